This design comes from an exercise in tuning for small area and a short achievable clock period on the open sky130 flow, not from production work. Where RTL was checked, it was by simulation tests only, not by an equivalence proof against the original. Order is by start time. A run may have started before the one above it ended, and the first run may already hold edits. Some runs may be left out. An edit can pass the tests and still lose a function that they never use. For runs 1 to 3, only the layout was checked, not whether the RTL still works.

### flow/design.v
module circus_crc3 (
    input  wire [7:0] b0,
    input  wire [7:0] b1,
    input  wire [7:0] b2,
    output reg  [7:0] crc
);
    localparam [7:0] CRC_POLY = 8'h07;
    localparam [7:0] CRC_SEED = 8'hFF;
    reg [7:0] x;
    integer   k;
    integer   n;
    always @* begin
        x = CRC_SEED;
        for (n = 0; n < 3; n = n + 1) begin
            case (n)
                0:       x = x ^ b0;
                1:       x = x ^ b1;
                default: x = x ^ b2;
            endcase
            for (k = 0; k < 8; k = k + 1) begin
                if (x[7]) x = {x[6:0], 1'b0} ^ CRC_POLY;
                else      x = {x[6:0], 1'b0};
            end
        end
        crc = x;
    end
endmodule
module circus_core (
    input  wire        clk,
    input  wire        rst,           
    input  wire        tick,          
    input  wire        rx_valid,      
    input  wire [7:0]  rx_data,
    input  wire [1:0]  rx_err,
    input  wire        tx_ready,      
    input  wire        h_valid,       
    input  wire [39:0] h_cmd,
    output reg         tx_valid,      
    output reg  [7:0]  tx_data,
    output reg         act_valid,     
    output reg  [7:0]  act_addr,
    output reg         alarm_valid,   
    output reg  [2:0]  alarm_id,
    output reg         milli_strobe,  
    output reg         h_rvalid,      
    output reg         h_ok,
    output reg  [15:0] h_rdata
);
    localparam [7:0] NODE_ID         = 8'h30;
    localparam [7:0] DEADTIME_RELOAD = 8'd4;
    localparam [3:0] BUFFER_ERROR    = 4'h1;
    localparam [3:0] CRC_ERROR       = 4'h2;
    localparam [3:0] TRANSPORT_ERROR = 4'h3;
    localparam [3:0] IDHI            = NODE_ID[7:4];
    localparam [3:0] H_NOP      = 4'h0;
    localparam [3:0] H_NOW      = 4'h1;
    localparam [3:0] H_MILLINOW = 4'h2;
    localparam [3:0] H_FINENOW  = 4'h3;
    localparam [3:0] H_RDDOW    = 4'h4;
    localparam [3:0] H_RDREG    = 4'h5;
    localparam [3:0] H_WRREG    = 4'h6;
    localparam [3:0] H_RMWREG   = 4'h7;
    localparam [3:0] H_RDALARM  = 4'h8;
    localparam [3:0] H_WRALARM  = 4'h9;
    localparam [3:0] H_SETTIME  = 4'hA;
    reg [127:0] rf;         
    reg [63:0]  alarm_t;    
    reg [3:0]   stf;
    reg [15:0]  tic;
    reg [15:0]  milli;
    reg [7:0]   micro;
    reg [2:0]   dow;
    reg [7:0]   deadtime;
    reg [31:0]  frame;      
    reg [7:0]   rxidx;
    reg [7:0]   txidx;
    reg [7:0]   rxerr;
    reg         tx_en;
    reg [3:0]  stf_a;
    reg [15:0] tic_a;
    reg [15:0] milli_a;
    reg [7:0]  micro_a;
    reg [2:0]  dow_a;
    reg [7:0]  dead_a;
    reg [31:0] frame_a;
    reg [7:0]  rxidx_a;
    reg [7:0]  txidx_a;
    reg [7:0]  rxerr_a;
    reg        tx_en_a;
    reg        milli_emit;
    reg        tx_emit;
    reg [7:0]  tx_byte;
    reg [7:0]  pos;
    always @* begin
        stf_a      = stf;
        tic_a      = tic;
        milli_a    = milli;
        micro_a    = micro;
        dow_a      = dow;
        dead_a     = deadtime;
        frame_a    = frame;
        rxidx_a    = rxidx;
        txidx_a    = txidx;
        rxerr_a    = rxerr;
        tx_en_a    = tx_en;
        milli_emit = 1'b0;
        tx_emit    = 1'b0;
        tx_byte    = 8'h00;
        pos        = 8'h00;
        if (tick) begin
            micro_a = micro + 8'd1;
            if (micro_a == 8'd0) begin
                milli_a    = milli + 16'd1;
                milli_emit = 1'b1;
                if (milli_a[9:0] == 10'd0) begin
                    tic_a = tic + 16'd1;
                    if (tic_a == 16'd0) begin
                        dow_a = (dow == 3'd7) ? 3'd1 : dow + 3'd1;
                        stf_a = rf[3:0];
                    end
                end
            end
            if (deadtime != 8'd0)
                dead_a = deadtime - 8'd1;
        end
        if (rx_valid) begin
            pos    = (dead_a != 8'd0) ? rxidx : 8'd0;
            dead_a = DEADTIME_RELOAD;
            if (pos < 8'd4)
                frame_a[8*pos[1:0] +: 8] = rx_data;
            rxidx_a = (pos == 8'd255) ? 8'd255 : pos + 8'd1;
            if (rxerr == 8'd0)
                rxerr_a = {6'd0, rx_err};
        end
        if (tx_ready && tx_en) begin
            if (txidx < 8'd4) begin
                tx_emit = 1'b1;
                tx_byte = frame_a[8*txidx[1:0] +: 8];
                txidx_a = txidx + 8'd1;
                if (txidx_a == 8'd4)
                    tx_en_a = 1'b0;
            end else begin
                tx_en_a = 1'b0;
            end
        end
    end
    wire [7:0] crc_in;
    circus_crc3 u_crc_check (
        .b0 (frame_a[7:0]),
        .b1 (frame_a[15:8]),
        .b2 (frame_a[23:16]),
        .crc(crc_in)
    );
    reg         proc_en;
    reg [7:0]   f0, f1, f2;
    reg         act;
    reg [127:0] rf_p;
    reg [3:0]   nib;
    reg [3:0]   tgt;
    reg         wbit;
    reg [2:0]   idx;
    reg [15:0]  old;
    reg [15:0]  newv;
    always @* begin
        proc_en = (rxidx >= 8'd4) && (rxidx_a >= 8'd4);
        nib     = frame_a[19:16];
        tgt     = frame_a[23:20];
        wbit    = frame_a[19];
        idx     = frame_a[18:16];
        f0      = 8'h00;
        f1      = 8'h00;
        f2      = 8'h00;
        act     = 1'b0;
        rf_p    = rf;
        old     = 16'h0000;
        newv    = 16'h0000;
        if (proc_en) begin
            if (rxidx_a != 8'd4) begin                  
                f0 = rxidx_a;
                f1 = txidx_a;
                f2 = {IDHI, BUFFER_ERROR ^ nib};
            end else if (rxerr_a != 8'd0) begin         
                f0 = rxerr_a;
                f1 = 8'h00;
                f2 = {IDHI, TRANSPORT_ERROR ^ nib};
            end else if (crc_in != frame_a[31:24]) begin  
                f0 = crc_in;
                f1 = frame_a[31:24];
                f2 = {IDHI, CRC_ERROR ^ nib};
            end else begin                                
                f0 = frame_a[7:0];
                f1 = frame_a[15:8];
                f2 = frame_a[23:16];
                if (tgt == IDHI || tgt == 4'd0) begin
                    old  = rf[16*idx +: 16];
                    newv = wbit ? {frame_a[15:8], frame_a[7:0]} : old;
                    if (tgt == IDHI) begin
                        f0 = old[7:0];
                        f1 = old[15:8];
                        if (idx == 3'd0)
                            newv = newv & 16'hFFDF;
                    end
                    rf_p[16*idx +: 16] = newv;
                    act = 1'b1;
                end
            end
        end
    end
    wire [7:0] crc_out;
    circus_crc3 u_crc_reply (
        .b0 (f0),
        .b1 (f1),
        .b2 (f2),
        .crc(crc_out)
    );
    reg [31:0]  frame_n;
    reg [7:0]   rxidx_n;
    reg [7:0]   txidx_n;
    reg [7:0]   rxerr_n;
    reg         tx_en_n;
    reg [3:0]   stf_n;
    reg [15:0]  tic_n;
    reg [15:0]  milli_n;
    reg [127:0] rf_n;
    reg [63:0]  alarm_t_n;
    reg         alarm_emit;
    reg [2:0]   alarm_num;
    reg [3:0]   due0;
    reg [3:0]   due;
    reg         sched_en;
    reg         h_okv;
    reg [15:0]  h_data;
    reg [3:0]   op;
    reg [3:0]   ha;
    reg [15:0]  w1;
    reg [15:0]  w0;
    reg [15:0]  hold;
    reg [1:0]   aidx;
    integer     i;
    always @* begin
        frame_n   = frame_a;
        rxidx_n   = rxidx_a;
        txidx_n   = txidx_a;
        rxerr_n   = rxerr_a;
        tx_en_n   = tx_en_a;
        stf_n     = stf_a;
        tic_n     = tic_a;
        milli_n   = milli_a;
        rf_n      = rf_p;
        alarm_t_n = alarm_t;
        if (proc_en) begin
            frame_n = {crc_out, f2, f1, f0};
            txidx_n = 8'd0;
            tx_en_n = 1'b1;
            rxidx_n = 8'd0;
            rxerr_n = 8'd0;
        end
        for (i = 0; i < 4; i = i + 1) begin
            due0[i] = stf[i] && (tic >= alarm_t[16*i +: 16]);
            due[i]  = stf_n[i] && (tic_n >= alarm_t[16*i +: 16]);
        end
        sched_en   = (due0 != 4'd0);
        alarm_emit = 1'b0;
        alarm_num  = 3'd0;
        if (!sched_en) begin
        end else if (due[0]) begin
            alarm_num = 3'd1;
            alarm_emit = rf_n[0];
            stf_n[0] = 1'b0;
        end else if (due[1]) begin
            alarm_num = 3'd2;
            alarm_emit = rf_n[1];
            stf_n[1] = 1'b0;
        end else if (due[2]) begin
            alarm_num = 3'd3;
            alarm_emit = rf_n[2];
            stf_n[2] = 1'b0;
        end else if (due[3]) begin
            alarm_num = 3'd4;
            alarm_emit = rf_n[3];
            stf_n[3] = 1'b0;
        end
        op     = h_cmd[39:36];
        ha     = h_cmd[35:32];
        w1     = h_cmd[31:16];
        w0     = h_cmd[15:0];
        h_okv  = 1'b0;
        h_data = 16'h0000;
        hold   = rf_n[16*ha[2:0] +: 16];
        aidx   = ha[1:0] - 2'd1;
        if (h_valid) begin
            case (op)
                H_NOP: begin
                    h_okv = 1'b1;
                end
                H_NOW: begin
                    h_okv  = 1'b1;
                    h_data = tic_a;
                end
                H_MILLINOW: begin
                    h_okv  = 1'b1;
                    h_data = milli_a;
                end
                H_FINENOW: begin
                    h_okv  = 1'b1;
                    h_data = {8'h00, micro_a};
                end
                H_RDDOW: begin
                    h_okv  = 1'b1;
                    h_data = {13'd0, dow_a};
                end
                H_RDREG: begin
                    h_okv  = 1'b1;
                    h_data = hold;
                end
                H_WRREG: begin
                    h_okv = 1'b1;
                    rf_n[16*ha[2:0] +: 16] = w0;
                end
                H_RMWREG: begin
                    h_okv  = 1'b1;
                    h_data = hold;
                    rf_n[16*ha[2:0] +: 16] = (hold & w1) | w0;
                end
                H_RDALARM: begin
                    if (ha >= 4'd1 && ha <= 4'd4) begin
                        h_okv  = 1'b1;
                        h_data = alarm_t[16*aidx +: 16];
                    end
                end
                H_WRALARM: begin
                    if (ha >= 4'd1 && ha <= 4'd4) begin
                        h_okv = 1'b1;
                        alarm_t_n[16*aidx +: 16] = w0;
                    end
                end
                H_SETTIME: begin
                    h_okv   = 1'b1;
                    tic_n   = w0;
                    milli_n = w1;
                end
                default: ;
            endcase
        end
    end
    always @(posedge clk) begin
        if (rst) begin
            rf           <= 128'd0;
            alarm_t      <= 64'd0;
            stf          <= 4'd0;
            tic          <= 16'd0;
            milli        <= 16'd0;
            micro        <= 8'd0;
            dow          <= 3'd1;
            deadtime     <= 8'd0;
            frame        <= 32'd0;
            rxidx        <= 8'd0;
            txidx        <= 8'd0;
            rxerr        <= 8'd0;
            tx_en        <= 1'b0;
            tx_valid     <= 1'b0;
            tx_data      <= 8'h00;
            act_valid    <= 1'b0;
            act_addr     <= 8'h00;
            alarm_valid  <= 1'b0;
            alarm_id     <= 3'd0;
            milli_strobe <= 1'b0;
            h_rvalid     <= 1'b0;
            h_ok         <= 1'b0;
            h_rdata      <= 16'h0000;
        end else begin
            rf           <= rf_n;
            alarm_t      <= alarm_t_n;
            stf          <= stf_n;
            tic          <= tic_n;
            milli        <= milli_n;
            micro        <= micro_a;
            dow          <= dow_a;
            deadtime     <= dead_a;
            frame        <= frame_n;
            rxidx        <= rxidx_n;
            txidx        <= txidx_n;
            rxerr        <= rxerr_n;
            tx_en        <= tx_en_n;
            tx_valid     <= tx_emit;
            tx_data      <= tx_byte;
            act_valid    <= act;
            act_addr     <= f2;
            alarm_valid  <= alarm_emit;
            alarm_id     <= alarm_num;
            milli_strobe <= milli_emit;
            h_rvalid     <= h_valid;
            h_ok         <= h_okv;
            h_rdata      <= h_data;
        end
    end
endmodule
### flow/constraint.sdc
create_clock -name core_clock -period 11.0 [get_ports {clk}]
set_input_delay 2.2000 -clock core_clock [delete_from_list [all_inputs] [get_ports {clk}]]
set_output_delay 2.2000 -clock core_clock [all_outputs]
set_load 0.01 [all_outputs]
### flow/run.sh
#!/bin/bash
# synth_recipe.tcl (not shown) runs the flow's synth.tcl, then flattens the netlist and writes it again
# the make line also repeats each setting of config.mk as NAME=value (left out here)
make -C /OpenROAD-flow-scripts/flow DESIGN_CONFIG=/design/flow/config.mk WORK_HOME=/design/flow/orfs CLKGATE_MAP_FILE= SYNTH_SCRIPT=/design/flow/synth_recipe.tcl finish
### flow/config.mk
export PLATFORM = sky130hd
export DESIGN_NAME = circus_core
export DESIGN_NICKNAME = circus_core
export VERILOG_FILES = /design/flow/design.v
export SDC_FILE = /design/flow/constraint.sdc
export NUM_CORES = 4
export LEC_CHECK = 0
export CAP_MARGIN = 20
export CORE_MARGIN = 2
export CORE_UTILIZATION = 40
export SLEW_MARGIN = 20
==> results of run 1 <==
## sequential cells by signal, summed over array words and instances (netlist names), 3 cells and up
name and count:
frame 32, tx_data 8, txidx 8, rxidx 8
deadtime 8, stf 4, act_addr 8, milli 16
alarm_t 64, h_rdata 16, micro 8, alarm_id 3
rf 128, tic 16, rxerr 8, dow 3
## routing by layer
metal / routed length (um) / vias up / part of all wire, % / global-route usage [%]
met5: 21 / - / 0.020 / 0
met3: 9910 / 376 / 9.5 / 7.32
met1: 40800 / 11967 / 39 / 39.1
met4: 6990 / 4 / 6.7 / 19.5
met2: 46300 / 1405 / 44 / 51.0
li1: - / 11729 / - / -
## how the worst min path moves through the flow
stage / from / end / slack (ps) / cells past startpoint
floorplan: tx_en$_SDFFE_PP0P_ / tx_en$_SDFFE_PP0P_ / 440 / 2
global placement: tx_en$_SDFFE_PP0P_ / tx_en$_SDFFE_PP0P_ / 450 / 2
detailed placement: tx_en$_SDFFE_PP0P_ / tx_en$_SDFFE_PP0P_ / 450 / 2
CTS: tx_en$_SDFFE_PP0P_ / tx_en$_SDFFE_PP0P_ / 460 / 2
global route: alarm_t[11]$_SDFFE_PP0P_ / alarm_t[11]$_SDFFE_PP0P_ / 490 / 2
finish: tx_en$_SDFFE_PP0P_ / tx_en$_SDFFE_PP0P_ / 460 / 2
## critical path: cells and delay by family
kind	cells	cell delay, ps
simple gates	9	2730
buf+inv	4	1210
compound gates	11	2780
fa+ha+maj	1	410
xor+xnor	6	1590
## layout by cell type (no fill, tap or decap), drive strengths merged, types with 22 or more instances in the layout
| cell | synthesis | layout |
|---|---|---|
| nand2 | 468 | 468 |
| nor2 | 390 | 390 |
| dfxtp | 345 | 345 |
| a21oi | 176 | 176 |
| o21ai | 162 | 162 |
| ha | 155 | 155 |
| nand3 | 146 | 146 |
| a22oi | 146 | 146 |
| buf | 37 | 105 |
| inv | 98 | 99 |
| clkdlybuf4s50 | 0 | 94 |
| xnor2 | 94 | 94 |
| a21o | 82 | 82 |
| nor3 | 58 | 58 |
| a211oi | 55 | 55 |
| clkbuf | 177 | 55 |
| and2 | 51 | 51 |
| xor2 | 46 | 46 |
| nand2b | 45 | 45 |
| nor2b | 43 | 43 |
| o211ai | 39 | 39 |
| and3 | 39 | 39 |
| a31oi | 38 | 38 |
| nand4 | 34 | 34 |
| or2 | 27 | 27 |
| mux2i | 24 | 24 |
| o22ai | 24 | 24 |
| mux4 | 22 | 22 |
| nor4 | 22 | 22 |
## per-stage QoR
stage	instances	utilization (%)	cell area (um^2)
floorplan	3269	-	24700
global placement	4044	43.5	26700
detailed placement	4044	43.5	26700
CTS	4119	46.0	28200
global route	4119	46.0	28200
finish	4119	46.0	28200
## cells in the mapped netlist, types with 9 or more instances
cell | number | area [um^2]
ha_1 | 155 | 1940
a21oi_1 | 176 | 881
xnor3_1 | 12 | 270
clkbuf_1 | 176 | 661
xnor2_1 | 88 | 771
mux2i_1 | 24 | 240
nand3_1 | 145 | 726
and2_1 | 49 | 307
nor3_1 | 57 | 285
a31oi_1 | 38 | 238
o32ai_1 | 11 | 96.3
xor2_1 | 44 | 385
o21ai_0 | 150 | 751
and4_1 | 9 | 78.8
a22o_1 | 13 | 114
a21o_1 | 82 | 616
nor2_1 | 390 | 1460
mux4_2 | 22 | 495
a221oi_1 | 12 | 105
buf_1 | 25 | 93.8
a22oi_1 | 141 | 1060
o211ai_1 | 39 | 293
o21ai_1 | 11 | 55.1
or3_1 | 13 | 81.3
nand2b_1 | 45 | 282
nor2b_1 | 43 | 269
o221ai_1 | 13 | 114
nor4_1 | 19 | 119
nand2_1 | 468 | 1760
or2_2 | 20 | 125
a211oi_1 | 51 | 383
o22ai_1 | 24 | 150
inv_1 | 96 | 360
dfxtp_1 | 345 | 6910
nand4_1 | 34 | 213
and3_1 | 39 | 244
buf_2 | 10 | 50.1
## kinds of logic (layout without fill, tap and decap cells)
family	Yosys count	in the layout	synth area share, %
compound gates	872	872	24.1
xor+xnor	154	154	6.49
fa+ha+maj	155	155	7.85
buf+inv	314	374	4.87
flops	345	345	27.9
mux	51	51	3.20
other cells	1	5	0.0152
simple gates	1373	1373	25.5
## cell type report
cell class              count  area [um^2]  area share [%]
multi-input cells        2610        16700            59.2
flip-flops and latches    345         6910            24.5
repair buffers            199         1750            6.19
clock buffers              55         1180            4.19
well taps                 790          988            3.50
inverters                 100          375            1.33
clock inverters            20          308            1.09
==> metrics.md, run 1 <==
| Metric | Value |
|---|---|
| Kind of critical path | in -> reg |
| CTS Buf Count | 42 |
| DIE WIDTH | 253 um |
| Clock slew at reported path FFs | roughly 60 ps |
| First-pass GRT wire length | 154 mm |
| Layout filler cell count | roughly 6200 |
| Final Skew | roughly 49 ps |
| Synth Flop Type | dfxtp_1 |
| Pre-antenna DRT Iters | 8 |
| GR Util All Layers | 31.9% |
| Unrepaired setup endpoints after global routing | no |
| Antenna cell count | 0 |
| Final setup violating endpoints | 0 |
| CP endpoint | rf[25]$_SDFF_PP0_ |
| Share of layout cells above drive strength 1 | 8.53% |
| Register area share after synthesis | between 20 and 30% |
| Reg2reg setup slack | 1860 ps |
| CP max-delay cell | or4b_1 |
| Post-CTS Setup Bufs | 0 |
| Final ANT Viol Nets | 0 |
| Worst skew pair latency | between 600 and 700 ps |
| Flops & latches, synth | 345 |
| Routability cong. | 1.04 |
| Initial antenna violation count | 2 |
| Post-Synthesis Cells | 3265 |
| Final slew viol count | 0 |
| Worst EP required | 11510 ps |
| Hold Vio Cnt, Final | 0 |
| Reg2Reg Depth | 32 |
| Distinct cells, synth | 100 |
| Nets@finish | between 3000 and 4000 |
| Die Area | 63800 um^2 |
| Via density | 6.19 |
| Fin Setup TNS | 0 ps |
| Buffers added on ports | between 90 and 100 |
| Die Height | 253 um |
| DR vias | between 20000 and 30000 |
| Yosys Warn Count | 2 |
| DRC Markers | 0 |
| Clock Sinks | 345 |
| Critical path arrival | roughly 11000 ps |
| CTS tree | built |
| Crit path time final | 10440 ps |
| Outcome | timing/DRC/antenna clean |
| Avg WL per Cell | approximately 25 um |
| Vias in the first global route | around 24000 |
| Synthesized area per cell | roughly 7.6 um^2 |
| FF-to-FF End | rf[25]$_SDFF_PP0_ |
| Setup crit start | tick |
| Max frequency | ~96 MHz |
| Largest net degree at the start of global routing | between 70 and 80 |
| Worst flop-to-flop path startpoint | deadtime[0]$_SDFF_PP0_ |
| Core area | 61400 um^2 |
| Buffer depth of the longest clock path | 3 |
| Initial Utilization | 40.3% |
| Critical Path Start Type | input port |
| Max incr delay on CP | 590 ps |
| Initial drt markers | between 2000 and 3000 |
| Max-Cap Viols | 0 |
| Cell Area, Synth | 24700 um^2 |
| Post-synth ARST share | 0% |
| Critical path capture point type | flop |
| Critical path peak fanout | 22 |
| Setup slack after layout | 558 ps |
| GR Overflow Total | 0 |
| Worst Tran Pin Value | 1220 ps |
| WHS | 463 ps |
| Area grow syn2layout | 14.2% |
| Dpl ws | 174 ps |
| CTS resizes | 0 |
| Post-synth EDFFs | 0 |
| # rows | 91 |
| I/O pins | a little under 100 |
| Hpwl dp | 76.0 mm |
| Fin crit share | 94.9% |
| CTS H-tree lvls | 2 |
| Cts hold-fix bufs | 0 |
| WL final | 104 mm |
| Min-Delay Path Class | reg -> reg |
| Slew headroom | 18.1% |
| Clk root buf | clkbuf_16 |
Power of run 1 is not shown: the default activity estimate is doubtful for this run.
==> inputs of run 2 (changes only) <==
==> flow/design.v (replaced) <==
module circus_crc3 (
    input  wire [7:0] b0,
    input  wire [7:0] b1,
    input  wire [7:0] b2,
    output reg  [7:0] crc
);
    localparam [7:0] CRC_POLY = 8'h07;
    localparam [7:0] CRC_SEED = 8'hFF;
    reg [7:0] x;
    integer   k;
    integer   n;
    always @* begin
        x = CRC_SEED;
        for (n = 0; n < 3; n = n + 1) begin
            case (n)
                0:       x = x ^ b0;
                1:       x = x ^ b1;
                default: x = x ^ b2;
            endcase
            for (k = 0; k < 8; k = k + 1) begin
                if (x[7]) x = {x[6:0], 1'b0} ^ CRC_POLY;
                else      x = {x[6:0], 1'b0};
            end
        end
        crc = x;
    end
endmodule
module circus_core (
    input  wire        clk,
    input  wire        rst,           
    input  wire        tick,          
    input  wire        rx_valid,      
    input  wire [7:0]  rx_data,
    input  wire [1:0]  rx_err,
    input  wire        tx_ready,      
    input  wire        h_valid,       
    input  wire [39:0] h_cmd,
    output reg         tx_valid,      
    output reg  [7:0]  tx_data,
    output reg         act_valid,     
    output wire [7:0]  act_addr,
    output reg         alarm_valid,   
    output reg  [2:0]  alarm_id,
    output reg         milli_strobe,  
    output reg         h_rvalid,      
    output reg         h_ok,
    output reg  [15:0] h_rdata
);
    reg [127:0] rf;         
    reg [63:0]  at;         
    reg [3:0]   stf;
    reg [15:0]  tic;
    reg [15:0]  milli;
    reg [7:0]   micro;
    reg [2:0]   dow;
    reg [2:0]   dead;       
    reg [31:0]  frame;      
    reg [2:0]   rxidx;      
    reg [2:0]   txidx;      
    reg [1:0]   rxerr;
    reg         tx_en;
    assign act_addr = frame[23:16];
    wire        cm        = tick & (&micro);           
    wire        ct        = cm & (&milli[9:0]);        
    wire        mid       = ct & (&tic);               
    wire [7:0]  micro_a   = micro + {7'd0, tick};
    wire [15:0] milli_inc = milli + 16'd1;
    wire [15:0] tic_inc   = tic + 16'd1;
    wire [15:0] milli_a   = cm ? milli_inc : milli;
    wire [15:0] tic_a     = ct ? tic_inc : tic;
    wire [2:0]  dow_inc   = (dow == 3'd7) ? 3'd1 : dow + 3'd1;
    wire [2:0]  dow_a     = mid ? dow_inc : dow;
    wire [3:0]  stf_a     = mid ? rf[3:0] : stf;
    wire        dnz       = (dead != 3'd0);
    wire        dnz_a     = dnz & ~(tick & (dead == 3'd1));
    wire [2:0]  dead_t    = (tick & dnz) ? dead - 3'd1 : dead;
    wire [2:0]  pos     = dnz_a ? rxidx : 3'd0;
    wire        rxw     = rx_valid & ~pos[2];
    wire [2:0]  rxidx_a = rx_valid ? pos + 3'd1 : rxidx;
    wire [1:0]  rxerr_a = (rx_valid & (rxerr == 2'd0)) ? rx_err : rxerr;
    wire [2:0]  dead_n  = rx_valid ? 3'd4 : dead_t;
    reg  [31:0] frame_a;
    integer b;
    always @* begin
        frame_a = frame;
        for (b = 0; b < 4; b = b + 1)
            if (rxw && pos[1:0] == b[1:0])
                frame_a[8*b +: 8] = rx_data;
    end
    wire        go      = tx_ready & tx_en;
    wire [7:0]  tx_byte = frame_a[8*txidx[1:0] +: 8];
    wire [2:0]  tx_inc  = txidx + 3'd1;
    wire [2:0]  txidx_a = go ? tx_inc : txidx;
    wire        tx_en_a = go ? ~(txidx[1] & txidx[0]) : tx_en;
    wire        full  = rxidx[2];
    wire        p_ok  = full & ~rx_valid;                  
    wire        p_ovr = full & rx_valid & dnz_a;           
    wire        proc  = p_ok | p_ovr;
    wire [7:0]  crc_in;
    circus_crc3 u_crc_in (
        .b0(frame[7:0]), .b1(frame[15:8]), .b2(frame[23:16]), .crc(crc_in)
    );
    wire        crc_ok = (crc_in == frame[31:24]);
    wire        err    = (rxerr != 2'd0);
    wire [3:0]  nib    = frame[19:16];
    wire [3:0]  tgt    = frame[23:20];
    wire        wbit   = frame[19];
    wire [2:0]  idx    = frame[18:16];
    wire        valid  = ~err & crc_ok;
    wire        own    = (tgt == 4'd3);
    wire        hit    = valid & (own | (tgt == 4'd0));
    wire [15:0] old    = rf[16*idx +: 16];
    wire [7:0]  e2 = {4'd3, 4'd3 ^ nib};
    wire [7:0]  c2 = {4'd3, 4'd2 ^ nib};
    wire [7:0]  v2 = {4'd3, 4'd1 ^ nib};
    wire [7:0]  crc_e, crc_c, crc_o;
    circus_crc3 u_crc_e (.b0({6'd0, rxerr}), .b1(8'd0), .b2(e2), .crc(crc_e));
    circus_crc3 u_crc_c (.b0(crc_in), .b1(frame[31:24]), .b2(c2), .crc(crc_c));
    circus_crc3 u_crc_o (.b0(old[7:0]), .b1(old[15:8]), .b2(frame[23:16]), .crc(crc_o));
    reg  [31:0] f_ok;
    always @* begin
        if (err)
            f_ok = {crc_e, e2, 8'd0, 6'd0, rxerr};
        else if (!crc_ok)
            f_ok = {crc_c, c2, frame[31:24], crc_in};
        else if (own)
            f_ok = {crc_o, frame[23:16], old};
        else
            f_ok = frame;
    end
    wire [7:0]  crc_v0, crc_v1;
    circus_crc3 u_crc_v0 (.b0(8'd5), .b1({5'd0, txidx}),  .b2(v2), .crc(crc_v0));
    circus_crc3 u_crc_v1 (.b0(8'd5), .b1({5'd0, tx_inc}), .b2(v2), .crc(crc_v1));
    wire [31:0] f_ovr = go ? {crc_v1, v2, 5'd0, tx_inc, 8'd5}
                           : {crc_v0, v2, 5'd0, txidx,  8'd5};
    wire [31:0] frame_n = p_ok ? f_ok : p_ovr ? f_ovr : frame_a;
    wire [2:0]  rxidx_n = proc ? 3'd0 : rxidx_a;
    wire [2:0]  txidx_n = proc ? 3'd0 : txidx_a;
    wire        tx_en_n = proc | tx_en_a;
    wire [1:0]  rxerr_n = proc ? 2'd0 : rxerr_a;
    wire        act     = p_ok & hit;
    wire        pw   = p_ok & hit & wbit;                  
    wire        pclr = p_ok & valid & own & (idx == 3'd0);  
    reg  [3:0] ge0, ge1;
    integer i;
    always @* begin
        for (i = 0; i < 4; i = i + 1) begin
            ge0[i] = (tic     >= at[16*i +: 16]);
            ge1[i] = (tic_inc >= at[16*i +: 16]);
        end
    end
    wire        sched_en = |(stf & ge0);
    wire [3:0]  due      = stf_a & (ct ? ge1 : ge0);
    wire [3:0]  r0p      = (pw & (idx == 3'd0)) ? frame[3:0] : rf[3:0];
    reg  [3:0]  clr;
    reg  [2:0]  anum;
    reg         aemit;
    always @* begin
        clr   = 4'd0;
        anum  = 3'd0;
        aemit = 1'b0;
        if (sched_en) begin
            if (due[0]) begin
                clr[0] = 1'b1; anum = 3'd1; aemit = r0p[0];
            end else if (due[1]) begin
                clr[1] = 1'b1; anum = 3'd2; aemit = r0p[1];
            end else if (due[2]) begin
                clr[2] = 1'b1; anum = 3'd3; aemit = r0p[2];
            end else if (due[3]) begin
                clr[3] = 1'b1; anum = 3'd4; aemit = r0p[3];
            end
        end
    end
    wire [3:0]  stf_n = stf_a & ~clr;
    wire [3:0]  op   = h_cmd[39:36];
    wire [3:0]  ha   = h_cmd[35:32];
    wire [15:0] w1   = h_cmd[31:16];
    wire [15:0] w0   = h_cmd[15:0];
    wire [2:0]  r    = ha[2:0];
    wire        aok  = (ha == 4'd1) | (ha == 4'd2) | (ha == 4'd3) | (ha == 4'd4);
    wire [1:0]  aidx = ha[1:0] - 2'd1;
    reg  [15:0] hold;
    always @* begin
        hold = ((pw & (idx == r)) ? frame[15:0] : rf[16*r +: 16]);
        if (pclr & (r == 3'd0))
            hold[5] = 1'b0;
    end
    reg  [15:0] h_data;
    reg         h_okv;
    always @* begin
        h_okv  = 1'b0;
        h_data = 16'h0000;
        case (op)
            4'h0: h_okv = 1'b1;
            4'h1: begin h_okv = 1'b1; h_data = tic_a; end
            4'h2: begin h_okv = 1'b1; h_data = milli_a; end
            4'h3: begin h_okv = 1'b1; h_data = {8'h00, micro_a}; end
            4'h4: begin h_okv = 1'b1; h_data = {13'd0, dow_a}; end
            4'h5: begin h_okv = 1'b1; h_data = hold; end
            4'h6: h_okv = 1'b1;
            4'h7: begin h_okv = 1'b1; h_data = hold; end
            4'h8: if (aok) begin h_okv = 1'b1; h_data = at[16*aidx +: 16]; end
            4'h9: h_okv = aok;
            4'hA: h_okv = 1'b1;
            default: ;
        endcase
    end
    wire        hw      = h_valid & (op[3:1] == 3'b011);    
    wire [15:0] hw_data = w0 | (hold & w1 & {16{op[0]}});
    wire        aw      = h_valid & (op == 4'h9) & aok;
    wire        settime = h_valid & (op == 4'hA);
    integer k;
    always @(posedge clk) begin
        if (rst) begin
            rf           <= 128'd0;
            at           <= 64'd0;
            stf          <= 4'd0;
            tic          <= 16'd0;
            milli        <= 16'd0;
            micro        <= 8'd0;
            dow          <= 3'd1;
            rxidx        <= 3'd0;
            txidx        <= 3'd0;
            rxerr        <= 2'd0;
            tx_en        <= 1'b0;
            tx_valid     <= 1'b0;
            act_valid    <= 1'b0;
            alarm_valid  <= 1'b0;
            milli_strobe <= 1'b0;
            h_rvalid     <= 1'b0;
        end else begin
            for (k = 0; k < 8; k = k + 1) begin
                if (hw && r == k[2:0])
                    rf[16*k +: 16] <= hw_data;
                else if (pw && idx == k[2:0])
                    rf[16*k +: 16] <= frame[15:0];
            end
            if (pclr && !(hw && r == 3'd0))
                rf[5] <= 1'b0;
            if (aw)
                at[16*aidx +: 16] <= w0;
            stf          <= stf_n;
            tic          <= settime ? w0 : tic_a;
            milli        <= settime ? w1 : milli_a;
            micro        <= micro_a;
            dow          <= dow_a;
            rxidx        <= rxidx_n;
            txidx        <= txidx_n;
            rxerr        <= rxerr_n;
            tx_en        <= tx_en_n;
            tx_valid     <= go;
            act_valid    <= act;
            alarm_valid  <= aemit;
            milli_strobe <= cm;
            h_rvalid     <= h_valid;
        end
        dead    <= dead_n;
        frame   <= frame_n;
        tx_data <= tx_byte;
        alarm_id <= anum;
        h_ok    <= h_okv;
        h_rdata <= h_data;
    end
endmodule
==> metrics.md, run 2 <==
| Metric | Value |
|---|---|
| # rows | 86 (was 91) |
| Final setup violating endpoints | 0 (unchanged) |
| DR vias | 19068 (was 25481) |
| Hpwl dp | 55.2 mm (was 76.0 mm) |
| Critical path arrival | 6070 ps (was 10950 ps) |
| Commonest cells after routing, fill and taps aside | 288 x nor2_1, 284 x dfxtp_1, 169 x mux2i_1 (was 467 x nand2_1, 386 x nor2_1, 345 x dfxtp_1) |
| GR Util All Layers | 27.1% (was 31.9%) |
| CTS resizes | 0 (unchanged) |
| Clock slew at reported path FFs | 60 ps (about the same) |
| Clk root buf | clkbuf_16 (unchanged) |
| Avg WL per Cell | 25.0 um (was 25.3 um) |
| Multi-input gate area | 14700 um^2 (was 16700 um^2) |
| Yosys Warn Count | 2 (unchanged) |
| Core area | 55200 um^2 (was 61400 um^2) |
| I/O pins | 97 (unchanged) |
| Post-CTS Setup Bufs | 0 (unchanged) |
| Critical Path Start Type | input port (unchanged) |
| Worst skew pair latency | 590 ps (was 610 ps) |
| Distinct cells, synth | 82 (was 100) |
| Final Skew | 39.7 ps (was 48.9 ps) |
| Post-synth EDFFs | 32 (was 0) |
| Final slew viol count | 0 (unchanged) |
| Unrepaired setup endpoints after global routing | no (unchanged) |
| Pre-antenna DRT Iters | 8 (unchanged) |
| Post-synth ARST share | 0% (unchanged) |
| Register area share after synthesis | 29.7% (was 27.9%) |
| Yosys top cell area share | 25.4% (was 27.9%) |
| Max-Cap Viols | 0 (unchanged) |
| Via density | 6.06 (was 6.19) |
| CTS Buf Count | 39 (was 42) |
| Setup crit start | rx_valid (was tick) |
| Initial antenna violation count | 1 (was 2) |
| Final ANT Viol Nets | 0 (unchanged) |
| Fin crit share | 51.0% (was 94.9%) |
| Top cells by area, synth | dfxtp_1 25%, mux4_2 9.3%, ha_1 8.3% (was dfxtp_1 28%, ha_1 7.8%, nand2_1 7.1%) |
| Hold_sp | at[10]$_SDFFE_PP0P_ (was tx_en$_SDFFE_PP0P_) |
| Min-Delay Path Class | reg -> reg (unchanged) |
| Worst flop-to-flop path startpoint | frame[1]$_DFFE_PP_ (was deadtime[0]$_SDFF_PP0_) |
| CTS tree | built (unchanged) |
| Fin Setup TNS | 0 ps (unchanged) |
| Area grow syn2layout | 12.1% (was 14.2%) |
| FF+latch area | 6650 um^2 (was 6910 um^2) |
| Worst Tran Pin Value | 1170 ps (was 1220 ps) |
| Initial drt markers | 1996 (was 2948) |
| DRC Markers | 0 (unchanged) |
| First-pass GRT wire length | 118 mm (was 154 mm) |
| Slew headroom | 21.9% (was 18.1%) |
| Hold Vio Cnt, Final | 0 (unchanged) |
| Worst EP required | 11460 ps (was 11510 ps) |
| Clock Sinks | 316 (was 345) |
| Die Area | 57800 um^2 (was 63800 um^2) |
| Antenna cell count | 0 (unchanged) |
| Yosys top cell by area | dfxtp_1 (unchanged) |
| Vias in the first global route | 18882 (was 24242) |
| GR Overflow Total | 0 (unchanged) |
| Post-Synthesis Cells | 2369 (was 3265) |
| DIE WIDTH | 240 um (was 253 um) |
| Max frequency | 178 MHz (was 95.8 MHz) |
| Most frequent cell after synthesis | nor2_1 (was nand2_1) |
| Share of layout cells above drive strength 1 | 10.9% (was 8.53%) |
| Largest net degree at the start of global routing | 90 (was 79) |
| Critical path capture point type | flop (unchanged) |
| Routability cong. | 0.938 (was 1.04) |
| WL final | 78.5 mm (was 104 mm) |
| Commonest cells post-synth | 288 x nor2_1, 284 x dfxtp_1, 170 x nand2_1 (was 468 x nand2_1, 390 x nor2_1, 345 x dfxtp_1) |
| CTS H-tree lvls | 2 (unchanged) |
| Synthesized area per cell | 9.43 um^2 (was 7.57 um^2) |
| Cell Area, Synth | 22300 um^2 (was 24700 um^2) |
| Buffers added on ports | 96 (unchanged) |
| Die Height | 240 um (was 253 um) |
| Most common cell after layout, fill and taps aside | nor2_1 (was nand2_1) |
| Cts hold-fix bufs | 0 (unchanged) |
| Critical path peak fanout | 18 (was 22) |
| Synth Flop Type | dfxtp_1 (unchanged) |
| Outcome | timing/DRC/antenna clean (unchanged) |
| Top flop regs | rf x128, at x64, frame x32 (was rf x128, alarm_t x64, frame x32) |
| Crit path time final | 5620 ps (was 10440 ps) |
| Largest Register | rf (unchanged) |
| Max reg flops | 128 (unchanged) |
| Kind of critical path | in -> reg (unchanged) |
| Layout filler cell count | 5254 (was 6233) |
| Buffer depth of the longest clock path | 3 (unchanged) |
| Initial Utilization | 40.5% (was 40.3%) |
| Flops & latches, synth | 316 (was 345) |
| Nets@finish | 2573 (was 3509) |
[run 2: changes by cell type in the layout (fill, tap and decap cells not counted), sizes merged, moves of 58 or more]
| cell | delta |
|---|---|
| nor2 | -102 |
| o21ai | -109 |
| mux2i | +146 |
| buf | -68 |
| xnor2 | +58 |
| dfxtp | -61 |
| a21oi | -117 |
| a22oi | -93 |
| nand2 | -298 |
| nand3 | -100 |
| a211oi | +88 |
| mux4 | +70 |
[run 2: cell type report]
type	count	area share [%]
repair buffers	130	4.83
clock inverters	16	0.700
inverters	84	1.26
clock buffers	53	4.19
flip-flops and latches	316	26.5
multi-input cells	1798	58.7
well taps	748	3.74
[run 2: final timing paths]
check | to | slack [ps] | cells after the start
max | rf[5]$_SDFFE_PP0P_ | 5380 | 9
min | at[10]$_SDFFE_PP0P_ | 470 | 2
max reg2reg | rf[87]$_SDFFE_PP0P_ | 5490 | 13
min reg2reg | at[10]$_SDFFE_PP0P_ | 470 | 2
[run 2: cell families (layout without fill, tap and decap cells)]
family / Yosys count / count (layout) / share of synthesized area, %
AO/OA/AOI/OAI: 477 / 477 / 15.5
XOR/XNOR: 242 / 242 / 10.6
adder cells (fa/ha/maj): 148 / 148 / 8.29
buffers and inverters: 255 / 283 / 4.69
flip-flops: 316 / 316 / 29.7
multiplexers: 295 / 295 / 18.6
AND/OR/NAND/NOR: 636 / 636 / 12.6
[run 2: per-stage QoR]
stage                     utilization (%)  instance area, um^2  instances  worst slack (ps)  hold slack, ps
after detailed placement             43.1                23800       3076              4950             459
after global placement               43.1                23800       3076              5050             448
after floorplan                         -                22300       2369              4920             442
after global routing                 45.4                25000       3145              5070             492
after CTS                            45.4                25000       3145              5520             467
final                                45.4                25000       3145              5380             472
[run 2: worst max-delay path: stages]
cell             delay (ps)
clkdlybuf4s50_1         680
nor2b_1                 480
and2_1                  300
clkinv_1                580
nor3_1                  760
nand4_1                 260
a41o_2                  410
nor3b_1                 170
a41o_1                  220
[run 2: metal layers]
layer  global-route usage, %  vias up  share of wire, %
li1                        -     8628                 -
met1                    36.8     9359                43
met2                    43.0      908                45
met3                    4.48      171               8.1
met4                    10.2        2               3.6
met5                       0        -             0.011
Power of run 2 is not shown: the default activity estimate is doubtful for this run.
==> inputs of run 3 (changes only) <==
--- a/flow/design.v
+++ b/flow/design.v
@@ -88,4 +88,15 @@
                 frame_a[8*b +: 8] = rx_data;
     end
+    function [7:0] crc_step(input [7:0] c, input [7:0] d);
+        reg [7:0] x;
+        integer n;
+        begin
+            x = c ^ d;
+            for (n = 0; n < 8; n = n + 1)
+                x = x[7] ? ({x[6:0], 1'b0} ^ 8'h07) : {x[6:0], 1'b0};
+            crc_step = x;
+        end
+    endfunction
+    wire [7:0]  crun_n = crc_step((pos[1:0] == 2'd0) ? 8'hFF : crun, rx_data);
     wire        go      = tx_ready & tx_en;
     wire [7:0]  tx_byte = frame_a[8*txidx[1:0] +: 8];
@@ -97,9 +108,8 @@
     wire        p_ovr = full & rx_valid & dnz_a;           
     wire        proc  = p_ok | p_ovr;
-    wire [7:0]  crc_in;
-    circus_crc3 u_crc_in (
-        .b0(frame[7:0]), .b1(frame[15:8]), .b2(frame[23:16]), .crc(crc_in)
-    );
-    wire        crc_ok = (crc_in == frame[31:24]);
+    reg  [7:0]  crun;
+    reg         crc_okq;
+    wire [7:0]  crc_in = crun;
+    wire        crc_ok = crc_okq;
     wire        err    = (rxerr != 2'd0);
     wire [3:0]  nib    = frame[19:16];
@@ -114,19 +124,18 @@
     wire [7:0]  c2 = {4'd3, 4'd2 ^ nib};
     wire [7:0]  v2 = {4'd3, 4'd1 ^ nib};
-    wire [7:0]  crc_e, crc_c, crc_o;
-    circus_crc3 u_crc_e (.b0({6'd0, rxerr}), .b1(8'd0), .b2(e2), .crc(crc_e));
-    circus_crc3 u_crc_c (.b0(crc_in), .b1(frame[31:24]), .b2(c2), .crc(crc_c));
-    circus_crc3 u_crc_o (.b0(old[7:0]), .b1(old[15:8]), .b2(frame[23:16]), .crc(crc_o));
-    reg  [31:0] f_ok;
+    reg  [23:0] s;
     always @* begin
         if (err)
-            f_ok = {crc_e, e2, 8'd0, 6'd0, rxerr};
+            s = {e2, 8'd0, 6'd0, rxerr};
         else if (!crc_ok)
-            f_ok = {crc_c, c2, frame[31:24], crc_in};
+            s = {c2, frame[31:24], crc_in};
         else if (own)
-            f_ok = {crc_o, frame[23:16], old};
+            s = {frame[23:16], old};
         else
-            f_ok = frame;
-    end
+            s = frame[23:0];
+    end
+    wire [7:0]  crc_s;
+    circus_crc3 u_crc_s (.b0(s[7:0]), .b1(s[15:8]), .b2(s[23:16]), .crc(crc_s));
+    wire [31:0] f_ok = {crc_s, s};
     wire [7:0]  crc_v0, crc_v1;
     circus_crc3 u_crc_v0 (.b0(8'd5), .b1({5'd0, txidx}),  .b2(v2), .crc(crc_v0));
@@ -143,9 +152,10 @@
     wire        pclr = p_ok & valid & own & (idx == 3'd0);  
     reg  [3:0] ge0, ge1;
+    wire       tmax = &tic;
     integer i;
     always @* begin
         for (i = 0; i < 4; i = i + 1) begin
             ge0[i] = (tic     >= at[16*i +: 16]);
-            ge1[i] = (tic_inc >= at[16*i +: 16]);
+            ge1[i] = (ge0[i] & ~tmax) | (tic_inc == at[16*i +: 16]);
         end
     end
@@ -256,4 +266,8 @@
         end
         dead    <= dead_n;
+        if (rxw && pos[1:0] != 2'd3)
+            crun <= crun_n;
+        if (rxw && pos[1:0] == 2'd3)
+            crc_okq <= (crun == rx_data);
         frame   <= frame_n;
         tx_data <= tx_byte;
==> flow/flow/run.sh (new file) <==
#!/bin/bash
# Standard layout, with timing repair aiming well below the clock period.
cp standard.sh standard_sh_copy.txt
cp config.mk config_copy.txt
export SETUP_SLACK_MARGIN=${MARGIN:-7}
bash standard.sh > standard.log 2>&1
==> flow/standard.sh (new file) <==
#!/bin/bash
# synth_recipe.tcl (not shown) runs the flow's synth.tcl, then flattens the netlist and writes it again
# the make line also repeats each setting of config.mk as NAME=value (left out here)
make -C /OpenROAD-flow-scripts/flow DESIGN_CONFIG=/design/flow/config.mk WORK_HOME=/design/flow/orfs CLKGATE_MAP_FILE= SYNTH_SCRIPT=/design/flow/synth_recipe.tcl "${@:-finish}"
removed: flow/run.sh
==> metrics.md, run 3 <==
| Metric | Value |
|---|---|
| Outcome | timing/DRC/antenna clean (unchanged) |
| WL final | 83.0 mm (was 78.5 mm) |
| FF-to-FF End | stf[3]$_SDFF_PP0_ (was rf[87]$_SDFFE_PP0P_) |
| Yosys Warn Count | 2 (unchanged) |
| Worst EP required | 11480 ps (was 11460 ps) |
| Hold Vio Cnt, Final | 0 (unchanged) |
| Critical path peak fanout | 9 (was 18) |
| Max frequency | 239 MHz (was 178 MHz) |
| Layout filler cell count | 4835 (was 5254) |
| XOR/XNOR share of the synthesized area | 10.2% (was 10.6%) |
| DIE WIDTH | 235 um (was 240 um) |
| Adder-Cell Fraction of Synth Area | 4.87% (was 8.29%) |
| Crit path time final | 4190 ps (was 5620 ps) |
| Max reg flops | 128 (unchanged) |
| Hpwl dp | 55.7 mm (was 55.2 mm) |
| Die Area | 55200 um^2 (was 57800 um^2) |
| Post-synthesis compound-gate area fraction | 15.8% (was 15.5%) |
| Reg2Reg Depth | 11 (was 13) |
| Buffer depth of the longest clock path | 3 (unchanged) |
| Most frequent cell after synthesis | nor2_1 (unchanged) |
| Commonest cells post-synth | 315 x nor2_1, 313 x dfxtp_1, 186 x mux2i_1 (was 288 x nor2_1, 284 x dfxtp_1, 170 x nand2_1) |
| DRC Markers | 0 (unchanged) |
| Initial Utilization | 40.5% (about the same) |
| Initial antenna violation count | 0 (was 1) |
| Vias in the first global route | 18626 (was 18882) |
| Post-synth ARST share | 0% (unchanged) |
| Share of layout cells above drive strength 1 | 19.5% (was 10.9%) |
| Fin Setup TNS | 0 ps (unchanged) |
| Synthesized area per cell | 9.18 um^2 (was 9.43 um^2) |
| Clock Sinks | 325 (was 316) |
| DR vias | 18978 (was 19068) |
| Routability cong. | 0.984 (was 0.938) |
| Area grow syn2layout | 20.9% (was 12.1%) |
| Most common cell after layout, fill and taps aside | dfxtp_1 (was nor2_1) |
| Fin crit share | 38.1% (was 51.0%) |
| Pre-antenna DRT Iters | 8 (unchanged) |
| Final setup violating endpoints | 0 (unchanged) |
| Worst flop-to-flop path startpoint | tic[1]$_SDFF_PP0_ (was frame[1]$_DFFE_PP_) |
| Worst Tran Pin Value | 1220 ps (was 1170 ps) |
| Yosys top cell by area | dfxtp_1 (unchanged) |
| Largest net degree at the start of global routing | 158 (was 90) |
| I/O pins | 97 (unchanged) |
| Max-Cap Viols | 0 (unchanged) |
| Top cells by area, synth | dfxtp_1 29%, mux4_2 9.1%, mux2i_1 8.7% (was dfxtp_1 25%, mux4_2 9.3%, ha_1 8.3%) |
| Flops & latches, synth | 325 (was 316) |
| Yosys top cell area share | 29.4% (was 25.4%) |
| FF+latch area | 6630 um^2 (was 6650 um^2) |
| Largest Register | rf (unchanged) |
| Largest family of logic cells by synthesized area | multiplexers (unchanged) |
| Unrepaired setup endpoints after global routing | yes (was no) |
| Min-Delay Path Class | reg -> reg (unchanged) |
| Critical path capture point type | flop (unchanged) |
| CTS H-tree lvls | 2 (unchanged) |
| Hold path cells | 2 (unchanged) |
| Final ANT Viol Nets | 0 (unchanged) |
| Final slew viol count | 0 (unchanged) |
| Avg WL per Cell | 26.9 um (was 25.0 um) |
| GR Util All Layers | 29.2% (was 27.1%) |
| Top flop regs | rf x128, at x64, frame x32 (unchanged) |
| Clk root buf | clkbuf_16 (unchanged) |
| Multi-input gate area | 14500 um^2 (was 14700 um^2) |
| Reg2reg setup slack | 7050 ps (was 5490 ps) |
| Antenna cell count | 0 (unchanged) |
| # rows | 84 (was 86) |
| Hold_sp | at[12]$_SDFFE_PP0P_ (was at[10]$_SDFFE_PP0P_) |
| Commonest cells after routing, fill and taps aside | 312 x dfxtp_1, 306 x nor2_1, 183 x mux2i_1 (was 288 x nor2_1, 284 x dfxtp_1, 169 x mux2i_1) |
| Final Skew | 39.9 ps (was 39.7 ps) |
| Distinct cells, synth | 90 (was 82) |
| CTS tree | built (unchanged) |
| GR Overflow Total | 0 (unchanged) |
| Buffers added on ports | 96 (unchanged) |
| CTS Buf Count | 39 (unchanged) |
| First-pass GRT wire length | 123 mm (was 118 mm) |
| Critical path arrival | 4670 ps (was 6070 ps) |
| Post-synthesis mux area share | 18.3% (was 18.6%) |
| Post-synth EDFFs | 12 (was 32) |
| Initial drt markers | 2106 (was 1996) |
| Worst Hold Path EP | at[12]$_SDFFE_PP0P_ (was at[10]$_SDFFE_PP0P_) |
| Register area share after synthesis | 31.1% (was 29.7%) |
| Core area | 52700 um^2 (was 55200 um^2) |
| Via density | 6.15 (was 6.06) |
| Post-Synthesis Cells | 2324 (was 2369) |
| Critical Path Start Type | input port (unchanged) |
| Slew headroom | 18.9% (was 21.9%) |
| Simple-gate area share of the yosys netlist | 14.1% (was 12.6%) |
| Nets@finish | 2507 (was 2573) |
| Synth Flop Type | dfxtp_1 (unchanged) |
| Worst skew pair latency | 590 ps (about the same) |
| Cell Area, Synth | 21300 um^2 (was 22300 um^2) |
| Kind of critical path | in -> reg (unchanged) |
| Die Height | 235 um (was 240 um) |
| Clock slew at reported path FFs | 60 ps (about the same) |
## run 3: changes by cell type after synthesis, sizes merged, moves of 20 or more
cell | previous run | this run
dfxtp | 284 | 313
xor2 | 78 | 57
mux2 | 33 | 10
nand2 | 170 | 149
nor2 | 288 | 316
ha | 148 | 83
edfxtp | 32 | 12
## run 3: final cells by class
type                       instances  area share (%)
clock buffer                      60            4.72
inverter                          86            1.29
sequential                       325            25.7
clock inverter                    11           0.485
tap                              688            3.34
timing repair buffer             199            8.26
multi-input combinational       1717            56.2
## run 3: critical path: stages
cell and delay, ps:
buf_12 100, nand4_1 130, or3_4 460, buf_6 130, or2_4 300, nor2_4 200, nand3_4 180, nand2_2 160
a21boi_2 70, a31o_4 240, a221o_1 310, a21oi_2 180
## run 3: worst max-delay path by stage
| stage | to | startpoint | slack, ps |
|---|---|---|---|
| global placement | alarm_id[2]$_SDFF_PP0_ | tick | 4800 |
| floorplan | stf[3]$_SDFF_PP0_ | tick | 6590 |
| detailed placement | alarm_id[2]$_SDFF_PP0_ | tick | 4800 |
| finish | alarm_valid$_SDFF_PP0_ | tick | 6810 |
| global route | stf[3]$_SDFF_PP0_ | tick | 6730 |
| CTS | alarm_id[2]$_SDFF_PP0_ | tick | 6690 |
## run 3: cells by family after synthesis
group	after synthesis
mux	282
fa+ha+maj	83
compound gates	465
xor+xnor	224
buf+inv	282
flops	325
simple gates	663
## run 3: what timing repair did
item | CTS | global route
hold buffers | 0 | 0
pin swaps | 19 | 30
cloned | 6 | 2
setup buffers | 37 | 28
gates resized for setup | 105 | 57
setup endpoints to repair | 308 | 158
hold endpoints to repair | 0 | 0
## run 3: metrics by stage
stage	instance area (um^2)	hold WS, ps	std cells	setup WS (ps)	utilization (%)
6_report	25800	478	3086	6810	49.0
5_1_grt	25800	494	3086	6730	49.0
4_1_cts	25200	477	3056	6690	47.9
3_5_place_dp	23000	466	2942	4800	43.8
3_3_place_gp	23000	459	2940	4800	43.7
2_1_floorplan	22000	443	2324	6590	-
## run 3: metal layers
metal / vias to the layer above / wire [um] / share of wire, % / GRT usage [%]
met4: 0 / 4480 / 5.4 / 15.0
met5: - / 0 / 0 / 0
li1: 8511 / - / - / -
met1: 9303 / 33700 / 41 / 37.4
met2: 939 / 38300 / 46 / 46.8
met3: 225 / 6490 / 7.8 / 5.89
Power of run 3 is not shown: the default activity estimate is doubtful for this run.
==> inputs of run 4 (changes only) <==
--- a/flow/design.v
+++ b/flow/design.v
@@ -60,4 +60,12 @@
     reg [1:0]   rxerr;
     reg         tx_en;
+    function [15:0] rd8(input [127:0] v, input [2:0] a);
+        integer n;
+        begin
+            rd8 = 16'd0;
+            for (n = 0; n < 8; n = n + 1)
+                rd8 = rd8 | (v[16*n +: 16] & {16{a == n[2:0]}});
+        end
+    endfunction
     assign act_addr = frame[23:16];
     wire        cm        = tick & (&micro);           
@@ -66,5 +74,14 @@
     wire [7:0]  micro_a   = micro + {7'd0, tick};
     wire [15:0] milli_inc = milli + 16'd1;
-    wire [15:0] tic_inc   = tic + 16'd1;
+    reg  [15:0] tpre;    
+    integer     pw_, pk_;
+    always @* begin
+        tpre = {tic[14:0], 1'b1};
+        for (pw_ = 1; pw_ < 16; pw_ = pw_ * 2)
+            for (pk_ = 15; pk_ >= 0; pk_ = pk_ - 1)
+                if (pk_ >= pw_)
+                    tpre[pk_] = tpre[pk_] & tpre[pk_ - pw_];
+    end
+    wire [15:0] tic_inc   = tic ^ tpre;
     wire [15:0] milli_a   = cm ? milli_inc : milli;
     wire [15:0] tic_a     = ct ? tic_inc : tic;
@@ -120,5 +137,5 @@
     wire        own    = (tgt == 4'd3);
     wire        hit    = valid & (own | (tgt == 4'd0));
-    wire [15:0] old    = rf[16*idx +: 16];
+    wire [15:0] old    = rd8(rf, idx);
     wire [7:0]  e2 = {4'd3, 4'd3 ^ nib};
     wire [7:0]  c2 = {4'd3, 4'd2 ^ nib};
@@ -151,36 +168,59 @@
     wire        pw   = p_ok & hit & wbit;                  
     wire        pclr = p_ok & valid & own & (idx == 3'd0);  
+    function [1:0] cmp16(input [15:0] x, input [15:0] y);  
+        reg [15:0] g, e;
+        reg [7:0]  g1, e1;
+        reg [3:0]  g2, e2;
+        reg [1:0]  g3, e3;
+        integer n;
+        begin
+            g = x & ~y;
+            e = ~(x ^ y);
+            for (n = 0; n < 8; n = n + 1) begin
+                g1[n] = g[2*n+1] | (e[2*n+1] & g[2*n]);
+                e1[n] = e[2*n+1] & e[2*n];
+            end
+            for (n = 0; n < 4; n = n + 1) begin
+                g2[n] = g1[2*n+1] | (e1[2*n+1] & g1[2*n]);
+                e2[n] = e1[2*n+1] & e1[2*n];
+            end
+            for (n = 0; n < 2; n = n + 1) begin
+                g3[n] = g2[2*n+1] | (e2[2*n+1] & g2[2*n]);
+                e3[n] = e2[2*n+1] & e2[2*n];
+            end
+            cmp16 = {g3[1] | (e3[1] & g3[0]), e3[1] & e3[0]};
+        end
+    endfunction
     reg  [3:0] ge0, ge1;
+    reg  [1:0] c;
     wire       tmax = &tic;
     integer i;
     always @* begin
         for (i = 0; i < 4; i = i + 1) begin
-            ge0[i] = (tic     >= at[16*i +: 16]);
-            ge1[i] = (ge0[i] & ~tmax) | (tic_inc == at[16*i +: 16]);
-        end
-    end
-    wire        sched_en = |(stf & ge0);
-    wire [3:0]  due      = stf_a & (ct ? ge1 : ge0);
-    wire [3:0]  r0p      = (pw & (idx == 3'd0)) ? frame[3:0] : rf[3:0];
-    reg  [3:0]  clr;
-    reg  [2:0]  anum;
-    reg         aemit;
-    always @* begin
-        clr   = 4'd0;
-        anum  = 3'd0;
-        aemit = 1'b0;
-        if (sched_en) begin
-            if (due[0]) begin
-                clr[0] = 1'b1; anum = 3'd1; aemit = r0p[0];
-            end else if (due[1]) begin
-                clr[1] = 1'b1; anum = 3'd2; aemit = r0p[1];
-            end else if (due[2]) begin
-                clr[2] = 1'b1; anum = 3'd3; aemit = r0p[2];
-            end else if (due[3]) begin
-                clr[3] = 1'b1; anum = 3'd4; aemit = r0p[3];
-            end
-        end
-    end
-    wire [3:0]  stf_n = stf_a & ~clr;
+            c      = cmp16(tic_inc, at[16*i +: 16]);
+            ge0[i] = tmax | c[1];
+            ge1[i] = c[1] | c[0];
+        end
+    end
+    wire        ctq      = (&micro) & (&milli[9:0]);   
+    wire [3:0]  dueN     = stf & ge0;
+    wire [3:0]  stfT     = tmax ? rf[3:0] : stf;       
+    wire [3:0]  dueT     = stfT & ge1;
+    wire        sched_en = |dueN;
+    wire [3:0]  ohN      = dueN & ~{dueN[2:0], 1'b0} & ~{dueN[1:0], 2'b0} & ~{dueN[0], 3'b0};
+    wire [3:0]  ohT      = dueT & ~{dueT[2:0], 1'b0} & ~{dueT[1:0], 2'b0} & ~{dueT[0], 3'b0};
+    wire [3:0]  r0s      = (full & hit & wbit & (idx == 3'd0)) ? frame[3:0] : rf[3:0];
+    wire        eNR      = |(ohN & rf[3:0]);
+    wire        eNS      = |(ohN & r0s);
+    wire        eTR      = |(ohT & rf[3:0]);
+    wire        eTS      = |(ohT & r0s);
+    wire [2:0]  numN     = {ohN[3], ohN[2] | ohN[1], ohN[2] | ohN[0]};
+    wire [2:0]  numT     = {ohT[3], ohT[2] | ohT[1], ohT[2] | ohT[0]};
+    wire [3:0]  stfNn    = stf  & ~(ohN & {4{sched_en}});
+    wire [3:0]  stfTn    = stfT & ~(ohT & {4{sched_en}});
+    wire        adv      = tick & ctq;
+    wire [2:0]  anum     = adv ? numT : numN;
+    wire        aemit    = sched_en & (adv ? (rx_valid ? eTR : eTS) : (rx_valid ? eNR : eNS));
+    wire [3:0]  stf_n    = adv ? stfTn : stfNn;
     wire [3:0]  op   = h_cmd[39:36];
     wire [3:0]  ha   = h_cmd[35:32];
@@ -189,8 +229,8 @@
     wire [2:0]  r    = ha[2:0];
     wire        aok  = (ha == 4'd1) | (ha == 4'd2) | (ha == 4'd3) | (ha == 4'd4);
-    wire [1:0]  aidx = ha[1:0] - 2'd1;
+    wire [1:0]  aidx = {ha[1] ~^ ha[0], ~ha[0]};    
     reg  [15:0] hold;
     always @* begin
-        hold = ((pw & (idx == r)) ? frame[15:0] : rf[16*r +: 16]);
+        hold = ((pw & (idx == r)) ? frame[15:0] : rd8(rf, r));
         if (pclr & (r == 3'd0))
             hold[5] = 1'b0;
==> flow/flow/run.sh (replaced) <==
#!/bin/bash
# The standard layout (standard.sh: standard synthesis, floorplan,
# placement, CTS, routing), with ORFS's timing repair asked to leave 7 ns of
# setup slack at the 11 ns clock, so that it sizes and buffers the design for
# a shorter achieved period. The make output goes to standard.log here; each
# ORFS step keeps its own log under orfs/logs/.
set -euo pipefail
export SETUP_SLACK_MARGIN=7
bash standard.sh > standard.log 2>&1
==> metrics.md, run 4 <==
| Metric | Value |
|---|---|
| Reg2Reg Depth | 15 (was 11) |
| First-pass GRT wire length | 123 mm (about the same) |
| Most frequent CP cell | a221o_1 |
| Hpwl dp | 53.2 mm (was 55.7 mm) |
| Fin crit share | 38.1% (about the same) |
| Pre-antenna DRT Iters | 8 (unchanged) |
| Largest Register | rf (unchanged) |
| Cts hold-fix bufs | 0 (unchanged) |
| Unrepaired setup endpoints after global routing | yes (unchanged) |
| Commonest cells post-synth | 392 x nor2_1, 313 x dfxtp_1, 172 x clkbuf_1 (was 315 x nor2_1, 313 x dfxtp_1, 186 x mux2i_1) |
| Max incr delay on CP | 380 ps (was 460 ps) |
| Post-synth ARST share | 0% (unchanged) |
| Initial Utilization | 40.5% (about the same) |
| Initial drt markers | 2256 (was 2106) |
| Yosys Warn Count | 2 (unchanged) |
| Die Area | 52600 um^2 (was 55200 um^2) |
| Final ANT Viol Nets | 0 (unchanged) |
| Fin Setup TNS | 0 ps (unchanged) |
| Register area share after synthesis | 32.6% (was 31.1%) |
| Top cells by area, synth | dfxtp_1 31%, nor2_1 7.2%, a211oi_1 5.4% (was dfxtp_1 29%, mux4_2 9.1%, mux2i_1 8.7%) |
| I/O pins | 97 (unchanged) |
| Clock Sinks | 325 (unchanged) |
| WL final | 84.4 mm (was 83.0 mm) |
| Initial antenna violation count | 1 (was 0) |
| Final Skew | 26.4 ps (was 39.9 ps) |
| Outcome | timing/DRC/antenna clean (unchanged) |
| Post-Place Cells | 3007 (was 2942) |
| Post-Synthesis Cells | 2419 (was 2324) |
| Worst Tran Pin Value | 970 ps (was 1220 ps) |
| Antenna cell count | 0 (unchanged) |
| Yosys top cell area share | 30.8% (was 29.4%) |
| Most frequent cell after synthesis | nor2_1 (unchanged) |
| Min-Delay Path Class | reg -> reg (unchanged) |
| Hold_sp | at[5]$_SDFFE_PP0P_ (was at[12]$_SDFFE_PP0P_) |
| Critical path capture point type | flop (unchanged) |
| Yosys top cell by area | dfxtp_1 (unchanged) |
| Routability cong. | 0.933 (was 0.984) |
| CP max-delay cell | dfxtp_4 (was or3_4) |
| Die Height | 229 um (was 235 um) |
| Hold path cells | 2 (unchanged) |
| Fin cells | 3230 (was 3086) |
| Kind of critical path | reg -> reg (was in -> reg) |
| # rows | 82 (was 84) |
| CTS H-tree lvls | 2 (unchanged) |
| Distinct cells, synth | 84 (was 90) |
| CTS tree | built (unchanged) |
| Vias in the first global route | 19630 (was 18626) |
| Final setup violating endpoints | 0 (unchanged) |
| Final slew viol count | 0 (unchanged) |
| Hold Vio Cnt, Final | 0 (unchanged) |
| Most common cell after layout, fill and taps aside | nor2_1 (was dfxtp_1) |
| Top flop regs | rf x128, at x64, frame x32 (unchanged) |
| Reg2reg setup slack | 6810 ps (was 7050 ps) |
| Clock slew at reported path FFs | 60 ps (about the same) |
| Max-Cap Viols | 0 (unchanged) |
| Critical Path Start Type | flop (was input port) |
| Post-synth EDFFs | 12 (unchanged) |
| Worst EP required | 11430 ps (was 11480 ps) |
| Worst Hold Path EP | at[5]$_SDFFE_PP0P_ (was at[12]$_SDFFE_PP0P_) |
| DR vias | 20593 (was 18978) |
| Area grow syn2layout | 32.1% (was 20.9%) |
| Worst flop-to-flop path startpoint | tic[1]$_SDFF_PP0_ (unchanged) |
| FF-to-FF End | alarm_valid$_SDFF_PP0_ (was stf[3]$_SDFF_PP0_) |
| Largest net degree at the start of global routing | 96 (was 158) |
| Cell Area, Synth | 20300 um^2 (was 21300 um^2) |
| CP Cell Sequence | nand3_4, buf_12, xnor2_4, ha_1, and3_4, a221oi_2, o21ai_1, a221o_1, a221o_1, a31oi_4, a211oi_2, a221o_1, a221o_1, and4_1, a41o_1 (was buf_12, nand4_1, or3_4, buf_6, or2_4, nor2_4, nand3_4, nand2_2, a21boi_2, a31o_4, a221o_1, a21oi_2) |
| Avg WL per Cell | 26.1 um (was 26.9 um) |
| Synthesized area per cell | 8.40 um^2 (was 9.18 um^2) |
| DRC Markers | 0 (unchanged) |
| Clk root buf | clkbuf_16 (unchanged) |
| DIE WIDTH | 229 um (was 235 um) |
| GR Overflow Total | 0 (unchanged) |
| Flops & latches, synth | 325 (unchanged) |
| Max reg flops | 128 (unchanged) |
| Worst skew pair latency | 590 ps (about the same) |
| Max frequency | 239 MHz (about the same) |
| Buffers added on ports | 96 (unchanged) |
| GR Util All Layers | 30.2% (was 29.2%) |
| Share of layout cells above drive strength 1 | 25.4% (was 19.5%) |
| CTS Buf Count | 40 (was 39) |
| Synth Flop Type | dfxtp_1 (unchanged) |
| Nets@finish | 2668 (was 2507) |
| Buffer depth of the longest clock path | 3 (unchanged) |
| Core area | 50200 um^2 (was 52700 um^2) |
| Via density | 6.38 (was 6.15) |
| Commonest cells after routing, fill and taps aside | 372 x nor2_1, 306 x dfxtp_1, 136 x a21oi_1 (was 312 x dfxtp_1, 306 x nor2_1, 183 x mux2i_1) |
| Crit path time final | 4190 ps (about the same) |
| Critical path peak fanout | 4 (was 9) |
| Slew headroom | 35.3% (was 18.9%) |
| Critical path arrival | 4620 ps (was 4670 ps) |
run 4: cell count changes in the layout (fill, tap and decap cells not counted), sizes merged, moves of 21 or more:
cell   delta
mux2i   -128
a21oi    +99
nor2     +79
buf      +73
mux2     +65
mux4     -48
xnor2    -46
a22oi    +36
a31oi    +26
o21ai    +21
run 4: metrics by stage:
stage | util (%) | worst slack [ps] | hold WS, ps | area (um^2)
2_1_floorplan | - | 6820 | 442 | 20900
3_3_place_gp | 43.7 | 4970 | 455 | 21900
3_5_place_dp | 43.7 | 4890 | 466 | 21900
4_1_cts | 50.9 | 6900 | 475 | 25500
5_1_grt | 53.5 | 6760 | 491 | 26900
6_report | 53.5 | 6810 | 472 | 26900
run 4: metal layers:
layer	up-vias	track usage, %	wire length, um
li1	8977	-	-
met1	10008	37.8	32300
met2	1266	49.0	38400
met3	340	5.80	8000
met4	2	16.8	5630
met5	-	0	13
run 4: final cells by class:
type / count / area (um^2)
multi-input combinational: 1788 / 14500
inverter: 98 / 397
fill: 4460 / 23300
tap: 672 / 841
timing repair buffer: 275 / 3100
sequential: 325 / 6650
clock inverter: 12 / 178
clock buffer: 60 / 1180
run 4: cells by family after synthesis:
logic type	synth area share, %
XOR/XNOR	7.52
multiplexers	11.3
adder cells (fa/ha/maj)	5.17
AND/OR/NAND/NOR	15.6
buffers and inverters	6.01
AO/OA/AOI/OAI	21.9
flip-flops	32.6
run 4: what timing repair did:
action                                 in CTS  in global routing
cloned                                      7                  5
setup buffers                              90                 49
endpoints found under the hold margin       0                  0
gates resized for setup                   241                151
setup endpoints to repair                 287                230
pin swaps                                  65                 97
run 4: worst max-delay path by stage:
| stage | startpoint | endpoint | slack [ps] |
|---|---|---|---|
| 3_3_place_gp | rx_valid | rf[43]$_SDFFE_PP0P_ | 4970 |
| 3_5_place_dp | rx_valid | rf[43]$_SDFFE_PP0P_ | 4890 |
| 6_report | tic[1]$_SDFF_PP0_ | alarm_valid$_SDFF_PP0_ | 6810 |
| 4_1_cts | h_cmd[32] | rf[6]$_SDFFE_PP0P_ | 6900 |
| 2_1_floorplan | rx_valid | rf[31]$_SDFFE_PP0P_ | 6820 |
| 5_1_grt | tic[0]$_SDFF_PP0_ | alarm_valid$_SDFF_PP0_ | 6760 |
run 4: critical path, delay by kind of cell, from the launching register on:
| family | cells | cell delay [ps] |
|---|---|---|
| adder cells (fa/ha/maj) | 1 | 300 |
| flip-flops | 1 | 380 |
| buffers and inverters | 1 | 150 |
| AO/OA/AOI/OAI | 9 | 2500 |
| AND/OR/NAND/NOR | 3 | 470 |
| XOR/XNOR | 1 | 210 |
Power of run 4 is not shown: the default activity estimate is doubtful for this run.
==> inputs of run 5 (changes only) <==
==> flow/flow/run.sh (replaced) <==
#!/bin/bash
# The standard layout (standard.sh: standard synthesis, floorplan,
# placement, CTS, routing) with three flow settings changed:
#  - timing repair is asked to leave 7 ns of setup slack at the 11 ns clock,
#    so that it sizes and buffers the design for a shorter achieved period;
#  - the buffers ABC put into the synthesized netlist are removed at
#    floorplan (repair_design/repair_timing then buffer where needed);
#  - every input and output port still gets its own buffer, but buf_1 is
#    used for it (repair upsizes it where timing needs).
# The make output goes to standard.log here; each ORFS step keeps its own log
# under orfs/logs/.
set -euo pipefail
export SETUP_SLACK_MARGIN=7
export REMOVE_ABC_BUFFERS=1
export BUFFER_PORTS_ARGS="-buffer_cell sky130_fd_sc_hd__buf_1"
bash standard.sh > standard.log 2>&1
==> metrics.md, run 5 <==
| Metric | Value |
|---|---|
| DIE WIDTH | 229 um (unchanged) |
| Kind of critical path | reg -> reg (unchanged) |
| Synth Flop Type | dfxtp_1 (unchanged) |
| Final instance area | 25500 um^2 (was 26900 um^2) |
| Initial Utilization | 40.5% (unchanged) |
| DR vias | 20124 (was 20593) |
| Yosys top cell area share | 30.8% (unchanged) |
| Worst EP required | 11440 ps (was 11430 ps) |
| Max frequency | 242 MHz (was 239 MHz) |
| Min-Delay Path Class | reg -> reg (unchanged) |
| Largest net degree at the start of global routing | 194 (was 96) |
| Post-Synthesis Cells | 2419 (unchanged) |
| Initial drt markers | 2153 (was 2256) |
| CTS Buf Count | 40 (unchanged) |
| Clock slew at reported path FFs | 60 ps (about the same) |
| Buffers added on ports | 96 (unchanged) |
| Critical path peak fanout | 55 (was 4) |
| WHS | 484 ps (was 472 ps) |
| Dpl ws | 4750 ps (was 4890 ps) |
| Placed inst area | 21000 um^2 (was 21900 um^2) |
| I/O pins | 97 (unchanged) |
| Fin Setup TNS | 0 ps (unchanged) |
| Critical path capture point type | flop (unchanged) |
| # rows | 82 (unchanged) |
| Hold Vio Cnt, Final | 0 (unchanged) |
| Via density | 6.25 (was 6.38) |
| Critical Path Start Type | flop (unchanged) |
| Post-synth EDFFs | 12 (unchanged) |
| Clock Sinks | 325 (unchanged) |
| Top flop regs | rf x128, at x64, frame x32 (unchanged) |
| Yosys top cell by area | dfxtp_1 (unchanged) |
| Final Skew | 18.1 ps (was 26.4 ps) |
| GR Util All Layers | 28.8% (was 30.2%) |
| WL final | 80.9 mm (was 84.4 mm) |
| Crit path time final | 4130 ps (was 4190 ps) |
| DRC Markers | 0 (unchanged) |
| Max-Cap Viols | 0 (unchanged) |
| Nets@finish | 2655 (was 2668) |
| Initial antenna violation count | 2 (was 1) |
| Final ANT Viol Nets | 0 (unchanged) |
| Distinct cells, synth | 84 (unchanged) |
| Avg WL per Cell | 25.1 um (was 26.1 um) |
| Post-synth ARST share | 0% (unchanged) |
| Final setup violating endpoints | 0 (unchanged) |
| Reg2reg setup slack | 6870 ps (was 6810 ps) |
| Commonest cells post-synth | 392 x nor2_1, 313 x dfxtp_1, 172 x clkbuf_1 (unchanged) |
| Most common cell after layout, fill and taps aside | nor2_1 (unchanged) |
| GR Overflow Total | 0 (unchanged) |
| Worst skew pair latency | 570 ps (was 590 ps) |
| Worst Tran Pin Value | 1180 ps (was 970 ps) |
| Fin crit share | 37.6% (was 38.1%) |
| Slew headroom | 20.6% (was 35.3%) |
| CTS tree | built (unchanged) |
| Routability cong. | 0.954 (was 0.933) |
| Share of layout cells above drive strength 1 | 23.2% (was 25.4%) |
| Cell Area, Synth | 20300 um^2 (unchanged) |
| Core area | 50200 um^2 (unchanged) |
| Die Area | 52600 um^2 (unchanged) |
| Outcome | timing/DRC/antenna clean (unchanged) |
| Max reg flops | 128 (unchanged) |
| Flops & latches, synth | 325 (unchanged) |
| Most frequent cell after synthesis | nor2_1 (unchanged) |
| Critical path arrival | 4580 ps (was 4620 ps) |
| First-pass GRT wire length | 117 mm (was 123 mm) |
| Yosys Warn Count | 2 (unchanged) |
| Setup slack after layout | 6870 ps (was 6810 ps) |
| Register area share after synthesis | 32.6% (unchanged) |
| Unrepaired setup endpoints after global routing | yes (unchanged) |
| Area grow syn2layout | 25.5% (was 32.1%) |
| Pre-antenna DRT Iters | 9 (was 8) |
| Buffer depth of the longest clock path | 3 (unchanged) |
| CTS H-tree lvls | 2 (unchanged) |
| Largest Register | rf (unchanged) |
| Die Height | 229 um (unchanged) |
| Final slew viol count | 0 (unchanged) |
| Vias in the first global route | 18839 (was 19630) |
| Commonest cells after routing, fill and taps aside | 369 x nor2_1, 305 x dfxtp_1, 137 x a21oi_1 (was 372 x nor2_1, 306 x dfxtp_1, 136 x a21oi_1) |
| Hpwl dp | 52.5 mm (was 53.2 mm) |
| Top cells by area, synth | dfxtp_1 31%, nor2_1 7.2%, a211oi_1 5.4% (unchanged) |
| Synthesized area per cell | 8.40 um^2 (unchanged) |
| Clk root buf | clkbuf_16 (unchanged) |
[run 5: cell counts after synthesis]
Identical to the previous run, type by type.
[run 5: layout make-up]
cell class	instances	area, um^2
clock buffers	63	1180
clock inverters	9	128
repair buffers	264	2130
fillers	4644	24700
flip-flops and latches	325	6650
multi-input cells	1786	14200
inverters	98	389
diodes	1	2.50
well taps	672	841
[run 5: per-layer routing]
metal  up-vias  wire (um)  GRT usage, %
met5         -          0             0
met4         0       4620          13.6
met3       301       7140          5.02
met2      1103      37700          48.0
met1      9758      31400          35.9
li1       8962          -             -
[run 5: stage by stage]
step,utilization (%),std cells
floorplan,-,2209
finish,50.8,3218
detailed placement,41.9,3012
global route,50.8,3217
global placement,41.9,3012
CTS,47.3,3123
[run 5: final timing paths]
path                        from                     end  depth (start not counted)
max reg2reg  frame[18]$_DFFE_PP_  alarm_valid$_SDFF_PP0_                          9
min reg2reg  at[11]$_SDFFE_PP0P_     at[11]$_SDFFE_PP0P_                          2
max          frame[18]$_DFFE_PP_  alarm_valid$_SDFF_PP0_                          9
min          at[11]$_SDFFE_PP0P_     at[11]$_SDFFE_PP0P_                          2
[run 5: cells by family (layout without fill, tap and decap cells)]
kind of cell	Yosys count	count (layout)	synth area share, %
AOI/OAI and AO/OA	643	643	21.9
xor gates and xnor gates	163	163	7.52
buffers and inverters	308	434	6.01
other	0	1	0
and+or+nand+nor	725	725	15.6
DFF	325	325	32.6
muxes	171	171	11.3
adders and majority gates	84	84	5.17
[run 5: repair_timing]
| item | 4_1_cts | 5_1_grt |
|---|---|---|
| gates resized for setup | 197 | 196 |
| hold buffers | 0 | 0 |
| pin swaps | 27 | 80 |
| setup buffers | 34 | 90 |
| setup endpoints to repair | 261 | 209 |
| hold endpoints to repair | 0 | 0 |
| cloned | 5 | 4 |
[run 5: critical path, stage by stage, from the launching register on]
cell      delay [ps]
edfxtp_1         380
buf_6            280
nor3_1           990
nand3_1          150
nor2_1           680
mux2_2           450
a221o_1          360
a221o_1          250
and4_1           180
a41o_1           220
Power of run 5 is not shown: the default activity estimate is doubtful for this run.
==> inputs of run 6 (changes only) <==
==> flow/flow/run.sh (replaced) <==
#!/bin/bash
# The standard layout (standard.sh: standard synthesis, floorplan,
# placement, CTS, routing) with these flow settings changed:
#  - timing repair up to CTS is asked to leave 7 ns of setup slack at the
#    11 ns clock, so that it sizes and buffers the design for a shorter
#    achieved period; the repair after global routing asks for 6.8 ns;
#  - the buffers ABC put into the synthesized netlist are removed at
#    floorplan (repair_design/repair_timing then buffer where needed);
#  - every input and output port still gets its own buffer, but buf_1 is
#    used for it (repair upsizes it where timing needs).
# CTS buffer list and clustering come from config.mk (the standard flow's config.mk).
# Each make run's output goes to its own log here; each ORFS step keeps its
# own log under orfs/logs/.
set -euo pipefail
export REMOVE_ABC_BUFFERS=1
export BUFFER_PORTS_ARGS="-buffer_cell sky130_fd_sc_hd__buf_1"
SETUP_SLACK_MARGIN=7 bash standard.sh cts > standard_to_cts.log 2>&1
SETUP_SLACK_MARGIN=6.8 bash standard.sh > standard_finish.log 2>&1
--- a/flow/config.mk
+++ b/flow/config.mk
@@ -9,3 +9,6 @@
 export CORE_MARGIN = 2
 export CORE_UTILIZATION = 40
+export CTS_BUF_LIST = sky130_fd_sc_hd__clkbuf_16
+export CTS_CLUSTER_DIAMETER = 80
+export CTS_CLUSTER_SIZE = 20
 export SLEW_MARGIN = 20
==> metrics.md, run 6 <==
| Metric | Value |
|---|---|
| Largest family of logic cells by synthesized area | compound AO/OA/AOI/OAI gates (unchanged) |
| Buffers added on ports | 96 (unchanged) |
| Slew headroom | 26.8% (was 20.6%) |
| Post-synthesis compound-gate area fraction | 21.9% (unchanged) |
| Yosys top cell area share | 30.8% (unchanged) |
| DR vias | 19456 (was 20124) |
| Nets@finish | 2568 (was 2655) |
| CTS H-tree lvls | 1 (was 2) |
| DIE WIDTH | 229 um (unchanged) |
| Flops & latches, synth | 325 (unchanged) |
| Routability cong. | 0.954 (unchanged) |
| Reg2Reg Depth | 16 (was 9) |
| Commonest cells after routing, fill and taps aside | 380 x nor2_1, 307 x dfxtp_1, 148 x a21oi_1 (was 369 x nor2_1, 305 x dfxtp_1, 137 x a21oi_1) |
| Vias in the first global route | 18652 (was 18839) |
| Worst EP required | 11500 ps (was 11440 ps) |
| GR Overflow Total | 0 (unchanged) |
| Final slew viol count | 0 (unchanged) |
| Post-synth EDFFs | 12 (unchanged) |
| Synthesized area per cell | 8.40 um^2 (unchanged) |
| Synth Flop Type | dfxtp_1 (unchanged) |
| Reg2reg setup slack | 6880 ps (was 6870 ps) |
| Critical path capture point type | flop (unchanged) |
| Via density | 6.24 (was 6.25) |
| XOR/XNOR share of the synthesized area | 7.52% (unchanged) |
| Top cells by area, synth | dfxtp_1 31%, nor2_1 7.2%, a211oi_1 5.4% (unchanged) |
| Clock slew at reported path FFs | 90 ps (was 60 ps) |
| Initial drt markers | 2164 (was 2153) |
| Max reg flops | 128 (unchanged) |
| Die Area | 52600 um^2 (unchanged) |
| Pre-antenna DRT Iters | 8 (was 9) |
| Min-Delay Path Class | reg -> reg (unchanged) |
| DRC Markers | 0 (unchanged) |
| Fin Setup TNS | 0 ps (unchanged) |
| Layout filler cell count | 4810 (was 4644) |
| Crit path time final | 4120 ps (was 4130 ps) |
| Hpwl dp | 52.5 mm (unchanged) |
| Most common cell after layout, fill and taps aside | nor2_1 (unchanged) |
| Hold_sp | at[6]$_SDFFE_PP0P_ (was at[11]$_SDFFE_PP0P_) |
| Worst Hold Path EP | at[6]$_SDFFE_PP0P_ (was at[11]$_SDFFE_PP0P_) |
| Initial antenna violation count | 3 (was 2) |
| FF-to-FF End | stf[3]$_SDFF_PP0_ (was alarm_valid$_SDFF_PP0_) |
| Max frequency | 243 MHz (was 242 MHz) |
| Yosys Warn Count | 2 (unchanged) |
| Cell Area, Synth | 20300 um^2 (unchanged) |
| Hold Vio Cnt, Final | 0 (unchanged) |
| FF+latch area | 6640 um^2 (was 6650 um^2) |
| GR Util All Layers | 28.2% (was 28.8%) |
| Distinct cells, synth | 84 (unchanged) |
| Multi-input gate area | 13600 um^2 (was 14200 um^2) |
| # rows | 82 (unchanged) |
| Final setup violating endpoints | 0 (unchanged) |
| CTS tree | built (unchanged) |
| Worst flop-to-flop path startpoint | tic[0]$_SDFF_PP0_ (was frame[18]$_DFFE_PP_) |
| Die Height | 229 um (unchanged) |
| Critical path arrival | 4620 ps (was 4580 ps) |
| Core area | 50200 um^2 (unchanged) |
| Largest Register | rf (unchanged) |
| CTS Buf Count | 26 (was 40) |
| Outcome | timing/DRC/antenna clean (unchanged) |
| Cts hold-fix bufs | 0 (unchanged) |
| Top flop regs | rf x128, at x64, frame x32 (unchanged) |
| Register area share after synthesis | 32.6% (unchanged) |
| I/O pins | 97 (unchanged) |
| Yosys top cell by area | dfxtp_1 (unchanged) |
| Area grow syn2layout | 16.3% (was 25.5%) |
| Post-Synthesis Cells | 2419 (unchanged) |
| Post-synth ARST share | 0% (unchanged) |
| Commonest cells post-synth | 392 x nor2_1, 313 x dfxtp_1, 172 x clkbuf_1 (unchanged) |
| Final ANT Viol Nets | 0 (unchanged) |
| Hold path cells | 2 (unchanged) |
| Clk root buf | clkbuf_16 (unchanged) |
| Max-Cap Viols | 0 (unchanged) |
| Adder-Cell Fraction of Synth Area | 5.17% (unchanged) |
| Simple-gate area share of the yosys netlist | 15.6% (unchanged) |
| WL final | 77.1 mm (was 80.9 mm) |
| Share of layout cells above drive strength 1 | 17.0% (was 23.2%) |
| Post-synthesis mux area share | 11.3% (unchanged) |
| Largest net degree at the start of global routing | 194 (unchanged) |
| Initial Utilization | 40.5% (unchanged) |
| Critical Path Start Type | flop (unchanged) |
| Critical path peak fanout | 4 (was 55) |
| Final Skew | 40.7 ps (was 18.1 ps) |
| Worst Tran Pin Value | 1100 ps (was 1180 ps) |
| First-pass GRT wire length | 116 mm (was 117 mm) |
| Kind of critical path | reg -> reg (unchanged) |
| Most frequent cell after synthesis | nor2_1 (unchanged) |
| Buffer depth of the longest clock path | 3 (unchanged) |
| Clock Sinks | 325 (unchanged) |
| Worst skew pair latency | 600 ps (was 570 ps) |
| Avg WL per Cell | 24.7 um (was 25.1 um) |
| Fin crit share | 37.5% (was 37.6%) |
| Unrepaired setup endpoints after global routing | yes (unchanged) |
| Antenna cell count | 0 (was 1) |
==> run 6: cell families after synthesis <==
family          after synthesis
flops                       325
compound gates              643
simple gates                725
xor+xnor                    163
mux                         171
buf+inv                     308
fa+ha+maj                    84
==> run 6: how the worst max path moves through the flow <==
stage / startpoint / cells after the start / endpoint / slack (ps)
6_report: tic[0]$_SDFF_PP0_ / 16 / stf[3]$_SDFF_PP0_ / 6880
5_1_grt: h_cmd[33] / 12 / rf[8]$_SDFFE_PP0P_ / 6760
4_1_cts: h_cmd[33] / 12 / at[62]$_SDFFE_PP0P_ / 6920
3_5_place_dp: h_cmd[32] / 10 / at[31]$_SDFFE_PP0P_ / 4750
3_3_place_gp: h_cmd[32] / 10 / at[28]$_SDFFE_PP0P_ / 4940
2_1_floorplan: h_cmd[32] / 9 / at[16]$_SDFFE_PP0P_ / 5670
==> run 6: through the flow <==
stage	setup slack, ps	cell area [um^2]	hold WS [ps]	util, %	cells
detailed placement	4750	21000	477	41.9	3012
CTS	6920	23200	489	46.3	3098
global placement	4940	21000	461	41.9	3012
global route	6760	23700	501	47.1	3119
finish	6880	23700	487	47.1	3119
floorplan	5670	19500	436	-	2209
==> run 6: metal layers <==
| metal | track usage (%) | vias to the layer above | routed length [um] |
|---|---|---|---|
| met4 | 12.4 | 4 | 3450 |
| li1 | - | 8760 | - |
| met5 | 0 | - | 33 |
| met2 | 47.4 | 953 | 36700 |
| met1 | 35.8 | 9526 | 30500 |
| met3 | 4.27 | 213 | 6430 |
==> run 6: layout make-up <==
cell class | instances | area share, %
clock buffers | 27 | 2.86
clock inverters | 20 | 0.868
inverters | 98 | 1.62
multi-input cells | 1786 | 57.4
flip-flops and latches | 325 | 28.1
well taps | 672 | 3.55
repair buffers | 191 | 5.65
==> run 6: critical path: stages, from the launching register on <==
cell      delay (ps)
dfxtp_4          400
ha_4             170
nand3_4          100
nor2_4           180
nand3_4          120
nor2_4           220
and3_4           270
xor2_4           310
ha_4             270
nand3_4           70
nor2_4            50
a221o_1          390
a31oi_4          290
a21oi_1          170
or4_1            560
nand2b_1         180
a31o_2           240
==> run 6: what timing repair did <==
| item | 4_1_cts | 5_1_grt |
|---|---|---|
| endpoints found under the setup margin | 263 | 66 |
| pin swaps | 32 | 20 |
| gates cloned | 3 | 0 |
| gates resized for setup | 186 | 37 |
| setup buffers | 36 | 21 |
Power of run 6 is not shown: the default activity estimate is doubtful for this run.
==> inputs of run 7 (changes only) <==
--- a/flow/design.v
+++ b/flow/design.v
@@ -93,15 +93,17 @@
     wire [2:0]  dead_t    = (tick & dnz) ? dead - 3'd1 : dead;
     wire [2:0]  pos     = dnz_a ? rxidx : 3'd0;
-    wire        rxw     = rx_valid & ~pos[2];
     wire [2:0]  rxidx_a = rx_valid ? pos + 3'd1 : rxidx;
     wire [1:0]  rxerr_a = (rx_valid & (rxerr == 2'd0)) ? rx_err : rxerr;
     wire [2:0]  dead_n  = rx_valid ? 3'd4 : dead_t;
     reg  [31:0] frame_a;
+    reg  [3:0]  fw;         
     integer b;
     always @* begin
         frame_a = frame;
-        for (b = 0; b < 4; b = b + 1)
-            if (rxw && pos[1:0] == b[1:0])
+        for (b = 0; b < 4; b = b + 1) begin
+            fw[b] = rx_valid & (dnz_a ? (rxidx == b[2:0]) : (b == 0));
+            if (fw[b])
                 frame_a[8*b +: 8] = rx_data;
+        end
     end
     function [7:0] crc_step(input [7:0] c, input [7:0] d);
@@ -115,7 +117,8 @@
         end
     endfunction
-    wire [7:0]  crun_n = crc_step((pos[1:0] == 2'd0) ? 8'hFF : crun, rx_data);
+    wire [7:0]  crun_n = crc_step(fw[0] ? 8'hFF : crun, rx_data);
     wire        go      = tx_ready & tx_en;
-    wire [7:0]  tx_byte = frame_a[8*txidx[1:0] +: 8];
+    wire        tx_hit  = rx_valid & (dnz_a ? (rxidx == txidx) : (txidx == 3'd0));
+    wire [7:0]  tx_byte = tx_hit ? rx_data : frame[8*txidx[1:0] +: 8];
     wire [2:0]  tx_inc  = txidx + 3'd1;
     wire [2:0]  txidx_a = go ? tx_inc : txidx;
@@ -147,8 +150,6 @@
         else if (!crc_ok)
             s = {c2, frame[31:24], crc_in};
-        else if (own)
-            s = {frame[23:16], old};
         else
-            s = frame[23:0];
+            s = {frame[23:16], old};
     end
     wire [7:0]  crc_s;
@@ -160,5 +161,14 @@
     wire [31:0] f_ovr = go ? {crc_v1, v2, 5'd0, tx_inc, 8'd5}
                            : {crc_v0, v2, 5'd0, txidx,  8'd5};
-    wire [31:0] frame_n = p_ok ? f_ok : p_ovr ? f_ovr : frame_a;
+    wire        p_chg   = p_ok & ~(valid & ~own);
+    reg  [31:0] frame_n;
+    reg         fk;
+    always @* begin
+        for (b = 0; b < 4; b = b + 1) begin
+            fk = ~(p_chg | p_ovr | fw[b]);
+            frame_n[8*b +: 8] = ({8{p_chg}} & f_ok[8*b +: 8]) | ({8{p_ovr}} & f_ovr[8*b +: 8])
+                              | ({8{fw[b]}} & rx_data) | ({8{fk}} & frame[8*b +: 8]);
+        end
+    end
     wire [2:0]  rxidx_n = proc ? 3'd0 : rxidx_a;
     wire [2:0]  txidx_n = proc ? 3'd0 : txidx_a;
@@ -228,10 +238,26 @@
     wire [15:0] w0   = h_cmd[15:0];
     wire [2:0]  r    = ha[2:0];
-    wire        aok  = (ha == 4'd1) | (ha == 4'd2) | (ha == 4'd3) | (ha == 4'd4);
-    wire [1:0]  aidx = {ha[1] ~^ ha[0], ~ha[0]};    
+    wire [3:0]  a1h  = {ha == 4'd4, ha == 4'd3, ha == 4'd2, ha == 4'd1};
+    wire        aok  = |a1h;
+    reg  [7:0]  r1h, i1h;
+    integer     j;
+    always @* begin
+        for (j = 0; j < 8; j = j + 1) begin
+            r1h[j] = (r == j[2:0]);
+            i1h[j] = (idx == j[2:0]);
+        end
+    end
+    reg  [15:0] at_rd;
+    always @* begin
+        at_rd = 16'd0;
+        for (j = 0; j < 4; j = j + 1)
+            at_rd = at_rd | (at[16*j +: 16] & {16{a1h[j]}});
+    end
+    wire        hpw  = full & hit & wbit & |(r1h & i1h);
+    wire        hclr = full & valid & own & i1h[0] & r1h[0];
     reg  [15:0] hold;
     always @* begin
-        hold = ((pw & (idx == r)) ? frame[15:0] : rd8(rf, r));
-        if (pclr & (r == 3'd0))
+        hold = ((hpw & ~rx_valid) ? frame[15:0] : rd8(rf, r));
+        if (hclr & ~rx_valid)
             hold[5] = 1'b0;
     end
@@ -250,5 +276,5 @@
             4'h6: h_okv = 1'b1;
             4'h7: begin h_okv = 1'b1; h_data = hold; end
-            4'h8: if (aok) begin h_okv = 1'b1; h_data = at[16*aidx +: 16]; end
+            4'h8: begin h_okv = aok; h_data = at_rd; end
             4'h9: h_okv = aok;
             4'hA: h_okv = 1'b1;
@@ -258,11 +284,34 @@
     wire        hw      = h_valid & (op[3:1] == 3'b011);    
     wire [15:0] hw_data = w0 | (hold & w1 & {16{op[0]}});
-    wire        aw      = h_valid & (op == 4'h9) & aok;
+    wire        aw      = h_valid & (op == 4'h9);
     wire        settime = h_valid & (op == 4'hA);
+    wire [15:0] hwd_r = hw_data & {16{~rst}};
+    wire [15:0] frd_r = frame[15:0] & {16{~rst}};
+    wire [15:0] w0_r  = w0 & {16{~rst}};
+    reg  [127:0] rf_n;
+    reg  [63:0]  at_n;
+    reg          hs, ps, kp;
+    integer      q;
+    always @* begin
+        for (q = 0; q < 8; q = q + 1) begin
+            hs = hw & r1h[q];
+            ps = pw & i1h[q] & ~hs;
+            kp = ~(rst | hs | ps);
+            rf_n[16*q +: 16] = ({16{hs}} & hwd_r) | ({16{ps}} & frd_r)
+                             | ({16{kp}} & rf[16*q +: 16]);
+        end
+        if (pclr & ~(hw & r1h[0]))
+            rf_n[5] = 1'b0;
+        for (q = 0; q < 4; q = q + 1) begin
+            hs = aw & a1h[q];
+            kp = ~(rst | hs);
+            at_n[16*q +: 16] = ({16{hs}} & w0_r) | ({16{kp}} & at[16*q +: 16]);
+        end
+    end
     integer k;
     always @(posedge clk) begin
+        rf <= rf_n;
+        at <= at_n;
         if (rst) begin
-            rf           <= 128'd0;
-            at           <= 64'd0;
             stf          <= 4'd0;
             tic          <= 16'd0;
@@ -280,14 +329,4 @@
             h_rvalid     <= 1'b0;
         end else begin
-            for (k = 0; k < 8; k = k + 1) begin
-                if (hw && r == k[2:0])
-                    rf[16*k +: 16] <= hw_data;
-                else if (pw && idx == k[2:0])
-                    rf[16*k +: 16] <= frame[15:0];
-            end
-            if (pclr && !(hw && r == 3'd0))
-                rf[5] <= 1'b0;
-            if (aw)
-                at[16*aidx +: 16] <= w0;
             stf          <= stf_n;
             tic          <= settime ? w0 : tic_a;
@@ -306,7 +345,7 @@
         end
         dead    <= dead_n;
-        if (rxw && pos[1:0] != 2'd3)
+        if (fw[0] | fw[1] | fw[2])
             crun <= crun_n;
-        if (rxw && pos[1:0] == 2'd3)
+        if (fw[3])
             crc_okq <= (crun == rx_data);
         frame   <= frame_n;
==> metrics.md, run 7 <==
| Metric | Value |
|---|---|
| Outcome | timing/DRC/antenna clean (unchanged) |
| Met2 usage | 49.0% (was 47.4%) |
| Max-Cap Viols | 0 (unchanged) |
| Final Skew | 22.3 ps (was 40.7 ps) |
| Met1 Resource Use GR | 38.4% (was 35.8%) |
| Initial antenna violation count | 2 (was 3) |
| Final slew viol count | 0 (unchanged) |
| Min-Delay Path Class | reg -> reg (unchanged) |
| CP Cell Sequence | nand3_4, nor2_4, nand3_2, inv_2, nand3_4, nor2_4, buf_12, nand3_4, xnor2_4, ha_4, a21o_1, a21o_1, a221oi_4, nor2b_4, o21ai_4, and2_4, or4_4, or3_1, a21oi_1 (was ha_4, nand3_4, nor2_4, nand3_4, nor2_4, and3_4, xor2_4, ha_4, nand3_4, nor2_4, a221o_1, a31oi_4, a21oi_1, or4_1, nand2b_1, a31o_2) |
| Most frequent cell after synthesis | nand2_1 (was nor2_1) |
| Post-synth ARST share | 0% (unchanged) |
| Yosys top cell by area | dfxtp_1 (unchanged) |
| Via density | 6.49 (was 6.24) |
| Unrepaired setup endpoints after global routing | yes (unchanged) |
| Post-Synthesis Cells | 2253 (was 2419) |
| Antenna cell count | 0 (unchanged) |
| Cell Area, Synth | 19100 um^2 (was 20300 um^2) |
| Critical path arrival | 4650 ps (was 4620 ps) |
| Buffer depth of the longest clock path | 3 (unchanged) |
| Yosys top cell area share | 33.0% (was 30.8%) |
| # rows | 80 (was 82) |
| Met3 Use GR | 5.54% (was 4.27%) |
| Final ANT Viol Nets | 0 (unchanged) |
| Fin Setup TNS | 0 ps (unchanged) |
| Hpwl dp | 52.8 mm (was 52.5 mm) |
| Vias in the first global route | 18417 (was 18652) |
| Routability cong. | 0.968 (was 0.954) |
| WL final | 78.4 mm (was 77.1 mm) |
| Most used routing layer | met2 (unchanged) |
| Clk root buf | clkbuf_16 (unchanged) |
| Max incr delay on CP | 580 ps (was 560 ps) |
| GR Overflow Total | 0 (unchanged) |
| Synth Flop Type | dfxtp_1 (unchanged) |
| DR vias | 19067 (was 19456) |
| Final setup violating endpoints | 0 (unchanged) |
| Most common cell after layout, fill and taps aside | nand2_1 (was nor2_1) |
| I/O pins | 97 (unchanged) |
| Critical path capture point type | flop (unchanged) |
| Kind of critical path | reg -> reg (unchanged) |
| Top flop regs | rf x128, at x64, frame x32 (unchanged) |
| Die Height | 223 um (was 229 um) |
| Largest Register | rf (unchanged) |
| Slew headroom | 29.9% (was 26.8%) |
| Layout filler cell count | 4642 (was 4810) |
| Worst skew pair latency | 580 ps (was 600 ps) |
| Max frequency | 242 MHz (was 243 MHz) |
| DIE WIDTH | 223 um (was 229 um) |
| Hold Vio Cnt, Final | 0 (unchanged) |
| Worst EP required | 11510 ps (was 11500 ps) |
| Most frequent CP cell | nand3_4 |
| Post-synth EDFFs | 9 (was 12) |
| Multi-input gate area | 12200 um^2 (was 13600 um^2) |
| Nets@finish | 2440 (was 2568) |
| Critical path peak fanout | 6 (was 4) |
| Core area | 47400 um^2 (was 50200 um^2) |
| Avg WL per Cell | 26.7 um (was 24.7 um) |
| Largest net degree at the start of global routing | 88 (was 194) |
| Commonest cells post-synth | 356 x nand2_1, 316 x dfxtp_1, 148 x nor2_1 (was 392 x nor2_1, 313 x dfxtp_1, 172 x clkbuf_1) |
| Final Util | 46.3% (was 47.1%) |
| Initial drt markers | 2603 (was 2164) |
| Commonest cells after routing, fill and taps aside | 354 x nand2_1, 308 x dfxtp_1, 141 x nor2_1 (was 380 x nor2_1, 307 x dfxtp_1, 148 x a21oi_1) |
| FF+latch area | 6620 um^2 (was 6640 um^2) |
| Fin crit share | 37.6% (was 37.5%) |
| Initial Utilization | 40.3% (was 40.5%) |
| Flops & latches, synth | 325 (unchanged) |
| Synthesized area per cell | 8.50 um^2 (was 8.40 um^2) |
| Area grow syn2layout | 14.8% (was 16.3%) |
| GR Util All Layers | 30.6% (was 28.2%) |
| Clock slew at reported path FFs | 80 ps (was 90 ps) |
| Share of layout cells above drive strength 1 | 13.9% (was 17.0%) |
| Critical Path Start Type | flop (unchanged) |
| Register area share after synthesis | 34.5% (was 32.6%) |
| DRC Markers | 0 (unchanged) |
| Worst Tran Pin Value | 1040 ps (was 1100 ps) |
| CP max-delay cell | or4_4 (was or4_1) |
| CTS H-tree lvls | 1 (unchanged) |
| CTS Buf Count | 25 (was 26) |
| Top cells by area, synth | dfxtp_1 33%, nand2_1 7.0%, o221ai_1 6.0% (was dfxtp_1 31%, nor2_1 7.2%, a211oi_1 5.4%) |
| Pre-antenna DRT Iters | 6 (was 8) |
| First-pass GRT wire length | 116 mm (about the same) |
| Clock Sinks | 325 (unchanged) |
| Distinct cells, synth | 85 (was 84) |
| Buffers added on ports | 96 (unchanged) |
| Yosys Warn Count | 2 (unchanged) |
| Die Area | 49600 um^2 (was 52600 um^2) |
| CTS tree | built (unchanged) |
| Max reg flops | 128 (unchanged) |
| Crit path time final | 4140 ps (was 4120 ps) |
-- run 7: cell count changes in the layout (fill, tap and decap cells not counted), moves of 23 or more --
cell and change:
mux2i_1 -34, a22o_1 +40, o221ai_1 +105, a211oi_1 -103
nor2_1 -239, a22oi_1 -52, nand2_1 +227, mux4_2 -23
mux2_2 -43, a221oi_1 +39, a21oi_1 -46
-- run 7: final timing paths --
kind / end / from / slack (ps) / cells past startpoint
hold reg to reg: at[39]$_DFF_P_ / at[39]$_DFF_P_ / 470 / 2
setup reg to reg: stf[0]$_SDFF_PP0_ / tic[0]$_SDFF_PP0_ / 6860 / 19
hold / removal: at[39]$_DFF_P_ / at[39]$_DFF_P_ / 470 / 2
setup / recovery: stf[0]$_SDFF_PP0_ / tic[0]$_SDFF_PP0_ / 6860 / 19
-- run 7: worst max-delay path: cells and delay by family, from the launching register on --
| kind | cells | cell delay [ps] |
|---|---|---|
| AOI/OAI and AO/OA | 5 | 840 |
| buffers and inverters | 2 | 220 |
| adders and majority gates | 1 | 260 |
| DFF | 1 | 390 |
| xor gates and xnor gates | 1 | 320 |
| and+or+nand+nor | 10 | 2040 |
-- run 7: cells by family after synthesis --
kind of cell    after synthesis  share of synthesized area [%]
compound gates              644                           25.4
xor+xnor                    166                           8.24
fa+ha+maj                    76                           4.97
buf+inv                     248                           5.54
flops                       325                           34.5
mux                          69                           4.75
simple gates                725                           16.7
-- run 7: per-stage QoR --
stage | setup slack (ps) | std cells | hold slack, ps | instance area, um^2
CTS | 7010 | 2928 | 475 | 21800
global route | 6730 | 2940 | 491 | 22000
floorplan | 5680 | 2096 | 443 | 18400
detailed placement | 5300 | 2857 | 465 | 20000
global placement | 5390 | 2857 | 459 | 20000
finish | 6860 | 2940 | 475 | 22000
-- run 7: layer usage --
metal | share of wire (%) | routed length, um | up-vias
met5 | 0.070 | 55 | -
met4 | 6.8 | 5300 | 4
met3 | 9.1 | 7150 | 316
met2 | 45 | 35200 | 1185
met1 | 39 | 30700 | 9174
li1 | - | - | 8388
-- run 7: final cells by class --
| type | count | area share, % |
|---|---|---|
| clock inverters | 19 | 1.17 |
| repair buffers | 185 | 5.02 |
| clock buffers | 25 | 2.85 |
| inverters | 91 | 1.55 |
| well taps | 615 | 3.50 |
| multi-input cells | 1680 | 55.8 |
| flip-flops and latches | 325 | 30.1 |
-- run 7: timing repair --
action,in CTS,in global routing
setup buffers,27,12
hold buffers,0,0
pin swaps,18,13
resized for setup,155,12
hold endpoints to repair,0,0
endpoints found under the setup margin,251,12
Power of run 7 is not shown: the default activity estimate is doubtful for this run.
==> inputs of run 8 (changes only) <==
--- a/flow/design.v
+++ b/flow/design.v
@@ -88,5 +88,4 @@
     wire [2:0]  dow_inc   = (dow == 3'd7) ? 3'd1 : dow + 3'd1;
     wire [2:0]  dow_a     = mid ? dow_inc : dow;
-    wire [3:0]  stf_a     = mid ? rf[3:0] : stf;
     wire        dnz       = (dead != 3'd0);
     wire        dnz_a     = dnz & ~(tick & (dead == 3'd1));
@@ -156,9 +155,7 @@
     circus_crc3 u_crc_s (.b0(s[7:0]), .b1(s[15:8]), .b2(s[23:16]), .crc(crc_s));
     wire [31:0] f_ok = {crc_s, s};
-    wire [7:0]  crc_v0, crc_v1;
-    circus_crc3 u_crc_v0 (.b0(8'd5), .b1({5'd0, txidx}),  .b2(v2), .crc(crc_v0));
-    circus_crc3 u_crc_v1 (.b0(8'd5), .b1({5'd0, tx_inc}), .b2(v2), .crc(crc_v1));
-    wire [31:0] f_ovr = go ? {crc_v1, v2, 5'd0, tx_inc, 8'd5}
-                           : {crc_v0, v2, 5'd0, txidx,  8'd5};
+    wire [7:0]  crc_v;
+    circus_crc3 u_crc_v (.b0(8'd5), .b1({5'd0, txidx_a}), .b2(v2), .crc(crc_v));
+    wire [31:0] f_ovr = {crc_v, v2, 5'd0, txidx_a, 8'd5};
     wire        p_chg   = p_ok & ~(valid & ~own);
     reg  [31:0] frame_n;
@@ -218,19 +215,12 @@
     wire [3:0]  dueT     = stfT & ge1;
     wire        sched_en = |dueN;
-    wire [3:0]  ohN      = dueN & ~{dueN[2:0], 1'b0} & ~{dueN[1:0], 2'b0} & ~{dueN[0], 3'b0};
-    wire [3:0]  ohT      = dueT & ~{dueT[2:0], 1'b0} & ~{dueT[1:0], 2'b0} & ~{dueT[0], 3'b0};
-    wire [3:0]  r0s      = (full & hit & wbit & (idx == 3'd0)) ? frame[3:0] : rf[3:0];
-    wire        eNR      = |(ohN & rf[3:0]);
-    wire        eNS      = |(ohN & r0s);
-    wire        eTR      = |(ohT & rf[3:0]);
-    wire        eTS      = |(ohT & r0s);
-    wire [2:0]  numN     = {ohN[3], ohN[2] | ohN[1], ohN[2] | ohN[0]};
-    wire [2:0]  numT     = {ohT[3], ohT[2] | ohT[1], ohT[2] | ohT[0]};
-    wire [3:0]  stfNn    = stf  & ~(ohN & {4{sched_en}});
-    wire [3:0]  stfTn    = stfT & ~(ohT & {4{sched_en}});
     wire        adv      = tick & ctq;
-    wire [2:0]  anum     = adv ? numT : numN;
-    wire        aemit    = sched_en & (adv ? (rx_valid ? eTR : eTS) : (rx_valid ? eNR : eNS));
-    wire [3:0]  stf_n    = adv ? stfTn : stfNn;
+    wire [3:0]  due      = adv ? dueT : dueN;
+    wire [3:0]  oh       = due & ~{due[2:0], 1'b0} & ~{due[1:0], 2'b0} & ~{due[0], 3'b0};
+    wire [3:0]  r0s      = (full & hit & wbit & (idx == 3'd0)) ? frame[3:0] : rf[3:0];
+    wire [3:0]  r0p      = rx_valid ? rf[3:0] : r0s;
+    wire [2:0]  anum     = {oh[3], oh[2] | oh[1], oh[2] | oh[0]};
+    wire        aemit    = sched_en & |(oh & r0p);
+    wire [3:0]  stf_n    = (adv ? stfT : stf) & ~(oh & {4{sched_en}});
     wire [3:0]  op   = h_cmd[39:36];
     wire [3:0]  ha   = h_cmd[35:32];
@@ -344,5 +334,5 @@
             h_rvalid     <= h_valid;
         end
-        dead    <= dead_n;
+        dead    <= rst ? 3'd0 : dead_n;
         if (fw[0] | fw[1] | fw[2])
             crun <= crun_n;
==> metrics.md, run 8 <==
| Metric | Value |
|---|---|
| Die Height | 221 um (was 223 um) |
| DRC Markers | 0 (unchanged) |
| Kind of critical path | in -> reg (was reg -> reg) |
| Cell Area, Synth | 18800 um^2 (was 19100 um^2) |
| Buffers added on ports | 96 (unchanged) |
| Critical path capture point type | flop (unchanged) |
| Initial antenna violation count | 2 (unchanged) |
| Adder-Cell Fraction of Synth Area | 5.06% (was 4.97%) |
| Clock slew at reported path FFs | 90 ps (was 80 ps) |
| Top flop regs | rf x128, at x64, frame x32 (unchanged) |
| Register area share after synthesis | 35.1% (was 34.5%) |
| Buffer depth of the longest clock path | 3 (unchanged) |
| WL final | 72.7 mm (was 78.4 mm) |
| First-pass GRT wire length | 109 mm (was 116 mm) |
| Max reg flops | 128 (unchanged) |
| Yosys top cell by area | dfxtp_1 (unchanged) |
| CTS tree | built (unchanged) |
| Final setup violating endpoints | 0 (unchanged) |
| Synthesized area per cell | 8.60 um^2 (was 8.50 um^2) |
| Largest net degree at the start of global routing | 65 (was 88) |
| Most frequent cell after synthesis | nand2_1 (unchanged) |
| Final slew viol count | 0 (unchanged) |
| Yosys Warn Count | 2 (unchanged) |
| Final Skew | 22.0 ps (was 22.3 ps) |
| Post-synth EDFFs | 9 (unchanged) |
| Flops & latches, synth | 325 (unchanged) |
| Initial Utilization | 40.5% (was 40.3%) |
| Share of layout cells above drive strength 1 | 11.5% (was 13.9%) |
| FF+latch area | 6610 um^2 (was 6620 um^2) |
| DIE WIDTH | 221 um (was 223 um) |
| Worst Tran Pin Value | 1140 ps (was 1040 ps) |
| Initial drt markers | 2530 (was 2603) |
| CTS Buf Count | 22 (was 25) |
| Slew headroom | 23.8% (was 29.9%) |
| Commonest cells post-synth | 345 x nand2_1, 316 x dfxtp_1, 142 x nor2_1 (was 356 x nand2_1, 316 x dfxtp_1, 148 x nor2_1) |
| DR vias | 17957 (was 19067) |
| Min-Delay Path Class | reg -> reg (unchanged) |
| Distinct cells, synth | 87 (was 85) |
| Pre-antenna DRT Iters | 9 (was 6) |
| Fin crit share | 37.7% (was 37.6%) |
| Nets@finish | 2337 (was 2440) |
| Post-Synthesis Cells | 2187 (was 2253) |
| Post-synthesis compound-gate area fraction | 24.0% (was 25.4%) |
| I/O pins | 97 (unchanged) |
| Most common cell after layout, fill and taps aside | nand2_1 (unchanged) |
| # rows | 79 (was 80) |
| Yosys top cell area share | 33.6% (was 33.0%) |
| Worst skew pair latency | 570 ps (was 580 ps) |
| Cts hold-fix bufs | 0 (unchanged) |
| Max-Cap Viols | 0 (unchanged) |
| Largest Register | rf (unchanged) |
| Layout filler cell count | 4558 (was 4642) |
| CTS H-tree lvls | 1 (unchanged) |
| Commonest cells after routing, fill and taps aside | 336 x nand2_1, 309 x dfxtp_1, 136 x nor2_1 (was 354 x nand2_1, 308 x dfxtp_1, 141 x nor2_1) |
| Hold Vio Cnt, Final | 0 (unchanged) |
| Multi-input gate area | 11700 um^2 (was 12200 um^2) |
| GR Overflow Total | 0 (unchanged) |
| Area grow syn2layout | 11.0% (was 14.8%) |
| Unrepaired setup endpoints after global routing | no (was yes) |
| Largest family of logic cells by synthesized area | compound AO/OA/AOI/OAI gates (unchanged) |
| Worst EP required | 11470 ps (was 11510 ps) |
| Routability cong. | 0.977 (was 0.968) |
| Critical path arrival | 4620 ps (was 4650 ps) |
| Critical Path Start Type | input port (was flop) |
| Avg WL per Cell | 25.7 um (was 26.7 um) |
| Synth Flop Type | dfxtp_1 (unchanged) |
| Critical path peak fanout | 18 (was 6) |
| Post-synthesis mux area share | 5.76% (was 4.75%) |
| Max frequency | 241 MHz (was 242 MHz) |
| Vias in the first global route | 17116 (was 18417) |
| Via density | 6.36 (was 6.49) |
| Clock Sinks | 325 (unchanged) |
| Post-synth ARST share | 0% (unchanged) |
| Core area | 46500 um^2 (was 47400 um^2) |
| GR Util All Layers | 28.6% (was 30.6%) |
| Final ANT Viol Nets | 0 (unchanged) |
| Clk root buf | clkbuf_16 (unchanged) |
| Outcome | timing/DRC/antenna clean (unchanged) |
| Final Util | 44.9% (was 46.3%) |
| Fin Setup TNS | 0 ps (unchanged) |
| Hpwl dp | 49.8 mm (was 52.8 mm) |
| Die Area | 48800 um^2 (was 49600 um^2) |
| Simple-gate area share of the yosys netlist | 16.6% (was 16.7%) |
| Top cells by area, synth | dfxtp_1 34%, nand2_1 6.9%, o221ai_1 6.0% (was dfxtp_1 33%, nand2_1 7.0%, o221ai_1 6.0%) |
| Crit path time final | 4150 ps (was 4140 ps) |
| XOR/XNOR share of the synthesized area | 8.10% (was 8.24%) |
run 8: changes by cell type in the layout (fill, tap and decap cells not counted), sizes merged, moves of 15 or more:
cell / previous run / this run
mux2: 32 / 16
a221oi: 68 / 53
a22oi: 40 / 17
nand3: 79 / 60
mux2i: 24 / 41
buf: 183 / 145
run 8: path summary, 6_finish.rpt:
check / from / endpoint / slack [ps] / cells after the start
min: at[30]$_DFF_P_ / at[30]$_DFF_P_ / 480 / 2
max: h_cmd[38] / rf[57]$_DFF_P_ / 6850 / 9
max reg2reg: tic[4]$_SDFF_PP0_ / alarm_valid$_SDFF_PP0_ / 6960 / 16
min reg2reg: at[30]$_DFF_P_ / at[30]$_DFF_P_ / 480 / 2
run 8: routing by layer:
metal | vias up | GRT usage, % | part of all wire [%]
met5 | - | 0 | 0
met4 | 0 | 11.7 | 4.7
met3 | 186 | 7.22 | 11
met2 | 1066 | 43.7 | 44
met1 | 8674 | 38.4 | 41
li1 | 8031 | - | -
run 8: cells by family (layout without fill, tap and decap cells):
| group | after synthesis | in the layout |
|---|---|---|
| AO/OA/AOI/OAI | 611 | 611 |
| XOR/XNOR | 161 | 161 |
| adder cells (fa/ha/maj) | 76 | 76 |
| buffers and inverters | 236 | 266 |
| flip-flops | 325 | 325 |
| multiplexers | 78 | 78 |
| other | 0 | 1 |
| AND/OR/NAND/NOR | 700 | 700 |
run 8: metrics by stage:
step	cell area, um^2	hold slack (ps)	worst slack (ps)	cells
detailed placement	19600	461	5540	2776
global placement	19500	457	4660	2774
finish	20900	477	6850	2825
floorplan	18100	443	6230	2034
CTS	20800	476	7000	2824
global route	20900	494	6810	2825
run 8: cell type report:
type                            instances  share of cell area (%)
Clock buffer                           23                    2.76
Tap cell                              607                    3.64
Multi-Input combinational cell       1626                    55.9
Inverter                               83                    1.49
Antenna cell                            1                  0.0120
Sequential cell                       325                    31.7
Timing Repair Buffer                  147                    3.71
Clock inverter                         13                   0.857
run 8: worst max-delay path, stage by stage:
cell	delay (ps)
buf_1	100
nor2b_2	210
and3_2	330
nand2_2	460
nand2b_1	100
a31oi_1	660
buf_4	370
nand2_1	90
o221ai_1	80
run 8: repair_timing:
item,CTS,global route
setup buffers,12,0
pin swaps,11,2
setup endpoints to repair,210,8
gates resized for setup,102,12
Power of run 8 is not shown: the default activity estimate is doubtful for this run.
==> inputs of run 9 (changes only) <==
--- a/flow/flow/run.sh
+++ b/flow/flow/run.sh
@@ -3,6 +3,6 @@
 # placement, CTS, routing) with these flow settings changed:
 #  - timing repair up to CTS is asked to leave 7 ns of setup slack at the
-#    11 ns clock, so that it sizes and buffers the design for a shorter
-#    achieved period; the repair after global routing asks for 6.8 ns;
+#    11 ns clock, so that it sizes the design for a shorter achieved period;
+#    the repair after global routing asks for 6.8 ns;
 #  - the buffers ABC put into the synthesized netlist are removed at
 #    floorplan (repair_design/repair_timing then buffer where needed);
@@ -15,4 +15,5 @@
 export REMOVE_ABC_BUFFERS=1
 export BUFFER_PORTS_ARGS="-buffer_cell sky130_fd_sc_hd__buf_1"
+export SETUP_MOVE_SEQUENCE="unbuffer,sizeup,swap"
 SETUP_SLACK_MARGIN=7 bash standard.sh cts > standard_to_cts.log 2>&1
 SETUP_SLACK_MARGIN=6.8 bash standard.sh > standard_finish.log 2>&1
==> metrics.md, run 9 <==
| Metric | Value |
|---|---|
| # rows | 79 (unchanged) |
| CTS tree | built (unchanged) |
| Worst EP required | 11470 ps (about the same) |
| Die Area | 48800 um^2 (unchanged) |
| Initial antenna violation count | 2 (unchanged) |
| DR vias | 18000 (was 17957) |
| Pre-antenna DRT Iters | 7 (was 9) |
| Top flop regs | rf x128, at x64, frame x32 (unchanged) |
| Register area share after synthesis | 35.1% (unchanged) |
| CTS H-tree lvls | 1 (unchanged) |
| Flops & latches, synth | 325 (unchanged) |
| CTS Buf Count | 22 (unchanged) |
| Hold path cells | 2 (unchanged) |
| Worst Hold Path EP | at[60]$_DFF_P_ (was at[30]$_DFF_P_) |
| Largest Register | rf (unchanged) |
| Worst Tran Pin Value | 1150 ps (was 1140 ps) |
| Crit path time final | 4160 ps (was 4150 ps) |
| Initial drt markers | 2471 (was 2530) |
| Slew headroom | 22.7% (was 23.8%) |
| Buffers added on ports | 96 (unchanged) |
| Fin crit share | 37.8% (was 37.7%) |
| Yosys Warn Count | 2 (unchanged) |
| Most common cell after layout, fill and taps aside | nand2_1 (unchanged) |
| Post-Synthesis Cells | 2187 (unchanged) |
| Reg2reg setup slack | 6910 ps (was 6960 ps) |
| FF-to-FF End | alarm_valid$_SDFF_PP0_ (unchanged) |
| Worst flop-to-flop path startpoint | tic[2]$_SDFF_PP0_ (was tic[4]$_SDFF_PP0_) |
| I/O pins | 97 (unchanged) |
| Met1 Resource Use GR | 38.3% (was 38.4%) |
| GR Util All Layers | 28.5% (was 28.6%) |
| DIE WIDTH | 221 um (unchanged) |
| Area grow syn2layout | 10.9% (was 11.0%) |
| WL final | 72.7 mm (about the same) |
| Worst skew pair latency | 570 ps (about the same) |
| Distinct cells, synth | 87 (unchanged) |
| Nets@finish | 2325 (was 2337) |
| Met3 Use GR | 7.22% (unchanged) |
| Share of layout cells above drive strength 1 | 11.2% (was 11.5%) |
| DRC Markers | 0 (unchanged) |
| Max-Cap Viols | 0 (unchanged) |
| Buffer depth of the longest clock path | 3 (unchanged) |
| Post-synthesis compound-gate area fraction | 24.0% (unchanged) |
| Avg WL per Cell | 25.8 um (was 25.7 um) |
| Placed inst area | 19600 um^2 (unchanged) |
| Synthesized area per cell | 8.60 um^2 (unchanged) |
| Largest family of logic cells by synthesized area | compound AO/OA/AOI/OAI gates (unchanged) |
| Final ANT Viol Nets | 0 (unchanged) |
| Unrepaired setup endpoints after global routing | yes (was no) |
| Critical Path Start Type | input port (unchanged) |
| CP max-delay cell | a31oi_1 (unchanged) |
| Dpl ws | 5540 ps (unchanged) |
| Outcome | timing/DRC/antenna clean (unchanged) |
| Critical path capture point type | flop (unchanged) |
| Hold Vio Cnt, Final | 0 (unchanged) |
| Clock slew at reported path FFs | 90 ps (about the same) |
| Setup slack after layout | 6840 ps (was 6850 ps) |
| Min-Delay Path Class | reg -> reg (unchanged) |
| Post-synth ARST share | 0% (unchanged) |
| Clk root buf | clkbuf_16 (unchanged) |
| XOR/XNOR share of the synthesized area | 8.10% (unchanged) |
| Most frequent cell after synthesis | nand2_1 (unchanged) |
| Final instance area | 20900 um^2 (about the same) |
| Reg2Reg Depth | 16 (unchanged) |
| Layout filler cell count | 4565 (was 4558) |
| Cell Area, Synth | 18800 um^2 (unchanged) |
| Simple-gate area share of the yosys netlist | 16.6% (unchanged) |
| Max incr delay on CP | 670 ps (was 660 ps) |
| Core area | 46500 um^2 (unchanged) |
| Post-synth EDFFs | 9 (unchanged) |
| Initial Utilization | 40.5% (unchanged) |
| Vias in the first global route | 17075 (was 17116) |
| Yosys top cell by area | dfxtp_1 (unchanged) |
| Final slew viol count | 0 (unchanged) |
| Adder-Cell Fraction of Synth Area | 5.06% (unchanged) |
| Top cells by area, synth | dfxtp_1 34%, nand2_1 6.9%, o221ai_1 6.0% (unchanged) |
| Most used routing layer | met2 (unchanged) |
| Commonest cells post-synth | 345 x nand2_1, 316 x dfxtp_1, 142 x nor2_1 (unchanged) |
| Fin Setup TNS | 0 ps (unchanged) |
| Critical path peak fanout | 18 (unchanged) |
| Yosys top cell area share | 33.6% (unchanged) |
| Clock Sinks | 325 (unchanged) |
| Final setup violating endpoints | 0 (unchanged) |
| Via density | 6.40 (was 6.36) |
| Final Skew | 20.1 ps (was 22.0 ps) |
| Critical path arrival | 4630 ps (was 4620 ps) |
| Post-synthesis mux area share | 5.76% (unchanged) |
| Met2 usage | 43.5% (was 43.7%) |
| Max frequency | 240 MHz (was 241 MHz) |
| CP Cell Sequence | buf_1, nor2b_2, and3_2, nand2_2, nand2b_1, a31oi_1, buf_4, nand2_1, o221ai_1 (unchanged) |
| Hold_sp | at[60]$_DFF_P_ (was at[30]$_DFF_P_) |
| Commonest cells after routing, fill and taps aside | 336 x nand2_1, 309 x dfxtp_1, 136 x nor2_1 (unchanged) |
| WHS | 478 ps (was 477 ps) |
| Max reg flops | 128 (unchanged) |
| Post-CTS Setup Bufs | 0 (was 12) |
| Die Height | 221 um (unchanged) |
| First-pass GRT wire length | 108 mm (was 109 mm) |
| Kind of critical path | in -> reg (unchanged) |
| Cts hold-fix bufs | 0 (unchanged) |
| Hpwl dp | 49.8 mm (unchanged) |
| Synth Flop Type | dfxtp_1 (unchanged) |
| GR Overflow Total | 0 (unchanged) |
| Largest net degree at the start of global routing | 65 (unchanged) |
| Routability cong. | 0.977 (unchanged) |
-- run 9: worst max-delay path by stage --
stage,start,depth (start not counted),slack (ps),to
5_1_grt,tic[2]$_SDFF_PP0_,19,6770,stf[3]$_SDFF_PP0_
4_1_cts,tic[0]$_SDFF_PP0_,19,6910,stf[3]$_SDFF_PP0_
3_3_place_gp,h_cmd[34],5,4660,rf[77]$_DFF_P_
3_5_place_dp,h_cmd[33],6,5540,rf[83]$_DFF_P_
2_1_floorplan,h_cmd[32],8,6230,h_rdata[0]$_DFF_P_
6_report,h_cmd[38],9,6840,rf[58]$_DFF_P_
-- run 9: layout make-up --
class                   instances  area (um^2)  area share [%]
diodes                          1         2.50          0.0120
clock buffers                  23          576            2.76
clock inverters                13          179           0.858
inverters                      83          312            1.49
multi-input cells            1626        11700            56.3
flip-flops and latches        325         6610            31.7
well taps                     607          759            3.64
repair buffers                135          691            3.31
-- run 9: cells by family after synthesis --
kind of cell / count (synthesis)
adders and majority gates: 76
muxes: 78
AOI/OAI and AO/OA: 611
DFF: 325
and+or+nand+nor: 700
xor gates and xnor gates: 161
buffers and inverters: 236
-- run 9: repair_timing --
item                       4_1_cts  5_1_grt
resized for setup              116       10
pin swaps                       16        5
setup endpoints to repair      210        9
-- run 9: layer usage --
metal / up-vias / share of wire, %
met5: - / 0
met4: 0 / 4.8
met3: 197 / 11
met2: 1076 / 44
met1: 8714 / 41
li1: 8013 / -
-- run 9: critical path, delay by kind of cell --
family | cells | cell delay (ps)
simple gates | 5 | 1190
compound gates | 2 | 740
buf+inv | 2 | 470
-- run 9: through the flow --
step                      cells  utilization (%)
after floorplan            2034                -
after CTS                  2812             44.8
after global placement     2774             42.1
after detailed placement   2776             42.1
after global routing       2813             44.9
final                      2813             44.9
Power of run 9 is not shown: the default activity estimate is doubtful for this run.
==> inputs of run 10 (changes only) <==
--- a/flow/design.v
+++ b/flow/design.v
@@ -150,5 +150,5 @@
             s = {c2, frame[31:24], crc_in};
         else
-            s = {frame[23:16], old};
+            s = {4'd3, nib, old};
     end
     wire [7:0]  crc_s;
--- a/flow/flow/run.sh
+++ b/flow/flow/run.sh
@@ -3,6 +3,6 @@
 # placement, CTS, routing) with these flow settings changed:
 #  - timing repair up to CTS is asked to leave 7 ns of setup slack at the
-#    11 ns clock, so that it sizes the design for a shorter achieved period;
-#    the repair after global routing asks for 6.8 ns;
+#    11 ns clock, so that it sizes and buffers the design for a shorter
+#    achieved period; the repair after global routing asks for 6.8 ns;
 #  - the buffers ABC put into the synthesized netlist are removed at
 #    floorplan (repair_design/repair_timing then buffer where needed);
@@ -15,5 +15,4 @@
 export REMOVE_ABC_BUFFERS=1
 export BUFFER_PORTS_ARGS="-buffer_cell sky130_fd_sc_hd__buf_1"
-export SETUP_MOVE_SEQUENCE="unbuffer,sizeup,swap"
 SETUP_SLACK_MARGIN=7 bash standard.sh cts > standard_to_cts.log 2>&1
 SETUP_SLACK_MARGIN=6.8 bash standard.sh > standard_finish.log 2>&1
==> metrics.md, run 10 <==
| Metric | Value |
|---|---|
| Critical path arrival | 4580 ps (was 4630 ps) |
| Nets@finish | 2291 (was 2325) |
| Avg WL per Cell | 26.3 um (was 25.8 um) |
| CP max-delay cell | or2_4 (was a31oi_1) |
| Max frequency | 245 MHz (was 240 MHz) |
| CTS Buf Count | 22 (unchanged) |
| Top flop regs | rf x128, at x64, frame x32 (unchanged) |
| Die Height | 219 um (was 221 um) |
| FF+latch area | 6600 um^2 (was 6610 um^2) |
| CTS H-tree lvls | 1 (unchanged) |
| Reg2reg setup slack | 6990 ps (was 6910 ps) |
| Share of layout cells above drive strength 1 | 11.7% (was 11.2%) |
| Buffer depth of the longest clock path | 3 (unchanged) |
| Kind of critical path | in -> reg (unchanged) |
| Yosys Warn Count | 2 (unchanged) |
| Cell family with most CP delay | simple AND/OR/NAND/NOR gates (unchanged) |
| Hold Vio Cnt, Final | 0 (unchanged) |
| Routability cong. | 0.952 (was 0.977) |
| Final Util | 45.4% (was 44.9%) |
| WHS | 474 ps (was 478 ps) |
| CP Cell Sequence | buf_6, nor2b_4, nand3_2, nor4_4, and2_4, nand4_1, buf_6, nand4_1, o21ai_2, a21oi_2, a31oi_1, or2_4, o221ai_1 (was buf_1, nor2b_2, and3_2, nand2_2, nand2b_1, a31oi_1, buf_4, nand2_1, o221ai_1) |
| Distinct cells, synth | 70 (was 87) |
| Critical path peak fanout | 17 (was 18) |
| Vias in the first global route | 17197 (was 17075) |
| Multi-input gate area | 11500 um^2 (was 11700 um^2) |
| Flops & latches, synth | 325 (unchanged) |
| Critical Path Start Type | input port (unchanged) |
| DRC Markers | 0 (unchanged) |
| Worst skew pair latency | 580 ps (was 570 ps) |
| Final slew viol count | 0 (unchanged) |
| Outcome | timing/DRC/antenna clean (unchanged) |
| Final instance area | 20600 um^2 (was 20900 um^2) |
| Max-Cap Viols | 0 (unchanged) |
| XOR/XNOR share of the synthesized area | 7.68% (was 8.10%) |
| Buffers added on ports | 96 (unchanged) |
| Slew headroom | 16.5% (was 22.7%) |
| Largest Register | rf (unchanged) |
| Post-synth EDFFs | 9 (unchanged) |
| Adder-Cell Fraction of Synth Area | 5.15% (was 5.06%) |
| GR Overflow Total | 0 (unchanged) |
| Critical path capture point type | flop (unchanged) |
| Antenna cell count | 0 (was 1) |
| Final ANT Viol Nets | 0 (unchanged) |
| Hpwl dp | 48.5 mm (was 49.8 mm) |
| Pre-antenna DRT Iters | 8 (was 7) |
| Post-synthesis mux area share | 5.93% (was 5.76%) |
| Clock Sinks | 325 (unchanged) |
| Die Area | 47900 um^2 (was 48800 um^2) |
| Clock slew at reported path FFs | 90 ps (about the same) |
| Post-synth ARST share | 0% (unchanged) |
| Synth Flop Type | dfxtp_1 (unchanged) |
| Min-Delay Path Class | reg -> reg (unchanged) |
| # rows | 78 (was 79) |
| Largest net degree at the start of global routing | 65 (unchanged) |
| Simple-gate area share of the yosys netlist | 16.3% (was 16.6%) |
| Yosys top cell area share | 34.2% (was 33.6%) |
| CTS tree | built (unchanged) |
| Worst Tran Pin Value | 1250 ps (was 1150 ps) |
| Worst EP required | 11490 ps (was 11470 ps) |
| Cts hold-fix bufs | 0 (unchanged) |
| GR Util All Layers | 29.5% (was 28.5%) |
| I/O pins | 97 (unchanged) |
| Clk root buf | clkbuf_16 (unchanged) |
| Commonest cells after routing, fill and taps aside | 331 x nand2_1, 312 x dfxtp_1, 133 x nor2_1 (was 336 x nand2_1, 309 x dfxtp_1, 136 x nor2_1) |
| Initial antenna violation count | 0 (was 2) |
| Post-synthesis compound-gate area fraction | 23.8% (was 24.0%) |
| Initial Utilization | 40.6% (was 40.5%) |
| Post-Synthesis Cells | 2158 (was 2187) |
| Area grow syn2layout | 11.8% (was 10.9%) |
| Final setup violating endpoints | 0 (unchanged) |
| Fin crit share | 37.2% (was 37.8%) |
| Commonest cells post-synth | 346 x nand2_1, 316 x dfxtp_1, 139 x nor2_1 (was 345 x nand2_1, 316 x dfxtp_1, 142 x nor2_1) |
| Cell Area, Synth | 18500 um^2 (was 18800 um^2) |
| Placed inst area | 19200 um^2 (was 19600 um^2) |
| Largest family of logic cells by synthesized area | compound AO/OA/AOI/OAI gates (unchanged) |
| Synthesized area per cell | 8.56 um^2 (was 8.60 um^2) |
| DR vias | 17932 (was 18000) |
| Top cells by area, synth | dfxtp_1 34%, nand2_1 7.0%, o221ai_1 6.1% (was dfxtp_1 34%, nand2_1 6.9%, o221ai_1 6.0%) |
| First-pass GRT wire length | 108 mm (about the same) |
| Max incr delay on CP | 330 ps (was 670 ps) |
| Layout filler cell count | 4453 (was 4565) |
| Crit path time final | 4090 ps (was 4160 ps) |
| Fin Setup TNS | 0 ps (unchanged) |
| Core area | 45500 um^2 (was 46500 um^2) |
| Unrepaired setup endpoints after global routing | yes (unchanged) |
| Max reg flops | 128 (unchanged) |
| Register area share after synthesis | 35.7% (was 35.1%) |
| Yosys top cell by area | dfxtp_1 (unchanged) |
| Most common cell after layout, fill and taps aside | nand2_1 (unchanged) |
| Worst Path Buf+Inv | 2 (unchanged) |
| Final Skew | 38.7 ps (was 20.1 ps) |
| Via density | 6.47 (was 6.40) |
| Most frequent cell after synthesis | nand2_1 (unchanged) |
| DIE WIDTH | 219 um (was 221 um) |
| WL final | 72.9 mm (was 72.7 mm) |
| Initial drt markers | 2396 (was 2471) |
[run 10: cell count changes after synthesis, sizes merged, moves of 13 or more]
cell    before  now
nand3       60   27
a22oi       17   51
a31oi       14   27
a22o        47   30
clkbuf     114  134
o21ai       73   59
[run 10: kinds of logic after synthesis]
family | count (synthesis)
AOI/OAI and AO/OA | 598
xor gates and xnor gates | 156
adders and majority gates | 76
buffers and inverters | 250
DFF | 325
muxes | 77
and+or+nand+nor | 676
[run 10: per-layer routing]
layer  vias up  wire length [um]  track usage (%)
li1       7893                 -                -
met3       233              6640             4.68
met4         0              4120             14.7
met1      8704             28500             37.7
met2      1102             33600             48.3
met5         -                 0                0
[run 10: area by class of cell]
class,instances,area share (%)
tap,600,3.64
clock inverter,14,0.758
multi-input combinational,1583,55.6
inverter,84,1.53
sequential,325,32.0
clock buffer,23,2.79
timing repair buffer,143,3.69
[run 10: final timing paths]
kind | end | start | cells past startpoint
worst min register to register | at[0]$_DFF_P_ | at[0]$_DFF_P_ | 2
worst max register to register | stf[2]$_SDFF_PP0_ | tic[1]$_SDFF_PP0_ | 18
worst min-delay path | at[0]$_DFF_P_ | at[0]$_DFF_P_ | 2
worst max-delay path | rf[85]$_DFF_P_ | rx_valid | 13
[run 10: timing repair]
item                                    4_1_cts  5_1_grt
gates resized for setup                     120        6
endpoints found under the hold margin         0        0
setup buffers                                18        0
endpoints found under the setup margin      240        8
pin swaps                                     9        3
gates cloned                                  1        0
[run 10: worst reg2reg max path, stage by stage (launching register included)]
cell and delay (ps):
dfxtp_1 390, nand3_2 150, nor2_4 180, and3_4 230, and3_4 210, and3_1 230, and3_2 260, xor2_2 200
buf_4 150, ha_1 250, nand2_1 80, nor2_1 70, o21ai_0 80, nor2_1 80, a2111oi_2 380, o21bai_1 180
o21ai_0 180, nand4_1 260, a311oi_1 350
[run 10: stage by stage]
| step | instances | worst slack [ps] |
|---|---|---|
| detailed placement | 2715 | 4480 |
| global route | 2772 | 6780 |
| floorplan | 1992 | 6120 |
| global placement | 2715 | 4660 |
| finish | 2772 | 6910 |
| CTS | 2771 | 6980 |
Power of run 10 is not shown: the default activity estimate is doubtful for this run.
==> inputs of run 11 (changes only) <==
--- a/flow/design.v
+++ b/flow/design.v
@@ -48,5 +48,5 @@
 );
     reg [127:0] rf;         
-    reg [63:0]  at;         
+    reg [63:0]  atn;        
     reg [3:0]   stf;
     reg [15:0]  tic;
@@ -175,5 +175,5 @@
     wire        pw   = p_ok & hit & wbit;                  
     wire        pclr = p_ok & valid & own & (idx == 3'd0);  
-    function [1:0] cmp16(input [15:0] x, input [15:0] y);  
+    function [1:0] cmp16(input [15:0] x, input [15:0] yn);  
         reg [15:0] g, e;
         reg [7:0]  g1, e1;
@@ -182,6 +182,6 @@
         integer n;
         begin
-            g = x & ~y;
-            e = ~(x ^ y);
+            g = x & yn;
+            e = x ^ yn;
             for (n = 0; n < 8; n = n + 1) begin
                 g1[n] = g[2*n+1] | (e[2*n+1] & g[2*n]);
@@ -205,5 +205,5 @@
     always @* begin
         for (i = 0; i < 4; i = i + 1) begin
-            c      = cmp16(tic_inc, at[16*i +: 16]);
+            c      = cmp16(tic_inc, atn[16*i +: 16]);
             ge0[i] = tmax | c[1];
             ge1[i] = c[1] | c[0];
@@ -242,5 +242,5 @@
         at_rd = 16'd0;
         for (j = 0; j < 4; j = j + 1)
-            at_rd = at_rd | (at[16*j +: 16] & {16{a1h[j]}});
+            at_rd = at_rd | (~atn[16*j +: 16] & {16{a1h[j]}});
     end
     wire        hpw  = full & hit & wbit & |(r1h & i1h);
@@ -296,5 +296,5 @@
             hs = aw & a1h[q];
             kp = ~(rst | hs);
-            at_n[16*q +: 16] = ({16{hs}} & w0_r) | ({16{kp}} & at[16*q +: 16]);
+            at_n[16*q +: 16] = ({16{hs | rst}} & ~w0_r) | ({16{kp}} & atn[16*q +: 16]);
         end
     end
@@ -302,5 +302,5 @@
     always @(posedge clk) begin
         rf <= rf_n;
-        at <= at_n;
+        atn <= at_n;
         if (rst) begin
             stf          <= 4'd0;
==> metrics.md, run 11 <==
| Metric | Value |
|---|---|
| Critical path arrival | 4760 ps (was 4580 ps) |
| Flops & latches, synth | 325 (unchanged) |
| Buffers added on ports | 96 (unchanged) |
| Critical Path Start Type | input port (unchanged) |
| Kind of critical path | in -> reg (unchanged) |
| CTS Buf Count | 22 (unchanged) |
| Max frequency | 233 MHz (was 245 MHz) |
| CTS tree | built (unchanged) |
| Distinct cells, synth | 79 (was 70) |
| Critical path capture point type | flop (unchanged) |
| Yosys top cell area share | 27.9% (was 34.2%) |
| Cell Area, Synth | 18100 um^2 (was 18500 um^2) |
| Worst Tran Pin Value | 1010 ps (was 1250 ps) |
| Final Skew | 19.5 ps (was 38.7 ps) |
| GR Overflow Total | 0 (unchanged) |
| I/O pins | 97 (unchanged) |
| Worst Hold Path EP | tx_en$_SDFF_PP0_ (was at[0]$_DFF_P_) |
| First-pass GRT wire length | 102 mm (was 108 mm) |
| Fin Setup TNS | 0 ps (unchanged) |
| FF-to-FF End | stf[3]$_SDFF_PP0_ (was stf[2]$_SDFF_PP0_) |
| Nets@finish | 2087 (was 2291) |
| Final setup violating endpoints | 0 (unchanged) |
| Initial antenna violation count | 0 (unchanged) |
| Initial Utilization | 40.7% (was 40.6%) |
| Slew headroom | 32.9% (was 16.5%) |
| Yosys top cell by area | dfxtp_1 (unchanged) |
| GR Util All Layers | 28.5% (was 29.5%) |
| Synth Flop Type | dfxtp_1 (unchanged) |
| Post-synth EDFFs | 73 (was 9) |
| Share of layout cells above drive strength 1 | 12.3% (was 11.7%) |
| Unrepaired setup endpoints after global routing | yes (unchanged) |
| Synthesized area per cell | 9.47 um^2 (was 8.56 um^2) |
| Setup slack after layout | 6710 ps (was 6910 ps) |
| Pre-antenna DRT Iters | 6 (was 8) |
| Critical path peak fanout | 18 (was 17) |
| Clock slew at reported path FFs | 80 ps (was 90 ps) |
| Min-Delay Path Class | reg -> reg (unchanged) |
| # rows | 77 (was 78) |
| Via density | 6.52 (was 6.47) |
| DR vias | 16673 (was 17932) |
| Crit path time final | 4290 ps (was 4090 ps) |
| DRC Markers | 0 (unchanged) |
| Worst flop-to-flop path startpoint | tic[2]$_SDFF_PP0_ (was tic[1]$_SDFF_PP0_) |
| Worst skew pair latency | 570 ps (was 580 ps) |
| Outcome | timing/DRC/antenna clean (unchanged) |
| Fin crit share | 39.0% (was 37.2%) |
| Post-synth ARST share | 0% (unchanged) |
| Hold_sp | tx_en$_SDFF_PP0_ (was at[0]$_DFF_P_) |
| Top cells by area, synth | dfxtp_1 28%, edfxtp_1 12%, o221ai_1 6.1% (was dfxtp_1 34%, nand2_1 7.0%, o221ai_1 6.1%) |
| Max-Cap Viols | 0 (unchanged) |
| Yosys Warn Count | 2 (unchanged) |
| Reg2Reg Depth | 17 (was 18) |
| Hold Vio Cnt, Final | 0 (unchanged) |
| Clock Sinks | 325 (unchanged) |
| Most common cell after layout, fill and taps aside | nand2_1 (unchanged) |
| DIE WIDTH | 217 um (was 219 um) |
| Register area share after synthesis | 40.0% (was 35.7%) |
| Cts hold-fix bufs | 0 (unchanged) |
| WL final | 69.0 mm (was 72.9 mm) |
| Hpwl dp | 47.2 mm (was 48.5 mm) |
| Routability cong. | 0.927 (was 0.952) |
| Avg WL per Cell | 27.0 um (was 26.3 um) |
| Commonest cells post-synth | 258 x nand2_1, 252 x dfxtp_1, 135 x nor2_1 (was 346 x nand2_1, 316 x dfxtp_1, 139 x nor2_1) |
| Final slew viol count | 0 (unchanged) |
| Antenna cell count | 0 (unchanged) |
| Clk root buf | clkbuf_16 (unchanged) |
| CTS H-tree lvls | 1 (unchanged) |
| Buffer depth of the longest clock path | 3 (unchanged) |
| Post-Synthesis Cells | 1911 (was 2158) |
| Area grow syn2layout | 12.1% (was 11.8%) |
| Initial drt markers | 2335 (was 2396) |
| Vias in the first global route | 15884 (was 17197) |
| Die Height | 217 um (was 219 um) |
| Core area | 44400 um^2 (was 45500 um^2) |
| Dpl ws | 5400 ps (was 4480 ps) |
| Reg2reg setup slack | 6860 ps (was 6990 ps) |
| Hold path cells | 2 (unchanged) |
| Die Area | 47000 um^2 (was 47900 um^2) |
| Most frequent cell after synthesis | nand2_1 (unchanged) |
| Final ANT Viol Nets | 0 (unchanged) |
| Worst EP required | 11460 ps (was 11490 ps) |
| Largest net degree at the start of global routing | 63 (was 65) |
| Commonest cells after routing, fill and taps aside | 250 x nand2_1, 246 x dfxtp_1, 133 x nor2_1 (was 331 x nand2_1, 312 x dfxtp_1, 133 x nor2_1) |
run 11: area by class of cell:
cell class                      count  area (um^2)
Clock buffer                       23          576
Clock inverter                     12         85.1
Fill cell                        4286        24100
Inverter                           23         86.3
Multi-Input combinational cell   1429        10700
Sequential cell                   325         7250
Tap cell                          592          741
Timing Repair Buffer              154          817
run 11: worst max-delay path by stage:
stage	start	end	slack, ps	depth (start not counted)
after floorplan	h_cmd[32]	flop	5330	3
after global placement	rx_valid	rf[111]$_DFF_P_	5580	6
after detailed placement	rx_valid	rf[112]$_DFF_P_	5400	6
after CTS	h_cmd[39]	rf[30]$_DFF_P_	6930	9
after global routing	h_cmd[38]	rf[23]$_DFF_P_	6710	9
final	h_cmd[39]	rf[28]$_DFF_P_	6710	9
run 11: repair_timing:
action / in CTS / in global routing
resized for setup: 96 / 10
setup endpoints to repair: 157 / 67
setup buffers: 14 / 3
pin swaps: 14 / 3
run 11: cell families (layout without fill, tap and decap cells):
kind of cell,after synthesis,count (layout),share of synthesized area (%)
AO/OA/AOI/OAI,544,544,22.2
XOR/XNOR,154,154,7.73
adder cells (fa/ha/maj),76,76,5.25
buffers and inverters,157,212,3.92
flip-flops,325,325,40.0
multiplexers,82,82,6.57
AND/OR/NAND/NOR,573,573,14.4
run 11: routing by layer:
metal | GRT usage, % | up-vias | part of all wire (%)
li1 | - | 7337 | -
met1 | 37.7 | 8097 | 40
met2 | 45.2 | 1039 | 45
met3 | 5.57 | 200 | 10
met4 | 12.6 | 0 | 4.9
met5 | 0 | - | 0
run 11: through the flow:
| stage | instances | instance area, um^2 | hold slack, ps | util [%] |
|---|---|---|---|---|
| finish | 2558 | 20300 | 485 | 45.7 |
| global route | 2558 | 20300 | 520 | 45.7 |
| CTS | 2555 | 20200 | 487 | 45.5 |
| detailed placement | 2506 | 19000 | 475 | 42.7 |
| global placement | 2504 | 19000 | 461 | 42.7 |
| floorplan | 1777 | 17500 | 444 | - |
run 11: worst max-delay path, stage by stage:
cell and delay, ps:
buf_1 250, nor2b_1 130, and3_1 370, nand2_2 540, nand2_1 170, a21oi_2 550
buf_4 350, nand2_1 80, o221ai_1 80
Power of run 11 is not shown: the default activity estimate is doubtful for this run.
==> inputs of run 12 (changes only) <==
--- a/flow/design.v
+++ b/flow/design.v
@@ -139,5 +139,14 @@
     wire        own    = (tgt == 4'd3);
     wire        hit    = valid & (own | (tgt == 4'd0));
-    wire [15:0] old    = rd8(rf, idx);
+    reg  [7:0]  i1h;
+    reg  [15:0] old;
+    integer     jj;
+    always @* begin
+        old = 16'd0;
+        for (jj = 0; jj < 8; jj = jj + 1) begin
+            i1h[jj] = (idx == jj[2:0]);
+            old = old | (rf[16*jj +: 16] & {16{i1h[jj]}});
+        end
+    end
     wire [7:0]  e2 = {4'd3, 4'd3 ^ nib};
     wire [7:0]  c2 = {4'd3, 4'd2 ^ nib};
@@ -230,10 +239,9 @@
     wire [3:0]  a1h  = {ha == 4'd4, ha == 4'd3, ha == 4'd2, ha == 4'd1};
     wire        aok  = |a1h;
-    reg  [7:0]  r1h, i1h;
+    reg  [7:0]  r1h;
     integer     j;
     always @* begin
         for (j = 0; j < 8; j = j + 1) begin
             r1h[j] = (r == j[2:0]);
-            i1h[j] = (idx == j[2:0]);
         end
     end
==> metrics.md, run 12 <==
| Metric | Value |
|---|---|
| Register area share after synthesis | 39.7% (was 40.0%) |
| Unrepaired setup endpoints after global routing | yes (unchanged) |
| Hold path cells | 2 (unchanged) |
| Worst Path Buf+Inv | 3 (was 2) |
| Synth Flop Type | dfxtp_1 (unchanged) |
| Worst EP required | 11460 ps (about the same) |
| Via density | 6.57 (was 6.52) |
| Fin crit share | 37.7% (was 39.0%) |
| Slew headroom | 17.7% (was 32.9%) |
| Die Height | 218 um (was 217 um) |
| Reg2Reg Depth | 17 (unchanged) |
| Yosys top cell area share | 27.7% (was 27.9%) |
| DIE WIDTH | 218 um (was 217 um) |
| Routability cong. | 0.917 (was 0.927) |
| Crit path depth | 11 (was 9) |
| Outcome | timing/DRC/antenna clean (unchanged) |
| CP max-delay cell | a32oi_2 (was a21oi_2) |
| Worst skew pair latency | 570 ps (about the same) |
| First-pass GRT wire length | 101 mm (was 102 mm) |
| Core area | 45200 um^2 (was 44400 um^2) |
| Post-synth ARST share | 0% (unchanged) |
| Area grow syn2layout | 12.4% (was 12.1%) |
| Pre-antenna DRT Iters | 6 (unchanged) |
| Post-Place Cells | 2504 (was 2506) |
| Post-synth EDFFs | 73 (unchanged) |
| Largest net degree at the start of global routing | 59 (was 63) |
| Flops & latches, synth | 325 (unchanged) |
| I/O pins | 97 (unchanged) |
| Critical Path Start Type | input port (unchanged) |
| Fin cells | 2563 (was 2558) |
| Initial antenna violation count | 0 (unchanged) |
| Setup slack after layout | 6850 ps (was 6710 ps) |
| Placed inst area | 19200 um^2 (was 19000 um^2) |
| Final instance area | 20500 um^2 (was 20300 um^2) |
| Critical path peak fanout | 17 (was 18) |
| Commonest cells post-synth | 252 x dfxtp_1, 252 x nand2_1, 137 x nor2_1 (was 258 x nand2_1, 252 x dfxtp_1, 135 x nor2_1) |
| Kind of critical path | in -> reg (unchanged) |
| Max incr delay on CP | 340 ps (was 550 ps) |
| Post-Synthesis Cells | 1902 (was 1911) |
| Buffers added on ports | 96 (unchanged) |
| Yosys top cell by area | dfxtp_1 (unchanged) |
| Max frequency | 241 MHz (was 233 MHz) |
| Cell Area, Synth | 18200 um^2 (was 18100 um^2) |
| Initial drt markers | 2572 (was 2335) |
| CTS tree | built (unchanged) |
| DR vias | 16832 (was 16673) |
| Final slew viol count | 0 (unchanged) |
| Final ANT Viol Nets | 0 (unchanged) |
| Critical path arrival | 4600 ps (was 4760 ps) |
| Clk root buf | clkbuf_16 (unchanged) |
| Clock Sinks | 325 (unchanged) |
| CP Cell Sequence | buf_6, nor2b_4, nand3_2, nor4_4, and2_4, nand4_1, buf_4, bufbuf_16, a31oi_1, a32oi_2, o221ai_1 (was buf_1, nor2b_1, and3_1, nand2_2, nand2_1, a21oi_2, buf_4, nand2_1, o221ai_1) |
| Top cells by area, synth | dfxtp_1 28%, edfxtp_1 12%, o221ai_1 5.9% (was dfxtp_1 28%, edfxtp_1 12%, o221ai_1 6.1%) |
| Synthesized area per cell | 9.59 um^2 (was 9.47 um^2) |
| Distinct cells, synth | 87 (was 79) |
| Clock slew at reported path FFs | 90 ps (was 80 ps) |
| Commonest cells after routing, fill and taps aside | 249 x nand2_1, 249 x dfxtp_1, 134 x nor2_1 (was 250 x nand2_1, 246 x dfxtp_1, 133 x nor2_1) |
| Yosys Warn Count | 2 (unchanged) |
| Share of layout cells above drive strength 1 | 12.8% (was 12.3%) |
| Worst Tran Pin Value | 1230 ps (was 1010 ps) |
| Initial Utilization | 40.4% (was 40.7%) |
| Vias in the first global route | 16087 (was 15884) |
| WL final | 68.8 mm (was 69.0 mm) |
| Avg WL per Cell | 26.9 um (was 27.0 um) |
| Cell family with most CP delay | compound AO/OA/AOI/OAI gates (was simple AND/OR/NAND/NOR gates) |
| Min-Delay Path Class | reg -> reg (unchanged) |
| # rows | 78 (was 77) |
| Final setup violating endpoints | 0 (unchanged) |
| Critical path capture point type | flop (unchanged) |
| Antenna cell count | 0 (unchanged) |
| DRC Markers | 0 (unchanged) |
| CTS Buf Count | 22 (unchanged) |
| Crit path time final | 4150 ps (was 4290 ps) |
| GR Util All Layers | 28.2% (was 28.5%) |
| Max-Cap Viols | 0 (unchanged) |
| Nets@finish | 2083 (was 2087) |
| CTS H-tree lvls | 1 (unchanged) |
| Buffer depth of the longest clock path | 3 (unchanged) |
| Dpl ws | 5060 ps (was 5400 ps) |
| Die Area | 47300 um^2 (was 47000 um^2) |
| Hold Vio Cnt, Final | 0 (unchanged) |
| Hpwl dp | 46.4 mm (was 47.2 mm) |
| Final Skew | 19.1 ps (was 19.5 ps) |
| GR Overflow Total | 0 (unchanged) |
| Fin Setup TNS | 0 ps (unchanged) |
## run 12: routing by layer
metal | routed length (um) | track usage (%) | up-vias
met1 | 28300 | 38.4 | 8180
li1 | - | - | 7327
met3 | 7050 | 4.62 | 217
met2 | 29600 | 42.9 | 1108
met4 | 3920 | 14.8 | 0
met5 | 0 | 0 | -
## run 12: timing repair
action / CTS / global route
setup buffers: 18 / 2
gates resized for setup: 78 / 7
setup endpoints to repair: 183 / 21
hold buffers: 0 / 0
gates cloned: 1 / 0
pin swaps: 18 / 1
## run 12: cell type report
class	count	area (um^2)
inverter	26	97.6
timing repair buffer	161	952
multi-input combinational	1415	10800
clock inverter	13	91.3
fill	4259	24700
tap	600	751
sequential	325	7240
clock buffer	23	576
## run 12: per-stage QoR
stage	hold slack, ps	util (%)
after floorplan	444	-
after global placement	463	42.4
after detailed placement	474	42.4
after CTS	493	45.2
after global routing	523	45.4
final	498	45.4
## run 12: kinds of logic after synthesis
| family | count (synthesis) | share of synthesized area, % |
|---|---|---|
| compound gates | 545 | 22.5 |
| fa+ha+maj | 76 | 5.21 |
| xor+xnor | 156 | 8.05 |
| simple gates | 548 | 13.6 |
| flops | 325 | 39.7 |
| mux | 90 | 6.89 |
| buf+inv | 162 | 4.01 |
## run 12: worst paths after layout
path	from	endpoint	slack [ps]
max	rx_valid	rf[113]$_DFF_P_	6850
min	tx_en$_SDFF_PP0_	tx_en$_SDFF_PP0_	500
max reg2reg	tic[1]$_SDFF_PP0_	stf[2]$_SDFF_PP0_	7030
min reg2reg	tx_en$_SDFF_PP0_	tx_en$_SDFF_PP0_	500
## run 12: worst reg2reg max path, stage by stage (launching register included)
cell and delay, ps:
dfxtp_1 380, nand3_1 170, nor2_2 170, nand3_2 150, nor2_2 220, and2_2 230, nand3_1 130, xnor2_2 260
ha_1 300, a211o_1 260, a21oi_1 160, o211ai_1 190, a211oi_2 290, nor2_1 100, o21ai_0 200, o2111ai_2 220
nor2b_1 200, a311oi_1 260
Power of run 12 is not shown: the default activity estimate is doubtful for this run.
==> inputs of run 13 (changes only) <==
--- a/flow/design.v
+++ b/flow/design.v
@@ -140,25 +140,22 @@
     wire        hit    = valid & (own | (tgt == 4'd0));
     reg  [7:0]  i1h;
-    reg  [15:0] old;
     integer     jj;
     always @* begin
-        old = 16'd0;
-        for (jj = 0; jj < 8; jj = jj + 1) begin
+        for (jj = 0; jj < 8; jj = jj + 1)
             i1h[jj] = (idx == jj[2:0]);
-            old = old | (rf[16*jj +: 16] & {16{i1h[jj]}});
-        end
     end
     wire [7:0]  e2 = {4'd3, 4'd3 ^ nib};
     wire [7:0]  c2 = {4'd3, 4'd2 ^ nib};
     wire [7:0]  v2 = {4'd3, 4'd1 ^ nib};
-    reg  [23:0] s;
+    wire        s_e = err;
+    wire        s_c = ~err & ~crc_ok;
+    wire        s_o = ~err & crc_ok;
+    reg  [15:0] s10;
     always @* begin
-        if (err)
-            s = {e2, 8'd0, 6'd0, rxerr};
-        else if (!crc_ok)
-            s = {c2, frame[31:24], crc_in};
-        else
-            s = {4'd3, nib, old};
+        s10 = ({16{s_c}} & {frame[31:24], crc_in}) | ({16{s_e}} & {14'd0, rxerr});
+        for (jj = 0; jj < 8; jj = jj + 1)
+            s10 = s10 | (rf[16*jj +: 16] & {16{s_o & i1h[jj]}});
     end
+    wire [23:0] s = {4'd3, nib ^ {2'b00, ~s_o, s_e}, s10};
     wire [7:0]  crc_s;
     circus_crc3 u_crc_s (.b0(s[7:0]), .b1(s[15:8]), .b2(s[23:16]), .crc(crc_s));
==> metrics.md, run 13 <==
| Metric | Value |
|---|---|
| Outcome | timing/DRC/antenna clean (unchanged) |
| Placed inst area | 18900 um^2 (was 19200 um^2) |
| Fin crit share | 37.2% (was 37.7%) |
| Avg WL per Cell | 26.9 um (about the same) |
| Pre-antenna DRT Iters | 8 (was 6) |
| Routability cong. | 0.949 (was 0.917) |
| Commonest cells post-synth | 252 x dfxtp_1, 242 x nor2_1, 120 x clkbuf_1 (was 252 x dfxtp_1, 252 x nand2_1, 137 x nor2_1) |
| DIE WIDTH | 216 um (was 218 um) |
| Initial Utilization | 40.5% (was 40.4%) |
| Clock Sinks | 325 (unchanged) |
| # rows | 77 (was 78) |
| Via density | 6.52 (was 6.57) |
| I/O pins | 97 (unchanged) |
| Most common cell after layout, fill and taps aside | dfxtp_1 |
| Yosys top cell area share | 28.1% (was 27.7%) |
| Buffers added on ports | 96 (unchanged) |
| Commonest cells after routing, fill and taps aside | 247 x dfxtp_1, 237 x nor2_1, 116 x a221o_1 (was 249 x nand2_1, 249 x dfxtp_1, 134 x nor2_1) |
| Max incr delay on CP | 390 ps (was 340 ps) |
| XOR/XNOR share of the synthesized area | 8.27% (was 8.05%) |
| Nets@finish | 2081 (was 2083) |
| WL final | 68.8 mm (about the same) |
| Vias in the first global route | 16120 (was 16087) |
| Final instance area | 20200 um^2 (was 20500 um^2) |
| DR vias | 16664 (was 16832) |
| Synth Flop Type | dfxtp_1 (unchanged) |
| Worst skew pair latency | 570 ps (about the same) |
| Max frequency | 244 MHz (was 241 MHz) |
| Critical path peak fanout | 4 (was 17) |
| Post-synthesis mux area share | 3.02% (was 6.89%) |
| Cell Area, Synth | 18000 um^2 (was 18200 um^2) |
| Final Skew | 31.0 ps (was 19.1 ps) |
| Hpwl dp | 47.1 mm (was 46.4 mm) |
| Worst Tran Pin Value | 1100 ps (was 1230 ps) |
| Crit path time final | 4090 ps (was 4150 ps) |
| Flops & latches, synth | 325 (unchanged) |
| Top cells by area, synth | dfxtp_1 28%, edfxtp_1 12%, a221o_1 6.5% (was dfxtp_1 28%, edfxtp_1 12%, o221ai_1 5.9%) |
| Yosys top cell by area | dfxtp_1 (unchanged) |
| Initial drt markers | 2014 (was 2572) |
| Final setup violating endpoints | 0 (unchanged) |
| First-pass GRT wire length | 102 mm (was 101 mm) |
| Simple-gate area share of the yosys netlist | 15.8% (was 13.6%) |
| Worst EP required | 11460 ps (about the same) |
| Post-synthesis compound-gate area fraction | 23.5% (was 22.5%) |
| Critical Path Start Type | flop (was input port) |
| Post-synth ARST share | 0% (unchanged) |
| Max-Cap Viols | 0 (unchanged) |
| CTS tree | built (unchanged) |
| Kind of critical path | reg -> reg (was in -> reg) |
| Distinct cells, synth | 71 (was 87) |
| Cts hold-fix bufs | 0 (unchanged) |
| CTS Buf Count | 23 (was 22) |
| Die Area | 46600 um^2 (was 47300 um^2) |
| Min-Delay Path Class | reg -> reg (unchanged) |
| Die Height | 216 um (was 218 um) |
| Hold Vio Cnt, Final | 0 (unchanged) |
| Multi-input gate area | 10500 um^2 (was 10800 um^2) |
| Initial antenna violation count | 1 (was 0) |
| FF+latch area | 7250 um^2 (was 7240 um^2) |
| CP max-delay cell | dfxtp_4 (was a32oi_2) |
| Register area share after synthesis | 40.3% (was 39.7%) |
| Adder-Cell Fraction of Synth Area | 5.29% (was 5.21%) |
| Layout filler cell count | 4287 (was 4259) |
| Clk root buf | clkbuf_16 (unchanged) |
| Largest family of logic cells by synthesized area | compound AO/OA/AOI/OAI gates (unchanged) |
| Share of layout cells above drive strength 1 | 11.6% (was 12.8%) |
| Area grow syn2layout | 12.5% (was 12.4%) |
| Final slew viol count | 0 (unchanged) |
| Critical path capture point type | flop (unchanged) |
| GR Overflow Total | 0 (unchanged) |
| WHS | 489 ps (was 498 ps) |
| Synthesized area per cell | 9.43 um^2 (was 9.59 um^2) |
| Core area | 44300 um^2 (was 45200 um^2) |
| DRC Markers | 0 (unchanged) |
| Buffer depth of the longest clock path | 3 (unchanged) |
| Critical path arrival | 4560 ps (was 4600 ps) |
| Clock slew at reported path FFs | 80 ps (was 90 ps) |
| Slew headroom | 26.4% (was 17.7%) |
| GR Util All Layers | 28.6% (was 28.2%) |
| Final ANT Viol Nets | 0 (unchanged) |
| Fin Setup TNS | 0 ps (unchanged) |
| Unrepaired setup endpoints after global routing | yes (unchanged) |
| Post-Synthesis Cells | 1906 (was 1902) |
| Largest net degree at the start of global routing | 66 (was 59) |
| Most frequent cell after synthesis | dfxtp_1 |
| CP Cell Sequence | ha_4, and3_4, and3_4, and3_4, and3_4, xor2_4, buf_6, ha_4, a21o_1, a21o_1, a21o_1, a2111oi_4, nor2b_1, o21ai_1, a21o_1, and2_1, or3_4, a311oi_2 (was buf_6, nor2b_4, nand3_2, nor4_4, and2_4, nand4_1, buf_4, bufbuf_16, a31oi_1, a32oi_2, o221ai_1) |
| Post-synth EDFFs | 73 (unchanged) |
| CTS H-tree lvls | 1 (unchanged) |
| Yosys Warn Count | 2 (unchanged) |
[run 13: cell types whose count changed after synthesis, moves of 24 or more]
cell,previous run,this run
nor2_1,137,242
nand2_1,252,108
and3_1,20,59
a221o_1,2,116
nand3_1,34,59
clkbuf_1,96,120
o221ai_1,122,13
[run 13: layout make-up]
type / instances / share of cell area [%]
inverters: 15 / 0.279
flip-flops and latches: 325 / 35.9
repair buffers: 167 / 4.83
diodes: 1 / 0.0124
well taps: 592 / 3.66
clock buffers: 23 / 2.85
multi-input cells: 1417 / 51.9
clock inverters: 16 / 0.569
[run 13: logic make-up after synthesis]
logic type,after synthesis
AO/OA/AOI/OAI,541
XOR/XNOR,163
adder cells (fa/ha/maj),76
buffers and inverters,164
flip-flops,325
multiplexers,43
AND/OR/NAND/NOR,594
[run 13: path summary, 6_finish.rpt]
kind,depth (start not counted),end,startpoint,slack (ps)
setup reg to reg,18,stf[2]$_SDFF_PP0_,tic[1]$_SDFF_PP0_,6910
setup / recovery,18,stf[2]$_SDFF_PP0_,tic[1]$_SDFF_PP0_,6910
hold reg to reg,2,tx_en$_SDFF_PP0_,tx_en$_SDFF_PP0_,490
hold / removal,2,tx_en$_SDFF_PP0_,tx_en$_SDFF_PP0_,490
[run 13: per-stage QoR]
stage          setup WS (ps)  utilization, %  cells
2_1_floorplan           5370               -   1757
3_3_place_gp            5670            42.6   2483
3_5_place_dp            5650            42.6   2484
4_1_cts                 6940            45.6   2555
5_1_grt                 6740            45.6   2556
6_report                6910            45.6   2556
[run 13: repair_timing]
item / 4_1_cts / 5_1_grt
setup buffers: 32 / 0
gates resized for setup: 80 / 7
pin swaps: 18 / 2
cloned: 0 / 0
endpoints found under the setup margin: 201 / 17
[run 13: metal layers]
| metal | vias to the layer above | track usage (%) | routed length [um] |
|---|---|---|---|
| met1 | 8155 | 37.1 | 28100 |
| li1 | 7327 | - | - |
| met5 | - | 0 | 0 |
| met2 | 940 | 45.0 | 30800 |
| met4 | 0 | 15.2 | 4070 |
| met3 | 242 | 5.36 | 5820 |
[run 13: worst max-delay path, delay by kind of cell, from the launching register on]
| family | cells | cell delay (ps) |
|---|---|---|
| simple gates | 7 | 1540 |
| compound gates | 7 | 1330 |
| flops | 1 | 390 |
| fa+ha+maj | 2 | 340 |
| xor+xnor | 1 | 240 |
| buf+inv | 1 | 150 |
Power of run 13 is not shown: the default activity estimate is doubtful for this run.
==> inputs of run 14 (changes only) <==
--- a/flow/config.mk
+++ b/flow/config.mk
@@ -12,3 +12,4 @@
 export CTS_CLUSTER_DIAMETER = 80
 export CTS_CLUSTER_SIZE = 20
+export GPL_ROUTABILITY_DRIVEN = 0
 export SLEW_MARGIN = 20
==> metrics.md, run 14 <==
| Metric | Value |
|---|---|
| DRC Markers | 0 (unchanged) |
| Buffers added on ports | 96 (unchanged) |
| CP endpoint | rf[111]$_DFF_P_ (was stf[2]$_SDFF_PP0_) |
| CTS Buf Count | 23 (unchanged) |
| Final Skew | 36.3 ps (was 31.0 ps) |
| Post-synth EDFFs | 73 (unchanged) |
| GR Overflow Total | 0 (unchanged) |
| Outcome | timing/DRC/antenna clean (unchanged) |
| Post-synth ARST share | 0% (unchanged) |
| Worst Tran Pin Value | 1050 ps (was 1100 ps) |
| Reg2reg setup slack | 6900 ps (was 6910 ps) |
| Vias in the first global route | 15962 (was 16120) |
| Hpwl dp | 46.7 mm (was 47.1 mm) |
| Buffer depth of the longest clock path | 3 (unchanged) |
| Setup crit start | h_cmd[38] (was tic[1]$_SDFF_PP0_) |
| Synthesized area per cell | 9.43 um^2 (unchanged) |
| Avg WL per Cell | 26.8 um (was 26.9 um) |
| Most frequent cell after synthesis | dfxtp_1 (unchanged) |
| Fin Setup TNS | 0 ps (unchanged) |
| Post-Synthesis Cells | 1906 (unchanged) |
| GR Util All Layers | 28.4% (was 28.6%) |
| Critical path arrival | 4590 ps (was 4560 ps) |
| Register area share after synthesis | 40.3% (unchanged) |
| Clock slew at reported path FFs | 80 ps (about the same) |
| Commonest cells after routing, fill and taps aside | 245 x dfxtp_1, 236 x nor2_1, 116 x a221o_1 (was 247 x dfxtp_1, 237 x nor2_1, 116 x a221o_1) |
| I/O pins | 97 (unchanged) |
| Area grow syn2layout | 12.5% (unchanged) |
| Yosys Warn Count | 2 (unchanged) |
| Pre-antenna DRT Iters | 8 (unchanged) |
| FF-to-FF End | stf[2]$_SDFF_PP0_ (unchanged) |
| Min-Delay Path Class | reg -> reg (unchanged) |
| CTS tree | built (unchanged) |
| Initial Utilization | 40.5% (unchanged) |
| WL final | 68.5 mm (was 68.8 mm) |
| Slew headroom | 29.5% (was 26.4%) |
| Top cells by area, synth | dfxtp_1 28%, edfxtp_1 12%, a221o_1 6.5% (unchanged) |
| Initial antenna violation count | 1 (unchanged) |
| Distinct cells, synth | 71 (unchanged) |
| Via density | 6.48 (was 6.52) |
| Worst EP required | 11470 ps (was 11460 ps) |
| First-pass GRT wire length | 101 mm (was 102 mm) |
| Die Area | 46600 um^2 (unchanged) |
| Clock Sinks | 325 (unchanged) |
| Unrepaired setup endpoints after global routing | no (was yes) |
| Fin crit share | 37.5% (was 37.2%) |
| Max frequency | 243 MHz (was 244 MHz) |
| Nets@finish | 2080 (was 2081) |
| Kind of critical path | in -> reg (was reg -> reg) |
| Commonest cells post-synth | 252 x dfxtp_1, 242 x nor2_1, 120 x clkbuf_1 (unchanged) |
| Worst flop-to-flop path startpoint | tic[0]$_SDFF_PP0_ (was tic[1]$_SDFF_PP0_) |
| Core area | 44300 um^2 (unchanged) |
| # rows | 77 (unchanged) |
| Flops & latches, synth | 325 (unchanged) |
| Reg2Reg Depth | 16 (was 18) |
| Cts hold-fix bufs | 0 (unchanged) |
| Initial drt markers | 2576 (was 2014) |
| Crit path time final | 4120 ps (was 4090 ps) |
| Cell Area, Synth | 18000 um^2 (unchanged) |
| Final setup violating endpoints | 0 (unchanged) |
| Hold Vio Cnt, Final | 0 (unchanged) |
| Share of layout cells above drive strength 1 | 11.8% (was 11.6%) |
| Critical path capture point type | flop (unchanged) |
| Yosys top cell by area | dfxtp_1 (unchanged) |
| Final slew viol count | 0 (unchanged) |
| CTS H-tree lvls | 1 (unchanged) |
| Yosys top cell area share | 28.1% (unchanged) |
| DIE WIDTH | 216 um (unchanged) |
| Worst skew pair latency | 580 ps (was 570 ps) |
| Critical Path Start Type | input port (was flop) |
| Die Height | 216 um (unchanged) |
| Synth Flop Type | dfxtp_1 (unchanged) |
| Most common cell after layout, fill and taps aside | dfxtp_1 (unchanged) |
| Largest net degree at the start of global routing | 66 (unchanged) |
| Final ANT Viol Nets | 0 (unchanged) |
| Clk root buf | clkbuf_16 (unchanged) |
| Max-Cap Viols | 0 (unchanged) |
| Critical path peak fanout | 23 (was 4) |
| DR vias | 16572 (was 16664) |
-- run 14: cell counts after synthesis --
No cell type changed its count.
-- run 14: cells by family (layout without fill, tap and decap cells) --
logic type      Yosys count  count (layout)  share of synthesized area (%)
xor+xnor                163             163                           8.27
simple gates            594             594                           15.8
buf+inv                 164             220                           3.86
mux                      43              43                           3.02
other cells               0               2                              0
fa+ha+maj                76              76                           5.29
flops                   325             325                           40.3
compound gates          541             541                           23.5
-- run 14: cell type report --
type,instances,area (um^2)
multi-input cells,1417,10500
clock buffers,23,576
flip-flops and latches,325,7250
fillers,4241,24100
repair buffers,166,950
diodes,2,5.00
inverters,15,60.1
well taps,592,741
clock inverters,16,114
-- run 14: how the worst min path moves through the flow --
stage                     startpoint                to  slack [ps]  cells after the start
finish              tx_en$_SDFF_PP0_  tx_en$_SDFF_PP0_         500                      2
global route        tx_en$_SDFF_PP0_  tx_en$_SDFF_PP0_         510                      2
CTS                 tx_en$_SDFF_PP0_  tx_en$_SDFF_PP0_         490                      2
detailed placement  tx_en$_SDFF_PP0_  tx_en$_SDFF_PP0_         480                      2
global placement    tx_en$_SDFF_PP0_  tx_en$_SDFF_PP0_         470                      2
floorplan           tx_en$_SDFF_PP0_  tx_en$_SDFF_PP0_         440                      2
-- run 14: worst max-delay path: stages --
cell	delay (ps)
buf_1	260
nor2b_1	230
and3_1	190
buf_4	300
and2_2	590
a211oi_4	190
buf_4	270
a221o_1	350
-- run 14: metal layers --
layer	global-route usage [%]	vias to the layer above	wire, um
li1	-	7310	-
met1	36.9	8019	27100
met2	45.0	1014	30900
met3	5.10	229	6600
met4	15.1	0	3930
met5	0	-	0
-- run 14: through the flow --
stage                     cells  instance area, um^2  hold slack (ps)  util, %  setup WS [ps]
after floorplan            1757                17300              444        -           5370
after global placement     2482                18800              468     42.5           5810
after detailed placement   2482                18800              479     42.5           5770
after CTS                  2551                20100              492     45.5           6960
after global routing       2555                20200              513     45.6           6810
final                      2556                20200              497     45.6           6880
-- run 14: what timing repair did --
action,4_1_cts,5_1_grt
setup buffers,30,3
endpoints found under the setup margin,201,20
gates resized for setup,94,4
pin swaps,21,0
Power of run 14 is not shown: the default activity estimate is doubtful for this run.

-- separate check: timing with driven ports --
How much do the figures lean on ideal ports? The routed layouts below were timed once more, with nothing changed but the port constraints. Step 1 assumes that a clkbuf_16 drives the clock port and a buf_2 every other input. Step 2 also shifts input and output timing later by t, the mid clock arrival at the registers, as if the neighbouring blocks saw the same clock. a / b / c = no drivers / after step 1 / after step 2; a / b = the first two.
run | shift t [ns] | setup slack, ns | clock arrival spread, ns | slew at the worst register clock pin (ns) | pins driven straight from the clock port
run 1 | 0.655 | 0.558 / 0.601 / -0.053 | 0.049 / 0.049 | 0.07 / 0.07 | 1
run 2 | 0.622 | 5.385 / 5.408 / 4.786 | 0.040 / 0.040 | 0.07 / 0.07 | 1
run 3 | 0.637 | 6.808 / 6.807 / 6.171 | 0.040 / 0.039 | 0.07 / 0.07 | 1
run 4 | 0.635 | 6.809 / 6.809 / 6.216 | 0.026 / 0.026 | 0.07 / 0.07 | 1
run 5 | 0.619 | 6.866 / 6.837 / 6.219 | 0.020 / 0.019 | 0.07 / 0.07 | 1
run 6 | 0.644 | 6.877 / 6.832 / 6.188 | 0.040 / 0.040 | 0.09 / 0.09 | 1
run 7 | 0.631 | 6.860 / 6.860 / 6.311 | 0.024 / 0.023 | 0.09 / 0.09 | 1
run 8 | 0.621 | 6.853 / 6.891 / 6.270 | 0.022 / 0.022 | 0.09 / 0.09 | 1
run 9 | 0.622 | 6.842 / 6.879 / 6.257 | 0.020 / 0.020 | 0.09 / 0.09 | 1
run 10 | 0.623 | 6.912 / 6.937 / 6.313 | 0.039 / 0.039 | 0.09 / 0.09 | 1
run 11 | 0.619 | 6.707 / 6.743 / 6.123 | 0.021 / 0.021 | 0.09 / 0.09 | 1
run 12 | 0.609 | 6.852 / 6.873 / 6.265 | 0.019 / 0.019 | 0.09 / 0.09 | 1
run 13 | 0.610 | 6.907 / 6.907 / 6.304 | 0.033 / 0.032 | 0.09 / 0.09 | 1
run 14 | 0.621 | 6.880 / 6.902 / 6.283 | 0.036 / 0.037 | 0.09 / 0.09 | 1
Met with ideal ports but missed after step 2: setup timing in run 1. The setup slack of run 6, which loses most, moves by -0.045 ns with the drivers and by -0.689 ns with both steps.
